This is an optimization exercise on Yosys and OpenROAD, whose aim is small area, a short achievable clock period and few clock cycles, not a production implementation. RTL that was checked went through simulation tests only; none was proved equivalent to the original. Runs are listed by start time; runs that overlapped did not see each other's results, and the first one shown may already differ from the original design. Some runs may be left out. An edit can pass the tests and still lose a function that they never use. Only the layout flow was run in run 2; the RTL was not checked for function there.

==> design/flow/design.v <==
module bdsp_engine (
    input             clk,
    input             rst,
    input             bus_valid,
    input             bus_write,
    input      [18:0] bus_addr,
    input      [31:0] bus_wdata,
    output reg        bus_rvalid,
    output reg [31:0] bus_rdata,
    output reg        bus_err,
    output            irq
);
  localparam W      = 16;
  localparam NMAX   = 16;
  localparam MMAX   = 8;
  localparam LMAX   = 32;
  localparam RT_CTX = 2;
  localparam YMAX   = NMAX + MMAX - 1;
  localparam [31:0] ID_VAL  = 32'h4649_5231;
  localparam [31:0] CFG_VAL = {11'd0, 5'd2, 2'd0, 6'd16, 7'd0, 1'b0};
  localparam [3:0] E_OPCODE = 4'd1, E_RSVD = 4'd2, E_CTX = 4'd3, E_ARG = 4'd4,
                   E_CAP = 4'd5, E_NOCTX = 4'd6;
  localparam [2:0] S_IDLE  = 3'd0, S_CHECK = 3'd1, S_LCONV = 3'd2, S_CCONV = 3'd3,
                   S_OLS   = 3'd4, S_OLA   = 3'd5, S_OLAADD = 3'd6, S_RT = 3'd7;
  reg  [W-1:0] xmem [0:NMAX-1];
  reg  [W-1:0] hmem [0:MMAX-1];
  reg  [W-1:0] ymem [0:YMAX-1];
  reg  [W-1:0] coef [0:RT_CTX*MMAX-1];
  reg  [W-1:0] hist [0:RT_CTX*MMAX-1];
  reg  [3:0]   ctx_m [0:RT_CTX-1];
  reg  [RT_CTX-1:0] ctx_valid;
  reg          irq_en;
  reg          st_busy, st_done, st_err, st_ovf, st_wbusy;
  reg  [3:0]   st_errcode;
  reg  [31:0]  cmd_reg, xlen, hlen, blen, ylen, rt_in, rt_out;
  reg  [31:0]  pend_n, pend_m, pend_l, pend_rtin;
  reg  [2:0]   state;
  reg          ovf_acc;
  reg  [W-1:0] acc;
  reg          first;           
  reg  [6:0]   oi;              
  reg  [6:0]   ti;              
  reg  [6:0]   base;            
  reg  [W-1:0] rres;            
  assign irq = irq_en & (st_done | st_err);
  wire        aligned   = (bus_addr[1:0] == 2'b00);
  wire        is_reg    = aligned && (bus_addr < 19'h0003C);
  wire [15:0] slot      = bus_addr[17:2];
  wire        is_x      = aligned && (bus_addr[18:16] == 3'd1) && (bus_addr[15:2] < NMAX);
  wire        is_h      = aligned && (bus_addr[18:16] == 3'd2) && (bus_addr[15:2] < MMAX);
  wire        is_y      = aligned && (bus_addr[18:17] == 2'b10) && (bus_addr[16:2] < YMAX);
  wire        mapped    = is_reg | is_x | is_h | is_y;
  wire [3:0]  reg_idx   = bus_addr[5:2];
  wire        wr        = bus_valid & bus_write & mapped;
  wire        wr_reg    = wr & is_reg;
  wire        soft_rst  = wr_reg && reg_idx == 4'd5 && bus_wdata[0];
  wire        wr_guard  = wr & (is_x | is_h | is_y |
                              (is_reg & (reg_idx == 4'd7 || reg_idx == 4'd8 ||
                                         reg_idx == 4'd9 || reg_idx == 4'd10 ||
                                         reg_idx == 4'd12)));
  wire        wr_ok     = wr_guard & ~st_busy;
  wire        accept    = wr_ok & is_reg & (reg_idx == 4'd7);
  wire [W-1:0] xrd = xmem[slot[3:0]];
  wire [W-1:0] hrd = hmem[slot[2:0]];
  wire [W-1:0] yrd = ymem[slot[4:0]];
  reg [31:0] rdata_c;
  always @(*) begin
    rdata_c = 32'd0;
    if (is_reg) begin
      case (reg_idx)
        4'd0:  rdata_c = ID_VAL;
        4'd1:  rdata_c = CFG_VAL;
        4'd2:  rdata_c = NMAX;
        4'd3:  rdata_c = MMAX;
        4'd4:  rdata_c = LMAX;
        4'd5:  rdata_c = {30'd0, irq_en, 1'b0};
        4'd6:  rdata_c = {20'd0, st_errcode, 3'd0, st_wbusy, st_ovf, st_err, st_done, st_busy};
        4'd7:  rdata_c = cmd_reg;
        4'd8:  rdata_c = xlen;
        4'd9:  rdata_c = hlen;
        4'd10: rdata_c = blen;
        4'd11: rdata_c = ylen;
        4'd12: rdata_c = rt_in;
        4'd13: rdata_c = rt_out;
        4'd14: rdata_c = {{(32-RT_CTX){1'b0}}, ctx_valid};
        default: rdata_c = 32'd0;
      endcase
    end else if (is_x) rdata_c = {{(32-W){xrd[W-1]}}, xrd};
    else if (is_h)     rdata_c = {{(32-W){hrd[W-1]}}, hrd};
    else if (is_y)     rdata_c = {{(32-W){yrd[W-1]}}, yrd};
  end
  always @(posedge clk) begin
    if (rst) begin
      bus_rvalid <= 1'b0;
      bus_rdata  <= 32'd0;
      bus_err    <= 1'b0;
    end else begin
      bus_rvalid <= bus_valid;
      bus_err    <= bus_valid & ~mapped;
      bus_rdata  <= (bus_valid & ~bus_write & mapped) ? rdata_c : 32'd0;
    end
  end
  wire [3:0]  op    = cmd_reg[3:0];
  wire [3:0]  cctx  = cmd_reg[7:4];
  wire        rsvd  = |cmd_reg[31:8];
  wire        cx    = cctx[0];
  wire [31:0] N = pend_n;
  wire [31:0] M = pend_m;
  wire [31:0] L = pend_l;
  reg  [3:0]  chk_err;
  always @(*) begin
    chk_err = 4'd0;
    if (op >= 4'd7)                                   chk_err = E_OPCODE;
    else if (rsvd)                                    chk_err = E_RSVD;
    else if (op <= 4'd4 && cctx != 4'd0)              chk_err = E_RSVD;
    else if (op >= 4'd5 && cctx >= RT_CTX)            chk_err = E_CTX;
    else if (op >= 4'd1 && op <= 4'd4) begin
      if (N == 0 || M == 0)                           chk_err = E_ARG;
      else if (N > NMAX || M > MMAX)                  chk_err = E_CAP;
      else if (op == 4'd3 && L <= M)                  chk_err = E_ARG;
      else if (op == 4'd4 && L < M)                   chk_err = E_ARG;
      else if ((op == 4'd3 || op == 4'd4) && L > LMAX) chk_err = E_CAP;
    end else if (op == 4'd5) begin
      if (M == 0)                                     chk_err = E_ARG;
      else if (M > MMAX)                              chk_err = E_CAP;
    end else if (op == 4'd6) begin
      if (!ctx_valid[cx])                             chk_err = E_NOCTX;
    end
  end
  wire [6:0] n7  = pend_n[6:0];
  wire [6:0] m7  = pend_m[6:0];
  wire [6:0] l7  = pend_l[6:0];
  wire [6:0] t7  = n7 + m7 - 7'd1;                  
  wire [6:0] lc7 = (n7 > m7) ? n7 : m7;             
  wire [6:0] p7  = m7 - 7'd1;                       
  wire [6:0] lw7 = l7 + p7;                         
  wire [6:0] ctx_len = {3'd0, ctx_m[cx]};
  reg  [W-1:0] opa, opb;
  reg          last_term;       
  reg  [6:0]   lo_next;         
  reg  [7:0]   xpos;            
  reg  [6:0]   widx;            
  reg  [6:0]   hi_t;
  wire [6:0]   hdiff = oi - ti;   
  always @(*) begin
    opa = {W{1'b0}};
    opb = {W{1'b0}};
    last_term = 1'b0;
    lo_next = 7'd0;
    xpos = 8'd0;
    widx = 7'd0;
    hi_t = 7'd0;
    case (state)
      S_LCONV: begin
        opa = xmem[ti[3:0]];
        opb = hmem[hdiff[2:0]];
        hi_t = (oi < n7 - 7'd1) ? oi : (n7 - 7'd1);
        last_term = (ti == hi_t);
        lo_next = (oi + 7'd1 >= m7) ? (oi + 7'd2 - m7) : 7'd0;
      end
      S_CCONV: begin
        widx = (oi >= ti) ? (oi - ti) : (oi + lc7 - ti);
        opa = (ti < n7) ? xmem[ti[3:0]] : {W{1'b0}};
        opb = (widx < m7) ? hmem[widx[2:0]] : {W{1'b0}};
        last_term = (ti == lc7 - 7'd1);
      end
      S_OLS: begin
        xpos = {1'b0, base} - {1'b0, p7} + {1'b0, ti};
        widx = (oi >= ti) ? (oi - ti) : (oi + lw7 - ti);
        opa = (!xpos[7] && xpos[6:0] < n7) ? xmem[xpos[3:0]] : {W{1'b0}};
        opb = (widx < m7) ? hmem[widx[2:0]] : {W{1'b0}};
        last_term = (ti == lw7 - 7'd1);
      end
      S_OLA: begin
        xpos = {1'b0, base} + {1'b0, ti};
        opa = (xpos[6:0] < n7) ? xmem[xpos[3:0]] : {W{1'b0}};
        opb = hmem[hdiff[2:0]];
        hi_t = (oi < l7 - 7'd1) ? oi : (l7 - 7'd1);
        last_term = (ti == hi_t);
        lo_next = (oi + 7'd1 >= m7) ? (oi + 7'd2 - m7) : 7'd0;
      end
      S_RT: begin
        opa = coef[{cx, ti[2:0]}];
        opb = (ti == 7'd0) ? pend_rtin[W-1:0] : hist[{cx, ti[2:0]}];
        last_term = (ti == ctx_len - 7'd1);
      end
      default: ;
    endcase
  end
  wire signed [2*W-1:0] prod_full = $signed(opa) * $signed(opb);
  wire [W-1:0]          prod      = prod_full[W-1:0];
  wire                  mul_ovf   = (prod_full[2*W-1:W-1] != {(W+1){1'b0}}) &&
                                    (prod_full[2*W-1:W-1] != {(W+1){1'b1}});
  wire [W-1:0]          acc_in    = first ? {W{1'b0}} : acc;
  wire [W:0]            sum_full  = {acc_in[W-1], acc_in} + {prod[W-1], prod};
  wire [W-1:0]          acc_next  = sum_full[W-1:0];
  wire                  add_ovf   = sum_full[W] != sum_full[W-1];
  wire                  mac_ovf   = mul_ovf | add_ovf;
  wire [6:0]            ypos_add  = base + oi;
  wire [W-1:0]          yold      = ymem[ypos_add[4:0]];
  wire [W:0]            ysum_full = {yold[W-1], yold} + {rres[W-1], rres};
  wire                  yadd_ovf  = ysum_full[W] != ysum_full[W-1];
  wire [6:0]            ols_ypos  = base + oi - p7;
  integer k;
  always @(posedge clk) begin
    if (rst || soft_rst) begin
      irq_en     <= 1'b0;
      st_busy    <= 1'b0;
      st_done    <= 1'b0;
      st_err     <= 1'b0;
      st_ovf     <= 1'b0;
      st_wbusy   <= 1'b0;
      st_errcode <= 4'd0;
      cmd_reg    <= 32'd0;
      xlen       <= 32'd0;
      hlen       <= 32'd0;
      blen       <= 32'd0;
      ylen       <= 32'd0;
      rt_in      <= 32'd0;
      rt_out     <= 32'd0;
      ctx_valid  <= {RT_CTX{1'b0}};
      for (k = 0; k < RT_CTX; k = k + 1) ctx_m[k] <= 4'd0;
      pend_n     <= 32'd0;
      pend_m     <= 32'd0;
      pend_l     <= 32'd0;
      pend_rtin  <= 32'd0;
      state      <= S_IDLE;
      ovf_acc    <= 1'b0;
      acc        <= {W{1'b0}};
      first      <= 1'b0;
      oi         <= 7'd0;
      ti         <= 7'd0;
      base       <= 7'd0;
      rres       <= {W{1'b0}};
    end else begin
      case (state)
        S_CHECK: begin
          oi      <= 7'd0;
          ti      <= 7'd0;
          base    <= 7'd0;
          first   <= 1'b1;
          ovf_acc <= 1'b0;
          if (chk_err != 4'd0) begin
            st_err     <= 1'b1;
            st_errcode <= chk_err;
            st_busy    <= 1'b0;
            state      <= S_IDLE;
          end else begin
            case (op)
              4'd1: state <= S_LCONV;
              4'd2: state <= S_CCONV;
              4'd3: state <= S_OLS;
              4'd4: begin
                for (k = 0; k < YMAX; k = k + 1)
                  if (k < t7) ymem[k] <= {W{1'b0}};
                state <= S_OLA;
              end
              4'd5: begin
                ctx_m[cx]     <= pend_m[3:0];
                ctx_valid[cx] <= 1'b1;
                for (k = 0; k < MMAX; k = k + 1) begin
                  coef[cx*MMAX+k] <= (k < m7) ? hmem[k] : {W{1'b0}};
                  hist[cx*MMAX+k] <= {W{1'b0}};
                end
                st_done <= 1'b1;
                st_busy <= 1'b0;
                state   <= S_IDLE;
              end
              4'd6: state <= S_RT;
              default: begin             
                st_done <= 1'b1;
                st_busy <= 1'b0;
                state   <= S_IDLE;
              end
            endcase
          end
        end
        S_LCONV: begin
          acc     <= acc_next;
          first   <= last_term;
          ovf_acc <= ovf_acc | mac_ovf;
          if (last_term) begin
            ymem[oi[4:0]] <= acc_next;
            if (oi == t7 - 7'd1) begin
              ylen    <= {25'd0, t7};
              st_ovf  <= ovf_acc | mac_ovf;
              st_done <= 1'b1;
              st_busy <= 1'b0;
              state   <= S_IDLE;
            end else begin
              oi <= oi + 7'd1;
              ti <= lo_next;
            end
          end else begin
            ti <= ti + 7'd1;
          end
        end
        S_CCONV: begin
          acc     <= acc_next;
          first   <= last_term;
          ovf_acc <= ovf_acc | mac_ovf;
          if (last_term) begin
            ymem[oi[4:0]] <= acc_next;
            ti <= 7'd0;
            if (oi == lc7 - 7'd1) begin
              ylen    <= {25'd0, lc7};
              st_ovf  <= ovf_acc | mac_ovf;
              st_done <= 1'b1;
              st_busy <= 1'b0;
              state   <= S_IDLE;
            end else begin
              oi <= oi + 7'd1;
            end
          end else begin
            ti <= ti + 7'd1;
          end
        end
        S_OLS: begin
          acc     <= acc_next;
          first   <= last_term;
          ovf_acc <= ovf_acc | mac_ovf;
          if (last_term) begin
            if (oi >= p7 && ols_ypos < t7)
              ymem[ols_ypos[4:0]] <= acc_next;
            ti <= 7'd0;
            if (oi == lw7 - 7'd1) begin
              oi <= 7'd0;
              if (base + l7 >= t7) begin
                ylen    <= {25'd0, t7};
                st_ovf  <= ovf_acc | mac_ovf;
                st_done <= 1'b1;
                st_busy <= 1'b0;
                state   <= S_IDLE;
              end else begin
                base <= base + l7;
              end
            end else begin
              oi <= oi + 7'd1;
            end
          end else begin
            ti <= ti + 7'd1;
          end
        end
        S_OLA: begin
          acc     <= acc_next;
          first   <= last_term;
          ovf_acc <= ovf_acc | mac_ovf;
          if (last_term) begin
            rres  <= acc_next;
            state <= S_OLAADD;
          end else begin
            ti <= ti + 7'd1;
          end
        end
        S_OLAADD: begin
          if (ypos_add < t7) begin
            ymem[ypos_add[4:0]] <= ysum_full[W-1:0];
            ovf_acc <= ovf_acc | yadd_ovf;
          end
          state <= S_OLA;
          if (oi == l7 + m7 - 7'd2) begin
            oi <= 7'd0;
            ti <= 7'd0;
            if (base + l7 >= n7) begin
              ylen    <= {25'd0, t7};
              st_ovf  <= ovf_acc | ((ypos_add < t7) & yadd_ovf);
              st_done <= 1'b1;
              st_busy <= 1'b0;
              state   <= S_IDLE;
            end else begin
              base <= base + l7;
            end
          end else begin
            oi <= oi + 7'd1;
            ti <= (oi + 7'd1 >= m7) ? (oi + 7'd2 - m7) : 7'd0;
          end
        end
        S_RT: begin
          acc     <= acc_next;
          first   <= last_term;
          ovf_acc <= ovf_acc | mac_ovf;
          if (last_term) begin
            rt_out <= {{(32-W){acc_next[W-1]}}, acc_next};
            hist[{cx, 3'd0}] <= pend_rtin[W-1:0];
            for (k = 1; k < MMAX; k = k + 1)
              if (k < ctx_len)
                hist[cx*MMAX+k] <= (k == 1) ? pend_rtin[W-1:0] : hist[cx*MMAX+k-1];
            st_ovf  <= ovf_acc | mac_ovf;
            st_done <= 1'b1;
            st_busy <= 1'b0;
            state   <= S_IDLE;
          end else begin
            ti <= ti + 7'd1;
          end
        end
        default: ;
      endcase
      if (wr && st_busy && wr_guard) st_wbusy <= 1'b1;
      if (accept) begin
        cmd_reg    <= bus_wdata;
        pend_n     <= xlen;
        pend_m     <= hlen;
        pend_l     <= blen;
        pend_rtin  <= rt_in;
        st_busy    <= 1'b1;
        st_done    <= 1'b0;
        st_err     <= 1'b0;
        st_errcode <= 4'd0;
        st_ovf     <= 1'b0;
        st_wbusy   <= 1'b0;
        state      <= S_CHECK;
      end
      if (wr_reg && reg_idx == 4'd5) irq_en <= bus_wdata[1];
      if (wr_reg && reg_idx == 4'd6) begin
        if (bus_wdata[1]) st_done <= 1'b0;
        if (bus_wdata[2]) begin st_err <= 1'b0; st_errcode <= 4'd0; end
        if (bus_wdata[3]) st_ovf <= 1'b0;
        if (bus_wdata[4]) st_wbusy <= 1'b0;
      end
      if (wr_ok && is_y) ymem[slot[4:0]] <= bus_wdata[W-1:0];
      if (wr_ok && is_reg) begin
        case (reg_idx)
          4'd8:  xlen  <= bus_wdata;
          4'd9:  hlen  <= bus_wdata;
          4'd10: blen  <= bus_wdata;
          4'd12: rt_in <= bus_wdata;
          default: ;
        endcase
      end
    end
  end
  always @(posedge clk) begin
    if (wr_ok && is_x) xmem[slot[3:0]] <= bus_wdata[W-1:0];
    if (wr_ok && is_h) hmem[slot[2:0]] <= bus_wdata[W-1:0];
  end
endmodule
==> design/flow/run.sh <==
#!/bin/bash
# synth_recipe.tcl (not shown) runs the flow's synth.tcl, then flattens the netlist and writes it again
# the make line also repeats each setting of config.mk as NAME=value (left out here)
make -C /OpenROAD-flow-scripts/flow DESIGN_CONFIG=/design/flow/config.mk WORK_HOME=/design/flow/orfs CLKGATE_MAP_FILE= SYNTH_SCRIPT=/design/flow/synth_recipe.tcl finish
==> design/flow/config.mk <==
export PLATFORM = sky130hd
export DESIGN_NAME = bdsp_engine
export DESIGN_NICKNAME = bdsp_engine
export VERILOG_FILES = /design/flow/design.v
export SDC_FILE = /design/flow/constraint.sdc
export NUM_CORES = 4
export LEC_CHECK = 0
export CAP_MARGIN = 20
export CORE_MARGIN = 2
export CORE_UTILIZATION = 30
export SLEW_MARGIN = 20
==> design/flow/constraint.sdc <==
create_clock -name core_clock -period 14.0 [get_ports {clk}]
set_input_delay 2.8000 -clock core_clock [delete_from_list [all_inputs] [get_ports {clk}]]
set_output_delay 2.8000 -clock core_clock [all_outputs]
set_load 0.01 [all_outputs]
==> results of run 1 <==
[layout by cell type (no fill, tap or decap), types with 32 or more instances in the layout]
cell type / synthesis / layout
mux2_2: 63 / 63
and2_1: 100 / 99
o22ai_1: 34 / 34
clkdlybuf4s50_1: 0 / 68
clkinv_1: 3 / 34
xor2_1: 36 / 34
clkbuf_16: 0 / 208
fa_1: 292 / 287
edfxtp_1: 1416 / 1416
a21oi_1: 530 / 512
nand3_1: 96 / 95
nand2_1: 1434 / 1434
mux4_2: 832 / 832
or2_2: 32 / 32
a31oi_1: 43 / 41
nor2_1: 510 / 466
dfxtp_1: 404 / 398
nor2b_1: 147 / 147
mux2i_1: 262 / 251
clkbuf_1: 548 / 35
xnor2_1: 152 / 146
a22oi_1: 58 / 58
nor3_1: 82 / 71
nor4_1: 48 / 39
a21o_1: 71 / 70
nand2b_1: 66 / 66
o21ai_0: 519 / 512
buf_4: 2 / 338
inv_1: 564 / 561
ha_1: 343 / 340
and3_1: 39 / 37
[layout make-up]
cell class                      count  area, um2
Sequential cell                  1820      50600
Tap cell                         4950       6190
Fill cell                       36200     243000
Clock inverter                    114       1240
Clock buffer                      248       5410
Antenna cell                        9       22.5
Multi-Input combinational cell   6324      56900
Timing Repair Buffer              438       3560
Inverter                          570       2140
[cell usage after synthesis (all sizes together), types with 19 or more instances]
cell type	n	area, um2
or2	45	284
inv	567	2130
nor2	511	1920
a32oi	27	236
mux2	64	724
edfxtp	1416	42500
mux4	832	18700
nand4	27	169
xor2	36	315
dfxtp	404	8090
a31oi	44	282
a22oi	58	435
a211oi	31	250
o211ai	31	238
o22ai	34	213
buf	122	522
nor3	85	440
a21oi	531	2670
nor4	49	313
nand3	97	498
nand3b	19	143
o21bai	21	158
a21o	71	533
nand2	1435	5390
a2111oi	21	185
fa	292	5850
o21a	22	165
xnor2	152	1330
and3	39	244
ha	343	4290
or3	32	205
o21ai	544	2760
nor2b	147	920
clkbuf	548	2060
nand2b	66	413
mux2i	262	2620
and2	101	632
[through the flow]
stage,util [%],hold WS [ps],std cells
floorplan,-,432,9384
finish,34.2,425,14500
detailed placement,32.3,444,14100
global placement,32.3,438,14100
CTS,34.1,423,14500
global route,34.2,445,14500
[per-layer routing]
metal | part of all wire (%) | vias to the layer above
li1 | - | 34600
met5 | 0.018 | -
met1 | 37 | 40900
met4 | 7.3 | 10
met3 | 9.3 | 1174
met2 | 46 | 4730
[repair_timing]
action	4_1_cts	5_1_grt
setup endpoints to repair	0	86
gates resized for setup	0	13
hold endpoints to repair	0	0
hold buffers	0	0
[worst min-delay path, delay by kind of cell (launching register included)]
kind / cells / cell delay [ps]
and+or+nand+nor: 1 / 60
AOI/OAI and AO/OA: 1 / 50
DFF: 1 / 330
[final timing paths]
check	to	slack, ps	depth (start not counted)
hold / removal	pend_n[6]	430	2
setup / recovery	st_ovf	620	49
setup reg to reg	st_ovf	620	49
hold reg to reg	pend_n[6]	430	2
[logic make-up after synthesis]
family	share of synthesized area [%]
AO/OA/AOI/OAI	8.91
XOR/XNOR	1.54
adder cells (fa/ha/maj)	9.14
buffers and inverters	4.24
flip-flops	45.5
multiplexers	19.9
AND/OR/NAND/NOR	10.8
==> reports/metrics.cfg, run 1 <==
[status]
status = no timing/DRC/antenna violations

[sta]
skew_ps = 76.8
setup_viol = 0
slew_violations = 0
layout_setup_ws_ps = 621
fmax_mhz = 74.7
worst_slew_pin_slew_ps = 1350
finalCritPeriodShare_pct = 95.6
tns_ps = 0
final_hold_viol_count = 0
timing.final.crit_period_ps = 13380
relSlewSlack_pct = 9.28

[layout]
layout.nets = 10000
top_register = ymem
drive_above_1_share_pct = 18.9
area_growth_pct = 13.3
final_cell_area_mm2 = 0.126
largest_reg_flops = 512

[critical_path]
cp-startpoint = pend_m[1]
crit_top_cell = fa_1
cp_top_family = adder cells
worst_ep_required_time_ps = 14780
start_kind = register
critPathMaxFanout = 16
max_stage_delay_ps = 570
r2r_start = pend_m[1]
crit_buf_inv = 10
crit_arrival_ps = 14160
path_class = reg -> reg
slowest_stage = nor2_1
end_kind = register

[detailed_routing]
dr.first_iter.drc_count = 10600
antenna_left = 0
wl_per_cell_um = 27.5
wirelength_um = 398000
vias_per_cell = 5.63
via_count = 81400
dr.pass1.iters = 6
drc_errors = 0

[clock_network]
cts_tree = built
htree_levels = 4
clock-sinks = 1820
cts_buffers = 204
post_cts_buffers = 0
clockBufferDepth = 4
cts-root-buf = clkbuf_16
path_clk_slew_ps = 70
clock_latency_ps = 910

[yosys]
synth_edf_count = 1416
synthesis.instances = 9384
yosys_register_bits = 1820
synth_seq_area_share_pct = 45.5
syn-cell-area_mm2 = 0.111
synth_cell_type_count = 109
ys_async_sr_fraction_pct = 0
ys_warn_count = 1
syn_area_per_cell_um2 = 11.9
synth_ff_type = edfxtp_1

[floorplan]
die_h_um = 613
num_rows = 223
die_x_um = 613
ios = 90
core-area_mm2 = 0.369
initial_core_util_pct = 30.1
dieArea_mm2 = 0.376

[place]
place_ws_ps = 112
place_congestion = 0.990
dp_hpwl_um = 265000
io_buffers = 89
place_area_mm2 = 0.119

[grt]
grt-ovfl-total = 0
grt_most_used_layer = met2
grt_pass1_wl_um = 568000
first_global_vias = 79600
antenna_found_initial = 20
use_met3_pct = 3.85
grt_max_degree = 217
globalRouteMet2Util_pct = 33.1
grt.total_usage_pct = 20.7
grtUsageMet1_pct = 25.8

[hold_path]
hold_start = xlen[6]
hold_path_class = reg -> reg

[job]
drv_cap = 0

Testbench counts, summed over its fixed seeds: cycles 80,469.
Power of run 1 is not shown: the default activity estimate is doubtful for this run.
==> run 2, diff against run 1 <==
==> design/flow/design.v (replaced) <==
module bdsp_engine (
    input             clk,
    input             rst,
    input             bus_valid,
    input             bus_write,
    input      [18:0] bus_addr,
    input      [31:0] bus_wdata,
    output reg        bus_rvalid,
    output reg [31:0] bus_rdata,
    output reg        bus_err,
    output            irq
);
  localparam W      = 16;
  localparam NMAX   = 16;
  localparam MMAX   = 8;
  localparam LMAX   = 32;
  localparam RT_CTX = 2;
  localparam YMAX   = NMAX + MMAX - 1;
  localparam [31:0] ID_VAL  = 32'h4649_5231;
  localparam [31:0] CFG_VAL = {11'd0, 5'd2, 2'd0, 6'd16, 7'd0, 1'b0};
  localparam [3:0] E_OPCODE = 4'd1, E_RSVD = 4'd2, E_CTX = 4'd3, E_ARG = 4'd4,
                   E_CAP = 4'd5, E_NOCTX = 4'd6;
  localparam [1:0] S_IDLE = 2'd0, S_CHK = 2'd1, S_BLK = 2'd2, S_RUN = 2'd3;
  reg  [W-1:0] xmem [0:NMAX-1];
  reg  [W-1:0] hmem [0:MMAX-1];
  reg  [W-1:0] ymem [0:YMAX-1];
  reg  [W-1:0] coef [0:2*MMAX-1];      
  reg  [W-1:0] hist [0:2*MMAX-1];      
  reg  [3:0]   ctx_m [0:RT_CTX-1];
  reg  [RT_CTX-1:0] ctx_valid;
  reg  [18:0]  q_run [0:RT_CTX-1];
  reg  [18:0]  q_max [0:RT_CTX-1];
  reg  [18:0]  q_min [0:RT_CTX-1];
  reg          q_ovf [0:RT_CTX-1];
  reg          irq_en;
  reg          st_busy, st_done, st_err, st_ovf, st_wbusy;
  reg  [3:0]   st_errcode;
  reg  [31:0]  cmd_reg, xlen, hlen, blen, rt_in;
  reg  [4:0]   ylen;
  reg  [W-1:0] rt_out;
  reg  [1:0]   state;
  reg          ovf_acc;
  assign irq = irq_en & (st_done | st_err);
  wire        aligned   = (bus_addr[1:0] == 2'b00);
  wire        is_reg    = aligned && (bus_addr < 19'h0003C);
  wire [15:0] slot      = bus_addr[17:2];
  wire        is_x      = aligned && (bus_addr[18:16] == 3'd1) && (bus_addr[15:2] < NMAX);
  wire        is_h      = aligned && (bus_addr[18:16] == 3'd2) && (bus_addr[15:2] < MMAX);
  wire        is_y      = aligned && (bus_addr[18:17] == 2'b10) && (bus_addr[16:2] < YMAX);
  wire        mapped    = is_reg | is_x | is_h | is_y;
  wire [3:0]  reg_idx   = bus_addr[5:2];
  wire        wr        = bus_valid & bus_write & mapped;
  wire        wr_reg    = wr & is_reg;
  wire        soft_rst  = wr_reg && reg_idx == 4'd5 && bus_wdata[0];
  wire        wr_guard  = wr & (is_x | is_h | is_y |
                              (is_reg & (reg_idx == 4'd7 || reg_idx == 4'd8 ||
                                         reg_idx == 4'd9 || reg_idx == 4'd10 ||
                                         reg_idx == 4'd12)));
  wire        wr_ok     = wr_guard & ~st_busy;
  wire        accept    = wr_ok & is_reg & (reg_idx == 4'd7);
  wire        rtin_wr   = wr_ok & is_reg & (reg_idx == 4'd12);
  wire [W-1:0] xrd = xmem[slot[3:0]];
  wire [W-1:0] hrd = hmem[slot[2:0]];
  wire [W-1:0] yrd = ymem[slot[4:0]];
  reg [31:0] rdata_c;
  always @(*) begin
    rdata_c = 32'd0;
    if (is_reg) begin
      case (reg_idx)
        4'd0:  rdata_c = ID_VAL;
        4'd1:  rdata_c = CFG_VAL;
        4'd2:  rdata_c = NMAX;
        4'd3:  rdata_c = MMAX;
        4'd4:  rdata_c = LMAX;
        4'd5:  rdata_c = {30'd0, irq_en, 1'b0};
        4'd6:  rdata_c = {20'd0, st_errcode, 3'd0, st_wbusy, st_ovf, st_err, st_done, st_busy};
        4'd7:  rdata_c = cmd_reg;
        4'd8:  rdata_c = xlen;
        4'd9:  rdata_c = hlen;
        4'd10: rdata_c = blen;
        4'd11: rdata_c = {27'd0, ylen};
        4'd12: rdata_c = rt_in;
        4'd13: rdata_c = {{(32-W){rt_out[W-1]}}, rt_out};
        4'd14: rdata_c = {{(32-RT_CTX){1'b0}}, ctx_valid};
        default: rdata_c = 32'd0;
      endcase
    end else if (is_x) rdata_c = {{(32-W){xrd[W-1]}}, xrd};
    else if (is_h)     rdata_c = {{(32-W){hrd[W-1]}}, hrd};
    else if (is_y)     rdata_c = {{(32-W){yrd[W-1]}}, yrd};
  end
  always @(posedge clk) begin
    if (rst) begin
      bus_rvalid <= 1'b0;
      bus_rdata  <= 32'd0;
      bus_err    <= 1'b0;
    end else begin
      bus_rvalid <= bus_valid;
      bus_err    <= bus_valid & ~mapped;
      bus_rdata  <= (bus_valid & ~bus_write & mapped) ? rdata_c : 32'd0;
    end
  end
  wire [3:0]  op    = cmd_reg[3:0];
  wire [3:0]  cctx  = cmd_reg[7:4];
  wire        rsvd  = |cmd_reg[31:8];
  wire        cx    = cctx[0];
  wire [31:0] N = xlen;
  wire [31:0] M = hlen;
  wire [31:0] L = blen;
  reg  [3:0]  chk_err;
  always @(*) begin
    chk_err = 4'd0;
    if (op >= 4'd7)                                   chk_err = E_OPCODE;
    else if (rsvd)                                    chk_err = E_RSVD;
    else if (op <= 4'd4 && cctx != 4'd0)              chk_err = E_RSVD;
    else if (op >= 4'd5 && cctx >= RT_CTX)            chk_err = E_CTX;
    else if (op >= 4'd1 && op <= 4'd4) begin
      if (N == 0 || M == 0)                           chk_err = E_ARG;
      else if (N > NMAX || M > MMAX)                  chk_err = E_CAP;
      else if (op == 4'd3 && L <= M)                  chk_err = E_ARG;
      else if (op == 4'd4 && L < M)                   chk_err = E_ARG;
      else if ((op == 4'd3 || op == 4'd4) && L > LMAX) chk_err = E_CAP;
    end else if (op == 4'd5) begin
      if (M == 0)                                     chk_err = E_ARG;
      else if (M > MMAX)                              chk_err = E_CAP;
    end else if (op == 4'd6) begin
      if (!ctx_valid[cx])                             chk_err = E_NOCTX;
    end
  end
  wire [4:0] n5  = xlen[4:0];
  wire [3:0] m4  = hlen[3:0];
  wire [5:0] l6  = blen[5:0];
  wire [4:0] t5  = n5 + {1'b0, m4} - 5'd1;             
  wire [4:0] lc5 = (n5 > {1'b0, m4}) ? n5 : {1'b0, m4};  
  wire [5:0] lw6 = l6 + {2'b0, m4} - 6'd1;             
  reg  [4:0] c_n;       
  reg  [3:0] c_m;       
  reg  [2:0] c_p;       
  reg  [5:0] c_l;       
  reg  [4:0] c_len;     
  reg  [5:0] c_lcap;    
  reg  [5:0] c_lseg;    
  reg        c_wrap;    
  reg        c_ols;
  reg        c_multi;   
  reg  [4:0] c_lim;     
  reg  [5:0] b_base;
  reg  [6:0] b_xoff;    
  reg  [5:0] b_ka, b_kb, b_cnt;
  reg  [5:0] o_q, o_n, o_j, o_jhi;
  reg  [6:0] o_i;
  reg        o_seg, o_first;
  wire [6:0] blk_xoff = {1'b0, b_base} - (c_ols ? {4'd0, c_p} : 7'd0);
  wire [5:0] blk_ka   = blk_xoff[6] ? (6'd0 - blk_xoff[5:0]) : 6'd0;
  wire [6:0] blk_kb_a = {1'b0, c_lcap} - 7'd1;
  wire [6:0] blk_kb_b = {2'b0, c_n} - 7'd1 - blk_xoff;
  wire [5:0] blk_kb   = ($signed(blk_kb_a) < $signed(blk_kb_b)) ? blk_kb_a[5:0] : blk_kb_b[5:0];
  wire [5:0] blk_cnt0 = blk_kb - blk_ka + {2'b0, c_m};
  wire [5:0] blk_cnt  = (c_wrap && c_lseg < blk_cnt0) ? c_lseg : blk_cnt0;
  wire       run      = (state == S_RUN);
  wire [5:0] sq_x0w   = b_xoff[5:0] + o_j;
  wire [3:0] sq_x0    = sq_x0w[3:0];
  wire [6:0] sq_h0w   = o_i - {1'b0, o_j};
  wire [2:0] sq_h0    = sq_h0w[2:0];
  wire       sq_v1    = (o_j < o_jhi);
  wire       seg_end  = ({1'b0, o_j} + 7'd1 >= {1'b0, o_jhi});
  wire [6:0] cur_i2   = {1'b0, o_n} + {1'b0, c_lseg};
  wire [6:0] cur_lo2a = cur_i2 + 7'd1 - {3'd0, c_m};
  wire [5:0] cur_lo2  = (cur_lo2a > {1'b0, b_ka}) ? cur_lo2a[5:0] : b_ka;
  wire       cur_ne2  = c_wrap && (cur_lo2a <= {1'b0, b_kb});
  wire       has_seg2 = ~o_seg & cur_ne2;
  wire       out_last = seg_end & ~has_seg2;
  wire [5:0] nn_a     = o_n + 6'd1;
  wire [5:0] nn       = (c_wrap && nn_a == c_lseg) ? 6'd0 : nn_a;
  wire [6:0] nn_lo1a  = {1'b0, nn} + 7'd1;                  
  wire [5:0] nn_lo1b  = (nn_lo1a > {3'd0, c_m}) ? (nn_lo1a[5:0] - {2'd0, c_m}) : 6'd0;
  wire [5:0] nn_lo1   = (nn_lo1b > b_ka) ? nn_lo1b : b_ka;
  wire [5:0] nn_hi1   = (nn < b_kb) ? nn : b_kb;
  wire       nn_ne1   = (nn_lo1 <= nn_hi1);
  wire [6:0] nn_i2    = {1'b0, nn} + {1'b0, c_lseg};
  wire [6:0] nn_lo2a  = nn_i2 + 7'd1 - {3'd0, c_m};
  wire [5:0] nn_lo2   = (nn_lo2a > {1'b0, b_ka}) ? nn_lo2a[5:0] : b_ka;
  wire       more_out = (o_q + 6'd1 < b_cnt);
  wire [5:0] nxt_base = b_base + c_l;
  wire       more_blk = c_multi && (nxt_base < {1'b0, c_lim});
  wire [6:0] sq_ypos  = b_xoff + {1'b0, o_n};
  wire       sq_ywen  = ($signed(sq_ypos) >= $signed({1'b0, b_base})) &&
                        ($signed(sq_ypos) < $signed({2'b0, c_len}));
  wire       sq_fin   = out_last & ~more_out & ~more_blk;
  reg        bg_busy, bg_ld, bg_c;
  reg  [1:0] bg_k;
  reg  [3:0] bg_m;
  reg  [W-1:0] a0, b0, a1, b1;       
  reg          oc_v, oc_v1, oc_first, oc_last, oc_ywen, oc_fin;
  reg  [4:0]   oc_ypos;
  reg          ob_v, ob_first, ob_last, ob_vo, ob_ve, ob_c;
  reg          op_spec;
  reg  [W-1:0] p0, p1;               
  reg          pov0, pov1;
  reg          pc_v, pc_v1, pc_first, pc_last, pc_ywen, pc_fin;
  reg  [4:0]   pc_ypos;
  reg          pb_v, pb_first, pb_last, pb_vo, pb_ve, pb_c;
  reg          prod_spec;
  reg  [W-1:0] acc;
  reg  [W-1:0] yr;                   
  reg          y_v, y_wen, y_fin;
  reg  [4:0]   y_pos;
  wire [W-1:0] sp_p    = cx ? p1 : p0;
  wire         sp_ov   = cx ? pov1 : pov0;
  wire [18:0]  sp_p19  = {{3{sp_p[W-1]}}, sp_p};
  wire [18:0]  rt_hi   = sp_p19 + q_max[cx];
  wire [18:0]  rt_lo   = sp_p19 + q_min[cx];
  wire         rt_ovf  = sp_ov | q_ovf[cx] |
                         (~rt_hi[18] & (rt_hi[17:15] != 3'd0)) |
                         ( rt_lo[18] & (rt_lo[17:15] != 3'b111));
  wire [W-1:0] rt_val  = sp_p + q_run[cx][W-1:0];
  wire         chk     = (state == S_CHK) & ~bg_busy;
  wire         chk_ok  = chk & (chk_err == 4'd0);
  wire         rt_go   = chk_ok & (op == 4'd6) & prod_spec;
  wire         rt_init = chk_ok & (op == 4'd5);
  wire         conv_go = chk_ok & (op >= 4'd1) & (op <= 4'd4);
  wire         bg_load  = rt_go | bg_ld;
  wire [1:0]   bgk      = rt_go ? 2'd0 : bg_k;
  wire         bgc      = rt_go ? cx : bg_c;
  wire [3:0]   bgm      = rt_go ? ctx_m[cx] : bg_m;
  wire [W-1:0] s_next   = rtin_wr ? bus_wdata[W-1:0] : rt_in[W-1:0];
  reg  [W-1:0] a0_n, b0_n, a1_n, b1_n;
  always @(*) begin
    if (run) begin
      a0_n = xmem[sq_x0];
      b0_n = hmem[sq_h0];
      a1_n = xmem[sq_x0 + 4'd1];
      b1_n = hmem[sq_h0 - 3'd1];
    end else if (bg_load) begin
      case (bgk)
        2'd0:    a1_n = rt_in[W-1:0];
        2'd1:    a1_n = hist[{bgc, 3'd3}];
        2'd2:    a1_n = hist[{bgc, 3'd5}];
        default: a1_n = hist[{bgc, 3'd7}];
      endcase
      case (bgk)
        2'd0:    a0_n = hist[{bgc, 3'd1}];
        2'd1:    a0_n = hist[{bgc, 3'd4}];
        default: a0_n = hist[{bgc, 3'd6}];
      endcase
      case (bgk)
        2'd0:    b1_n = coef[{bgc, 3'd1}];
        2'd1:    b1_n = coef[{bgc, 3'd3}];
        2'd2:    b1_n = coef[{bgc, 3'd5}];
        default: b1_n = coef[{bgc, 3'd7}];
      endcase
      case (bgk)
        2'd0:    b0_n = coef[{bgc, 3'd2}];
        2'd1:    b0_n = coef[{bgc, 3'd4}];
        default: b0_n = coef[{bgc, 3'd6}];
      endcase
    end else begin
      a0_n = s_next;
      a1_n = s_next;
      b0_n = coef[{1'b0, 3'd0}];
      b1_n = coef[{1'b1, 3'd0}];
    end
  end
  wire signed [2*W-1:0] m0 = $signed(a0) * $signed(b0);
  wire signed [2*W-1:0] m1 = $signed(a1) * $signed(b1);
  wire m0_ov = (m0[2*W-1:W-1] != {(W+1){1'b0}}) && (m0[2*W-1:W-1] != {(W+1){1'b1}});
  wire m1_ov = (m1[2*W-1:W-1] != {(W+1){1'b0}}) && (m1[2*W-1:W-1] != {(W+1){1'b1}});
  wire [W-1:0] ac_in  = pc_first ? {W{1'b0}} : acc;
  wire [W:0]   ac_s1  = {ac_in[W-1], ac_in} + {p0[W-1], p0};
  wire         ac_o1  = ac_s1[W] != ac_s1[W-1];
  wire [W-1:0] ac_p1  = pc_v1 ? p1 : {W{1'b0}};
  wire [W:0]   ac_s2  = {ac_s1[W-1], ac_s1[W-1:0]} + {ac_p1[W-1], ac_p1};
  wire         ac_o2  = ac_s2[W] != ac_s2[W-1];
  wire         ac_ovf = pc_v & (pov0 | ac_o1 | (pc_v1 & (pov1 | ac_o2)));
  wire [18:0]  bq_run0 = pb_first ? 19'd0 : q_run[pb_c];
  wire [18:0]  bq_max0 = pb_first ? 19'd0 : q_max[pb_c];
  wire [18:0]  bq_min0 = pb_first ? 19'd0 : q_min[pb_c];
  wire         bq_ov0  = pb_first ? 1'b0  : q_ovf[pb_c];
  wire [18:0]  bq_r1   = bq_run0 + (pb_vo ? {{3{p1[W-1]}}, p1} : 19'd0);
  wire [18:0]  bq_r2   = bq_r1   + (pb_ve ? {{3{p0[W-1]}}, p0} : 19'd0);
  wire [18:0]  bq_mx1  = ($signed(bq_r1) > $signed(bq_max0)) ? bq_r1 : bq_max0;
  wire [18:0]  bq_mx2  = ($signed(bq_r2) > $signed(bq_mx1))  ? bq_r2 : bq_mx1;
  wire [18:0]  bq_mn1  = ($signed(bq_r1) < $signed(bq_min0)) ? bq_r1 : bq_min0;
  wire [18:0]  bq_mn2  = ($signed(bq_r2) < $signed(bq_mn1))  ? bq_r2 : bq_mn1;
  wire         bq_ov   = bq_ov0 | (pb_vo & pov1) | (pb_ve & pov0);
  wire [W-1:0] y_old  = ymem[y_pos];
  wire [W:0]   y_sum  = {y_old[W-1], y_old} + {yr[W-1], yr};
  wire         y_ovf  = y_sum[W] != y_sum[W-1];
  wire         y_done = y_v & y_fin;
  wire         y_pz    = conv_go;           
  wire [4:0]   pz_len  = (op == 4'd2) ? lc5 : t5;
  wire [W-1:0] y_wd    = st_busy ? (y_pz ? {W{1'b0}} : y_sum[W-1:0]) : bus_wdata[W-1:0];
  integer k;
  always @(posedge clk) begin
    if (rst || soft_rst) begin
      irq_en     <= 1'b0;
      st_busy    <= 1'b0;
      st_done    <= 1'b0;
      st_err     <= 1'b0;
      st_ovf     <= 1'b0;
      st_wbusy   <= 1'b0;
      st_errcode <= 4'd0;
      cmd_reg    <= 32'd0;
      xlen       <= 32'd0;
      hlen       <= 32'd0;
      blen       <= 32'd0;
      ylen       <= 5'd0;
      rt_in      <= 32'd0;
      rt_out     <= {W{1'b0}};
      ctx_valid  <= {RT_CTX{1'b0}};
      state      <= S_IDLE;
      ovf_acc    <= 1'b0;
      bg_busy    <= 1'b0;
      bg_ld      <= 1'b0;
      oc_v       <= 1'b0;
      ob_v       <= 1'b0;
      op_spec    <= 1'b0;
      pc_v       <= 1'b0;
      pb_v       <= 1'b0;
      prod_spec  <= 1'b0;
      y_v        <= 1'b0;
    end else begin
      case (state)
        S_CHK: if (chk) begin
          if (chk_err != 4'd0) begin
            st_err     <= 1'b1;
            st_errcode <= chk_err;
            st_busy    <= 1'b0;
            state      <= S_IDLE;
          end else begin
            case (op)
              4'd1, 4'd2, 4'd3, 4'd4: begin
                c_n     <= n5;
                c_m     <= m4;
                c_p     <= m4[2:0] - 3'd1;
                c_l     <= l6;
                c_len   <= pz_len;
                c_lcap  <= (op == 4'd4) ? l6 : (op == 4'd3) ? lw6 :
                           (op == 4'd2) ? {1'b0, lc5} : 6'd32;
                c_lseg  <= (op == 4'd2) ? {1'b0, lc5} : lw6;
                c_wrap  <= (op == 4'd2) | (op == 4'd3);
                c_ols   <= (op == 4'd3);
                c_multi <= (op == 4'd3) | (op == 4'd4);
                c_lim   <= (op == 4'd3) ? t5 : n5;
                b_base  <= 6'd0;
                ovf_acc <= 1'b0;
                state   <= S_BLK;
              end
              4'd5: begin
                ctx_m[cx]     <= m4;
                ctx_valid[cx] <= 1'b1;
                st_done <= 1'b1;
                st_busy <= 1'b0;
                state   <= S_IDLE;
              end
              4'd6: begin
                if (prod_spec) begin
                  rt_out  <= rt_val;
                  st_ovf  <= rt_ovf;
                  st_done <= 1'b1;
                  st_busy <= 1'b0;
                  state   <= S_IDLE;
                end
              end
              default: begin             
                st_done <= 1'b1;
                st_busy <= 1'b0;
                state   <= S_IDLE;
              end
            endcase
          end
        end
        S_BLK: begin
          b_xoff  <= blk_xoff;
          b_ka    <= blk_ka;
          b_kb    <= blk_kb;
          b_cnt   <= blk_cnt;
          o_q     <= 6'd0;
          o_n     <= blk_ka;
          o_seg   <= 1'b0;
          o_i     <= {1'b0, blk_ka};
          o_j     <= blk_ka;
          o_jhi   <= blk_ka;
          o_first <= 1'b1;
          state   <= S_RUN;
        end
        S_RUN: begin
          if (!seg_end) begin
            o_j     <= o_j + 6'd2;
            o_first <= 1'b0;
          end else if (has_seg2) begin
            o_seg   <= 1'b1;
            o_i     <= cur_i2;
            o_j     <= cur_lo2;
            o_jhi   <= b_kb;
            o_first <= 1'b0;
          end else if (more_out) begin
            o_q     <= o_q + 6'd1;
            o_n     <= nn;
            o_first <= 1'b1;
            if (nn_ne1) begin
              o_seg <= 1'b0;
              o_i   <= {1'b0, nn};
              o_j   <= nn_lo1;
              o_jhi <= nn_hi1;
            end else begin
              o_seg <= 1'b1;
              o_i   <= nn_i2;
              o_j   <= nn_lo2;
              o_jhi <= b_kb;
            end
          end else if (more_blk) begin
            b_base <= nxt_base;
            state  <= S_BLK;
          end else begin
            state  <= S_IDLE;            
          end
        end
        default: ;
      endcase
      a0 <= a0_n; b0 <= b0_n; a1 <= a1_n; b1 <= b1_n;
      oc_v     <= run;
      oc_v1    <= sq_v1;
      oc_first <= o_first;
      oc_last  <= out_last;
      oc_ypos  <= sq_ypos[4:0];
      oc_ywen  <= sq_ywen;
      oc_fin   <= sq_fin;
      ob_v     <= bg_load & ~run;
      ob_first <= (bgk == 2'd0);
      ob_last  <= ({2'b0, bgk, 1'b0} + 5'd4 > {1'b0, bgm});
      ob_vo    <= ({1'b0, bgk, 1'b0} + 4'd1 < bgm);
      ob_ve    <= ({1'b0, bgk, 1'b0} + 4'd2 < bgm);
      ob_c     <= bgc;
      op_spec  <= ~run & ~bg_load & ~rt_init;
      if (bg_load) begin
        bg_c  <= bgc;
        bg_m  <= bgm;
        bg_k  <= bgk + 2'd1;
        bg_ld <= ({2'b0, bgk, 1'b0} + 5'd4 <= {1'b0, bgm});
      end
      if (rt_go) bg_busy <= 1'b1;
      p0 <= m0[W-1:0]; p1 <= m1[W-1:0];
      pov0 <= m0_ov;   pov1 <= m1_ov;
      pc_v     <= oc_v;
      pc_v1    <= oc_v1;
      pc_first <= oc_first;
      pc_last  <= oc_last;
      pc_ypos  <= oc_ypos;
      pc_ywen  <= oc_ywen;
      pc_fin   <= oc_fin;
      pb_v     <= ob_v;
      pb_first <= ob_first;
      pb_last  <= ob_last;
      pb_vo    <= ob_vo;
      pb_ve    <= ob_ve;
      pb_c     <= ob_c;
      prod_spec <= op_spec & ~rtin_wr & ~rt_init;
      if (pc_v) begin
        acc <= ac_s2[W-1:0];
        if (ac_ovf) ovf_acc <= 1'b1;
      end
      y_v <= pc_v & pc_last;
      if (pc_v & pc_last) begin
        yr    <= ac_s2[W-1:0];
        y_pos <= pc_ypos;
        y_wen <= pc_ywen;
        y_fin <= pc_fin;
      end
      if (pb_v) begin
        q_run[pb_c] <= bq_r2;
        q_max[pb_c] <= bq_mx2;
        q_min[pb_c] <= bq_mn2;
        q_ovf[pb_c] <= bq_ov;
        if (pb_last) bg_busy <= 1'b0;
      end
      if (y_v & y_wen & y_ovf) ovf_acc <= 1'b1;
      if (y_done) begin
        ylen    <= c_len;
        st_ovf  <= ovf_acc | (y_wen & y_ovf);
        st_done <= 1'b1;
        st_busy <= 1'b0;
      end
      if (rt_init) begin
        for (k = 0; k < MMAX; k = k + 1)
          coef[{cx, 3'd0} + k] <= hmem[k];
        for (k = 1; k < MMAX; k = k + 1)
          hist[{cx, 3'd0} + k] <= {W{1'b0}};
        q_run[cx] <= 19'd0;
        q_max[cx] <= 19'd0;
        q_min[cx] <= 19'd0;
        q_ovf[cx] <= 1'b0;
      end
      if (rt_go) begin
        hist[{cx, 3'd1}] <= rt_in[W-1:0];
        for (k = 2; k < MMAX; k = k + 1)
          hist[{cx, 3'd0} + k] <= hist[{cx, 3'd0} + k - 1];
      end
      if (wr && st_busy && wr_guard) st_wbusy <= 1'b1;
      if (accept) begin
        cmd_reg    <= bus_wdata;
        st_busy    <= 1'b1;
        st_done    <= 1'b0;
        st_err     <= 1'b0;
        st_errcode <= 4'd0;
        st_ovf     <= 1'b0;
        st_wbusy   <= 1'b0;
        state      <= S_CHK;
      end
      if (wr_reg && reg_idx == 4'd5) irq_en <= bus_wdata[1];
      if (wr_reg && reg_idx == 4'd6) begin
        if (bus_wdata[1]) st_done <= 1'b0;
        if (bus_wdata[2]) begin st_err <= 1'b0; st_errcode <= 4'd0; end
        if (bus_wdata[3]) st_ovf <= 1'b0;
        if (bus_wdata[4]) st_wbusy <= 1'b0;
      end
      if (wr_ok && is_reg) begin
        case (reg_idx)
          4'd8:  xlen  <= bus_wdata;
          4'd9:  hlen  <= bus_wdata;
          4'd10: blen  <= bus_wdata;
          4'd12: rt_in <= bus_wdata;
          default: ;
        endcase
      end
    end
  end
  always @(posedge clk) begin
    if (wr_ok && is_x) xmem[slot[3:0]] <= bus_wdata[W-1:0];
    if (wr_ok && is_h) hmem[slot[2:0]] <= bus_wdata[W-1:0];
    for (k = 0; k < YMAX; k = k + 1)
      if ((wr_ok && is_y && slot[4:0] == k) ||
          (y_pz && k < pz_len) ||
          (y_v && y_wen && y_pos == k))
        ymem[k] <= y_wd;
  end
endmodule
==> reports/metrics.cfg, run 2 <==
[hold_path]
holdPathStages = 2  ; unchanged
hold_start = op_spec  ; was xlen[6]
hold_path_class = reg -> reg  ; unchanged
min_to = prod_spec  ; was pend_n[6]

[yosys]
synth_edf_count = 1517  ; was 1416
synthesis.instances = 10200  ; was 9384
ys_warn_count = 2  ; was 1
synthTopCellsByArea = edfxtp_1, fa_1, ha_1, mux4_2, dfxtp_1  ; was edfxtp_1, mux4_2, dfxtp_1, fa_1, nand2_1
synth_seq_area_share_pct = 44.7  ; was 45.5%
syn-cell-area_mm2 = 0.118  ; was 0.111 mm2
syn_area_per_cell_um2 = 11.5  ; was 11.9 um2
ys_async_sr_fraction_pct = 0  ; unchanged
synth_ff_type = edfxtp_1  ; unchanged
synth_top_area_share_pct = 38.6  ; was 38.2%
synth_area_leader_cell = edfxtp_1  ; unchanged
yosys.cell_count.top_type = edfxtp_1  ; was nand2_1
synth_cell_type_count = 96  ; was 109
yosys_register_bits = 1874  ; was 1820
synthTopCellsByCount = edfxtp_1, nand2_1, inv_1  ; was nand2_1, edfxtp_1, mux4_2

[clock_network]
post_cts_buffers = 0  ; unchanged
htree_levels = 4  ; unchanged
cts_buffers = 204  ; unchanged
cts_hold_buffers = 0  ; unchanged
clock_latency_ps = 980  ; was 910 ps
clock-sinks = 1874  ; was 1820
cts-root-buf = clkbuf_16  ; unchanged
clockBufferDepth = 4  ; unchanged
cts_resized = 0  ; unchanged
cts_tree = built  ; unchanged
path_clk_slew_ps = 70  ; about the same

[layout]
largest_reg_flops = 368  ; was 512
layout_common_cells = edfxtp_1, nand2_1, inv_1  ; was nand2_1, edfxtp_1, mux4_2
drive_above_1_share_pct = 11.2  ; was 18.9%
area_growth_pct = 12.3  ; was 13.3%
regArea_mm2 = 0.0527  ; was 0.0506 mm2
top_register = ymem  ; unchanged
final_common_cell = edfxtp_1  ; was nand2_1
layout.nets = 11400  ; was 10000
nFillCells = 38700  ; was 36200
multi_input_area_mm2 = 0.0605  ; was 0.0569 mm2

[sta]
final_hold_viol_count = 0  ; unchanged
slew_violations = 0  ; unchanged
rsz0062_at_grt = no
timing.final.crit_period_ps = 9290  ; was 13380 ps
finalCritPeriodShare_pct = 66.4  ; was 95.6%
fmax_mhz = 108  ; was 74.7 MHz
setup_viol = 0  ; unchanged
relSlewSlack_pct = 10.1  ; was 9.28%
skew_ps = 151  ; was 76.8 ps
worst_slew_pin_slew_ps = 1340  ; was 1350 ps
tns_ps = 0  ; unchanged

[detailed_routing]
wl_per_cell_um = 25.5  ; was 27.5 um
wirelength_um = 398000  ; about the same
dr.pass1.iters = 7  ; was 6
dr.first_iter.drc_count = 10600  ; about the same
drc_errors = 0  ; unchanged
via_count = 85900  ; was 81400
antenna_left = 0  ; unchanged
vias_per_cell = 5.50  ; was 5.63

[floorplan]
num_rows = 230  ; was 223
core-area_mm2 = 0.392  ; was 0.369 mm2
initial_core_util_pct = 30.1  ; about the same
die_h_um = 631  ; was 613 um
ios = 90  ; unchanged
dieArea_mm2 = 0.398  ; was 0.376 mm2
die_x_um = 631  ; was 613 um

[place]
dp_hpwl_um = 268000  ; was 265000 um
io_buffers = 89  ; unchanged
place_congestion = 0.938  ; was 0.990

[critical_path]
worst_ep_required_time_ps = 14670  ; was 14780 ps
crit_arrival_ps = 9960  ; was 14160 ps
r2r_start = o_n[0]  ; was pend_m[1]
slowest_stage = o22ai_1  ; was nor2_1
crit_top_cell = o21a_1  ; was fa_1
max_stage_delay_ps = 670  ; was 570 ps
start_kind = register  ; unchanged
end_kind = register  ; unchanged
rrSetupSlack_ps = 4710  ; was 620 ps
critPathMaxFanout = 12  ; was 16
path_class = reg -> reg  ; unchanged
reg2reg_depth = 33  ; was 49
r2r_end = o_j[5]  ; was st_ovf

[grt]
grt-ovfl-total = 0  ; unchanged
grt_pass1_wl_um = 578000  ; was 568000 um
antenna_found_initial = 34  ; was 20
grt.total_usage_pct = 19.4  ; was 20.7%
grt_max_degree = 130  ; was 217
first_global_vias = 83600  ; was 79600

[status]
status = no timing/DRC/antenna violations  ; unchanged

[job]
drv_cap = 0  ; unchanged

run 2: kinds of logic after synthesis:
group	synth area share, %
simple gates	10.7
other cells	0.00637
xor+xnor	1.73
flops	44.7
fa+ha+maj	15.6
buf+inv	4.67
mux	11.0
compound gates	11.6
run 2: through the flow:
step	setup slack, ps	area, um2	instances	utilization, %	hold WS [ps]
after floorplan	1320	118000	10200	-	395
after global placement	5010	126000	15200	32.1	401
after CTS	4860	132000	15600	33.8	406
after detailed placement	4900	126000	15200	32.1	404
after global routing	3950	132000	15600	33.8	414
final	4710	132000	15600	33.8	410
run 2: how the worst max path moves through the flow:
stage                start          end  slack, ps  cells after the start
5_1_grt             o_n[0]       o_j[5]       3950                     33
2_1_floorplan  bus_addr[5]   hist[1][0]       1320                      9
3_5_place_dp        o_n[0]       o_j[5]       4900                     33
3_3_place_gp      register  q_min[0][4]       5010                     33
6_report            o_n[0]       o_j[5]       4710                     33
4_1_cts             o_n[0]       o_j[5]       4860                     33
run 2: final cells by class:
| class | count | area share, % |
|---|---|---|
| diodes | 14 | 0.0264 |
| clock buffers | 271 | 4.33 |
| clock inverters | 105 | 0.754 |
| inverters | 925 | 2.63 |
| multi-input cells | 6902 | 45.7 |
| flip-flops and latches | 1874 | 39.8 |
| well taps | 5220 | 4.93 |
| repair buffers | 306 | 1.90 |
run 2: critical path, delay by kind of cell, from the launching register on:
family,cells,cell delay (ps)
muxes,1,420
DFF,1,520
xor gates and xnor gates,1,170
AOI/OAI and AO/OA,19,4160
and+or+nand+nor,7,2010
adders and majority gates,5,1720
run 2: metal layers:
| layer | wire length, um | share of wire [%] | track usage [%] | vias up |
|---|---|---|---|---|
| met5 | 233 | 0.059 | 0.0483 | - |
| met4 | 21100 | 5.3 | 8.63 | 38 |
| met3 | 40300 | 10 | 4.30 | 1075 |
| met2 | 176000 | 44 | 30.5 | 4698 |
| met1 | 160000 | 40 | 25.5 | 42700 |
| li1 | - | - | - | 37400 |
Power of run 2 is not shown: the default activity estimate is doubtful for this run.
==> run 3, diff against run 2 <==
--- a/design/flow/design.v
+++ b/design/flow/design.v
@@ -21,5 +21,5 @@
   localparam [3:0] E_OPCODE = 4'd1, E_RSVD = 4'd2, E_CTX = 4'd3, E_ARG = 4'd4,
                    E_CAP = 4'd5, E_NOCTX = 4'd6;
-  localparam [1:0] S_IDLE = 2'd0, S_CHK = 2'd1, S_BLK = 2'd2, S_RUN = 2'd3;
+  localparam [2:0] S_IDLE = 3'd0, S_CHK = 3'd1, S_BLK1 = 3'd2, S_BLK2 = 3'd3, S_RUN = 3'd4;
   reg  [W-1:0] xmem [0:NMAX-1];
   reg  [W-1:0] hmem [0:MMAX-1];
@@ -39,5 +39,5 @@
   reg  [4:0]   ylen;
   reg  [W-1:0] rt_out;
-  reg  [1:0]   state;
+  reg  [2:0]   state;
   reg          ovf_acc;
   assign irq = irq_en & (st_done | st_err);
@@ -104,7 +104,14 @@
   wire        rsvd  = |cmd_reg[31:8];
   wire        cx    = cctx[0];
-  wire [31:0] N = xlen;
-  wire [31:0] M = hlen;
-  wire [31:0] L = blen;
+  reg  f_n0, f_ngt, f_m0, f_mgt, f_lle, f_llt, f_lgt;
+  always @(posedge clk) begin
+    f_n0  <= (xlen == 32'd0);
+    f_ngt <= (|xlen[31:5]) | (xlen[4] & (|xlen[3:0]));
+    f_m0  <= (hlen == 32'd0);
+    f_mgt <= (|hlen[31:4]) | (hlen[3] & (|hlen[2:0]));
+    f_lle <= ~(|blen[31:4]) & (blen[3:0] <= hlen[3:0]);
+    f_llt <= ~(|blen[31:4]) & (blen[3:0] <  hlen[3:0]);
+    f_lgt <= (|blen[31:6]) | (blen[5] & (|blen[4:0]));
+  end
   reg  [3:0]  chk_err;
   always @(*) begin
@@ -115,12 +122,12 @@
     else if (op >= 4'd5 && cctx >= RT_CTX)            chk_err = E_CTX;
     else if (op >= 4'd1 && op <= 4'd4) begin
-      if (N == 0 || M == 0)                           chk_err = E_ARG;
-      else if (N > NMAX || M > MMAX)                  chk_err = E_CAP;
-      else if (op == 4'd3 && L <= M)                  chk_err = E_ARG;
-      else if (op == 4'd4 && L < M)                   chk_err = E_ARG;
-      else if ((op == 4'd3 || op == 4'd4) && L > LMAX) chk_err = E_CAP;
+      if (f_n0 || f_m0)                               chk_err = E_ARG;
+      else if (f_ngt || f_mgt)                        chk_err = E_CAP;
+      else if (op == 4'd3 && f_lle)                   chk_err = E_ARG;
+      else if (op == 4'd4 && f_llt)                   chk_err = E_ARG;
+      else if ((op == 4'd3 || op == 4'd4) && f_lgt)   chk_err = E_CAP;
     end else if (op == 4'd5) begin
-      if (M == 0)                                     chk_err = E_ARG;
-      else if (M > MMAX)                              chk_err = E_CAP;
+      if (f_m0)                                       chk_err = E_ARG;
+      else if (f_mgt)                                 chk_err = E_CAP;
     end else if (op == 4'd6) begin
       if (!ctx_valid[cx])                             chk_err = E_NOCTX;
@@ -140,14 +147,42 @@
   reg  [5:0] c_lcap;    
   reg  [5:0] c_lseg;    
+  reg  [5:0] c_lsm1;    
   reg        c_wrap;    
   reg        c_ols;
   reg        c_multi;   
   reg  [4:0] c_lim;     
-  reg  [5:0] b_base;
+  reg  [5:0] b_base, b_nbase;
+  reg        b_more;
   reg  [6:0] b_xoff;    
   reg  [5:0] b_ka, b_kb, b_cnt;
-  reg  [5:0] o_q, o_n, o_j, o_jhi;
-  reg  [6:0] o_i;
+  reg  [5:0] b_thr;     
+  reg        w_s1ne;    
+  reg  [5:0] w_s1x;
+  reg  [2:0] w_s1h;
+  reg  [6:0] w_s1rem;
+  reg  [5:0] w_s2x;
+  reg  [6:0] w_s2rem;
+  reg        w_s2ne, w_ywen;
+  reg  [5:0] o_qleft;
+  reg        o_lastout;
   reg        o_seg, o_first;
+  reg  [5:0] o_x;       
+  reg  [2:0] o_h;       
+  reg  [6:0] o_rem;     
+  reg        cs2_ne;
+  reg  [5:0] cs2_x;
+  reg  [6:0] cs2_rem;
+  reg  [6:0] o_ypos;
+  reg        o_ywen;
+  reg  [5:0] nx_n;
+  reg        nx_s1ne;
+  reg  [5:0] nx_s1x;
+  reg  [2:0] nx_s1h;
+  reg  [6:0] nx_s1rem;
+  reg        nx_s2ne;
+  reg  [5:0] nx_s2x;
+  reg  [6:0] nx_s2rem;
+  reg  [6:0] nx_ypos;
+  reg        nx_ywen;
   wire [6:0] blk_xoff = {1'b0, b_base} - (c_ols ? {4'd0, c_p} : 7'd0);
   wire [5:0] blk_ka   = blk_xoff[6] ? (6'd0 - blk_xoff[5:0]) : 6'd0;
@@ -157,34 +192,36 @@
   wire [5:0] blk_cnt0 = blk_kb - blk_ka + {2'b0, c_m};
   wire [5:0] blk_cnt  = (c_wrap && c_lseg < blk_cnt0) ? c_lseg : blk_cnt0;
+  wire [5:0] blk_nb   = b_base + c_l;
+  wire [6:0] b2_xka   = b_xoff + {1'b0, b_ka};             
+  wire [6:0] b2_s2lo  = {1'b0, b_ka} + {1'b0, c_lsm1};
+  wire [6:0] b2_s2x   = b_xoff + b2_s2lo;
+  wire [6:0] b2_s2rem = {1'b0, b_kb} - b2_s2lo;
+  wire [6:0] b2_s2rm1 = b2_s2rem - 7'd1;
+  wire       b2_m1    = (c_m == 4'd1);
+  wire       b2_dhi   = (b_ka < b_kb);
+  wire [6:0] b2_n1rem = {6'd0, b2_dhi} - {6'd0, b2_m1};
+  wire [6:0] b2_ws2x  = b_xoff + {1'b0, c_lsm1};
+  wire [6:0] b2_ws2r  = {1'b0, b_kb} - {1'b0, c_lsm1};
+  wire [6:0] b2_nyp   = b2_xka + 7'd1;
+  function ywen_f;
+    input [6:0] yp;
+    input [5:0] base;
+    input [4:0] len;
+    ywen_f = ($signed(yp) >= $signed({1'b0, base})) && ($signed(yp) < $signed({2'b0, len}));
+  endfunction
   wire       run      = (state == S_RUN);
-  wire [5:0] sq_x0w   = b_xoff[5:0] + o_j;
-  wire [3:0] sq_x0    = sq_x0w[3:0];
-  wire [6:0] sq_h0w   = o_i - {1'b0, o_j};
-  wire [2:0] sq_h0    = sq_h0w[2:0];
-  wire       sq_v1    = (o_j < o_jhi);
-  wire       seg_end  = ({1'b0, o_j} + 7'd1 >= {1'b0, o_jhi});
-  wire [6:0] cur_i2   = {1'b0, o_n} + {1'b0, c_lseg};
-  wire [6:0] cur_lo2a = cur_i2 + 7'd1 - {3'd0, c_m};
-  wire [5:0] cur_lo2  = (cur_lo2a > {1'b0, b_ka}) ? cur_lo2a[5:0] : b_ka;
-  wire       cur_ne2  = c_wrap && (cur_lo2a <= {1'b0, b_kb});
-  wire       has_seg2 = ~o_seg & cur_ne2;
+  wire [3:0] sq_x0    = o_x[3:0];
+  wire [2:0] sq_h0    = o_h;
+  wire       sq_v1    = (o_rem != 7'd0);
+  wire       seg_end  = (o_rem[6:1] == 6'd0);
+  wire       has_seg2 = ~o_seg & cs2_ne;
   wire       out_last = seg_end & ~has_seg2;
-  wire [5:0] nn_a     = o_n + 6'd1;
-  wire [5:0] nn       = (c_wrap && nn_a == c_lseg) ? 6'd0 : nn_a;
-  wire [6:0] nn_lo1a  = {1'b0, nn} + 7'd1;                  
-  wire [5:0] nn_lo1b  = (nn_lo1a > {3'd0, c_m}) ? (nn_lo1a[5:0] - {2'd0, c_m}) : 6'd0;
-  wire [5:0] nn_lo1   = (nn_lo1b > b_ka) ? nn_lo1b : b_ka;
-  wire [5:0] nn_hi1   = (nn < b_kb) ? nn : b_kb;
-  wire       nn_ne1   = (nn_lo1 <= nn_hi1);
-  wire [6:0] nn_i2    = {1'b0, nn} + {1'b0, c_lseg};
-  wire [6:0] nn_lo2a  = nn_i2 + 7'd1 - {3'd0, c_m};
-  wire [5:0] nn_lo2   = (nn_lo2a > {1'b0, b_ka}) ? nn_lo2a[5:0] : b_ka;
-  wire       more_out = (o_q + 6'd1 < b_cnt);
-  wire [5:0] nxt_base = b_base + c_l;
-  wire       more_blk = c_multi && (nxt_base < {1'b0, c_lim});
-  wire [6:0] sq_ypos  = b_xoff + {1'b0, o_n};
-  wire       sq_ywen  = ($signed(sq_ypos) >= $signed({1'b0, b_base})) &&
-                        ($signed(sq_ypos) < $signed({2'b0, c_len}));
-  wire       sq_fin   = out_last & ~more_out & ~more_blk;
+  wire       sq_fin   = out_last & o_lastout & ~b_more;
+  wire       nx_wrap  = c_wrap && (nx_n + 6'd1 == c_lseg);
+  wire       nx_dlo   = (nx_n >= b_thr);
+  wire       nx_dhi   = (nx_n < b_kb);
+  wire [6:0] nx_s1rem_a = nx_s1rem + {6'd0, nx_dhi} - {6'd0, nx_dlo};
+  wire [6:0] nx_s2rem_a = nx_s2rem - 7'd1;
+  wire [6:0] nx_ypos_a  = nx_ypos + 7'd1;
   reg        bg_busy, bg_ld, bg_c;
   reg  [1:0] bg_k;
@@ -338,4 +375,5 @@
                            (op == 4'd2) ? {1'b0, lc5} : 6'd32;
                 c_lseg  <= (op == 4'd2) ? {1'b0, lc5} : lw6;
+                c_lsm1  <= (op == 4'd2) ? ({1'b0, lc5} - {2'b0, m4} + 6'd1) : l6;
                 c_wrap  <= (op == 4'd2) | (op == 4'd3);
                 c_ols   <= (op == 4'd3);
@@ -344,5 +382,5 @@
                 b_base  <= 6'd0;
                 ovf_acc <= 1'b0;
-                state   <= S_BLK;
+                state   <= S_BLK1;
               end
               4'd5: begin
@@ -370,46 +408,105 @@
           end
         end
-        S_BLK: begin
+        S_BLK1: begin
           b_xoff  <= blk_xoff;
           b_ka    <= blk_ka;
           b_kb    <= blk_kb;
           b_cnt   <= blk_cnt;
-          o_q     <= 6'd0;
-          o_n     <= blk_ka;
-          o_seg   <= 1'b0;
-          o_i     <= {1'b0, blk_ka};
-          o_j     <= blk_ka;
-          o_jhi   <= blk_ka;
-          o_first <= 1'b1;
-          state   <= S_RUN;
+          b_nbase <= blk_nb;
+          b_more  <= c_multi && (blk_nb < {1'b0, c_lim});
+          state   <= S_BLK2;
+        end
+        S_BLK2: begin
+          b_thr     <= b_ka + {2'd0, c_m} - 6'd1;
+          w_s1ne    <= (b_ka == 6'd0);
+          w_s1x     <= b2_xka[5:0];
+          w_s1h     <= 3'd0 - b_ka[2:0];
+          w_s1rem   <= 7'd0 - {1'b0, b_ka};
+          w_s2x     <= b2_ws2x[5:0];
+          w_s2rem   <= b2_ws2r;
+          w_s2ne    <= c_wrap & ~b2_ws2r[6];
+          w_ywen    <= ywen_f(b_xoff, b_base, c_len);
+          o_qleft   <= b_cnt;
+          o_lastout <= (b_cnt == 6'd1);
+          o_seg     <= 1'b0;
+          o_first   <= 1'b1;
+          o_x       <= b2_xka[5:0];
+          o_h       <= 3'd0;
+          o_rem     <= 7'd0;
+          cs2_ne    <= c_wrap & ~b2_s2rem[6];
+          cs2_x     <= b2_s2x[5:0];
+          cs2_rem   <= b2_s2rem;
+          o_ypos    <= b2_xka;
+          o_ywen    <= ywen_f(b2_xka, b_base, c_len);
+          nx_n      <= b_ka + 6'd1;
+          nx_s1ne   <= ~b2_n1rem[6];
+          nx_s1x    <= b2_xka[5:0] + {5'd0, b2_m1};
+          nx_s1h    <= {2'd0, ~b2_m1};
+          nx_s1rem  <= b2_n1rem;
+          nx_s2ne   <= c_wrap & ~b2_s2rm1[6];
+          nx_s2x    <= b2_s2x[5:0] + 6'd1;
+          nx_s2rem  <= b2_s2rm1;
+          nx_ypos   <= b2_nyp;
+          nx_ywen   <= ywen_f(b2_nyp, b_base, c_len);
+          state     <= S_RUN;
         end
         S_RUN: begin
           if (!seg_end) begin
-            o_j     <= o_j + 6'd2;
+            o_x     <= o_x + 6'd2;
+            o_h     <= o_h - 3'd2;
+            o_rem   <= o_rem - 7'd2;
             o_first <= 1'b0;
           end else if (has_seg2) begin
             o_seg   <= 1'b1;
-            o_i     <= cur_i2;
-            o_j     <= cur_lo2;
-            o_jhi   <= b_kb;
+            o_x     <= cs2_x;
+            o_h     <= c_p;
+            o_rem   <= cs2_rem;
             o_first <= 1'b0;
-          end else if (more_out) begin
-            o_q     <= o_q + 6'd1;
-            o_n     <= nn;
-            o_first <= 1'b1;
-            if (nn_ne1) begin
+          end else if (!o_lastout) begin
+            o_qleft   <= o_qleft - 6'd1;
+            o_lastout <= (o_qleft == 6'd2);
+            o_first   <= 1'b1;
+            if (nx_s1ne) begin
               o_seg <= 1'b0;
-              o_i   <= {1'b0, nn};
-              o_j   <= nn_lo1;
-              o_jhi <= nn_hi1;
+              o_x   <= nx_s1x;
+              o_h   <= nx_s1h;
+              o_rem <= nx_s1rem;
             end else begin
               o_seg <= 1'b1;
-              o_i   <= nn_i2;
-              o_j   <= nn_lo2;
-              o_jhi <= b_kb;
+              o_x   <= nx_s2x;
+              o_h   <= c_p;
+              o_rem <= nx_s2rem;
+            end
+            cs2_ne  <= nx_s2ne;
+            cs2_x   <= nx_s2x;
+            cs2_rem <= nx_s2rem;
+            o_ypos  <= nx_ypos;
+            o_ywen  <= nx_ywen;
+            if (nx_wrap) begin
+              nx_n     <= 6'd0;
+              nx_s1ne  <= w_s1ne;
+              nx_s1x   <= w_s1x;
+              nx_s1h   <= w_s1h;
+              nx_s1rem <= w_s1rem;
+              nx_s2ne  <= w_s2ne;
+              nx_s2x   <= w_s2x;
+              nx_s2rem <= w_s2rem;
+              nx_ypos  <= b_xoff;
+              nx_ywen  <= w_ywen;
+            end else begin
+              nx_n     <= nx_n + 6'd1;
+              nx_s1ne  <= ~nx_s1rem_a[6];
+              nx_s1x   <= nx_s1x + {5'd0, nx_dlo};
+              nx_s1h   <= nx_s1h + {2'd0, ~nx_dlo};
+              nx_s1rem <= nx_s1rem_a;
+              nx_s2ne  <= c_wrap & ~nx_s2rem_a[6];
+              nx_s2x   <= nx_s2x + 6'd1;
+              nx_s2rem <= nx_s2rem_a;
+              nx_ypos  <= nx_ypos_a;
+              nx_ywen  <= ywen_f(nx_ypos_a, b_base, c_len);
             end
-          end else if (more_blk) begin
-            b_base <= nxt_base;
-            state  <= S_BLK;
+          end else if (b_more) begin
+            b_base <= b_nbase;
+            state  <= S_BLK1;
           end else begin
             state  <= S_IDLE;            
@@ -423,6 +520,6 @@
       oc_first <= o_first;
       oc_last  <= out_last;
-      oc_ypos  <= sq_ypos[4:0];
-      oc_ywen  <= sq_ywen;
+      oc_ypos  <= o_ypos[4:0];
+      oc_ywen  <= o_ywen;
       oc_fin   <= sq_fin;
       ob_v     <= bg_load & ~run;
==> reports/metrics.cfg, run 3 <==
[status]
status = no timing/DRC/antenna violations  ; unchanged

[yosys]
synthesis.instances = 10600  ; was 10200
synthTopCellsByCount = edfxtp_1, nand2_1, inv_1  ; unchanged
synth_ff_type = edfxtp_1  ; unchanged
synthTopCellsByArea = edfxtp_1, fa_1, dfxtp_1, ha_1, mux4_2  ; was edfxtp_1, fa_1, ha_1, mux4_2, dfxtp_1
synth_cell_type_count = 91  ; was 96
synth_top_area_share_pct = 40.0  ; was 38.6%
ys_warn_count = 2  ; unchanged
synth_seq_area_share_pct = 46.1  ; was 44.7%
syn_area_per_cell_um2 = 11.4  ; was 11.5 um2
synth_edf_count = 1614  ; was 1517
synth_area_leader_cell = edfxtp_1  ; unchanged
ys_async_sr_fraction_pct = 0  ; unchanged
yosys.cell_count.top_type = edfxtp_1  ; unchanged
yosys_register_bits = 1986  ; was 1874
syn-cell-area_mm2 = 0.121  ; was 0.118 mm2

[job]
drv_cap = 0  ; unchanged

[clock_network]
clock-sinks = 1986  ; was 1874
cts_tree = built  ; unchanged
cts_hold_buffers = 0  ; unchanged
cts_resized = 0  ; unchanged
cts_buffers = 211  ; was 204
clockBufferDepth = 4  ; unchanged
htree_levels = 4  ; unchanged
cts-root-buf = clkbuf_16  ; unchanged
path_clk_slew_ps = 60  ; was 70 ps
clock_latency_ps = 960  ; was 980 ps
post_cts_buffers = 0  ; unchanged

[critical_path]
rrSetupSlack_ps = 4880  ; was 4710 ps
critPathCapture = q_max[1][1]  ; was o_j[5]
path_class = reg -> reg  ; unchanged
start_kind = register  ; unchanged
worst_ep_required_time_ps = 14690  ; was 14670 ps
reg2reg_depth = 36  ; was 33
crit_arrival_ps = 9800  ; was 9960 ps
r2r_end = q_max[1][1]  ; was o_j[5]
critPathMaxFanout = 27  ; was 12
slowest_stage = dfxtp_4  ; was o22ai_1
crit_top_cell = a21oi_1  ; was o21a_1
end_kind = register  ; unchanged
max_stage_delay_ps = 690  ; was 670 ps

[grt]
grt-ovfl-total = 0  ; unchanged
grt_max_degree = 112  ; was 130
antenna_found_initial = 20  ; was 34
grt_pass1_wl_um = 584000  ; was 578000 um
first_global_vias = 86100  ; was 83600
grt.total_usage_pct = 19.0  ; was 19.4%

[sta]
timing.final.crit_period_ps = 9120  ; was 9290 ps
layout_setup_ws_ps = 4880  ; was 4710 ps
rsz0062_at_grt = no  ; unchanged
finalCritPeriodShare_pct = 65.1  ; was 66.4%
setup_viol = 0  ; unchanged
fmax_mhz = 110  ; was 108 MHz
final_hold_viol_count = 0  ; unchanged
slew_violations = 0  ; unchanged
skew_ps = 131  ; was 151 ps
worst_slew_pin_slew_ps = 1380  ; was 1340 ps
relSlewSlack_pct = 6.91  ; was 10.1%
tns_ps = 0  ; unchanged

[detailed_routing]
via_count = 88100  ; was 85900
dr.pass1.iters = 7  ; unchanged
drc_errors = 0  ; unchanged
wirelength_um = 401000  ; was 398000 um
antenna_left = 0  ; unchanged
wl_per_cell_um = 24.8  ; was 25.5 um
dr.first_iter.drc_count = 11100  ; was 10600
vias_per_cell = 5.44  ; was 5.50

[layout]
top_register = ymem  ; unchanged
drive_above_1_share_pct = 10.9  ; was 11.2%
layout_common_cells = edfxtp_1, nand2_1, inv_1  ; unchanged
final_common_cell = edfxtp_1  ; unchanged
layout.nets = 11800  ; was 11400
nFillCells = 39800  ; was 38700
largest_reg_flops = 368  ; unchanged
area_growth_pct = 12.4  ; was 12.3%

[floorplan]
die_h_um = 640  ; was 631 um
core-area_mm2 = 0.403  ; was 0.392 mm2
initial_core_util_pct = 30.1  ; about the same
dieArea_mm2 = 0.409  ; was 0.398 mm2
die_x_um = 640  ; was 631 um
ios = 90  ; unchanged
num_rows = 233  ; was 230

[hold_path]
hold_path_class = reg -> reg  ; unchanged
hold_start = oc_ypos[4]  ; was op_spec

[place]
dp_hpwl_um = 271000  ; was 268000 um
place_congestion = 0.918  ; was 0.938
place_ws_ps = 4660  ; was 4900 ps
io_buffers = 89  ; unchanged

==> run 3: kinds of logic (layout without fill, tap and decap cells) <==
logic type,Yosys count,in the layout,share of synthesized area [%]
buffers and inverters,1413,1588,4.49
XOR/XNOR,290,290,2.10
AND/OR/NAND/NOR,2986,2986,11.5
AO/OA/AOI/OAI,2055,2055,11.1
adder cells (fa/ha/maj),1129,1129,15.0
flip-flops,1986,1986,46.1
other,2,14,0.00620
multiplexers,750,750,9.59
==> run 3: worst min path at each step <==
| stage | end | slack (ps) | cells past startpoint |
|---|---|---|---|
| after CTS | pc_ypos[4] | 380 | 0 |
| after global routing | pc_ypos[4] | 400 | 0 |
| after global placement | y_pos[0] | 400 | 0 |
| after floorplan | oc_first | 400 | 0 |
| after detailed placement | pc_ypos[0] | 400 | 0 |
| final | pc_ypos[4] | 370 | 0 |
==> run 3: final cells by class <==
class / instances / area [um2] / area share, %
flip-flops and latches: 1986 / 55900 / 41.0
well taps: 5405 / 6760 / 4.96
multi-input cells: 7212 / 60500 / 44.4
clock buffers: 272 / 5750 / 4.22
repair buffers: 349 / 2830 / 2.07
diodes: 12 / 30.0 / 0.0220
inverters: 854 / 3230 / 2.37
clock inverters: 113 / 1200 / 0.884
==> run 3: per-stage QoR <==
stage                     hold WS (ps)  cells  utilization, %  cell area (um2)
after CTS                          378  16200            33.8           136000
final                              366  16200            33.8           136000
after floorplan                    400  10600               -           121000
after global routing               399  16200            33.8           136000
after global placement             401  15800            32.1           129000
after detailed placement           405  15800            32.1           129000
==> run 3: layer usage <==
| layer | part of all wire (%) | global-route usage [%] | wire [um] |
|---|---|---|---|
| met1 | 40 | 24.7 | 159000 |
| met2 | 45 | 30.2 | 180000 |
| met3 | 10 | 4.30 | 40300 |
| met4 | 5.3 | 8.63 | 21300 |
| met5 | 0.024 | 0 | 98 |
==> run 3: critical path, delay by kind of cell (launching register included) <==
kind | cells | cell delay [ps]
compound gates | 17 | 3060
fa+ha+maj | 5 | 1820
simple gates | 8 | 1760
buf+inv | 3 | 760
flops | 1 | 690
mux | 2 | 480
xor+xnor | 1 | 300
Testbench counts for the RTL of run 3, summed over its fixed seeds: cycles 24,264.
Power of run 3 is not shown: the default activity estimate is doubtful for this run.
==> run 4, diff against run 3 <==
--- a/design/flow/design.v
+++ b/design/flow/design.v
@@ -52,5 +52,5 @@
   wire        wr        = bus_valid & bus_write & mapped;
   wire        wr_reg    = wr & is_reg;
-  wire        soft_rst  = wr_reg && reg_idx == 4'd5 && bus_wdata[0];
+  wire        soft_rst  = bus_valid & bus_write & (bus_addr == 19'h00014) & bus_wdata[0];
   wire        wr_guard  = wr & (is_x | is_h | is_y |
                               (is_reg & (reg_idx == 4'd7 || reg_idx == 4'd8 ||
@@ -58,6 +58,6 @@
                                          reg_idx == 4'd12)));
   wire        wr_ok     = wr_guard & ~st_busy;
-  wire        accept    = wr_ok & is_reg & (reg_idx == 4'd7);
-  wire        rtin_wr   = wr_ok & is_reg & (reg_idx == 4'd12);
+  wire        accept    = bus_valid & bus_write & ~st_busy & (bus_addr == 19'h0001C);
+  wire        rtin_wr   = bus_valid & bus_write & ~st_busy & (bus_addr == 19'h00030);
   wire [W-1:0] xrd = xmem[slot[3:0]];
   wire [W-1:0] hrd = hmem[slot[2:0]];
@@ -102,5 +102,6 @@
   wire [3:0]  op    = cmd_reg[3:0];
   wire [3:0]  cctx  = cmd_reg[7:4];
-  wire        rsvd  = |cmd_reg[31:8];
+  reg         d_rsvd, d_cnz, d_cge2;    
+  wire        rsvd  = d_rsvd;
   wire        cx    = cctx[0];
   reg  f_n0, f_ngt, f_m0, f_mgt, f_lle, f_llt, f_lgt;
@@ -119,6 +120,6 @@
     if (op >= 4'd7)                                   chk_err = E_OPCODE;
     else if (rsvd)                                    chk_err = E_RSVD;
-    else if (op <= 4'd4 && cctx != 4'd0)              chk_err = E_RSVD;
-    else if (op >= 4'd5 && cctx >= RT_CTX)            chk_err = E_CTX;
+    else if (op <= 4'd4 && d_cnz)                     chk_err = E_RSVD;
+    else if (op >= 4'd5 && d_cge2)                    chk_err = E_CTX;
     else if (op >= 4'd1 && op <= 4'd4) begin
       if (f_n0 || f_m0)                               chk_err = E_ARG;
@@ -140,4 +141,6 @@
   wire [4:0] lc5 = (n5 > {1'b0, m4}) ? n5 : {1'b0, m4};  
   wire [5:0] lw6 = l6 + {2'b0, m4} - 6'd1;             
+  wire [5:0] lsm1c = {1'b0, lc5} - {2'b0, m4} + 6'd1;   
+  wire [3:0] wop = bus_wdata[3:0];
   reg  [4:0] c_n;       
   reg  [3:0] c_m;       
@@ -239,7 +242,4 @@
   reg          prod_spec;
   reg  [W-1:0] acc;
-  reg  [W-1:0] yr;                   
-  reg          y_v, y_wen, y_fin;
-  reg  [4:0]   y_pos;
   wire [W-1:0] sp_p    = cx ? p1 : p0;
   wire         sp_ov   = cx ? pov1 : pov0;
@@ -253,7 +253,12 @@
   wire         chk     = (state == S_CHK) & ~bg_busy;
   wire         chk_ok  = chk & (chk_err == 4'd0);
-  wire         rt_go   = chk_ok & (op == 4'd6) & prod_spec;
-  wire         rt_init = chk_ok & (op == 4'd5);
-  wire         conv_go = chk_ok & (op >= 4'd1) & (op <= 4'd4);
+  wire         op_rt   = ~d_rsvd & ~d_cge2;
+  wire         op_cv   = ~d_rsvd & ~d_cnz & ~f_n0 & ~f_m0 & ~f_ngt & ~f_mgt;
+  wire         rt_go   = chk & (op == 4'd6) & op_rt & ctx_valid[cx] & prod_spec;
+  wire         rt_init = chk & (op == 4'd5) & op_rt & ~f_m0 & ~f_mgt;
+  wire         conv_go = chk & op_cv &
+                         ((op == 4'd1) | (op == 4'd2) |
+                          ((op == 4'd3) & ~f_lle & ~f_lgt) |
+                          ((op == 4'd4) & ~f_llt & ~f_lgt));
   wire         bg_load  = rt_go | bg_ld;
   wire [1:0]   bgk      = rt_go ? 2'd0 : bg_k;
@@ -298,6 +303,56 @@
     end
   end
-  wire signed [2*W-1:0] m0 = $signed(a0) * $signed(b0);
-  wire signed [2*W-1:0] m1 = $signed(a1) * $signed(b1);
+  function [17:0] brow;           
+    input [2:0]  d;
+    input [15:0] a;
+    reg one, two, neg;
+    reg [16:0] sel;
+    begin
+      one  = d[0] ^ d[1];
+      two  = (d == 3'b011) | (d == 3'b100);
+      neg  = d[2] & ~(d[1] & d[0]);
+      sel  = ({17{one}} & {a[15], a}) | ({17{two}} & {a, 1'b0});
+      sel  = sel ^ {17{neg}};
+      brow = {neg, ~sel[16], sel[15:0]};
+    end
+  endfunction
+  function [63:0] csa;            
+    input [31:0] x, y, z;
+    csa = {((x & y) | (x & z) | (y & z)) << 1, x ^ y ^ z};
+  endfunction
+  wire [16:0] bb0 = {b0, 1'b0};
+  wire [16:0] bb1 = {b1, 1'b0};
+  wire [31:0] rw0 [0:7];
+  wire [31:0] rw1 [0:7];
+  wire [7:0]  ng0, ng1;
+  genvar gi;
+  generate for (gi = 0; gi < 8; gi = gi + 1) begin : g_booth
+    wire [17:0] r0 = brow(bb0[2*gi+2 : 2*gi], a0);
+    wire [17:0] r1 = brow(bb1[2*gi+2 : 2*gi], a1);
+    assign rw0[gi] = {15'd0, r0[16:0]} << (2*gi);
+    assign rw1[gi] = {15'd0, r1[16:0]} << (2*gi);
+    assign ng0[gi] = r0[17];
+    assign ng1[gi] = r1[17];
+  end endgenerate
+  wire [31:0] nk0 = {16'hAAAB, 1'b0, ng0[7], 1'b0, ng0[6], 1'b0, ng0[5], 1'b0, ng0[4],
+                     1'b0, ng0[3], 1'b0, ng0[2], 1'b0, ng0[1], 1'b0, ng0[0]};
+  wire [31:0] nk1 = {16'hAAAB, 1'b0, ng1[7], 1'b0, ng1[6], 1'b0, ng1[5], 1'b0, ng1[4],
+                     1'b0, ng1[3], 1'b0, ng1[2], 1'b0, ng1[1], 1'b0, ng1[0]};
+  wire [63:0] c0_1a = csa(rw0[0], rw0[1], rw0[2]);
+  wire [63:0] c0_1b = csa(rw0[3], rw0[4], rw0[5]);
+  wire [63:0] c0_1c = csa(rw0[6], rw0[7], nk0);
+  wire [63:0] c0_2a = csa(c0_1a[31:0], c0_1a[63:32], c0_1b[31:0]);
+  wire [63:0] c0_2b = csa(c0_1b[63:32], c0_1c[31:0], c0_1c[63:32]);
+  wire [63:0] c0_3  = csa(c0_2a[31:0], c0_2a[63:32], c0_2b[31:0]);
+  wire [63:0] c0_4  = csa(c0_3[31:0], c0_3[63:32], c0_2b[63:32]);
+  wire [63:0] c1_1a = csa(rw1[0], rw1[1], rw1[2]);
+  wire [63:0] c1_1b = csa(rw1[3], rw1[4], rw1[5]);
+  wire [63:0] c1_1c = csa(rw1[6], rw1[7], nk1);
+  wire [63:0] c1_2a = csa(c1_1a[31:0], c1_1a[63:32], c1_1b[31:0]);
+  wire [63:0] c1_2b = csa(c1_1b[63:32], c1_1c[31:0], c1_1c[63:32]);
+  wire [63:0] c1_3  = csa(c1_2a[31:0], c1_2a[63:32], c1_2b[31:0]);
+  wire [63:0] c1_4  = csa(c1_3[31:0], c1_3[63:32], c1_2b[63:32]);
+  wire [2*W-1:0] m0 = c0_4[31:0] + c0_4[63:32];
+  wire [2*W-1:0] m1 = c1_4[31:0] + c1_4[63:32];
   wire m0_ov = (m0[2*W-1:W-1] != {(W+1){1'b0}}) && (m0[2*W-1:W-1] != {(W+1){1'b1}});
   wire m1_ov = (m1[2*W-1:W-1] != {(W+1){1'b0}}) && (m1[2*W-1:W-1] != {(W+1){1'b1}});
@@ -306,26 +361,40 @@
   wire         ac_o1  = ac_s1[W] != ac_s1[W-1];
   wire [W-1:0] ac_p1  = pc_v1 ? p1 : {W{1'b0}};
-  wire [W:0]   ac_s2  = {ac_s1[W-1], ac_s1[W-1:0]} + {ac_p1[W-1], ac_p1};
-  wire         ac_o2  = ac_s2[W] != ac_s2[W-1];
+  wire [W+1:0] ac_s2  = {{2{ac_in[W-1]}}, ac_in} + {{2{p0[W-1]}}, p0} + {{2{ac_p1[W-1]}}, ac_p1};
+  wire         ac_o2  = (ac_s2[W+1:W-1] != 3'b000) && (ac_s2[W+1:W-1] != 3'b111);
   wire         ac_ovf = pc_v & (pov0 | ac_o1 | (pc_v1 & (pov1 | ac_o2)));
-  wire [18:0]  bq_run0 = pb_first ? 19'd0 : q_run[pb_c];
-  wire [18:0]  bq_max0 = pb_first ? 19'd0 : q_max[pb_c];
-  wire [18:0]  bq_min0 = pb_first ? 19'd0 : q_min[pb_c];
-  wire         bq_ov0  = pb_first ? 1'b0  : q_ovf[pb_c];
-  wire [18:0]  bq_r1   = bq_run0 + (pb_vo ? {{3{p1[W-1]}}, p1} : 19'd0);
-  wire [18:0]  bq_r2   = bq_r1   + (pb_ve ? {{3{p0[W-1]}}, p0} : 19'd0);
-  wire [18:0]  bq_mx1  = ($signed(bq_r1) > $signed(bq_max0)) ? bq_r1 : bq_max0;
-  wire [18:0]  bq_mx2  = ($signed(bq_r2) > $signed(bq_mx1))  ? bq_r2 : bq_mx1;
-  wire [18:0]  bq_mn1  = ($signed(bq_r1) < $signed(bq_min0)) ? bq_r1 : bq_min0;
-  wire [18:0]  bq_mn2  = ($signed(bq_r2) < $signed(bq_mn1))  ? bq_r2 : bq_mn1;
+  reg  [18:0]  w_run, w_max, w_min;
+  reg          w_ovf;
+  wire [18:0]  bq_run0 = pb_first ? 19'd0 : w_run;
+  wire [18:0]  bq_max0 = pb_first ? 19'd0 : w_max;
+  wire [18:0]  bq_min0 = pb_first ? 19'd0 : w_min;
+  wire         bq_ov0  = pb_first ? 1'b0  : w_ovf;
+  wire [18:0]  bq_a    = pb_vo ? {{3{p1[W-1]}}, p1} : 19'd0;
+  wire [18:0]  bq_b    = pb_ve ? {{3{p0[W-1]}}, p0} : 19'd0;
+  wire [18:0]  bq_r1   = bq_run0 + bq_a;
+  wire [18:0]  bq_r2   = bq_run0 + bq_a + bq_b;
+  wire         bq_g1   = $signed(bq_r1) > $signed(bq_max0);
+  wire         bq_g2   = $signed(bq_r2) > $signed(bq_max0);
+  wire         bq_l1   = $signed(bq_r1) < $signed(bq_min0);
+  wire         bq_l2   = $signed(bq_r2) < $signed(bq_min0);
+  wire         bq_bpos = pb_ve & ~p0[W-1] & (p0 != {W{1'b0}});
+  wire         bq_bneg = pb_ve & p0[W-1];
+  wire [18:0]  bq_mx2  = (bq_g2 & (bq_bpos | ~bq_g1)) ? bq_r2 : (bq_g1 ? bq_r1 : bq_max0);
+  wire [18:0]  bq_mn2  = (bq_l2 & (bq_bneg | ~bq_l1)) ? bq_r2 : (bq_l1 ? bq_r1 : bq_min0);
   wire         bq_ov   = bq_ov0 | (pb_vo & pov1) | (pb_ve & pov0);
-  wire [W-1:0] y_old  = ymem[y_pos];
+  wire [W-1:0] y_old  = ymem[pc_ypos];
+  wire [W-1:0] yr     = ac_s2[W-1:0];
   wire [W:0]   y_sum  = {y_old[W-1], y_old} + {yr[W-1], yr};
+  wire         y_v    = pc_v & pc_last;
+  wire         y_wen  = pc_ywen;
   wire         y_ovf  = y_sum[W] != y_sum[W-1];
-  wire         y_done = y_v & y_fin;
+  wire         y_done = y_v & pc_fin;
   wire         y_pz    = conv_go;           
-  wire [4:0]   pz_len  = (op == 4'd2) ? lc5 : t5;
+  wire [4:0]   pz_len  = c_len;
   wire [W-1:0] y_wd    = st_busy ? (y_pz ? {W{1'b0}} : y_sum[W-1:0]) : bus_wdata[W-1:0];
   integer k;
+  wire chk_conv = chk & (chk_err == 4'd0) & (op >= 4'd1) & (op <= 4'd4);
+  wire run_blk  = run & seg_end & ~has_seg2 & o_lastout;    
+  wire bg_fin   = pb_v & pb_last;
   always @(posedge clk) begin
     if (rst || soft_rst) begin
@@ -346,5 +415,4 @@
       ctx_valid  <= {RT_CTX{1'b0}};
       state      <= S_IDLE;
-      ovf_acc    <= 1'b0;
       bg_busy    <= 1'b0;
       bg_ld      <= 1'b0;
@@ -355,5 +423,4 @@
       pb_v       <= 1'b0;
       prod_spec  <= 1'b0;
-      y_v        <= 1'b0;
     end else begin
       case (state)
@@ -366,24 +433,6 @@
           end else begin
             case (op)
-              4'd1, 4'd2, 4'd3, 4'd4: begin
-                c_n     <= n5;
-                c_m     <= m4;
-                c_p     <= m4[2:0] - 3'd1;
-                c_l     <= l6;
-                c_len   <= pz_len;
-                c_lcap  <= (op == 4'd4) ? l6 : (op == 4'd3) ? lw6 :
-                           (op == 4'd2) ? {1'b0, lc5} : 6'd32;
-                c_lseg  <= (op == 4'd2) ? {1'b0, lc5} : lw6;
-                c_lsm1  <= (op == 4'd2) ? ({1'b0, lc5} - {2'b0, m4} + 6'd1) : l6;
-                c_wrap  <= (op == 4'd2) | (op == 4'd3);
-                c_ols   <= (op == 4'd3);
-                c_multi <= (op == 4'd3) | (op == 4'd4);
-                c_lim   <= (op == 4'd3) ? t5 : n5;
-                b_base  <= 6'd0;
-                ovf_acc <= 1'b0;
-                state   <= S_BLK1;
-              end
+              4'd1, 4'd2, 4'd3, 4'd4: state <= S_BLK2;
               4'd5: begin
-                ctx_m[cx]     <= m4;
                 ctx_valid[cx] <= 1'b1;
                 st_done <= 1'b1;
@@ -408,189 +457,24 @@
           end
         end
-        S_BLK1: begin
-          b_xoff  <= blk_xoff;
-          b_ka    <= blk_ka;
-          b_kb    <= blk_kb;
-          b_cnt   <= blk_cnt;
-          b_nbase <= blk_nb;
-          b_more  <= c_multi && (blk_nb < {1'b0, c_lim});
-          state   <= S_BLK2;
-        end
-        S_BLK2: begin
-          b_thr     <= b_ka + {2'd0, c_m} - 6'd1;
-          w_s1ne    <= (b_ka == 6'd0);
-          w_s1x     <= b2_xka[5:0];
-          w_s1h     <= 3'd0 - b_ka[2:0];
-          w_s1rem   <= 7'd0 - {1'b0, b_ka};
-          w_s2x     <= b2_ws2x[5:0];
-          w_s2rem   <= b2_ws2r;
-          w_s2ne    <= c_wrap & ~b2_ws2r[6];
-          w_ywen    <= ywen_f(b_xoff, b_base, c_len);
-          o_qleft   <= b_cnt;
-          o_lastout <= (b_cnt == 6'd1);
-          o_seg     <= 1'b0;
-          o_first   <= 1'b1;
-          o_x       <= b2_xka[5:0];
-          o_h       <= 3'd0;
-          o_rem     <= 7'd0;
-          cs2_ne    <= c_wrap & ~b2_s2rem[6];
-          cs2_x     <= b2_s2x[5:0];
-          cs2_rem   <= b2_s2rem;
-          o_ypos    <= b2_xka;
-          o_ywen    <= ywen_f(b2_xka, b_base, c_len);
-          nx_n      <= b_ka + 6'd1;
-          nx_s1ne   <= ~b2_n1rem[6];
-          nx_s1x    <= b2_xka[5:0] + {5'd0, b2_m1};
-          nx_s1h    <= {2'd0, ~b2_m1};
-          nx_s1rem  <= b2_n1rem;
-          nx_s2ne   <= c_wrap & ~b2_s2rm1[6];
-          nx_s2x    <= b2_s2x[5:0] + 6'd1;
-          nx_s2rem  <= b2_s2rm1;
-          nx_ypos   <= b2_nyp;
-          nx_ywen   <= ywen_f(b2_nyp, b_base, c_len);
-          state     <= S_RUN;
-        end
-        S_RUN: begin
-          if (!seg_end) begin
-            o_x     <= o_x + 6'd2;
-            o_h     <= o_h - 3'd2;
-            o_rem   <= o_rem - 7'd2;
-            o_first <= 1'b0;
-          end else if (has_seg2) begin
-            o_seg   <= 1'b1;
-            o_x     <= cs2_x;
-            o_h     <= c_p;
-            o_rem   <= cs2_rem;
-            o_first <= 1'b0;
-          end else if (!o_lastout) begin
-            o_qleft   <= o_qleft - 6'd1;
-            o_lastout <= (o_qleft == 6'd2);
-            o_first   <= 1'b1;
-            if (nx_s1ne) begin
-              o_seg <= 1'b0;
-              o_x   <= nx_s1x;
-              o_h   <= nx_s1h;
-              o_rem <= nx_s1rem;
-            end else begin
-              o_seg <= 1'b1;
-              o_x   <= nx_s2x;
-              o_h   <= c_p;
-              o_rem <= nx_s2rem;
-            end
-            cs2_ne  <= nx_s2ne;
-            cs2_x   <= nx_s2x;
-            cs2_rem <= nx_s2rem;
-            o_ypos  <= nx_ypos;
-            o_ywen  <= nx_ywen;
-            if (nx_wrap) begin
-              nx_n     <= 6'd0;
-              nx_s1ne  <= w_s1ne;
-              nx_s1x   <= w_s1x;
-              nx_s1h   <= w_s1h;
-              nx_s1rem <= w_s1rem;
-              nx_s2ne  <= w_s2ne;
-              nx_s2x   <= w_s2x;
-              nx_s2rem <= w_s2rem;
-              nx_ypos  <= b_xoff;
-              nx_ywen  <= w_ywen;
-            end else begin
-              nx_n     <= nx_n + 6'd1;
-              nx_s1ne  <= ~nx_s1rem_a[6];
-              nx_s1x   <= nx_s1x + {5'd0, nx_dlo};
-              nx_s1h   <= nx_s1h + {2'd0, ~nx_dlo};
-              nx_s1rem <= nx_s1rem_a;
-              nx_s2ne  <= c_wrap & ~nx_s2rem_a[6];
-              nx_s2x   <= nx_s2x + 6'd1;
-              nx_s2rem <= nx_s2rem_a;
-              nx_ypos  <= nx_ypos_a;
-              nx_ywen  <= ywen_f(nx_ypos_a, b_base, c_len);
-            end
-          end else if (b_more) begin
-            b_base <= b_nbase;
-            state  <= S_BLK1;
-          end else begin
-            state  <= S_IDLE;            
-          end
-        end
+        S_BLK1: state <= S_BLK2;
+        S_BLK2: state <= S_RUN;
+        S_RUN:  if (run_blk) state <= b_more ? S_BLK1 : S_IDLE;
         default: ;
       endcase
-      a0 <= a0_n; b0 <= b0_n; a1 <= a1_n; b1 <= b1_n;
-      oc_v     <= run;
-      oc_v1    <= sq_v1;
-      oc_first <= o_first;
-      oc_last  <= out_last;
-      oc_ypos  <= o_ypos[4:0];
-      oc_ywen  <= o_ywen;
-      oc_fin   <= sq_fin;
-      ob_v     <= bg_load & ~run;
-      ob_first <= (bgk == 2'd0);
-      ob_last  <= ({2'b0, bgk, 1'b0} + 5'd4 > {1'b0, bgm});
-      ob_vo    <= ({1'b0, bgk, 1'b0} + 4'd1 < bgm);
-      ob_ve    <= ({1'b0, bgk, 1'b0} + 4'd2 < bgm);
-      ob_c     <= bgc;
-      op_spec  <= ~run & ~bg_load & ~rt_init;
-      if (bg_load) begin
-        bg_c  <= bgc;
-        bg_m  <= bgm;
-        bg_k  <= bgk + 2'd1;
-        bg_ld <= ({2'b0, bgk, 1'b0} + 5'd4 <= {1'b0, bgm});
-      end
-      if (rt_go) bg_busy <= 1'b1;
-      p0 <= m0[W-1:0]; p1 <= m1[W-1:0];
-      pov0 <= m0_ov;   pov1 <= m1_ov;
-      pc_v     <= oc_v;
-      pc_v1    <= oc_v1;
-      pc_first <= oc_first;
-      pc_last  <= oc_last;
-      pc_ypos  <= oc_ypos;
-      pc_ywen  <= oc_ywen;
-      pc_fin   <= oc_fin;
-      pb_v     <= ob_v;
-      pb_first <= ob_first;
-      pb_last  <= ob_last;
-      pb_vo    <= ob_vo;
-      pb_ve    <= ob_ve;
-      pb_c     <= ob_c;
+      oc_v      <= run;
+      ob_v      <= bg_load & ~run;
+      op_spec   <= ~run & ~bg_load & ~rt_init;
+      pc_v      <= oc_v;
+      pb_v      <= ob_v;
       prod_spec <= op_spec & ~rtin_wr & ~rt_init;
-      if (pc_v) begin
-        acc <= ac_s2[W-1:0];
-        if (ac_ovf) ovf_acc <= 1'b1;
-      end
-      y_v <= pc_v & pc_last;
-      if (pc_v & pc_last) begin
-        yr    <= ac_s2[W-1:0];
-        y_pos <= pc_ypos;
-        y_wen <= pc_ywen;
-        y_fin <= pc_fin;
-      end
-      if (pb_v) begin
-        q_run[pb_c] <= bq_r2;
-        q_max[pb_c] <= bq_mx2;
-        q_min[pb_c] <= bq_mn2;
-        q_ovf[pb_c] <= bq_ov;
-        if (pb_last) bg_busy <= 1'b0;
-      end
-      if (y_v & y_wen & y_ovf) ovf_acc <= 1'b1;
+      if (bg_load) bg_ld <= ({2'b0, bgk, 1'b0} + 5'd4 <= {1'b0, bgm});
+      if (rt_go)  bg_busy <= 1'b1;
+      if (bg_fin) bg_busy <= 1'b0;
       if (y_done) begin
         ylen    <= c_len;
-        st_ovf  <= ovf_acc | (y_wen & y_ovf);
+        st_ovf  <= ovf_acc | ac_ovf | (y_wen & y_ovf);
         st_done <= 1'b1;
         st_busy <= 1'b0;
       end
-      if (rt_init) begin
-        for (k = 0; k < MMAX; k = k + 1)
-          coef[{cx, 3'd0} + k] <= hmem[k];
-        for (k = 1; k < MMAX; k = k + 1)
-          hist[{cx, 3'd0} + k] <= {W{1'b0}};
-        q_run[cx] <= 19'd0;
-        q_max[cx] <= 19'd0;
-        q_min[cx] <= 19'd0;
-        q_ovf[cx] <= 1'b0;
-      end
-      if (rt_go) begin
-        hist[{cx, 3'd1}] <= rt_in[W-1:0];
-        for (k = 2; k < MMAX; k = k + 1)
-          hist[{cx, 3'd0} + k] <= hist[{cx, 3'd0} + k - 1];
-      end
       if (wr && st_busy && wr_guard) st_wbusy <= 1'b1;
       if (accept) begin
@@ -623,4 +507,189 @@
   end
   always @(posedge clk) begin
+    if (!st_busy) begin
+      c_n     <= n5;
+      c_m     <= m4;
+      c_p     <= m4[2:0] - 3'd1;
+      c_l     <= l6;
+      c_len   <= (wop == 4'd2) ? lc5 : t5;
+      c_lcap  <= (wop == 4'd4) ? l6 : (wop == 4'd3) ? lw6 :
+                 (wop == 4'd2) ? {1'b0, lc5} : 6'd32;
+      c_lseg  <= (wop == 4'd2) ? {1'b0, lc5} : lw6;
+      c_lsm1  <= (wop == 4'd2) ? lsm1c : l6;
+      c_wrap  <= (wop == 4'd2) | (wop == 4'd3);
+      c_ols   <= (wop == 4'd3);
+      c_multi <= (wop == 4'd3) | (wop == 4'd4);
+      c_lim   <= (wop == 4'd3) ? t5 : n5;
+      b_base  <= 6'd0;
+      d_rsvd  <= |bus_wdata[31:8];
+      d_cnz   <= |bus_wdata[7:4];
+      d_cge2  <= |bus_wdata[7:5];
+    end
+    if (chk_conv) ovf_acc <= 1'b0;
+    if ((state == S_CHK) || (state == S_BLK1)) begin
+      b_xoff  <= blk_xoff;
+      b_ka    <= blk_ka;
+      b_kb    <= blk_kb;
+      b_cnt   <= blk_cnt;
+      b_nbase <= blk_nb;
+      b_more  <= c_multi && (blk_nb < {1'b0, c_lim});
+    end
+    if (state == S_BLK2) begin
+      b_thr     <= b_ka + {2'd0, c_m} - 6'd1;
+      w_s1ne    <= (b_ka == 6'd0);
+      w_s1x     <= b2_xka[5:0];
+      w_s1h     <= 3'd0 - b_ka[2:0];
+      w_s1rem   <= 7'd0 - {1'b0, b_ka};
+      w_s2x     <= b2_ws2x[5:0];
+      w_s2rem   <= b2_ws2r;
+      w_s2ne    <= c_wrap & ~b2_ws2r[6];
+      w_ywen    <= ywen_f(b_xoff, b_base, c_len);
+      o_qleft   <= b_cnt;
+      o_lastout <= (b_cnt == 6'd1);
+      o_seg     <= 1'b0;
+      o_first   <= 1'b1;
+      o_x       <= b2_xka[5:0];
+      o_h       <= 3'd0;
+      o_rem     <= 7'd0;
+      cs2_ne    <= c_wrap & ~b2_s2rem[6];
+      cs2_x     <= b2_s2x[5:0];
+      cs2_rem   <= b2_s2rem;
+      o_ypos    <= b2_xka;
+      o_ywen    <= ywen_f(b2_xka, b_base, c_len);
+      nx_n      <= b_ka + 6'd1;
+      nx_s1ne   <= ~b2_n1rem[6];
+      nx_s1x    <= b2_xka[5:0] + {5'd0, b2_m1};
+      nx_s1h    <= {2'd0, ~b2_m1};
+      nx_s1rem  <= b2_n1rem;
+      nx_s2ne   <= c_wrap & ~b2_s2rm1[6];
+      nx_s2x    <= b2_s2x[5:0] + 6'd1;
+      nx_s2rem  <= b2_s2rm1;
+      nx_ypos   <= b2_nyp;
+      nx_ywen   <= ywen_f(b2_nyp, b_base, c_len);
+    end
+    if (run) begin
+      if (!seg_end) begin
+        o_x     <= o_x + 6'd2;
+        o_h     <= o_h - 3'd2;
+        o_rem   <= o_rem - 7'd2;
+        o_first <= 1'b0;
+      end else if (has_seg2) begin
+        o_seg   <= 1'b1;
+        o_x     <= cs2_x;
+        o_h     <= c_p;
+        o_rem   <= cs2_rem;
+        o_first <= 1'b0;
+      end else if (!o_lastout) begin
+        o_qleft   <= o_qleft - 6'd1;
+        o_lastout <= (o_qleft == 6'd2);
+        o_first   <= 1'b1;
+        if (nx_s1ne) begin
+          o_seg <= 1'b0;
+          o_x   <= nx_s1x;
+          o_h   <= nx_s1h;
+          o_rem <= nx_s1rem;
+        end else begin
+          o_seg <= 1'b1;
+          o_x   <= nx_s2x;
+          o_h   <= c_p;
+          o_rem <= nx_s2rem;
+        end
+        cs2_ne  <= nx_s2ne;
+        cs2_x   <= nx_s2x;
+        cs2_rem <= nx_s2rem;
+        o_ypos  <= nx_ypos;
+        o_ywen  <= nx_ywen;
+        if (nx_wrap) begin
+          nx_n     <= 6'd0;
+          nx_s1ne  <= w_s1ne;
+          nx_s1x   <= w_s1x;
+          nx_s1h   <= w_s1h;
+          nx_s1rem <= w_s1rem;
+          nx_s2ne  <= w_s2ne;
+          nx_s2x   <= w_s2x;
+          nx_s2rem <= w_s2rem;
+          nx_ypos  <= b_xoff;
+          nx_ywen  <= w_ywen;
+        end else begin
+          nx_n     <= nx_n + 6'd1;
+          nx_s1ne  <= ~nx_s1rem_a[6];
+          nx_s1x   <= nx_s1x + {5'd0, nx_dlo};
+          nx_s1h   <= nx_s1h + {2'd0, ~nx_dlo};
+          nx_s1rem <= nx_s1rem_a;
+          nx_s2ne  <= c_wrap & ~nx_s2rem_a[6];
+          nx_s2x   <= nx_s2x + 6'd1;
+          nx_s2rem <= nx_s2rem_a;
+          nx_ypos  <= nx_ypos_a;
+          nx_ywen  <= ywen_f(nx_ypos_a, b_base, c_len);
+        end
+      end else if (b_more) begin
+        b_base <= b_nbase;
+      end
+    end
+    a0 <= a0_n; b0 <= b0_n; a1 <= a1_n; b1 <= b1_n;
+    oc_v1    <= sq_v1;
+    oc_first <= o_first;
+    oc_last  <= out_last;
+    oc_ypos  <= o_ypos[4:0];
+    oc_ywen  <= o_ywen;
+    oc_fin   <= sq_fin;
+    ob_first <= (bgk == 2'd0);
+    ob_last  <= ({2'b0, bgk, 1'b0} + 5'd4 > {1'b0, bgm});
+    ob_vo    <= ({1'b0, bgk, 1'b0} + 4'd1 < bgm);
+    ob_ve    <= ({1'b0, bgk, 1'b0} + 4'd2 < bgm);
+    ob_c     <= bgc;
+    if (bg_load) begin
+      bg_c  <= bgc;
+      bg_m  <= bgm;
+      bg_k  <= bgk + 2'd1;
+    end
+    p0 <= m0[W-1:0]; p1 <= m1[W-1:0];
+    pov0 <= m0_ov;   pov1 <= m1_ov;
+    pc_v1    <= oc_v1;
+    pc_first <= oc_first;
+    pc_last  <= oc_last;
+    pc_ypos  <= oc_ypos;
+    pc_ywen  <= oc_ywen;
+    pc_fin   <= oc_fin;
+    pb_first <= ob_first;
+    pb_last  <= ob_last;
+    pb_vo    <= ob_vo;
+    pb_ve    <= ob_ve;
+    pb_c     <= ob_c;
+    if (pc_v) begin
+      acc <= ac_s2[W-1:0];
+      if (ac_ovf) ovf_acc <= 1'b1;
+    end
+    if (y_v & y_wen & y_ovf) ovf_acc <= 1'b1;
+    if (pb_v) begin
+      w_run <= bq_r2;
+      w_max <= bq_mx2;
+      w_min <= bq_mn2;
+      w_ovf <= bq_ov;
+    end
+    if (bg_fin) begin
+      q_run[pb_c] <= bq_r2;
+      q_max[pb_c] <= bq_mx2;
+      q_min[pb_c] <= bq_mn2;
+      q_ovf[pb_c] <= bq_ov;
+    end
+    if (rt_init) begin
+      ctx_m[cx] <= m4;
+      for (k = 0; k < MMAX; k = k + 1)
+        coef[{cx, 3'd0} + k] <= hmem[k];
+      for (k = 1; k < MMAX; k = k + 1)
+        hist[{cx, 3'd0} + k] <= {W{1'b0}};
+      q_run[cx] <= 19'd0;
+      q_max[cx] <= 19'd0;
+      q_min[cx] <= 19'd0;
+      q_ovf[cx] <= 1'b0;
+    end
+    if (rt_go) begin
+      hist[{cx, 3'd1}] <= rt_in[W-1:0];
+      for (k = 2; k < MMAX; k = k + 1)
+        hist[{cx, 3'd0} + k] <= hist[{cx, 3'd0} + k - 1];
+    end
+  end
+  always @(posedge clk) begin
     if (wr_ok && is_x) xmem[slot[3:0]] <= bus_wdata[W-1:0];
     if (wr_ok && is_h) hmem[slot[2:0]] <= bus_wdata[W-1:0];
@@ -628,5 +697,5 @@
       if ((wr_ok && is_y && slot[4:0] == k) ||
           (y_pz && k < pz_len) ||
-          (y_v && y_wen && y_pos == k))
+          (y_v && y_wen && pc_ypos == k))
         ymem[k] <= y_wd;
   end
==> design/flow/flow/run.sh (new file) <==
#!/bin/bash
# The standard ORFS layout (standard.sh), with a larger setup-repair
# margin: timing repair keeps working until paths are 7.5 ns shorter than the
# clock period. The clock period, constraints and every other step are the
# standard ones. make's full output goes to flow_make.log.
set -euo pipefail
bash standard.sh SETUP_SLACK_MARGIN=7.5 finish > flow_make.log 2>&1
==> design/flow/standard.sh (new file) <==
#!/bin/bash
# synth_recipe.tcl (not shown) runs the flow's synth.tcl, then flattens the netlist and writes it again
# the make line also repeats each setting of config.mk as NAME=value (left out here)
make -C /OpenROAD-flow-scripts/flow DESIGN_CONFIG=/design/flow/config.mk WORK_HOME=/design/flow/orfs CLKGATE_MAP_FILE= SYNTH_SCRIPT=/design/flow/synth_recipe.tcl "${@:-finish}"
removed: design/flow/run.sh
==> reports/metrics.cfg, run 4 <==
[critical_path]
max_stage_delay_ps = 700  ; was 690 ps
crit_buf_inv = 5  ; was 3
worst_ep_required_time_ps = 14610  ; was 14690 ps
r2r_start = pb_vo
critPathMaxFanout = 7  ; was 27
rrSetupSlack_ps = 7540  ; was 4880 ps
cp_top_family = compound AO/OA/AOI/OAI gates  ; unchanged
end_kind = register  ; unchanged
r2r_end = w_max[18]  ; was q_max[1][1]
path_class = reg -> reg  ; unchanged
crit_arrival_ps = 7060  ; was 9800 ps
worstPathCellList = and2_1 > ha_2 > fa_2 > buf_4 > xor2_1 > ha_1 > nor2b_1 > o21ai_0 > a21oi_1 > a31oi_1 > xor2_1 > inv_1 > ha_1 > a21o_1 > a21o_1 > a21oi_1 > o221ai_4 > o221ai_4 > buf_12 > buf_6 > buf_4 > o211a_4 > nor2_1
reg2reg_depth = 23  ; was 36
start_kind = register  ; unchanged
slowest_stage = xor2_1  ; was dfxtp_4

[yosys]
synthTopCellsByCount = edfxtp_1, nand2_1, a21oi_1  ; was edfxtp_1, nand2_1, inv_1
synthesis.instances = 10300  ; was 10600
synth_seq_area_share_pct = 47.7  ; was 46.1%
ys_warn_count = 2  ; unchanged
synth_area_leader_cell = edfxtp_1  ; unchanged
synth_cell_type_count = 98  ; was 91
yosys_register_bits = 2009  ; was 1986
syn_area_per_cell_um2 = 11.1  ; was 11.4 um2
ys_async_sr_fraction_pct = 0  ; unchanged
synth_top_area_share_pct = 37.7  ; was 40.0%
yosys.cell_count.top_type = edfxtp_1  ; unchanged
synthTopCellsByArea = edfxtp_1, dfxtp_1, ha_1, mux4_2, nand2_1  ; was edfxtp_1, fa_1, dfxtp_1, ha_1, mux4_2
synth_ff_type = edfxtp_1  ; unchanged
syn-cell-area_mm2 = 0.115  ; was 0.121 mm2
synth_edf_count = 1439  ; was 1614

[sta]
worst_slew_pin_slew_ps = 1200  ; was 1380 ps
timing.final.crit_period_ps = 6460  ; was 9120 ps
layout_setup_ws_ps = 7540  ; was 4880 ps
skew_ps = 89.1  ; was 131 ps
whs_ps = 285  ; was 366 ps
final_hold_viol_count = 0  ; unchanged
rsz0062_at_grt = yes  ; was no
finalCritPeriodShare_pct = 46.1  ; was 65.1%
tns_ps = 0  ; unchanged
relSlewSlack_pct = 19.4  ; was 6.91%
setup_viol = 0  ; unchanged
fmax_mhz = 155  ; was 110 MHz
slew_violations = 0  ; unchanged

[clock_network]
cts_hold_buffers = 0  ; unchanged
clock_latency_ps = 930  ; was 960 ps
cts_buffers = 207  ; was 211
cts-root-buf = clkbuf_16  ; unchanged
path_clk_slew_ps = 60  ; about the same
htree_levels = 4  ; unchanged
clock-sinks = 2009  ; was 1986
clockBufferDepth = 4  ; unchanged
cts_tree = built  ; unchanged

[detailed_routing]
routedLengthMet1_um = 153000  ; was 159000 um
vias_per_cell = 5.61  ; was 5.44
dr.pass1.iters = 8  ; was 7
route.met2.wl_um = 175000  ; was 180000 um
dr.first_iter.drc_count = 11600  ; was 11100
antenna_left = 0  ; unchanged
wirelength_um = 395000  ; was 401000 um
wl_per_cell_um = 25.5  ; was 24.8 um
via_count = 86700  ; was 88100
dr_wl_met3_um = 41900  ; was 40300 um
drc_errors = 0  ; unchanged
dr.max_layer_used = met5  ; unchanged

[grt]
grt_max_degree = 130  ; was 112
grt-ovfl-total = 0  ; unchanged
antenna_found_initial = 28  ; was 20
grt_pass1_wl_um = 571000  ; was 584000 um
first_global_vias = 83200  ; was 86100
grt.total_usage_pct = 19.6  ; was 19.0%

[layout]
largest_reg_flops = 368  ; unchanged
drive_above_1_share_pct = 14.1  ; was 10.9%
top_register = ymem  ; unchanged
nFillCells = 37500  ; was 39800
final_cell_area_mm2 = 0.131  ; was 0.136 mm2
layout.nets = 11100  ; was 11800
final_common_cell = edfxtp_1  ; unchanged
layout_common_cells = edfxtp_1, nand2_1, a21oi_1  ; was edfxtp_1, nand2_1, inv_1
area_growth_pct = 14.0  ; was 12.4%

[floorplan]
num_rows = 226  ; was 233
die_h_um = 622  ; was 640 um
core-area_mm2 = 0.379  ; was 0.403 mm2
die_x_um = 622  ; was 640 um
dieArea_mm2 = 0.387  ; was 0.409 mm2
initial_core_util_pct = 30.2  ; was 30.1%
ios = 90  ; unchanged

[place]
place_ws_ps = 6140  ; was 4660 ps
place_congestion = 0.936  ; was 0.918
dp_hpwl_um = 260000  ; was 271000 um
place_area_mm2 = 0.122  ; was 0.129 mm2
io_buffers = 89  ; unchanged

[hold_path]
holdPathStages = 0  ; unchanged
hold_start = oc_ypos[3]  ; was oc_ypos[4]
hold_path_class = reg -> reg  ; unchanged
min_to = pc_ypos[3]  ; was pc_ypos[4]

[job]
drv_cap = 0  ; unchanged

[status]
status = no timing/DRC/antenna violations  ; unchanged

==> run 4: what timing repair did <==
item / CTS / global route
gates cloned: 2 / 2
setup endpoints to repair: 126 / 157
resized for setup: 106 / 156
pin swaps: 16 / 66
setup buffers: 32 / 66
hold endpoints to repair: 0 / 0
==> run 4: worst max path at each step <==
stage / cells past startpoint / start / to / slack (ps)
after floorplan: 6 / state[1] / hist[10][0] / 6490
after global placement: 27 / pb_first / w_max[17] / 6090
after detailed placement: 27 / pb_first / w_max[17] / 6140
after CTS: 31 / pb_first / q_max[0][15] / 7500
after global routing: 31 / c_p[1] / b_cnt[0] / 7420
final: 23 / pb_vo / w_max[18] / 7540
==> run 4: per-layer routing <==
metal  GRT usage (%)  vias to the layer above
met3            4.49                     1136
met4            10.5                       14
met1            25.2                    42700
li1                -                    38100
met5               0                        -
met2            30.6                     4770
==> run 4: area by class of cell <==
type | instances | area (um2) | share of cell area, %
Tap cell | 5016 | 6280 | 4.81
Timing Repair Buffer | 426 | 3540 | 2.71
Sequential cell | 2009 | 54700 | 41.9
Clock buffer | 262 | 5750 | 4.40
Antenna cell | 22 | 55.1 | 0.0422
Multi-Input combinational cell | 7017 | 56800 | 43.5
Clock inverter | 115 | 1130 | 0.864
Inverter | 597 | 2270 | 1.74
==> run 4: cell families (layout without fill, tap and decap cells) <==
| family | count (synthesis) | after routing | synth area share (%) |
|---|---|---|---|
| AO/OA/AOI/OAI | 2377 | 2378 | 14.2 |
| XOR/XNOR | 510 | 510 | 3.93 |
| adder cells (fa/ha/maj) | 815 | 815 | 10.3 |
| buffers and inverters | 1266 | 1400 | 4.27 |
| flip-flops | 2009 | 2009 | 47.7 |
| multiplexers | 633 | 635 | 9.19 |
| other | 2 | 24 | 0.00656 |
| AND/OR/NAND/NOR | 2677 | 2677 | 10.5 |
==> run 4: metrics by stage <==
step,util [%],std cells
after floorplan,-,10300
after global placement,32.0,15000
after detailed placement,32.0,15000
after CTS,34.0,15400
after global routing,34.4,15400
final,34.4,15500
Testbench counts for the RTL of run 4, summed over its fixed seeds: cycles 23,610.
Power of run 4 is not shown: the default activity estimate is doubtful for this run.
==> run 5, diff against run 4 <==
--- a/design/flow/design.v
+++ b/design/flow/design.v
@@ -21,5 +21,6 @@
   localparam [3:0] E_OPCODE = 4'd1, E_RSVD = 4'd2, E_CTX = 4'd3, E_ARG = 4'd4,
                    E_CAP = 4'd5, E_NOCTX = 4'd6;
-  localparam [2:0] S_IDLE = 3'd0, S_CHK = 3'd1, S_BLK1 = 3'd2, S_BLK2 = 3'd3, S_RUN = 3'd4;
+  localparam [2:0] S_IDLE = 3'd0, S_CHK = 3'd1, S_BLK1 = 3'd2, S_BLK2 = 3'd3, S_RUN = 3'd4,
+                   S_BLK0 = 3'd5;
   reg  [W-1:0] xmem [0:NMAX-1];
   reg  [W-1:0] hmem [0:MMAX-1];
@@ -40,4 +41,5 @@
   reg  [W-1:0] rt_out;
   reg  [2:0]   state;
+  reg          pend;       
   reg          ovf_acc;
   assign irq = irq_en & (st_done | st_err);
@@ -143,4 +145,27 @@
   wire [5:0] lsm1c = {1'b0, lc5} - {2'b0, m4} + 6'd1;   
   wire [3:0] wop = bus_wdata[3:0];
+  wire       w_lc   = (wop == 4'd1);
+  wire       w_cc   = (wop == 4'd2);
+  wire       w_os   = (wop == 4'd3);
+  wire       w_oa   = (wop == 4'd4);
+  wire [2:0] z_p    = m4[2:0] - 3'd1;                        
+  wire       z_m1   = (m4 == 4'd1);
+  wire [5:0] z_mln  = ({1'b0, n5} < l6) ? {1'b0, n5} : l6;   
+  wire [6:0] z_ccr  = {2'd0, n5} + {3'd0, m4} - 7'd2 - {2'd0, lc5};    
+  wire [6:0] z_osr  = {1'b0, z_mln} - 7'd1 - {1'b0, l6};              
+  wire [6:0] z_s2r  = w_os ? z_osr : z_ccr;                  
+  wire [6:0] z_osr1 = {1'b0, z_mln} - 7'd2 - {1'b0, l6};
+  wire [6:0] z_ccr1 = {2'd0, n5} + {3'd0, m4} - 7'd3 - {2'd0, lc5};
+  wire [6:0] z_s2rm = w_os ? z_osr1 : z_ccr1;
+  wire [5:0] z_s2x  = w_os ? l6 : lsm1c;                     
+  wire       z_wrap = w_cc | w_os;
+  wire [5:0] z_kb   = (w_lc | w_cc) ? ({1'b0, n5} - 6'd1) :
+                      (w_oa ? (z_mln - 6'd1) : ({3'd0, z_p} + z_mln - 6'd1));
+  wire [5:0] z_cnt  = w_lc ? {1'b0, t5} : w_cc ? {1'b0, lc5} : (z_mln + {3'd0, z_p});
+  wire       z_dhi  = (w_lc | w_cc) ? (n5 > 5'd1) : (z_mln > 6'd1);
+  wire [6:0] z_n1r  = z_m1 ? (z_dhi ? 7'd0 : 7'h7f) : {6'd0, z_dhi};
+  wire [5:0] z_ka   = w_os ? {3'd0, z_p} : 6'd0;
+  wire [4:0] z_len  = w_cc ? lc5 : t5;
+  wire [6:0] z_ows2r = z_osr + {4'd0, z_p};                  
   reg  [4:0] c_n;       
   reg  [3:0] c_m;       
@@ -193,5 +218,5 @@
   wire [6:0] blk_kb_b = {2'b0, c_n} - 7'd1 - blk_xoff;
   wire [5:0] blk_kb   = ($signed(blk_kb_a) < $signed(blk_kb_b)) ? blk_kb_a[5:0] : blk_kb_b[5:0];
-  wire [5:0] blk_cnt0 = blk_kb - blk_ka + {2'b0, c_m};
+  wire [5:0] blk_cnt0 = b_kb - b_ka + {2'b0, c_m};
   wire [5:0] blk_cnt  = (c_wrap && c_lseg < blk_cnt0) ? c_lseg : blk_cnt0;
   wire [5:0] blk_nb   = b_base + c_l;
@@ -236,5 +261,7 @@
   reg          op_spec;
   reg  [W-1:0] p0, p1;               
-  reg          pov0, pov1;
+  reg  [W:0]   ph0, ph1;             
+  wire         pov0 = (ph0 != {(W+1){1'b0}}) && (ph0 != {(W+1){1'b1}});
+  wire         pov1 = (ph1 != {(W+1){1'b0}}) && (ph1 != {(W+1){1'b1}});
   reg          pc_v, pc_v1, pc_first, pc_last, pc_ywen, pc_fin;
   reg  [4:0]   pc_ypos;
@@ -257,8 +284,9 @@
   wire         rt_go   = chk & (op == 4'd6) & op_rt & ctx_valid[cx] & prod_spec;
   wire         rt_init = chk & (op == 4'd5) & op_rt & ~f_m0 & ~f_mgt;
-  wire         conv_go = chk & op_cv &
+  wire         conv_ok = op_cv &
                          ((op == 4'd1) | (op == 4'd2) |
                           ((op == 4'd3) & ~f_lle & ~f_lgt) |
                           ((op == 4'd4) & ~f_llt & ~f_lgt));
+  wire         chk_conv = (chk | (run & pend)) & conv_ok;    
   wire         bg_load  = rt_go | bg_ld;
   wire [1:0]   bgk      = rt_go ? 2'd0 : bg_k;
@@ -355,6 +383,4 @@
   wire [2*W-1:0] m0 = c0_4[31:0] + c0_4[63:32];
   wire [2*W-1:0] m1 = c1_4[31:0] + c1_4[63:32];
-  wire m0_ov = (m0[2*W-1:W-1] != {(W+1){1'b0}}) && (m0[2*W-1:W-1] != {(W+1){1'b1}});
-  wire m1_ov = (m1[2*W-1:W-1] != {(W+1){1'b0}}) && (m1[2*W-1:W-1] != {(W+1){1'b1}});
   wire [W-1:0] ac_in  = pc_first ? {W{1'b0}} : acc;
   wire [W:0]   ac_s1  = {ac_in[W-1], ac_in} + {p0[W-1], p0};
@@ -367,6 +393,4 @@
   reg          w_ovf;
   wire [18:0]  bq_run0 = pb_first ? 19'd0 : w_run;
-  wire [18:0]  bq_max0 = pb_first ? 19'd0 : w_max;
-  wire [18:0]  bq_min0 = pb_first ? 19'd0 : w_min;
   wire         bq_ov0  = pb_first ? 1'b0  : w_ovf;
   wire [18:0]  bq_a    = pb_vo ? {{3{p1[W-1]}}, p1} : 19'd0;
@@ -374,12 +398,16 @@
   wire [18:0]  bq_r1   = bq_run0 + bq_a;
   wire [18:0]  bq_r2   = bq_run0 + bq_a + bq_b;
-  wire         bq_g1   = $signed(bq_r1) > $signed(bq_max0);
-  wire         bq_g2   = $signed(bq_r2) > $signed(bq_max0);
-  wire         bq_l1   = $signed(bq_r1) < $signed(bq_min0);
-  wire         bq_l2   = $signed(bq_r2) < $signed(bq_min0);
   wire         bq_bpos = pb_ve & ~p0[W-1] & (p0 != {W{1'b0}});
   wire         bq_bneg = pb_ve & p0[W-1];
-  wire [18:0]  bq_mx2  = (bq_g2 & (bq_bpos | ~bq_g1)) ? bq_r2 : (bq_g1 ? bq_r1 : bq_max0);
-  wire [18:0]  bq_mn2  = (bq_l2 & (bq_bneg | ~bq_l1)) ? bq_r2 : (bq_l1 ? bq_r1 : bq_min0);
+  reg  [18:0]  b2_r1, b2_r2;
+  reg          b2_v, b2_first, b2_last, b2_c, b2_bpos, b2_bneg;
+  wire [18:0]  bq_max0 = b2_first ? 19'd0 : w_max;
+  wire [18:0]  bq_min0 = b2_first ? 19'd0 : w_min;
+  wire         bq_g1   = $signed(b2_r1) > $signed(bq_max0);
+  wire         bq_g2   = $signed(b2_r2) > $signed(bq_max0);
+  wire         bq_l1   = $signed(b2_r1) < $signed(bq_min0);
+  wire         bq_l2   = $signed(b2_r2) < $signed(bq_min0);
+  wire [18:0]  bq_mx2  = (bq_g2 & (b2_bpos | ~bq_g1)) ? b2_r2 : (bq_g1 ? b2_r1 : bq_max0);
+  wire [18:0]  bq_mn2  = (bq_l2 & (b2_bneg | ~bq_l1)) ? b2_r2 : (bq_l1 ? b2_r1 : bq_min0);
   wire         bq_ov   = bq_ov0 | (pb_vo & pov1) | (pb_ve & pov0);
   wire [W-1:0] y_old  = ymem[pc_ypos];
@@ -390,11 +418,10 @@
   wire         y_ovf  = y_sum[W] != y_sum[W-1];
   wire         y_done = y_v & pc_fin;
-  wire         y_pz    = conv_go;           
+  wire         y_pz    = chk_conv;          
   wire [4:0]   pz_len  = c_len;
   wire [W-1:0] y_wd    = st_busy ? (y_pz ? {W{1'b0}} : y_sum[W-1:0]) : bus_wdata[W-1:0];
   integer k;
-  wire chk_conv = chk & (chk_err == 4'd0) & (op >= 4'd1) & (op <= 4'd4);
   wire run_blk  = run & seg_end & ~has_seg2 & o_lastout;    
-  wire bg_fin   = pb_v & pb_last;
+  wire bg_fin   = b2_v & b2_last;
   always @(posedge clk) begin
     if (rst || soft_rst) begin
@@ -415,4 +442,5 @@
       ctx_valid  <= {RT_CTX{1'b0}};
       state      <= S_IDLE;
+      pend       <= 1'b0;
       bg_busy    <= 1'b0;
       bg_ld      <= 1'b0;
@@ -422,4 +450,5 @@
       pc_v       <= 1'b0;
       pb_v       <= 1'b0;
+      b2_v       <= 1'b0;
       prod_spec  <= 1'b0;
     end else begin
@@ -433,5 +462,8 @@
           end else begin
             case (op)
-              4'd1, 4'd2, 4'd3, 4'd4: state <= S_BLK2;
+              4'd1, 4'd2, 4'd3, 4'd4: begin
+                state <= S_RUN;
+                pend  <= 1'b0;
+              end
               4'd5: begin
                 ctx_valid[cx] <= 1'b1;
@@ -457,14 +489,26 @@
           end
         end
+        S_BLK0: state <= S_BLK1;
         S_BLK1: state <= S_BLK2;
         S_BLK2: state <= S_RUN;
-        S_RUN:  if (run_blk) state <= b_more ? S_BLK1 : S_IDLE;
+        S_RUN: begin
+          if (pend) begin
+            pend <= 1'b0;
+            if (!conv_ok) begin
+              st_err     <= 1'b1;
+              st_errcode <= chk_err;
+              st_busy    <= 1'b0;
+              state      <= S_IDLE;
+            end else if (run_blk) state <= b_more ? S_BLK0 : S_IDLE;
+          end else if (run_blk) state <= b_more ? S_BLK0 : S_IDLE;
+        end
         default: ;
       endcase
-      oc_v      <= run;
+      oc_v      <= run & ~(pend & ~conv_ok);
       ob_v      <= bg_load & ~run;
       op_spec   <= ~run & ~bg_load & ~rt_init;
       pc_v      <= oc_v;
       pb_v      <= ob_v;
+      b2_v      <= pb_v;
       prod_spec <= op_spec & ~rtin_wr & ~rt_init;
       if (bg_load) bg_ld <= ({2'b0, bgk, 1'b0} + 5'd4 <= {1'b0, bgm});
@@ -486,5 +530,6 @@
         st_ovf     <= 1'b0;
         st_wbusy   <= 1'b0;
-        state      <= S_CHK;
+        state      <= (wop >= 4'd1 && wop <= 4'd4 && !bg_busy) ? S_RUN : S_CHK;
+        pend       <= 1'b1;
       end
       if (wr_reg && reg_idx == 4'd5) irq_en <= bus_wdata[1];
@@ -523,12 +568,51 @@
       b_base  <= 6'd0;
       d_rsvd  <= |bus_wdata[31:8];
+      b_xoff    <= w_os ? (7'd0 - {4'd0, z_p}) : 7'd0;
+      b_ka      <= z_ka;
+      b_kb      <= z_kb;
+      b_cnt     <= z_cnt;
+      b_nbase   <= l6;
+      b_more    <= (w_os & (l6 < {1'b0, t5})) | (w_oa & (l6 < {1'b0, n5}));
+      b_thr     <= w_os ? {2'd0, z_p, 1'b0} : {3'd0, z_p};
+      w_s1ne    <= ~w_os | z_m1;
+      w_s1x     <= 6'd0;
+      w_s1h     <= w_os ? (3'd0 - z_p) : 3'd0;
+      w_s1rem   <= w_os ? (7'd0 - {4'd0, z_p}) : 7'd0;
+      w_s2x     <= w_os ? (l6 - {3'd0, z_p}) : lsm1c;
+      w_s2rem   <= w_os ? z_ows2r : z_ccr;
+      w_s2ne    <= w_os ? ~z_ows2r[6] : (w_cc & ~z_ccr[6]);
+      w_ywen    <= ~w_os | z_m1;
+      o_qleft   <= z_cnt;
+      o_lastout <= w_lc ? (t5 == 5'd1) : w_cc ? (lc5 == 5'd1) : ((z_mln + {3'd0, z_p}) == 6'd1);
+      o_seg     <= 1'b0;
+      o_first   <= 1'b1;
+      o_x       <= 6'd0;
+      o_h       <= 3'd0;
+      o_rem     <= 7'd0;
+      cs2_ne    <= z_wrap & ~z_s2r[6];
+      cs2_x     <= z_s2x;
+      cs2_rem   <= z_s2r;
+      o_ypos    <= 7'd0;
+      o_ywen    <= 1'b1;
+      nx_n      <= w_os ? ({3'd0, z_p} + 6'd1) : 6'd1;
+      nx_s1ne   <= ~z_n1r[6];
+      nx_s1x    <= {5'd0, z_m1};
+      nx_s1h    <= {2'd0, ~z_m1};
+      nx_s1rem  <= z_n1r;
+      nx_s2ne   <= z_wrap & ~z_s2rm[6];
+      nx_s2x    <= w_os ? (l6 + 6'd1) : (lsm1c + 6'd1);
+      nx_s2rem  <= z_s2rm;
+      nx_ypos   <= 7'd1;
+      nx_ywen   <= w_cc ? (lc5 > 5'd1) : (t5 > 5'd1);
       d_cnz   <= |bus_wdata[7:4];
       d_cge2  <= |bus_wdata[7:5];
     end
     if (chk_conv) ovf_acc <= 1'b0;
-    if ((state == S_CHK) || (state == S_BLK1)) begin
+    if (state == S_BLK0) begin
       b_xoff  <= blk_xoff;
       b_ka    <= blk_ka;
       b_kb    <= blk_kb;
+    end
+    if (state == S_BLK1) begin
       b_cnt   <= blk_cnt;
       b_nbase <= blk_nb;
@@ -645,5 +729,5 @@
     end
     p0 <= m0[W-1:0]; p1 <= m1[W-1:0];
-    pov0 <= m0_ov;   pov1 <= m1_ov;
+    ph0 <= m0[2*W-1:W-1]; ph1 <= m1[2*W-1:W-1];
     pc_v1    <= oc_v1;
     pc_first <= oc_first;
@@ -664,13 +748,22 @@
     if (pb_v) begin
       w_run <= bq_r2;
+      w_ovf <= bq_ov;
+    end
+    b2_r1    <= bq_r1;
+    b2_r2    <= bq_r2;
+    b2_first <= pb_first;
+    b2_last  <= pb_last;
+    b2_c     <= pb_c;
+    b2_bpos  <= bq_bpos;
+    b2_bneg  <= bq_bneg;
+    if (b2_v) begin
       w_max <= bq_mx2;
       w_min <= bq_mn2;
-      w_ovf <= bq_ov;
     end
     if (bg_fin) begin
-      q_run[pb_c] <= bq_r2;
-      q_max[pb_c] <= bq_mx2;
-      q_min[pb_c] <= bq_mn2;
-      q_ovf[pb_c] <= bq_ov;
+      q_run[b2_c] <= w_run;
+      q_max[b2_c] <= bq_mx2;
+      q_min[b2_c] <= bq_mn2;
+      q_ovf[b2_c] <= w_ovf;
     end
     if (rt_init) begin
==> design/flow/flow/run.sh (replaced) <==
#!/bin/bash
# The standard ORFS layout (standard.sh), with a larger setup-repair
# margin: timing repair keeps working until paths are 8 ns shorter than the
# clock period. The clock period, constraints and every other step are the
# standard ones. make's full output goes to flow_make.log.
set -euo pipefail
bash standard.sh SETUP_SLACK_MARGIN=8 finish > flow_make.log 2>&1
==> reports/metrics.cfg, run 5 <==
[grt]
grt-ovfl-total = 0  ; unchanged
grt_max_degree = 130  ; unchanged
antenna_found_initial = 44  ; was 28
first_global_vias = 87700  ; was 83200
grt.total_usage_pct = 20.6  ; was 19.6%
grt_pass1_wl_um = 620000  ; was 571000 um

[yosys]
ys_warn_count = 2  ; unchanged
yosys.cell_count.top_type = edfxtp_1  ; unchanged
synth_cell_type_count = 90  ; was 98
synth_seq_area_share_pct = 46.8  ; was 47.7%
ys_async_sr_fraction_pct = 0  ; unchanged
yosys_register_bits = 2084  ; was 2009
synthTopCellsByCount = edfxtp_1, nand2_1, ha_1  ; was edfxtp_1, nand2_1, a21oi_1
synthTopCellsByArea = edfxtp_1, dfxtp_1, ha_1, mux4_2, nand2_1  ; unchanged
synth_edf_count = 1439  ; unchanged
synth_area_leader_cell = edfxtp_1  ; unchanged
synth_ff_type = edfxtp_1  ; unchanged
synthesis.instances = 10900  ; was 10300
synth_top_area_share_pct = 36.1  ; was 37.7%
syn-cell-area_mm2 = 0.120  ; was 0.115 mm2
syn_area_per_cell_um2 = 11.0  ; was 11.1 um2

[detailed_routing]
drc_errors = 0  ; unchanged
dr.pass1.iters = 13  ; was 8
antenna_left = 0  ; unchanged
wl_per_cell_um = 26.7  ; was 25.5 um
dr.first_iter.drc_count = 12400  ; was 11600
wirelength_um = 435000  ; was 395000 um
vias_per_cell = 5.70  ; was 5.61
via_count = 92900  ; was 86700

[sta]
final_hold_viol_count = 0  ; unchanged
layout_setup_ws_ps = 7920  ; was 7540 ps
tns_ps = 0  ; unchanged
fmax_mhz = 165  ; was 155 MHz
relSlewSlack_pct = 18.5  ; was 19.4%
slew_violations = 0  ; unchanged
skew_ps = 99.9  ; was 89.1 ps
whs_ps = 327  ; was 285 ps
timing.final.crit_period_ps = 6080  ; was 6460 ps
rsz0062_at_grt = yes  ; unchanged
setup_viol = 0  ; unchanged
worst_slew_pin_slew_ps = 1220  ; was 1200 ps
finalCritPeriodShare_pct = 43.4  ; was 46.1%

[place]
dpl.cell_count = 15800  ; was 15000
place_congestion = 0.985  ; was 0.936
place_ws_ps = 6700  ; was 6140 ps
dp_hpwl_um = 291000  ; was 260000 um
io_buffers = 89  ; unchanged

[layout]
area_growth_pct = 13.5  ; was 14.0%
drive_above_1_share_pct = 13.4  ; was 14.1%
layout_common_cells = edfxtp_1, nand2_1, a21oi_1  ; unchanged
final_common_cell = edfxtp_1  ; unchanged
layout.nets = 11800  ; was 11100
top_register = ymem  ; unchanged
nFillCells = 39300  ; was 37500
stdcell_count = 16300  ; was 15500
largest_reg_flops = 368  ; unchanged

[floorplan]
ios = 90  ; unchanged
initial_core_util_pct = 30.1  ; was 30.2%
num_rows = 232  ; was 226
die_h_um = 636  ; was 622 um
dieArea_mm2 = 0.405  ; was 0.387 mm2
core-area_mm2 = 0.399  ; was 0.379 mm2
die_x_um = 636  ; was 622 um

[critical_path]
rrSetupSlack_ps = 8020  ; was 7540 ps
start_kind = input pin  ; was register
critPathMaxFanout = 37  ; was 7
path_class = in -> reg  ; was reg -> reg
crit_arrival_ps = 6870  ; was 7060 ps
worst_ep_required_time_ps = 14800  ; was 14610 ps
end_kind = register  ; unchanged

[clock_network]
cts-root-buf = clkbuf_16  ; unchanged
clock_latency_ps = 960  ; was 930 ps
cts_hold_buffers = 0  ; unchanged
path_clk_slew_ps = 70  ; was 60 ps
htree_levels = 4  ; unchanged
clockBufferDepth = 4  ; unchanged
clock-sinks = 2084  ; was 2009
cts_tree = built  ; unchanged
cts_buffers = 220  ; was 207

[status]
status = no timing/DRC/antenna violations  ; unchanged

[hold_path]
hold_path_class = reg -> reg  ; unchanged

[job]
drv_cap = 0  ; unchanged

==> run 5: cell count changes after synthesis, moves of 33 or more <==
cell	previous run	this run
nand3_1	167	256
o21ai_0	306	383
dfxtp_1	570	645
clkbuf_1	539	610
ha_1	606	665
a22oi_1	474	528
nand2_1	1351	1396
nand2b_1	60	101
o311ai_0	2	42
xnor2_1	335	373
o221ai_1	10	45
a211oi_1	89	122
==> run 5: critical path, stage by stage <==
cell and delay (ps):
buf_2 70, buf_4 630, nor2_1 290, nand2_1 380, nor2_1 140, buf_4 320, a221o_1 400, a211oi_1 220
nand4_1 480, a221oi_1 1010, nor2_1 70
==> run 5: final timing paths <==
| check | startpoint | end | depth (start not counted) |
|---|---|---|---|
| max | bus_addr[5] | bus_rdata[3] | 11 |
| min | oc_ypos[0] | pc_ypos[0] | 0 |
| max reg2reg | b0[1] | ph0[16] | 24 |
| min reg2reg | oc_ypos[0] | pc_ypos[0] | 0 |
==> run 5: timing repair <==
item,in CTS,in global routing
setup endpoints to repair,225,217
gates cloned,1,2
pin swaps,21,29
resized for setup,89,117
setup buffers,27,39
hold endpoints to repair,0,0
==> run 5: final cells by class <==
type | count | area, um2 | share of cell area [%]
antenna | 24 | 60.1 | 0.0442
clock buffer | 295 | 6030 | 4.44
clock inverter | 107 | 1020 | 0.751
inverter | 580 | 2210 | 1.62
multi-input combinational | 7526 | 60400 | 44.4
sequential | 2084 | 56200 | 41.3
tap | 5265 | 6590 | 4.85
timing repair buffer | 424 | 3490 | 2.57
==> run 5: metrics by stage <==
stage	area, um2	utilization (%)
CTS	135000	33.9
finish	136000	34.1
global route	136000	34.1
detailed placement	127000	32.0
global placement	127000	31.9
floorplan	120000	-
==> run 5: metal layers <==
| layer | vias up | share of wire, % | GRT usage, % |
|---|---|---|---|
| met2 | 5446 | 43 | 31.1 |
| met3 | 1239 | 11 | 5.57 |
| met4 | 28 | 6.3 | 10.9 |
| li1 | 40400 | - | - |
| met5 | - | 0.052 | 0.106 |
| met1 | 45900 | 39 | 26.8 |
==> run 5: kinds of logic (layout without fill, tap and decap cells) <==
family | Yosys count | count (layout) | share of synthesized area [%]
and+or+nand+nor | 2862 | 2862 | 10.8
AOI/OAI and AO/OA | 2545 | 2545 | 14.4
DFF | 2084 | 2084 | 46.8
buffers and inverters | 1301 | 1406 | 4.14
adders and majority gates | 883 | 883 | 10.6
muxes | 680 | 683 | 9.23
xor gates and xnor gates | 552 | 552 | 4.03
other | 1 | 25 | 0.00313
Testbench counts for the RTL of run 5, summed over its fixed seeds: cycles 23,219.
Power of run 5 is not shown: the default activity estimate is doubtful for this run.
==> run 6, diff against run 5 <==
--- a/design/flow/design.v
+++ b/design/flow/design.v
@@ -31,6 +31,6 @@
   reg  [RT_CTX-1:0] ctx_valid;
   reg  [18:0]  q_run [0:RT_CTX-1];
-  reg  [18:0]  q_max [0:RT_CTX-1];
-  reg  [18:0]  q_min [0:RT_CTX-1];
+  reg  [19:0]  q_dmax [0:RT_CTX-1];    
+  reg  [19:0]  q_dmin [0:RT_CTX-1];    
   reg          q_ovf [0:RT_CTX-1];
   reg          irq_en;
@@ -258,5 +258,5 @@
   reg          oc_v, oc_v1, oc_first, oc_last, oc_ywen, oc_fin;
   reg  [4:0]   oc_ypos;
-  reg          ob_v, ob_first, ob_last, ob_vo, ob_ve, ob_c;
+  reg          ob_v, ob_first, ob_last, ob_vo, ob_ve, ob_c, ob_spec;
   reg          op_spec;
   reg  [W-1:0] p0, p1;               
@@ -272,9 +272,9 @@
   wire         sp_ov   = cx ? pov1 : pov0;
   wire [18:0]  sp_p19  = {{3{sp_p[W-1]}}, sp_p};
-  wire [18:0]  rt_hi   = sp_p19 + q_max[cx];
-  wire [18:0]  rt_lo   = sp_p19 + q_min[cx];
+  wire [20:0]  rt_hi   = {{2{sp_p19[18]}}, sp_p19} + {{2{q_run[cx][18]}}, q_run[cx]} + {1'b0, q_dmax[cx]};
+  wire [20:0]  rt_lo   = {{2{sp_p19[18]}}, sp_p19} + {{2{q_run[cx][18]}}, q_run[cx]} - {1'b0, q_dmin[cx]};
   wire         rt_ovf  = sp_ov | q_ovf[cx] |
-                         (~rt_hi[18] & (rt_hi[17:15] != 3'd0)) |
-                         ( rt_lo[18] & (rt_lo[17:15] != 3'b111));
+                         (~rt_hi[20] & (rt_hi[19:15] != 5'd0)) |
+                         ( rt_lo[20] & (rt_lo[19:15] != 5'b11111));
   wire [W-1:0] rt_val  = sp_p + q_run[cx][W-1:0];
   wire         chk     = (state == S_CHK) & ~bg_busy;
@@ -289,20 +289,30 @@
                           ((op == 4'd4) & ~f_llt & ~f_lgt));
   wire         chk_conv = (chk | (run & pend)) & conv_ok;    
-  wire         bg_load  = rt_go | bg_ld;
-  wire [1:0]   bgk      = rt_go ? 2'd0 : bg_k;
-  wire         bgc      = rt_go ? cx : bg_c;
-  wire [3:0]   bgm      = rt_go ? ctx_m[cx] : bg_m;
+  wire         e_go     = bus_valid & bus_write & ~st_busy & (bus_addr == 19'h0001C) &
+                          (wop == 4'd6) & ~bg_busy;
+  reg          bg_early;
+  wire         rt_load  = rt_go & (~bg_early | (ctx_m[cx] >= 4'd4));    
+  wire         bg_load  = e_go | rt_load | bg_ld;
+  wire [1:0]   bgk      = e_go ? 2'd0 : rt_go ? {1'b0, bg_early} : bg_k;
+  wire         bgc      = e_go ? bus_wdata[4] : rt_go ? cx : bg_c;
+  wire [3:0]   bgm      = e_go ? ctx_m[bus_wdata[4]] : rt_go ? ctx_m[cx] : bg_m;
   wire [W-1:0] s_next   = rtin_wr ? bus_wdata[W-1:0] : rt_in[W-1:0];
+  wire [3:0]   x_en    = sq_x0 + 4'd1;
+  wire [2:0]   h_on    = sq_h0 - 3'd1;
+  wire [W-1:0] x_ev    = xmem[{x_en[3:1], 1'b0}];
+  wire [W-1:0] x_od    = xmem[{sq_x0[3:1], 1'b1}];
+  wire [W-1:0] h_ev    = hmem[{sq_h0[2:1], 1'b0}];
+  wire [W-1:0] h_od    = hmem[{h_on[2:1], 1'b1}];
   reg  [W-1:0] a0_n, b0_n, a1_n, b1_n;
   always @(*) begin
     if (run) begin
-      a0_n = xmem[sq_x0];
-      b0_n = hmem[sq_h0];
-      a1_n = xmem[sq_x0 + 4'd1];
-      b1_n = hmem[sq_h0 - 3'd1];
+      a0_n = sq_x0[0] ? x_od : x_ev;
+      a1_n = sq_x0[0] ? x_ev : x_od;
+      b0_n = sq_h0[0] ? h_od : h_ev;
+      b1_n = sq_h0[0] ? h_ev : h_od;
     end else if (bg_load) begin
       case (bgk)
         2'd0:    a1_n = rt_in[W-1:0];
-        2'd1:    a1_n = hist[{bgc, 3'd3}];
+        2'd1:    a1_n = rt_go ? hist[{bgc, 3'd2}] : hist[{bgc, 3'd3}];
         2'd2:    a1_n = hist[{bgc, 3'd5}];
         default: a1_n = hist[{bgc, 3'd7}];
@@ -310,5 +320,5 @@
       case (bgk)
         2'd0:    a0_n = hist[{bgc, 3'd1}];
-        2'd1:    a0_n = hist[{bgc, 3'd4}];
+        2'd1:    a0_n = rt_go ? hist[{bgc, 3'd3}] : hist[{bgc, 3'd4}];
         default: a0_n = hist[{bgc, 3'd6}];
       endcase
@@ -390,24 +400,22 @@
   wire         ac_o2  = (ac_s2[W+1:W-1] != 3'b000) && (ac_s2[W+1:W-1] != 3'b111);
   wire         ac_ovf = pc_v & (pov0 | ac_o1 | (pc_v1 & (pov1 | ac_o2)));
-  reg  [18:0]  w_run, w_max, w_min;
+  reg  [18:0]  w_run;
+  reg  [19:0]  w_dmax, w_dmin;
   reg          w_ovf;
   wire [18:0]  bq_run0 = pb_first ? 19'd0 : w_run;
+  wire [19:0]  bq_dx0  = pb_first ? 20'd0 : w_dmax;
+  wire [19:0]  bq_dn0  = pb_first ? 20'd0 : w_dmin;
   wire         bq_ov0  = pb_first ? 1'b0  : w_ovf;
-  wire [18:0]  bq_a    = pb_vo ? {{3{p1[W-1]}}, p1} : 19'd0;
-  wire [18:0]  bq_b    = pb_ve ? {{3{p0[W-1]}}, p0} : 19'd0;
-  wire [18:0]  bq_r1   = bq_run0 + bq_a;
-  wire [18:0]  bq_r2   = bq_run0 + bq_a + bq_b;
-  wire         bq_bpos = pb_ve & ~p0[W-1] & (p0 != {W{1'b0}});
+  wire [19:0]  bq_a    = pb_vo ? {{4{p1[W-1]}}, p1} : 20'd0;
+  wire [19:0]  bq_b    = pb_ve ? {{4{p0[W-1]}}, p0} : 20'd0;
+  wire [18:0]  bq_r2   = bq_run0 + bq_a[18:0] + bq_b[18:0];
+  wire [19:0]  bq_x    = bq_dx0 - bq_a - bq_b;          
+  wire [19:0]  bq_z    = bq_dn0 + bq_a + bq_b;          
+  wire         bq_c1   = ~($signed(bq_dx0) < $signed(bq_a));
+  wire         bq_d1   = ~($signed(bq_dn0) < $signed(20'd0 - bq_a));
   wire         bq_bneg = pb_ve & p0[W-1];
-  reg  [18:0]  b2_r1, b2_r2;
-  reg          b2_v, b2_first, b2_last, b2_c, b2_bpos, b2_bneg;
-  wire [18:0]  bq_max0 = b2_first ? 19'd0 : w_max;
-  wire [18:0]  bq_min0 = b2_first ? 19'd0 : w_min;
-  wire         bq_g1   = $signed(b2_r1) > $signed(bq_max0);
-  wire         bq_g2   = $signed(b2_r2) > $signed(bq_max0);
-  wire         bq_l1   = $signed(b2_r1) < $signed(bq_min0);
-  wire         bq_l2   = $signed(b2_r2) < $signed(bq_min0);
-  wire [18:0]  bq_mx2  = (bq_g2 & (b2_bpos | ~bq_g1)) ? b2_r2 : (bq_g1 ? b2_r1 : bq_max0);
-  wire [18:0]  bq_mn2  = (bq_l2 & (b2_bneg | ~bq_l1)) ? b2_r2 : (bq_l1 ? b2_r1 : bq_min0);
+  wire         bq_bpos = pb_ve & ~p0[W-1] & (p0 != {W{1'b0}});
+  wire [19:0]  bq_dx   = bq_c1 ? (bq_x[19] ? 20'd0 : bq_x) : (bq_bneg ? 20'd0 - bq_b : 20'd0);
+  wire [19:0]  bq_dn   = bq_d1 ? (bq_z[19] ? 20'd0 : bq_z) : (bq_bpos ? bq_b : 20'd0);
   wire         bq_ov   = bq_ov0 | (pb_vo & pov1) | (pb_ve & pov0);
   wire [W-1:0] y_old  = ymem[pc_ypos];
@@ -423,5 +431,5 @@
   integer k;
   wire run_blk  = run & seg_end & ~has_seg2 & o_lastout;    
-  wire bg_fin   = b2_v & b2_last;
+  wire bg_fin   = pb_v & pb_last;
   always @(posedge clk) begin
     if (rst || soft_rst) begin
@@ -445,4 +453,5 @@
       bg_busy    <= 1'b0;
       bg_ld      <= 1'b0;
+      bg_early   <= 1'b0;
       oc_v       <= 1'b0;
       ob_v       <= 1'b0;
@@ -450,5 +459,4 @@
       pc_v       <= 1'b0;
       pb_v       <= 1'b0;
-      b2_v       <= 1'b0;
       prod_spec  <= 1'b0;
     end else begin
@@ -509,10 +517,10 @@
       op_spec   <= ~run & ~bg_load & ~rt_init;
       pc_v      <= oc_v;
-      pb_v      <= ob_v;
-      b2_v      <= pb_v;
+      pb_v      <= ob_v & ~(ob_spec & ~rt_go);
       prod_spec <= op_spec & ~rtin_wr & ~rt_init;
-      if (bg_load) bg_ld <= ({2'b0, bgk, 1'b0} + 5'd4 <= {1'b0, bgm});
-      if (rt_go)  bg_busy <= 1'b1;
+      if (bg_load) bg_ld <= ~e_go & ({2'b0, bgk, 1'b0} + 5'd4 <= {1'b0, bgm});
+      bg_early <= e_go;
       if (bg_fin) bg_busy <= 1'b0;
+      if (rt_go)  bg_busy <= 1'b1;
       if (y_done) begin
         ylen    <= c_len;
@@ -723,4 +731,5 @@
     ob_ve    <= ({1'b0, bgk, 1'b0} + 4'd2 < bgm);
     ob_c     <= bgc;
+    ob_spec  <= e_go;
     if (bg_load) begin
       bg_c  <= bgc;
@@ -747,23 +756,14 @@
     if (y_v & y_wen & y_ovf) ovf_acc <= 1'b1;
     if (pb_v) begin
-      w_run <= bq_r2;
-      w_ovf <= bq_ov;
-    end
-    b2_r1    <= bq_r1;
-    b2_r2    <= bq_r2;
-    b2_first <= pb_first;
-    b2_last  <= pb_last;
-    b2_c     <= pb_c;
-    b2_bpos  <= bq_bpos;
-    b2_bneg  <= bq_bneg;
-    if (b2_v) begin
-      w_max <= bq_mx2;
-      w_min <= bq_mn2;
+      w_run  <= bq_r2;
+      w_dmax <= bq_dx;
+      w_dmin <= bq_dn;
+      w_ovf  <= bq_ov;
     end
     if (bg_fin) begin
-      q_run[b2_c] <= w_run;
-      q_max[b2_c] <= bq_mx2;
-      q_min[b2_c] <= bq_mn2;
-      q_ovf[b2_c] <= w_ovf;
+      q_run[pb_c]  <= bq_r2;
+      q_dmax[pb_c] <= bq_dx;
+      q_dmin[pb_c] <= bq_dn;
+      q_ovf[pb_c]  <= bq_ov;
     end
     if (rt_init) begin
@@ -774,6 +774,6 @@
         hist[{cx, 3'd0} + k] <= {W{1'b0}};
       q_run[cx] <= 19'd0;
-      q_max[cx] <= 19'd0;
-      q_min[cx] <= 19'd0;
+      q_dmax[cx] <= 20'd0;
+      q_dmin[cx] <= 20'd0;
       q_ovf[cx] <= 1'b0;
     end
==> reports/metrics.cfg, run 6 <==
[grt]
first_global_vias = 86700  ; was 87700
grt_max_degree = 113  ; was 130
grt_pass1_wl_um = 606000  ; was 620000 um
grt-ovfl-total = 0  ; unchanged
antenna_found_initial = 44  ; unchanged
grt.total_usage_pct = 20.4  ; was 20.6%

[critical_path]
worst_ep_required_time_ps = 14860  ; was 14800 ps
r2r_start = b1[1]  ; was b0[1]
cp-startpoint = bus_addr[3]  ; was bus_addr[5]
critPathMaxFanout = 47  ; was 37
path_depth = 9  ; was 11
slowest_stage = nor2_2  ; was a221oi_1
end_kind = register  ; unchanged
reg2reg_depth = 25  ; was 24
critPathCapture = bus_rdata[4]  ; was bus_rdata[3]
crit_buf_inv = 2  ; was 3
rrSetupSlack_ps = 8010  ; was 8020 ps
crit_arrival_ps = 6860  ; was 6870 ps
worstPathCellList = buf_6 > buf_4 > nand2_1 > nor2_2 > a22o_1 > a21oi_1 > o21ai_0 > o21ai_0 > a21oi_1  ; was buf_2 > buf_4 > nor2_1 > nand2_1 > nor2_1 > buf_4 > a221o_1 > a211oi_1 > nand4_1 > a221oi_1 > nor2_1
max_stage_delay_ps = 1010  ; about the same
start_kind = input pin  ; unchanged
path_class = in -> reg  ; unchanged
cp_top_family = simple AND/OR/NAND/NOR gates  ; was compound AO/OA/AOI/OAI gates
r2r_end = ph1[9]  ; was ph0[16]

[clock_network]
cts-root-buf = clkbuf_16  ; unchanged
path_clk_slew_ps = 60  ; was 70 ps
cts_hold_buffers = 0  ; unchanged
cts_tree = built  ; unchanged
clockBufferDepth = 4  ; unchanged
cts_buffers = 220  ; unchanged
clock-sinks = 2054  ; was 2084
htree_levels = 4  ; unchanged
clock_latency_ps = 930  ; was 960 ps

[yosys]
synth_cell_type_count = 99  ; was 90
ys_warn_count = 2  ; unchanged
ys_async_sr_fraction_pct = 0  ; unchanged
syn-cell-area_mm2 = 0.118  ; was 0.120 mm2
yosys_register_bits = 2054  ; was 2084
synth_area_leader_cell = edfxtp_1  ; unchanged
syn_area_per_cell_um2 = 11.1  ; was 11.0 um2
synthTopCellsByArea = edfxtp_1, dfxtp_1, ha_1, fa_1, mux4_2  ; was edfxtp_1, dfxtp_1, ha_1, mux4_2, nand2_1
synth_ff_type = edfxtp_1  ; unchanged
synth_seq_area_share_pct = 47.3  ; was 46.8%
synthTopCellsByCount = edfxtp_1, nand2_1, a21oi_1  ; was edfxtp_1, nand2_1, ha_1
synth_top_area_share_pct = 36.8  ; was 36.1%
synth_edf_count = 1441  ; was 1439
synthesis.instances = 10600  ; was 10900
yosys.cell_count.top_type = edfxtp_1  ; unchanged

[layout]
final_common_cell = edfxtp_1  ; unchanged
area_growth_pct = 14.4  ; was 13.5%
multi_input_area_mm2 = 0.0588  ; was 0.0604 mm2
fin_util_pct = 34.5  ; was 34.1%
drive_above_1_share_pct = 12.8  ; was 13.4%
regArea_mm2 = 0.0556  ; was 0.0562 mm2
layout_common_cells = edfxtp_1, nand2_1, a21oi_1  ; unchanged
top_register = ymem  ; unchanged
largest_reg_flops = 368  ; unchanged
nFillCells = 38600  ; was 39300
layout.nets = 11600  ; was 11800

[floorplan]
initial_core_util_pct = 30.2  ; was 30.1%
dieArea_mm2 = 0.397  ; was 0.405 mm2
die_h_um = 630  ; was 636 um
die_x_um = 630  ; was 636 um
core-area_mm2 = 0.390  ; was 0.399 mm2
num_rows = 229  ; was 232
ios = 90  ; unchanged

[detailed_routing]
antenna_left = 0  ; unchanged
dr.first_iter.drc_count = 11900  ; was 12400
wl_per_cell_um = 26.4  ; was 26.7 um
dr.pass1.iters = 7  ; was 13
via_count = 90800  ; was 92900
drc_errors = 0  ; unchanged
vias_per_cell = 5.67  ; was 5.70
wirelength_um = 422000  ; was 435000 um

[place]
place_congestion = 0.968  ; was 0.985
io_buffers = 89  ; unchanged
dp_hpwl_um = 279000  ; was 291000 um

[job]
drv_cap = 0  ; unchanged

[sta]
setup_viol = 0  ; unchanged
fmax_mhz = 167  ; was 165 MHz
final_hold_viol_count = 0  ; unchanged
tns_ps = 0  ; unchanged
finalCritPeriodShare_pct = 42.8  ; was 43.4%
worst_slew_pin_slew_ps = 1260  ; was 1220 ps
timing.final.crit_period_ps = 6000  ; was 6080 ps
relSlewSlack_pct = 15.4  ; was 18.5%
rsz0062_at_grt = yes  ; unchanged
slew_violations = 0  ; unchanged
skew_ps = 104  ; was 99.9 ps

[status]
status = no timing/DRC/antenna violations  ; unchanged

[hold_path]
hold_path_class = reg -> reg  ; unchanged
hold_start = oc_last  ; was oc_ypos[0]

## run 6: changes by cell type in the layout (fill, tap and decap cells not counted), moves of 39 or more
cell | previous run | this run
a21oi_1 | 632 | 698
a221o_1 | 28 | 88
a221oi_1 | 121 | 171
a22o_1 | 32 | 110
a22oi_1 | 495 | 446
fa_1 | 215 | 271
inv_1 | 565 | 623
mux4_2 | 328 | 240
nand2_1 | 1388 | 1068
nand2b_1 | 100 | 57
nand3_1 | 252 | 147
nor2_1 | 409 | 506
o21ai_0 | 354 | 417
o311ai_0 | 41 | 2
## run 6: routing by layer
layer	global-route usage, %	part of all wire [%]
met1	26.4	39
met4	10.9	6.3
met5	0	0.051
met2	31.3	44
met3	5.37	11
## run 6: layout make-up
type / count / area share [%]
clock buffer: 292 / 4.50
tap: 5197 / 4.84
multi-input combinational: 7261 / 43.7
antenna: 15 / 0.0279
clock inverter: 112 / 0.780
timing repair buffer: 443 / 2.93
sequential: 2054 / 41.4
inverter: 636 / 1.81
## run 6: logic make-up (layout without fill, tap and decap cells)
family	count (synthesis)	in the layout	share of synthesized area, %
compound gates	2738	2740	15.7
simple gates	2441	2441	9.40
flops	2054	2054	47.3
buf+inv	1302	1483	4.22
fa+ha+maj	927	927	11.6
xor+xnor	592	592	4.42
mux	554	558	7.43
other cells	1	18	0.00319
## run 6: through the flow
| stage | hold slack (ps) | cells | instance area, um2 | worst slack (ps) |
|---|---|---|---|---|
| after floorplan | 310 | 10600 | 118000 | 8010 |
| after global placement | 312 | 15500 | 125000 | 5760 |
| after detailed placement | 313 | 15500 | 125000 | 5660 |
| after CTS | 326 | 16000 | 133000 | 7940 |
| after global routing | 331 | 16000 | 134000 | 7850 |
| final | 324 | 16000 | 134000 | 8000 |
## run 6: repair_timing
action                                  4_1_cts  5_1_grt
gates cloned                                  6        6
gates resized for setup                     130      150
pin swaps                                    31       49
endpoints found under the setup margin      191      168
setup buffers                                33       31
## run 6: worst min path at each step
stage / end / slack, ps / cells past startpoint
finish: pc_last / 320 / 0
global route: pc_ypos[2] / 330 / 0
CTS: pc_last / 330 / 0
detailed placement: pc_ywen / 310 / 0
global placement: pc_first / 310 / 0
floorplan: pb_c / 310 / 0
## run 6: worst reg2reg max path, stage by stage (launching register included)
cell and delay (ps):
dfxtp_4 360, buf_12 130, clkinvlp_4 140, ha_4 180, mux2_4 310, buf_4 160, a22oi_1 160, xnor2_1 110
fa_1 500, inv_1 50, fa_1 510, fa_1 450, fa_1 510, inv_1 50, ha_2 330, a21o_1 200
a21oi_2 190, nand2_2 120, nor2_4 140, o21ai_4 90, and3_1 210, a2111oi_4 360, o21ai_2 130, a21o_1 200
a21oi_1 170, xnor2_1 130
Testbench counts for the RTL of run 6, summed over its fixed seeds: cycles 22,979.
Power of run 6 is not shown: the default activity estimate is doubtful for this run.
==> run 7, diff against run 6 <==
--- a/design/flow/config.mk
+++ b/design/flow/config.mk
@@ -9,3 +9,6 @@
 export CORE_MARGIN = 2
 export CORE_UTILIZATION = 30
+export CTS_CLUSTER_DIAMETER = 110
+export CTS_CLUSTER_SIZE = 22
+export PLACE_DENSITY = 0.75
 export SLEW_MARGIN = 20
==> reports/metrics.cfg, run 7 <==
[status]
status = no timing/DRC/antenna violations  ; unchanged

[sta]
final_hold_viol_count = 0  ; unchanged
slew_violations = 0  ; unchanged
relSlewSlack_pct = 14.6  ; was 15.4%
worst_slew_pin_slew_ps = 1270  ; was 1260 ps
tns_ps = 0  ; unchanged
fmax_mhz = 166  ; was 167 MHz
skew_ps = 60.9  ; was 104 ps
rsz0062_at_grt = yes  ; unchanged
finalCritPeriodShare_pct = 42.9  ; was 42.8%
setup_viol = 0  ; unchanged
timing.final.crit_period_ps = 6010  ; was 6000 ps

[place]
place_congestion = 0.995  ; was 0.968
dp_hpwl_um = 270000  ; was 279000 um
io_buffers = 89  ; unchanged

[floorplan]
initial_core_util_pct = 30.2  ; unchanged
dieArea_mm2 = 0.397  ; unchanged
num_rows = 229  ; unchanged
die_x_um = 630  ; unchanged
die_h_um = 630  ; unchanged
core-area_mm2 = 0.390  ; unchanged
ios = 90  ; unchanged

[yosys]
synth_ff_type = edfxtp_1  ; unchanged
ys_async_sr_fraction_pct = 0  ; unchanged
yosys.cell_count.top_type = edfxtp_1  ; unchanged
synthTopCellsByArea = edfxtp_1, dfxtp_1, ha_1, fa_1, mux4_2  ; unchanged
synth_top_area_share_pct = 36.8  ; unchanged
synthTopCellsByCount = edfxtp_1, nand2_1, a21oi_1  ; unchanged
yosys_register_bits = 2054  ; unchanged
synth_area_leader_cell = edfxtp_1  ; unchanged
synth_cell_type_count = 99  ; unchanged
syn-cell-area_mm2 = 0.118  ; unchanged
synth_edf_count = 1441  ; unchanged
synth_seq_area_share_pct = 47.3  ; unchanged
synthesis.instances = 10600  ; unchanged
ys_warn_count = 2  ; unchanged
syn_area_per_cell_um2 = 11.1  ; unchanged

[grt]
grt_max_degree = 88  ; was 113
grt-ovfl-total = 0  ; unchanged
grt_pass1_wl_um = 585000  ; was 606000 um
first_global_vias = 87100  ; was 86700
grt.total_usage_pct = 19.5  ; was 20.4%
antenna_found_initial = 46  ; was 44

[clock_network]
clockBufferDepth = 3  ; was 4
htree_levels = 3  ; was 4
clock-sinks = 2054  ; unchanged
cts_hold_buffers = 0  ; unchanged
clock_latency_ps = 830  ; was 930 ps
cts-root-buf = clkbuf_16  ; unchanged
cts_buffers = 105  ; was 220
cts_tree = built  ; unchanged
path_clk_slew_ps = 100  ; was 60 ps

[layout]
largest_reg_flops = 368  ; unchanged
top_register = ymem  ; unchanged
layout.nets = 11500  ; was 11600
final_common_cell = edfxtp_1  ; unchanged
nFillCells = 38200  ; was 38600
layout_common_cells = edfxtp_1, nand2_1, a21oi_1  ; unchanged
drive_above_1_share_pct = 10.9  ; was 12.8%
area_growth_pct = 10.9  ; was 14.4%

[hold_path]
hold_path_class = reg -> reg  ; unchanged

[detailed_routing]
vias_per_cell = 5.80  ; was 5.67
antenna_left = 0  ; unchanged
via_count = 91600  ; was 90800
wirelength_um = 407000  ; was 422000 um
dr.first_iter.drc_count = 13800  ; was 11900
drc_errors = 0  ; unchanged
wl_per_cell_um = 25.8  ; was 26.4 um
dr.pass1.iters = 9  ; was 7

[critical_path]
rrSetupSlack_ps = 8090  ; was 8010 ps
path_class = in -> reg  ; unchanged
crit_arrival_ps = 6640  ; was 6860 ps
end_kind = register  ; unchanged
start_kind = input pin  ; unchanged
worst_ep_required_time_ps = 14630  ; was 14860 ps
critPathMaxFanout = 56  ; was 47

[job]
drv_cap = 0  ; unchanged

run 7: worst max-delay path: stages:
cell,delay [ps]
clkbuf_8,490
buf_6,450
buf_6,500
mux4_2,570
mux2_2,430
a221oi_1,1060
a21oi_1,190
run 7: repair_timing:
| item | 4_1_cts | 5_1_grt |
|---|---|---|
| gates resized for setup | 147 | 118 |
| endpoints found under the setup margin | 370 | 343 |
| setup buffers | 32 | 41 |
| pin swaps | 25 | 39 |
| cloned | 6 | 7 |
run 7: logic make-up (layout without fill, tap and decap cells):
logic type	Yosys count	count (layout)	synth area share [%]
compound gates	2738	2740	15.7
xor+xnor	592	592	4.42
fa+ha+maj	927	927	11.6
buf+inv	1302	1259	4.22
flops	2054	2054	47.3
mux	554	555	7.43
other cells	1	32	0.00319
simple gates	2441	2443	9.40
run 7: worst paths after layout:
path,from,to,cells past startpoint
setup / recovery,bus_addr[2],bus_rdata[10],7
hold / removal,oc_ypos[1],pc_ypos[1],0
setup reg to reg,b1[5],ph1[16],22
hold reg to reg,oc_ypos[1],pc_ypos[1],0
run 7: cell type report:
class | count | area (um2) | share of cell area (%)
Clock buffer | 185 | 3000 | 2.30
Clock inverter | 12 | 208 | 0.159
Tap cell | 5197 | 6500 | 4.99
Multi-Input combinational cell | 7260 | 58600 | 45.0
Timing Repair Buffer | 424 | 3820 | 2.93
Inverter | 636 | 2440 | 1.87
Sequential cell | 2054 | 55600 | 42.7
Timing Repair inverter | 2 | 20.0 | 0.0154
Antenna cell | 29 | 72.6 | 0.0557
run 7: metal layers:
| layer | wire length (um) | global-route usage, % |
|---|---|---|
| met1 | 144000 | 23.7 |
| met2 | 175000 | 29.5 |
| met3 | 57500 | 6.66 |
| met4 | 31300 | 12.3 |
| met5 | 467 | 0.266 |
run 7: metrics by stage:
| step | cells | hold slack (ps) | area [um2] | utilization (%) | worst slack (ps) |
|---|---|---|---|---|---|
| after floorplan | 10600 | 310 | 118000 | - | 8010 |
| after global placement | 15500 | 310 | 125000 | 32.0 | 5240 |
| after detailed placement | 15500 | 312 | 125000 | 32.1 | 5150 |
| after CTS | 15700 | 325 | 129000 | 33.2 | 7960 |
| after global routing | 15800 | 336 | 130000 | 33.4 | 7870 |
| final | 15800 | 320 | 130000 | 33.4 | 7990 |
Power of run 7 is not shown: the default activity estimate is doubtful for this run.
==> run 8, diff against run 7 <==
==> design/flow/flow/run.sh (replaced) <==
#!/bin/bash
# The standard ORFS layout (standard.sh), with a larger setup-repair
# margin: timing repair keeps working until paths are 8.5 ns shorter than the
# clock period. The clock period, constraints and every other step are the
# standard ones. make's full output goes to flow_make.log.
set -euo pipefail
bash standard.sh SETUP_SLACK_MARGIN=8.5 finish > flow_make.log 2>&1
--- a/design/flow/config.mk
+++ b/design/flow/config.mk
@@ -11,4 +11,3 @@
 export CTS_CLUSTER_DIAMETER = 110
 export CTS_CLUSTER_SIZE = 22
-export PLACE_DENSITY = 0.75
 export SLEW_MARGIN = 20
==> reports/metrics.cfg, run 8 <==
[place]
place_congestion = 0.930  ; was 0.995
io_buffers = 89  ; unchanged
place_ws_ps = 5580  ; was 5150 ps
dp_hpwl_um = 271000  ; was 270000 um
place_area_mm2 = 0.125  ; about the same

[hold_path]
hold_path_class = reg -> reg  ; unchanged

[clock_network]
cts_buffers = 106  ; was 105
cts-root-buf = clkbuf_16  ; unchanged
htree_levels = 3  ; unchanged
clock_latency_ps = 840  ; was 830 ps
clock-sinks = 2054  ; unchanged
cts_tree = built  ; unchanged
clockBufferDepth = 3  ; unchanged
path_clk_slew_ps = 100  ; about the same

[detailed_routing]
drc_errors = 0  ; unchanged
dr.first_iter.drc_count = 11400  ; was 13800
vias_per_cell = 5.68  ; was 5.80
antenna_left = 0  ; unchanged
via_count = 90300  ; was 91600
wl_per_cell_um = 26.3  ; was 25.8 um
wirelength_um = 418000  ; was 407000 um
dr.pass1.iters = 9  ; unchanged

[critical_path]
crit_buf_inv = 5  ; was 3
max_stage_delay_ps = 560  ; was 1060 ps
path_depth = 25  ; was 7
r2r_start = b1[7]  ; was b1[5]
r2r_end = ph1[16]  ; unchanged
path_class = reg -> reg  ; was in -> reg
start_kind = register  ; was input pin
end_kind = register  ; unchanged
worst_ep_required_time_ps = 14720  ; was 14630 ps
cp_top_family = adder cells  ; was buffers and inverters
crit_arrival_ps = 6470  ; was 6640 ps
cp-startpoint = b1[7]  ; was bus_addr[2]
crit_top_cell = fa_1  ; was buf_6
rrSetupSlack_ps = 8260  ; was 8090 ps
critPathMaxFanout = 5  ; was 56
critPathCapture = ph1[16]  ; was bus_rdata[10]
slowest_stage = fa_1  ; was a221oi_1
reg2reg_depth = 25  ; was 22

[sta]
fmax_mhz = 174  ; was 166 MHz
final_hold_viol_count = 0  ; unchanged
skew_ps = 55.0  ; was 60.9 ps
timing.final.crit_period_ps = 5740  ; was 6010 ps
tns_ps = 0  ; unchanged
worst_slew_pin_slew_ps = 1290  ; was 1270 ps
layout_setup_ws_ps = 8260  ; was 7990 ps
setup_viol = 0  ; unchanged
rsz0062_at_grt = yes  ; unchanged
finalCritPeriodShare_pct = 41.0  ; was 42.9%
whs_ps = 332  ; was 320 ps
slew_violations = 0  ; unchanged
relSlewSlack_pct = 11.4  ; was 14.6%

[grt]
grt-ovfl-total = 0  ; unchanged
antenna_found_initial = 20  ; was 46
grt.total_usage_pct = 20.2  ; was 19.5%
grt_pass1_wl_um = 601000  ; was 585000 um
first_global_vias = 86400  ; was 87100
grt_max_degree = 129  ; was 88

[layout]
final_common_cell = edfxtp_1  ; unchanged
nFillCells = 38600  ; was 38200
layout_common_cells = edfxtp_1, nand2_1, a21oi_1  ; unchanged
largest_reg_flops = 368  ; unchanged
area_growth_pct = 13.1  ; was 10.9%
drive_above_1_share_pct = 13.7  ; was 10.9%
top_register = ymem  ; unchanged
layout.nets = 11600  ; was 11500
final_cell_area_mm2 = 0.133  ; was 0.130 mm2

[yosys]
synth_edf_count = 1441  ; unchanged
synthesis.instances = 10600  ; unchanged
ys_async_sr_fraction_pct = 0  ; unchanged
synth_ff_type = edfxtp_1  ; unchanged
syn_area_per_cell_um2 = 11.1  ; unchanged
synth_seq_area_share_pct = 47.3  ; unchanged
synth_area_leader_cell = edfxtp_1  ; unchanged
ys_warn_count = 2  ; unchanged
synth_cell_type_count = 99  ; unchanged
yosys_register_bits = 2054  ; unchanged
synthTopCellsByCount = edfxtp_1, nand2_1, a21oi_1  ; unchanged
syn-cell-area_mm2 = 0.118  ; unchanged
synthTopCellsByArea = edfxtp_1, dfxtp_1, ha_1, fa_1, mux4_2  ; unchanged
synth_top_area_share_pct = 36.8  ; unchanged
yosys.cell_count.top_type = edfxtp_1  ; unchanged

[floorplan]
num_rows = 229  ; unchanged
ios = 90  ; unchanged
die_x_um = 630  ; unchanged
die_h_um = 630  ; unchanged
initial_core_util_pct = 30.2  ; unchanged
core-area_mm2 = 0.390  ; unchanged
dieArea_mm2 = 0.397  ; unchanged

[status]
status = no timing/DRC/antenna violations  ; unchanged

[job]
drv_cap = 0  ; unchanged

-- run 8: cell counts after synthesis --
Identical to the previous run, type by type.
-- run 8: layout make-up --
| type | count | area, um2 | share of cell area, % |
|---|---|---|---|
| antenna | 16 | 40.0 | 0.0301 |
| clock buffer | 186 | 3010 | 2.26 |
| clock inverter | 12 | 200 | 0.151 |
| inverter | 636 | 2460 | 1.85 |
| multi-input combinational | 7265 | 59800 | 44.9 |
| sequential | 2054 | 55700 | 41.9 |
| tap | 5197 | 6500 | 4.89 |
| timing repair buffer | 537 | 5300 | 3.99 |
| timing repair inverter | 3 | 43.8 | 0.0329 |
-- run 8: repair_timing --
item                       in CTS  in global routing
resized for setup             317                159
setup endpoints to repair     551                509
setup buffers                 146                 43
cloned                         25                  3
pin swaps                      81                 57
hold buffers                    0                  0
-- run 8: worst min path at each step --
stage / slack, ps / cells past startpoint / from / endpoint
floorplan: 310 / 0 / ob_c / pb_c
global placement: 310 / 0 / oc_last / pc_last
detailed placement: 310 / 0 / oc_ypos[1] / pc_ypos[1]
CTS: 330 / 0 / oc_ypos[2] / pc_ypos[2]
global route: 330 / 0 / oc_ypos[2] / pc_ypos[2]
finish: 330 / 0 / oc_ypos[1] / pc_ypos[1]
-- run 8: metal layers --
metal	vias up	part of all wire (%)	GRT usage (%)	wire length [um]
li1	39300	-	-	-
met1	44900	39	26.3	164000
met2	5072	44	31.9	186000
met3	1063	10	4.41	43600
met4	6	5.9	10.0	24800
met5	-	0.0091	0	38
-- run 8: per-stage QoR --
step | std cells | util (%)
2_1_floorplan | 10600 | -
3_3_place_gp | 15500 | 32.2
3_5_place_dp | 15500 | 32.2
4_1_cts | 15800 | 33.8
5_1_grt | 15900 | 34.1
6_report | 15900 | 34.1
-- run 8: kinds of logic (layout without fill, tap and decap cells) --
group / after synthesis / after routing / share of synthesized area, %
and+or+nand+nor: 2441 / 2443 / 9.40
buffers and inverters: 1302 / 1374 / 4.22
other: 1 / 19 / 0.00319
muxes: 554 / 560 / 7.43
DFF: 2054 / 2054 / 47.3
xor gates and xnor gates: 592 / 592 / 4.42
AOI/OAI and AO/OA: 2738 / 2740 / 15.7
adders and majority gates: 927 / 927 / 11.6
Power of run 8 is not shown: the default activity estimate is doubtful for this run.
==> run 9, diff against run 8 <==
==> design/flow/flow/run.sh (replaced) <==
#!/bin/bash
# The standard ORFS layout (standard.sh), with a larger setup-repair
# margin: timing repair keeps working until paths are 8 ns shorter than the
# clock period. The clock period, constraints and every other step are the
# standard ones. make's full output goes to flow_make.log.
set -euo pipefail
bash standard.sh SETUP_SLACK_MARGIN=8 finish > flow_make.log 2>&1
==> reports/metrics.cfg, run 9 <==
[floorplan]
initial_core_util_pct = 30.2  ; unchanged
core-area_mm2 = 0.390  ; unchanged
num_rows = 229  ; unchanged
dieArea_mm2 = 0.397  ; unchanged
ios = 90  ; unchanged
die_x_um = 630  ; unchanged
die_h_um = 630  ; unchanged

[yosys]
synth_edf_count = 1441  ; unchanged
yosys.cell_count.top_type = edfxtp_1  ; unchanged
synth-simple-area-share_pct = 9.40  ; unchanged
synth_top_area_share_pct = 36.8  ; unchanged
synth.area.mux_share_pct = 7.43  ; unchanged
synthTopCellsByArea = edfxtp_1, dfxtp_1, ha_1, fa_1, mux4_2  ; unchanged
yosys_register_bits = 2054  ; unchanged
synth_ff_type = edfxtp_1  ; unchanged
synthXorXnorAreaFrac_pct = 4.42  ; unchanged
synth_area_leader_cell = edfxtp_1  ; unchanged
synthTopCellsByCount = edfxtp_1, nand2_1, a21oi_1  ; unchanged
synth_compound_area_share_pct = 15.7  ; unchanged
synth_comb_area_leader = compound AO/OA/AOI/OAI gates  ; unchanged
synthesis.instances = 10600  ; unchanged
synth_cell_type_count = 99  ; unchanged
syn-cell-area_mm2 = 0.118  ; unchanged
ys_warn_count = 2  ; unchanged
synth_seq_area_share_pct = 47.3  ; unchanged
syn_area_per_cell_um2 = 11.1  ; unchanged
ys_async_sr_fraction_pct = 0  ; unchanged
synth-adder-area-share_pct = 11.6  ; unchanged

[layout]
stdcell_count = 15800  ; was 15900
drive_above_1_share_pct = 11.0  ; was 13.7%
layout_common_cells = edfxtp_1, nand2_1, a21oi_1  ; unchanged
area_growth_pct = 11.0  ; was 13.1%
layout.nets = 11500  ; was 11600
final_common_cell = edfxtp_1  ; unchanged
nFillCells = 39000  ; was 38600
largest_reg_flops = 368  ; unchanged
top_register = ymem  ; unchanged

[critical_path]
start_kind = input pin  ; was register
reg2reg_depth = 20  ; was 25
rrSetupSlack_ps = 8060  ; was 8260 ps
max_stage_delay_ps = 740  ; was 560 ps
end_kind = register  ; unchanged
worstPathCellList = clkbuf_8 > buf_8 > buf_6 > mux4_2 > mux2i_2 > nor2_1 > a221oi_1 > a21oi_1
slowest_stage = mux2i_2  ; was fa_1
cp_top_family = buffers and inverters  ; was adder cells
critPathMaxFanout = 52  ; was 5
crit_buf_inv = 3  ; was 5
worst_ep_required_time_ps = 14680  ; was 14720 ps
path_class = in -> reg  ; was reg -> reg
r2r_start = pc_ypos[2]  ; was b1[7]
r2r_end = st_ovf  ; was ph1[16]
crit_arrival_ps = 6660  ; was 6470 ps
path_depth = 8  ; was 25

[clock_network]
cts_hold_buffers = 0  ; unchanged
htree_levels = 3  ; unchanged
clock-sinks = 2054  ; unchanged
path_clk_slew_ps = 100  ; about the same
cts_tree = built  ; unchanged
cts_buffers = 108  ; was 106
clockBufferDepth = 3  ; unchanged
clock_latency_ps = 810  ; was 840 ps
cts-root-buf = clkbuf_16  ; unchanged

[detailed_routing]
wl_per_cell_um = 26.4  ; was 26.3 um
antenna_left = 0  ; unchanged
drc_errors = 0  ; unchanged
dr.first_iter.drc_count = 12300  ; was 11400
dr.pass1.iters = 10  ; was 9
wirelength_um = 418000  ; about the same
vias_per_cell = 5.66  ; was 5.68
via_count = 89500  ; was 90300

[status]
status = no timing/DRC/antenna violations  ; unchanged

[hold_path]
hold_path_class = reg -> reg  ; unchanged
min_to = pc_ypos[2]  ; was pc_ypos[1]
hold_start = oc_ypos[2]  ; was oc_ypos[1]
holdPathStages = 0  ; unchanged

[sta]
setup_viol = 0  ; unchanged
rsz0062_at_grt = yes  ; unchanged
slew_violations = 0  ; unchanged
finalCritPeriodShare_pct = 42.7  ; was 41.0%
skew_ps = 75.1  ; was 55.0 ps
tns_ps = 0  ; unchanged
final_hold_viol_count = 0  ; unchanged
timing.final.crit_period_ps = 5980  ; was 5740 ps
fmax_mhz = 167  ; was 174 MHz
worst_slew_pin_slew_ps = 1290  ; about the same
relSlewSlack_pct = 13.7  ; was 11.4%

[place]
place_congestion = 0.968  ; was 0.930
io_buffers = 89  ; unchanged
dpl.cell_count = 15500  ; about the same
dp_hpwl_um = 279000  ; was 271000 um

[grt]
grt_max_degree = 113  ; was 129
grt-ovfl-total = 0  ; unchanged
grt_pass1_wl_um = 601000  ; about the same
antenna_found_initial = 40  ; was 20
grt.total_usage_pct = 20.3  ; was 20.2%
first_global_vias = 85300  ; was 86400

[job]
drv_cap = 0  ; unchanged

## run 9: logic make-up (layout without fill, tap and decap cells)
group                    after synthesis  in the layout
AO/OA/AOI/OAI                       2738           2740
buffers and inverters               1302           1285
other                                  1             31
adder cells (fa/ha/maj)              927            927
AND/OR/NAND/NOR                     2441           2442
multiplexers                         554            556
XOR/XNOR                             592            592
flip-flops                          2054           2054
## run 9: worst max path at each step
stage,startpoint,end,slack (ps)
floorplan,b0[1],ph0[8],8010
global placement,bus_addr[5],b0[2],5760
detailed placement,bus_addr[5],b0[1],5660
CTS,b1[1],ph1[16],7990
global route,pc_ypos[2],st_ovf,7830
finish,bus_addr[2],bus_rdata[4],8020
## run 9: cell type report
cell class,count,area (um2),area share (%)
clock buffer,185,3030,2.33
timing repair buffer,445,3910,3.00
tap,5197,6500,4.98
multi-input combinational,7260,58700,45.0
sequential,2054,55600,42.6
timing repair inverter,1,8.76,0.00671
clock inverter,18,223,0.171
inverter,636,2430,1.86
antenna,28,70.1,0.0537
## run 9: what timing repair did
item / 4_1_cts / 5_1_grt
pin swaps: 29 / 52
endpoints found under the setup margin: 255 / 245
gates resized for setup: 144 / 117
setup buffers: 34 / 33
gates cloned: 9 / 2
## run 9: worst register-to-register path, stage by stage (launching register included)
cell and delay (ps):
dfxtp_2 490, or3_1 220, nor2_1 60, buf_4 280
a22o_1 300, a221o_1 260, a221oi_1 270, nand4_1 150
a211o_1 360, ha_1 280, a211oi_1 320, o21bai_1 270
or3_1 400, a31o_2 230, o41ai_2 300, o21a_1 220
o21ai_0 200, xnor2_2 400, a2111oi_1 200, a2111oi_2 460
o31a_1 230
## run 9: metrics by stage
stage | util (%) | worst slack [ps] | instance area, um2 | hold WS [ps]
floorplan | - | 8010 | 118000 | 310
global placement | 32.1 | 5760 | 125000 | 312
detailed placement | 32.1 | 5660 | 125000 | 313
CTS | 33.2 | 7990 | 130000 | 334
global route | 33.5 | 7830 | 130000 | 337
finish | 33.5 | 8020 | 130000 | 332
## run 9: routing by layer
layer,track usage [%],routed length (um),vias up
li1,-,-,39100
met3,5.13,47200,1119
met4,10.1,24700,36
met2,31.3,183000,5201
met5,0,288,-
met1,26.4,162000,44100
Power of run 9 is not shown: the default activity estimate is doubtful for this run.
==> run 10, diff against run 9 <==
==> design/flow/flow/run.sh (replaced) <==
#!/bin/bash
# The standard ORFS layout (standard.sh), with a larger setup-repair
# margin: timing repair keeps working until paths are 9 ns shorter than the
# clock period. The clock period, constraints and every other step are the
# standard ones. make's full output goes to flow_make.log.
set -euo pipefail
bash standard.sh SETUP_SLACK_MARGIN=9 finish > flow_make.log 2>&1
==> reports/metrics.cfg, run 10 <==
[layout]
final_common_cell = edfxtp_1  ; unchanged
layout_common_cells = edfxtp_1, nand2_1, a21oi_1  ; unchanged
top_register = ymem  ; unchanged
drive_above_1_share_pct = 16.6  ; was 11.0%
largest_reg_flops = 368  ; unchanged
layout.nets = 11700  ; was 11500
area_growth_pct = 15.8  ; was 11.0%

[sta]
setup_viol = 0  ; unchanged
final_hold_viol_count = 0  ; unchanged
tns_ps = 0  ; unchanged
timing.final.crit_period_ps = 5680  ; was 5980 ps
worst_slew_pin_slew_ps = 1250  ; was 1290 ps
skew_ps = 85.0  ; was 75.1 ps
relSlewSlack_pct = 16.2  ; was 13.7%
fmax_mhz = 176  ; was 167 MHz
slew_violations = 0  ; unchanged
finalCritPeriodShare_pct = 40.6  ; was 42.7%
rsz0062_at_grt = yes  ; unchanged

[critical_path]
max_stage_delay_ps = 590  ; was 740 ps
r2r_start = b1[1]  ; was pc_ypos[2]
worstPathCellList = buf_12 > inv_12 > ha_4 > mux2_4 > a22oi_2 > xnor2_2 > fa_1 > inv_2 > fa_1 > fa_1 > inv_1 > fa_2 > ha_4 > a21oi_2 > o21bai_1 > a21o_1 > a21oi_2 > o21ai_2 > o41ai_4 > o31ai_4 > nor3_2 > o21bai_1 > a21oi_1 > xor2_1  ; was clkbuf_8 > buf_8 > buf_6 > mux4_2 > mux2i_2 > nor2_1 > a221oi_1 > a21oi_1
path_class = reg -> reg  ; was in -> reg
path_depth = 24  ; was 8
end_kind = register  ; unchanged
rrSetupSlack_ps = 8320  ; was 8060 ps
crit_top_cell = fa_1
start_kind = register  ; was input pin
reg2reg_depth = 24  ; was 20
crit_buf_inv = 4  ; was 3
cp-startpoint = b1[1]  ; was bus_addr[2]
cp_top_family = adder cells  ; was buffers and inverters
critPathCapture = ph1[16]  ; was bus_rdata[4]
critPathMaxFanout = 7  ; was 52
r2r_end = ph1[16]  ; was st_ovf
worst_ep_required_time_ps = 14760  ; was 14680 ps
slowest_stage = fa_2  ; was mux2i_2
crit_arrival_ps = 6440  ; was 6660 ps

[detailed_routing]
via_count = 91800  ; was 89500
wl_per_cell_um = 27.0  ; was 26.4 um
antenna_left = 0  ; unchanged
dr.pass1.iters = 7  ; was 10
drc_errors = 0  ; unchanged
dr.first_iter.drc_count = 12700  ; was 12300
wirelength_um = 433000  ; was 418000 um
vias_per_cell = 5.72  ; was 5.66

[floorplan]
num_rows = 229  ; unchanged
dieArea_mm2 = 0.397  ; unchanged
initial_core_util_pct = 30.2  ; unchanged
die_x_um = 630  ; unchanged
ios = 90  ; unchanged
die_h_um = 630  ; unchanged
core-area_mm2 = 0.390  ; unchanged

[yosys]
synthTopCellsByArea = edfxtp_1, dfxtp_1, ha_1, fa_1, mux4_2  ; unchanged
syn-cell-area_mm2 = 0.118  ; unchanged
ys_async_sr_fraction_pct = 0  ; unchanged
synth_edf_count = 1441  ; unchanged
syn_area_per_cell_um2 = 11.1  ; unchanged
ys_warn_count = 2  ; unchanged
yosys.cell_count.top_type = edfxtp_1  ; unchanged
synth_seq_area_share_pct = 47.3  ; unchanged
yosys_register_bits = 2054  ; unchanged
synth_top_area_share_pct = 36.8  ; unchanged
synth_ff_type = edfxtp_1  ; unchanged
synth_area_leader_cell = edfxtp_1  ; unchanged
synthesis.instances = 10600  ; unchanged
synthTopCellsByCount = edfxtp_1, nand2_1, a21oi_1  ; unchanged
synth_cell_type_count = 99  ; unchanged

[grt]
antenna_found_initial = 27  ; was 40
grt_max_degree = 93  ; was 113
grt.total_usage_pct = 20.9  ; was 20.3%
first_global_vias = 87200  ; was 85300
grt_pass1_wl_um = 617000  ; was 601000 um
grt-ovfl-total = 0  ; unchanged

[place]
dp_hpwl_um = 274000  ; was 279000 um
place_congestion = 0.936  ; was 0.968
io_buffers = 89  ; unchanged

[clock_network]
path_clk_slew_ps = 100  ; about the same
cts_tree = built  ; unchanged
clock_latency_ps = 840  ; was 810 ps
cts_hold_buffers = 0  ; unchanged
clock-sinks = 2054  ; unchanged
cts_buffers = 106  ; was 108
cts-root-buf = clkbuf_16  ; unchanged
htree_levels = 3  ; unchanged
clockBufferDepth = 3  ; unchanged

[hold_path]
hold_path_class = reg -> reg  ; unchanged

[job]
drv_cap = 0  ; unchanged

[status]
status = no timing/DRC/antenna violations  ; unchanged

==> run 10: cell counts after synthesis <==
No cell type changed its count.
==> run 10: per-stage QoR <==
step	utilization (%)	area [um2]	setup slack (ps)	hold slack (ps)	instances
2_1_floorplan	-	120000	8200	310	10600
3_3_place_gp	32.3	126000	6210	311	15500
3_5_place_dp	32.3	126000	6140	315	15500
4_1_cts	34.4	134000	8320	318	15900
5_1_grt	34.9	136000	8080	324	16000
6_report	34.9	136000	8320	314	16100
==> run 10: cells by family (layout without fill, tap and decap cells) <==
group | after synthesis | count (layout) | share of synthesized area (%)
AO/OA/AOI/OAI | 2738 | 2740 | 15.7
XOR/XNOR | 592 | 592 | 4.42
flip-flops | 2054 | 2054 | 47.3
other | 1 | 20 | 0.00319
buffers and inverters | 1302 | 1515 | 4.22
multiplexers | 554 | 560 | 7.43
AND/OR/NAND/NOR | 2441 | 2445 | 9.40
adder cells (fa/ha/maj) | 927 | 927 | 11.6
==> run 10: worst register-to-register path, delay by kind of cell, from the launching register on <==
family	cells	cell delay, ps
xor+xnor	2	250
fa+ha+maj	6	2530
simple gates	1	210
flops	1	370
compound gates	10	1580
buf+inv	4	320
mux	1	340
==> run 10: final cells by class <==
| class | instances | area [um2] |
|---|---|---|
| Antenna cell | 17 | 42.5 |
| Multi-Input combinational cell | 7267 | 61000 |
| Inverter | 636 | 2470 |
| Clock buffer | 183 | 2960 |
| Clock inverter | 14 | 234 |
| Timing Repair inverter | 4 | 56.3 |
| Sequential cell | 2054 | 55700 |
| Fill cell | 38500 | 254000 |
| Tap cell | 5197 | 6500 |
| Timing Repair Buffer | 678 | 7110 |
==> run 10: worst min path at each step <==
stage                     from         end  slack [ps]  cells past startpoint
finish              oc_ypos[2]  pc_ypos[2]         310                      0
global placement        oc_fin      pc_fin         310                      0
global route        oc_ypos[2]  pc_ypos[2]         320                      0
floorplan                 ob_c        pb_c         310                      0
detailed placement      oc_fin      pc_fin         310                      0
CTS                 oc_ypos[2]  pc_ypos[2]         320                      0
==> run 10: timing repair <==
action,CTS,global route
resized for setup,517,252
cloned,32,8
endpoints found under the setup margin,1199,580
hold endpoints to repair,0,0
pin swaps,145,170
setup buffers,263,77
==> run 10: routing by layer <==
metal	track usage [%]	part of all wire (%)
met5	0	0.024
met4	10.4	6.0
met3	4.46	11
met2	32.3	44
met1	27.6	39
Power of run 10 is not shown: the default activity estimate is doubtful for this run.
==> run 11, diff against run 10 <==
==> design/flow/flow/run.sh (replaced) <==
#!/bin/bash
# The standard ORFS layout (standard.sh), with a larger setup-repair
# margin: timing repair keeps working until paths are 8.5 ns shorter than the
# clock period. The clock period, constraints and every other step are the
# standard ones. make's full output goes to flow_make.log.
set -euo pipefail
bash standard.sh SETUP_SLACK_MARGIN=8.5 finish > flow_make.log 2>&1
--- a/design/flow/config.mk
+++ b/design/flow/config.mk
@@ -8,5 +8,5 @@
 export CAP_MARGIN = 20
 export CORE_MARGIN = 2
-export CORE_UTILIZATION = 30
+export CORE_UTILIZATION = 40
 export CTS_CLUSTER_DIAMETER = 110
 export CTS_CLUSTER_SIZE = 22
==> reports/metrics.cfg, run 11 <==
[yosys]
synth_edf_count = 1441  ; unchanged
yosys_register_bits = 2054  ; unchanged
ys_warn_count = 2  ; unchanged
synth_top_area_share_pct = 36.8  ; unchanged
synthTopCellsByArea = edfxtp_1, dfxtp_1, ha_1, fa_1, mux4_2  ; unchanged
syn-cell-area_mm2 = 0.118  ; unchanged
synth_cell_type_count = 99  ; unchanged
synthesis.instances = 10600  ; unchanged
ys_async_sr_fraction_pct = 0  ; unchanged
synthTopCellsByCount = edfxtp_1, nand2_1, a21oi_1  ; unchanged
synth_area_leader_cell = edfxtp_1  ; unchanged
synth_seq_area_share_pct = 47.3  ; unchanged
syn_area_per_cell_um2 = 11.1  ; unchanged
yosys.cell_count.top_type = edfxtp_1  ; unchanged
synth_ff_type = edfxtp_1  ; unchanged

[critical_path]
start_kind = register  ; unchanged
path_class = reg -> reg  ; unchanged
r2r_end = ph1[16]  ; unchanged
rrSetupSlack_ps = 8200  ; was 8320 ps
r2r_start = b1[9]  ; was b1[1]
crit_arrival_ps = 6480  ; was 6440 ps
critPathMaxFanout = 5  ; was 7
reg2reg_depth = 25  ; was 24
end_kind = register  ; unchanged
worst_ep_required_time_ps = 14690  ; was 14760 ps

[clock_network]
path_clk_slew_ps = 90  ; was 100 ps
cts_hold_buffers = 0  ; unchanged
cts_buffers = 111  ; was 106
clock-sinks = 2054  ; unchanged
clockBufferDepth = 3  ; unchanged
cts_tree = built  ; unchanged
clock_latency_ps = 840  ; about the same
htree_levels = 3  ; unchanged
cts-root-buf = clkbuf_16  ; unchanged

[layout]
area_growth_pct = 12.2  ; was 15.8%
drive_above_1_share_pct = 14.3  ; was 16.6%
final_common_cell = edfxtp_1  ; unchanged
layout.nets = 11600  ; was 11700
final_cell_area_mm2 = 0.132  ; was 0.136 mm2
top_register = ymem  ; unchanged
layout_common_cells = edfxtp_1, nand2_1, a21oi_1  ; unchanged
largest_reg_flops = 368  ; unchanged

[place]
dp_hpwl_um = 279000  ; was 274000 um
io_buffers = 89  ; unchanged
place_area_mm2 = 0.124  ; was 0.126 mm2
place_congestion = 0.941  ; was 0.936

[grt]
grt.total_usage_pct = 27.8  ; was 20.9%
first_global_vias = 89700  ; was 87200
antenna_found_initial = 29  ; was 27
grt_max_degree = 97  ; was 93
grt_pass1_wl_um = 618000  ; was 617000 um
grt-ovfl-total = 0  ; unchanged

[detailed_routing]
dr.first_iter.drc_count = 12200  ; was 12700
dr.pass1.iters = 7  ; unchanged
antenna_left = 0  ; unchanged
wl_per_cell_um = 29.4  ; was 27.0 um
via_count = 91600  ; was 91800
drc_errors = 0  ; unchanged
vias_per_cell = 6.26  ; was 5.72
wirelength_um = 430000  ; was 433000 um

[sta]
tns_ps = 0  ; unchanged
setup_viol = 0  ; unchanged
fmax_mhz = 173  ; was 176 MHz
slew_violations = 0  ; unchanged
timing.final.crit_period_ps = 5800  ; was 5680 ps
whs_ps = 328  ; was 314 ps
skew_ps = 92.2  ; was 85.0 ps
relSlewSlack_pct = 21.3  ; was 16.2%
finalCritPeriodShare_pct = 41.4  ; was 40.6%
final_hold_viol_count = 0  ; unchanged
rsz0062_at_grt = yes  ; unchanged
worst_slew_pin_slew_ps = 1180  ; was 1250 ps

[floorplan]
initial_core_util_pct = 40.1  ; was 30.2%
dieArea_mm2 = 0.298  ; was 0.397 mm2
die_h_um = 546  ; was 630 um
die_x_um = 546  ; was 630 um
num_rows = 199  ; was 229
ios = 90  ; unchanged
core-area_mm2 = 0.293  ; was 0.390 mm2

[job]
drv_cap = 0  ; unchanged

[hold_path]
hold_path_class = reg -> reg  ; unchanged
holdPathStages = 0  ; unchanged
min_to = pc_ypos[2]  ; unchanged
hold_start = oc_ypos[2]  ; unchanged

[status]
status = no timing/DRC/antenna violations  ; unchanged

run 11: cell count changes in the layout (fill, tap and decap cells not counted), moves of 11 or more:
cell | previous run | this run
a21oi_1 | 662 | 676
a21oi_2 | 45 | 31
buf_12 | 72 | 31
buf_4 | 422 | 364
buf_6 | 64 | 18
dfxtp_1 | 535 | 550
ha_1 | 588 | 599
ha_4 | 50 | 38
nand2_1 | 1052 | 1065
nor2_2 | 14 | 26
nor2_4 | 39 | 25
o21ai_0 | 384 | 402
run 11: cells by family after synthesis:
logic type / count (synthesis) / synth area share, %
mux: 554 / 7.43
fa+ha+maj: 927 / 11.6
xor+xnor: 592 / 4.42
flops: 2054 / 47.3
other cells: 1 / 0.00319
compound gates: 2738 / 15.7
buf+inv: 1302 / 4.22
simple gates: 2441 / 9.40
run 11: cell type report:
cell class,instances,area [um2]
antenna,16,40.0
clock buffer,183,3100
clock inverter,25,348
fill,26800,161000
inverter,636,2460
multi-input combinational,7267,60100
sequential,2054,55700
tap,3919,4900
timing repair buffer,534,5150
timing repair inverter,3,36.3
run 11: worst max-delay path: stages, from the launching register on:
cell and delay, ps:
dfxtp_4 450, inv_4 60, ha_4 170, mux2_4 310
a22oi_2 210, xor2_2 110, fa_1 540, inv_1 50
fa_1 490, fa_1 540, inv_2 40, fa_1 490
inv_2 50, ha_4 230, and3_4 170, a221oi_2 240
o21ba_2 200, nor2_1 50, a21o_1 210, o41ai_4 200
buf_4 190, o31ai_4 70, nor3_2 220, o21bai_1 110
a21oi_2 140, xor2_1 140
run 11: worst max path at each step:
stage,startpoint,to,slack [ps],cells past startpoint
floorplan,bus_addr[15],xmem[10][0],8130,5
global placement,bus_addr[4],a1[1],5430,14
detailed placement,bus_addr[4],a1[2],5360,14
CTS,b0[9],ph0[15],8260,24
global route,b1[9],ph1[16],7980,25
finish,b1[9],ph1[16],8200,25
run 11: per-layer routing:
layer	up-vias	part of all wire (%)	GRT usage, %	wire length [um]
met5	-	0.035	0	150
li1	39300	-	-	-
met4	22	6.1	14.8	26200
met2	5317	44	43.2	192000
met3	1116	11	6.25	46000
met1	45900	39	36.2	166000
run 11: metrics by stage:
step	setup WS [ps]	utilization [%]	instances
finish	8200	45.0	14600
global route	7980	45.0	14600
CTS	8260	44.5	14600
detailed placement	5360	42.3	14200
global placement	5430	42.3	14200
floorplan	8130	-	10600
run 11: what timing repair did:
item / 4_1_cts / 5_1_grt
endpoints found under the setup margin: 608 / 344
resized for setup: 367 / 185
gates cloned: 23 / 6
pin swaps: 88 / 89
setup buffers: 110 / 58
Power of run 11 is not shown: the default activity estimate is doubtful for this run.

[afterwards: timing with drivers on the ports]
In the flow no input, the clock included, has a driving cell. The finished layouts below were timed again as built, in two steps.
Step 1 assumes that a clkbuf_16 drives the clock port and a buf_2 every other input.
Step 2 also shifts input and output timing later by t, the mid clock arrival at the registers, as if the neighbouring blocks saw the same clock.
Three values: ideal ports, drivers, drivers and shift; two values: the first two.
| run | shift t [ns] | setup WS [ns] | worst setup path at the end | latest minus earliest clock arrival (ns) | worst slew at a driven data input, ns |
|---|---|---|---|---|---|
| run 1 | 0.960 | 0.621 / 0.621 / 0.621 | register to register | 0.077 / 0.077 | 0.23 |
| run 2 | 1.008 | 4.708 / 4.708 / 4.708 | register to register | 0.151 / 0.152 | 0.15 |
| run 3 | 0.984 | 4.883 / 4.883 / 4.883 | register to register | 0.152 / 0.152 | 0.09 |
| run 4 | 0.980 | 7.544 / 7.544 / 6.672 | input to register | 0.095 / 0.095 | 0.32 |
| run 5 | 1.008 | 7.924 / 8.007 / 6.999 | input to register | 0.111 / 0.111 | 0.37 |
| run 6 | 0.981 | 8.002 / 8.014 / 7.059 | input to register | 0.121 / 0.122 | 0.21 |
| run 7 | 0.899 | 7.990 / 7.949 / 7.049 | input to register | 0.081 / 0.081 | 0.21 |
| run 8 | 0.905 | 8.256 / 8.256 / 7.558 | input to register | 0.060 / 0.061 | 0.23 |
| run 9 | 0.885 | 8.022 / 8.061 / 7.176 | input to register | 0.094 / 0.094 | 0.22 |
| run 10 | 0.918 | 8.323 / 8.323 / 7.875 | input to register | 0.100 / 0.100 | 0.23 |
| run 11 | 0.892 | 8.204 / 8.204 / 7.560 | input to register | 0.106 / 0.105 | 0.31 |
After both steps setup and hold are still met in every run listed. For run 6, which loses most, drivers alone change the setup slack by +0.012 ns; drivers and shift together by -0.943 ns.
